Context: an optimization exercise on an open-source flow, tuned for a short achievable clock period. The choices shown serve that exercise and are no tape-out recipe. At most, simulation tests tie the RTL to the original design; equivalence was not proved. Runs are listed by start time; runs that overlapped did not see each other's results, and the first one shown may already differ from the original design. Some runs may be left out. An edit can pass the tests and still lose a function that they never use. No functional check of the RTL was part of runs 1, 10, 12 and 13. The flow treats the clock pin as an ideal source, which a real chip does not have. No activity file was given, so power comes from the tool's default toggle rates.

$ cat flow/run.sh
#!/bin/bash
# synth_recipe.tcl (not shown) runs the flow's synth.tcl, then flattens the netlist and writes it again
# the make line also repeats each setting of config.mk as NAME=value (left out here)
make -C /OpenROAD-flow-scripts/flow DESIGN_CONFIG=/design/flow/config.mk WORK_HOME=/design/flow/orfs CLKGATE_MAP_FILE= SYNTH_SCRIPT=/design/flow/synth_recipe.tcl finish
$ cat flow/config.mk
export PLATFORM = sky130hd
export DESIGN_NAME = frame_codec_queue
export DESIGN_NICKNAME = frame_codec_queue
export VERILOG_FILES = /design/flow/design.v
export SDC_FILE = /design/flow/constraint.sdc
export NUM_CORES = 4
export LEC_CHECK = 0
export CAP_MARGIN = 20
export CORE_MARGIN = 2
export CORE_UTILIZATION = 40
export SLEW_MARGIN = 20
$ cat flow/constraint.sdc
create_clock -name core_clock -period 5.0 [get_ports {clk}]
set_input_delay 1.0000 -clock core_clock [delete_from_list [all_inputs] [get_ports {clk}]]
set_output_delay 1.0000 -clock core_clock [all_outputs]
set_load 0.01 [all_outputs]
$ cat flow/design.v
module frame_check #(
    parameter [7:0] START = 8'hA5,
    parameter [7:0] STOP  = 8'h5A
) (
    input  wire [39:0] frame,
    output wire [1:0]  status,    
    output wire [7:0]  option,
    output wire [7:0]  value
);
    localparam [1:0] ST_OK           = 2'd0;
    localparam [1:0] ST_BAD_MARKER   = 2'd1;
    localparam [1:0] ST_BAD_CHECKSUM = 2'd2;
    wire [7:0] b0 = frame[39:32];
    wire [7:0] b1 = frame[31:24];
    wire [7:0] b2 = frame[23:16];
    wire [7:0] b3 = frame[15:8];
    wire [7:0] b4 = frame[7:0];
    wire [7:0] sum        = b1 + b2;
    wire       markers_ok = (b0 == START) && (b4 == STOP);
    wire       sum_ok     = (b3 == sum);
    assign status = !markers_ok ? ST_BAD_MARKER :
                    !sum_ok     ? ST_BAD_CHECKSUM : ST_OK;
    assign option = b1;
    assign value  = b2;
endmodule
module frame_codec_queue #(
    parameter [7:0] START = 8'hA5,
    parameter [7:0] STOP  = 8'h5A
) (
    input  wire        clk,
    input  wire        rst,
    input  wire        enq_valid,
    input  wire [7:0]  enq_data,
    input  wire        deq_req,
    output wire        deq_valid,
    output wire [39:0] deq_frame,
    output wire [1:0]  deq_status,
    output wire [7:0]  deq_option,
    output wire [7:0]  deq_value,
    output wire        empty,
    output reg         full,
    input  wire [7:0]  enc_option,
    input  wire [7:0]  enc_value,
    output wire [39:0] enc_frame,
    input  wire [39:0] dec_frame,
    output wire [1:0]  dec_status,
    output wire [7:0]  dec_option,
    output wire [7:0]  dec_value
);
    localparam [1:0] ST_NONE_AVAILABLE = 2'd3;
    reg [39:0] slot [0:3];    
    reg [1:0] wfi;
    reg [2:0] wbi;
    reg [1:0] rfi;
    assign empty     = !full && (wfi == rfi);
    assign deq_valid = !empty;
    assign deq_frame = slot[rfi];
    wire [1:0] head_status;
    frame_check #(.START(START), .STOP(STOP)) u_head_check (
        .frame  (deq_frame),
        .status (head_status),
        .option (deq_option),
        .value  (deq_value)
    );
    assign deq_status = empty ? ST_NONE_AVAILABLE : head_status;
    wire       do_deq     = deq_req && deq_valid;
    wire       do_enq     = enq_valid;
    wire       last_byte  = (wbi == 3'd4);
    wire [1:0] rfi_after  = do_deq ? rfi + 2'd1 : rfi;
    wire       full_after = (do_deq && rfi == wfi) ? 1'b0 : full;
    wire [1:0] wfi_next   = wfi + 2'd1;
    always @(posedge clk) begin
        if (rst) begin
            wfi  <= 2'd0;
            wbi  <= 3'd0;
            rfi  <= 2'd0;
            full <= 1'b0;
        end else begin
            rfi  <= rfi_after;
            full <= full_after;
            if (do_enq) begin
                if (last_byte) begin
                    wbi <= 3'd0;
                    wfi <= wfi_next;
                    if (wfi_next == rfi_after)
                        full <= 1'b1;
                end else begin
                    wbi <= wbi + 3'd1;
                end
            end
        end
    end
    genvar s, b;
    generate
        for (s = 0; s < 4; s = s + 1) begin : g_slot
            for (b = 0; b < 5; b = b + 1) begin : g_byte
                always @(posedge clk) begin
                    if (!rst && do_enq && wfi == s && wbi == b)
                        slot[s][39-8*b -: 8] <= enq_data;
                end
            end
        end
    endgenerate
    wire [7:0] enc_sum = enc_option + enc_value;
    assign enc_frame = {START, enc_option, enc_value, enc_sum, STOP};
    frame_check #(.START(START), .STOP(STOP)) u_dec_check (
        .frame  (dec_frame),
        .status (dec_status),
        .option (dec_option),
        .value  (dec_value)
    );
endmodule
==> reports/results.ini, run 1 <==
[status]
outcome = complete, no violations

[logic_synthesis]
synth-main-ff-cell = edfxtp_1
synth_edf_count = 160
synthCells = 605
yosysUniqueCellTypes = 48
synth_sequential_area_ratio_pct = 60.91
postSynth.asyncResetShare_pct = 0
ys_seq_elements = 168
post_synth_instance_area_sq_um = 8152
syn_avg_cell_area_sq_um = 13.47
yosysWarningCount = 2

[setup_path]
required_ps = 4000
critical_path.cell_chain = inv_1 -> ha_1 -> buf_4 -> a222oi_1 -> mux2i_2 -> fa_2 -> a21o_1 -> a21oi_1 -> xnor2_1 -> xnor2_1 -> nand4_1 -> o32a_1 -> dlymetal6s2s_1
reg2regPathDepth = 6
critPathMostFrequentCell = xnor2_1
cp.buffers_inverters = 3
critical-path-top-delay-family = compound AO/OA/AOI/OAI gates
critical_path.endpoint_type = primary output
critical_path_peak_fanout = 10
timing.setup.critical_path_class = flop to primary output
worst_ep_arrival_time_ps = 3690
crit-reg2reg-launch = wfi[0]
crit_slowest_cell = a222oi_1
cp-start-kind = flop
worst_path_largest_cell_delay_ps = 460
reg2reg_slack_ps = 3020
worstReg2RegEnd = full
worst-path-stages = 13

[clock_network]
clk_latency_ps = 420
clock_path_buffers = 2
cts_root_buffer = clkbuf_16
cts_tree = built
tritoncts.num_buffers = 17
clock_sink_count = 168
cts.reportedPaths.clkPinSlew_ps = 60
depth_of_the_cts_h_tree = 4

[sta]
period_needed_ps = 4693
max_slew_margin_pct = 35.22
finalHoldViolCount = 0
final-max-slew-violation-count = 0
worstMarginPinSlew_ps = 968.7
setup-violations-final = 0
grt_setup_unrepaired = no
fmax_ghz = 0.2131
timing.clock.skew_ps = 6.014
period_share_pct = 93.86
setup_tns_ps = 0

[routing]
drcViolationCount = 0
dr_total_vias = 5140
dr.pass1.iters = 6
final_antenna_net_count = 0
drt-total-wl_mm = 18.88
routed_wire_length_per_instance_um = 18.51
drt_iter0_markers = 465
vias_per_cell = 5.039

[floorplanning]
design.core.area_sq_um = 20100
die_x_um = 146.8
die-area_sq_um = 21540
initial_utilization_pct = 40.55
die_y_um = 146.8
core.rowCount = 52
ioPinCount = 187

[hold_path]
hold_class = flop to flop
worstHoldStart = wbi[1]
whs_path_depth = 2
min_delay_worst_endpoint = wbi[1]

[power_and_ir_drop]
leakage_power_total_uw = 0.003874
power-per-cell-area_nw_per_um2 = 308.4
ir_worst_vdd_mv = 0.2426

[job]
max_cap_violations = 0

[placed_design]
placed_area_sq_um = 9727
detailedPlacementHpwl_mm = 13.41
placement.io_buffers = 170
globalplace.congestion = 0.8261

[global_route]
grt_pass1_vias = 5158
grt_pass1_wl_mm = 28.96
global_route_total_usage_across_every_layer_pct = 17.59
grt_antenna_before_repair = 0
grt-ovfl-total = 0
grt_max_degree = 33

[layout]
final_common_cell = clkdlybuf4s50_1
finished_cell_area_sq_um = 10380
layout-drive-gt1-share_pct = 7.867
n_antenna_cell = 0
final_cell_mix = 169 x clkdlybuf4s50_1, 160 x edfxtp_1, 49 x inv_1
nNetsFinal = 842
syn_to_final_growth_pct = 27.38

logic make-up after synthesis:
logic type,count (synthesis),share of synthesized area (%)
fa+ha+maj,37,5.956
buf+inv,132,9.455
simple gates,96,5.695
flops,168,60.91
other cells,2,0.09213
compound gates,87,8.212
xor+xnor,42,4.513
mux,41,5.173
worst max-delay path by stage:
| stage | from | endpoint |
|---|---|---|
| floorplan | rfi[0] | deq_status[1] |
| global placement | rfi[0] | deq_status[1] |
| detailed placement | rfi[0] | deq_status[1] |
| CTS | rfi[1] | deq_status[1] |
| global route | rfi[0] | deq_status[1] |
| finish | rfi[0] | deq_status[1] |
final cells by class:
cell class	count	area [sq um]
flip-flops and latches	168	4966
clock buffers	18	429.2
clock inverters	14	187.7
fillers	1681	9721
well taps	270	337.8
repair buffers	182	1794
multi-input cells	319	2485
inverters	49	183.9
worst min-delay path, stage by stage, from the launching register on:
cell      delay (ps)
dfxtp_1          340
nand2b_1          80
a21oi_1           60
flip-flops by register name, summed over array words and instances, names as in the netlist:
signal	count
slot	160
wbi	3
rfi	2
wfi	2
full	1
cells in the mapped netlist (all sizes together) (6+ instances only):
master	number	area share, %
edfxtp	160	59
buf	79	6.9
inv	49	2.3
ha	34	5.2
xnor2	34	3.7
nand2	33	1.5
mux2i	32	3.9
a222oi	28	3.4
nor2	26	1.2
a21oi	18	1.1
a22oi	10	0.92
mux2	9	1.2
dfxtp	8	2.0
xor2	8	0.86
o21ai	7	0.43
nand3	6	0.37
nand4	6	0.46
nor2b	6	0.46
power by group:
part / internal [uW] / switching [uW]
Clock: 798 / 546
Combinational: 164 / 143
Sequential: 1550 / 3.18
metrics by stage:
| stage | hold slack, ps | worst slack [ps] | power [uW] | cells | utilization, % |
|---|---|---|---|---|---|
| 2_1_floorplan | 477.8 | 344.7 | 1745 | 619 | - |
| 3_3_place_gp | 489.7 | 417.0 | 1884 | 985 | 48.38 |
| 3_5_place_dp | 509.5 | 322.0 | 1889 | 985 | 48.38 |
| 4_1_cts | 520.5 | 1.639 | 3225 | 1019 | 51.58 |
| 5_1_grt | 566.2 | 75.31 | 3310 | 1020 | 51.65 |
| 6_report | 521.9 | 307.3 | 3202 | 1020 | 51.65 |
metal layers:
| metal | track usage, % | up-vias | routed length, um |
|---|---|---|---|
| li1 | - | 2432 | - |
| met1 | 22.53 | 2501 | 8002 |
| met2 | 30.42 | 188 | 9525 |
| met3 | 4.099 | 19 | 1182 |
| met4 | 4.126 | 0 | 170 |
| met5 | 0 | - | 0 |
repair_timing:
action	4_1_cts	5_1_grt
gates resized for setup	4	2
endpoints found under the setup margin	1	1
pin swaps	1	2
setup buffers	2	1
endpoints found under the hold margin	0	0
hold buffers	0	0
==> run 2: changes to the inputs <==
==> flow/design.v (replaced) <==
module frame_check #(
    parameter [7:0] START = 8'hA5,
    parameter [7:0] STOP  = 8'h5A
) (
    input  wire [39:0] frame,
    output wire [1:0]  status,    
    output wire [7:0]  option,
    output wire [7:0]  value
);
    wire [7:0] b0 = frame[39:32];
    wire [7:0] b1 = frame[31:24];
    wire [7:0] b2 = frame[23:16];
    wire [7:0] b3 = frame[15:8];
    wire [7:0] b4 = frame[7:0];
    wire [7:0] z = b1 ^ b2 ^ b3;
    wire [7:0] k = {(b1[6:0] & b2[6:0]) | ((b1[6:0] | b2[6:0]) & ~b3[6:0]), 1'b0};
    wire       sum_ok     = (z == k);
    wire       markers_ok = (b0 == START) && (b4 == STOP);
    assign status = {markers_ok & ~sum_ok, ~markers_ok};
    assign option = b1;
    assign value  = b2;
endmodule
module frame_codec_queue #(
    parameter [7:0] START = 8'hA5,
    parameter [7:0] STOP  = 8'h5A
) (
    input  wire        clk,
    input  wire        rst,
    input  wire        enq_valid,
    input  wire [7:0]  enq_data,
    input  wire        deq_req,
    output wire        deq_valid,
    output wire [39:0] deq_frame,
    output wire [1:0]  deq_status,
    output wire [7:0]  deq_option,
    output wire [7:0]  deq_value,
    output wire        empty,
    output reg         full,
    input  wire [7:0]  enc_option,
    input  wire [7:0]  enc_value,
    output wire [39:0] enc_frame,
    input  wire [39:0] dec_frame,
    output wire [1:0]  dec_status,
    output wire [7:0]  dec_option,
    output wire [7:0]  dec_value
);
    localparam [1:0] ST_NONE_AVAILABLE = 2'd3;
    reg [39:0] slot [0:3];    
    reg [1:0]  wfi;
    reg [2:0]  wbi;
    reg [1:0]  rfi;
    reg [39:0] head;          
    reg [1:0]  head_status;   
    reg        empty_r;       
    assign empty      = empty_r;
    assign deq_valid  = ~empty_r;
    assign deq_frame  = head;
    assign deq_status = head_status;
    assign deq_option = head[31:24];
    assign deq_value  = head[23:16];
    wire       do_deq     = deq_req & ~empty_r;
    wire       do_enq     = enq_valid & ~rst;
    wire       last_byte  = (wbi == 3'd4);
    wire [1:0] rfi_inc    = rfi + 2'd1;
    wire [1:0] wfi_inc    = wfi + 2'd1;
    wire [1:0] rfi_after  = do_deq ? rfi_inc : rfi;
    wire       full_after = (do_deq && rfi == wfi) ? 1'b0 : full;
    wire       wrap       = do_enq & last_byte;
    wire [1:0] rfi_n  = rst ? 2'd0 : rfi_after;
    wire [1:0] wfi_n  = rst ? 2'd0 : (wrap ? wfi_inc : wfi);
    wire [2:0] wbi_n  = rst ? 3'd0 : (do_enq ? (last_byte ? 3'd0 : wbi + 3'd1) : wbi);
    wire       full_n = rst ? 1'b0 : ((wrap && wfi_inc == rfi_after) ? 1'b1 : full_after);
    wire [39:0] cur_slot = slot[rfi];
    wire [39:0] nxt_slot = slot[rfi_inc];
    wire        hit_cur  = (wfi == rfi);
    wire        hit_nxt  = (wfi == rfi_inc);
    wire [39:0] base_n = rst ? slot[0] : (do_deq ? nxt_slot : cur_slot);
    wire        hit_n  = rst ? 1'b0 : (do_deq ? hit_nxt : hit_cur);
    reg  [39:0] head_n;
    integer i;
    always @(*) begin
        head_n = base_n;
        for (i = 0; i < 5; i = i + 1)
            if (do_enq && hit_n && wbi == i)
                head_n[39-8*i -: 8] = enq_data;
    end
    wire        empty_n = ~full_n & (wfi_n == rfi_n);
    wire [1:0]  head_check;
    frame_check #(.START(START), .STOP(STOP)) u_head_check (
        .frame  (head_n),
        .status (head_check),
        .option (),
        .value  ()
    );
    always @(posedge clk) begin
        rfi         <= rfi_n;
        wfi         <= wfi_n;
        wbi         <= wbi_n;
        full        <= full_n;
        empty_r     <= empty_n;
        head        <= head_n;
        head_status <= empty_n ? ST_NONE_AVAILABLE : head_check;
    end
    genvar s, b;
    generate
        for (s = 0; s < 4; s = s + 1) begin : g_slot
            for (b = 0; b < 5; b = b + 1) begin : g_byte
                always @(posedge clk) begin
                    if (do_enq && wfi == s && wbi == b)
                        slot[s][39-8*b -: 8] <= enq_data;
                end
            end
        end
    endgenerate
    wire [7:0] enc_sum = enc_option + enc_value;
    assign enc_frame = {START, enc_option, enc_value, enc_sum, STOP};
    frame_check #(.START(START), .STOP(STOP)) u_dec_check (
        .frame  (dec_frame),
        .status (dec_status),
        .option (dec_option),
        .value  (dec_value)
    );
endmodule
==> reports/results.ini, run 2 <==
[power_and_ir_drop]
leakage_power_total_uw = 0.004704  ; +21%
ir_worst_vdd_mv = 0.2124  ; -12%
power-per-cell-area_nw_per_um2 = 315.1  ; +2.2%

[sta]
finalHoldViolCount = 0  ; unchanged
period_share_pct = 91.33  ; -2.5 points
max_slew_margin_pct = 24.37  ; -11 points
period_needed_ps = 4567  ; -126.3 ps
final.setup.worst_slack_ps = 433.5  ; +126.2 ps
fin_hold_ws_ps = 518.5  ; -3.359 ps
fmax_ghz = 0.2190  ; +2.8%
timing.clock.skew_ps = 11.52  ; +5.506 ps
setup_tns_ps = 0  ; unchanged
setup-violations-final = 0  ; unchanged
worstMarginPinSlew_ps = 1134  ; +165.8 ps
final-max-slew-violation-count = 0  ; unchanged
grt_setup_unrepaired = no

[logic_synthesis]
synth_top_cells_by_count = 160 x edfxtp_1, 80 x a222oi_1, 65 x buf_4
yosysMostFrequentCell = edfxtp_1
yosysUniqueCellTypes = 60  ; +25%
post_synth_instance_area_sq_um = 10180  ; +25%
yosysWarningCount = 2  ; unchanged
postSynth.asyncResetShare_pct = 0  ; unchanged
synth_top_cell_area_share_pct = 47.20  ; -12 points
post-synth-top-area-cell = edfxtp_1
synth_sequential_area_ratio_pct = 57.23  ; -3.7 points
ys_seq_elements = 211  ; +26%
synth_area_leaders = edfxtp_1 47%, dfxtp_1 10%, a222oi_1 7.9%
syn_avg_cell_area_sq_um = 12.74  ; -5.4%
synthCells = 799  ; +32%
synth-main-ff-cell = edfxtp_1
synth_edf_count = 160  ; unchanged

[clock_network]
resized_cells_post_cts = 0  ; -4
cts_root_buffer = clkbuf_16
tritoncts.num_buffers = 24  ; +7
cts.reportedPaths.clkPinSlew_ps = 50  ; about the same
clock_sink_count = 211  ; +26%
clk_latency_ps = 510  ; +90 ps
depth_of_the_cts_h_tree = 1  ; -3
cts_tree = built
number_of_buffers_added_to_fix_hold_violations_after_cts = 0  ; unchanged
clock_path_buffers = 3  ; +1
cts.repair_timing.setup_buffer_count = 0  ; -2

[routing]
drt-total-wl_mm = 29.07  ; +54%
routed_wire_length_per_instance_um = 22.72  ; +23%
dr.pass1.iters = 11  ; +5
dr_total_vias = 7415  ; +44%
final_antenna_net_count = 0  ; unchanged
vias_per_cell = 5.797  ; +15%
drt_iter0_markers = 1095  ; +140%
drcViolationCount = 0  ; unchanged

[global_route]
grt_antenna_before_repair = 0  ; unchanged
global_route_total_usage_across_every_layer_pct = 21.05  ; +3.5 points
grt_pass1_wl_mm = 42.42  ; +46%
grt_max_degree = 56  ; +70%
grt-ovfl-total = 0  ; unchanged
grt_pass1_vias = 6892  ; +34%

[setup_path]
cp.buffers_inverters = 4  ; +1
worst_ep_arrival_time_ps = 3570  ; -120 ps
reg2regPathDepth = 12  ; +6
crit_slowest_cell = clkdlybuf4s50_1
reg2reg_slack_ps = 470  ; -2550 ps
worstReg2RegEnd = head_status[1]
worst_path_largest_cell_delay_ps = 580  ; +120 ps
critical_path_peak_fanout = 2  ; -8
timing.setup.critical_path_class = input pin to primary output
critical-path-top-delay-family = buffers and inverters
cp-start-kind = input pin
critical_path.cell_chain = clkdlybuf4s50_1 -> ha_1 -> inv_1 -> fa_1 -> inv_1 -> a21oi_1 -> o21bai_1 -> a21o_1 -> a21oi_1 -> xnor2_1 -> clkdlybuf4s50_1
required_ps = 4000  ; about the same
critical_path.endpoint_type = primary output
crit-reg2reg-launch = rfi[0]

[layout]
final_cell_mix = 170 x clkdlybuf4s50_1, 160 x edfxtp_1, 80 x a222oi_1
syn_to_final_growth_pct = 25.12
biggestRegsByFlops = slot (160), head (40), wbi (3)
finished_cell_area_sq_um = 12740  ; +23%
n_antenna_cell = 0  ; unchanged
largest_register_ffs = 160  ; unchanged
final_common_cell = clkdlybuf4s50_1
largest-register = slot
nNetsFinal = 1036  ; +23%
stdcell_count = 1279  ; +25%
layout-drive-gt1-share_pct = 9.168  ; +1.3 points

[floorplanning]
core.rowCount = 58  ; +12%
design.core.area_sq_um = 25110  ; +25%
die-area_sq_um = 26740  ; +24%
die_y_um = 163.5  ; +11%
initial_utilization_pct = 40.54  ; about the same
die_x_um = 163.5  ; +11%
ioPinCount = 187  ; unchanged

[hold_path]
min_delay_worst_endpoint = wbi[1]
whs_path_depth = 2  ; unchanged
hold_class = flop to flop
worstHoldStart = wbi[1]

[placed_design]
detailedPlacementHpwl_mm = 20.18  ; +51%
placement.io_buffers = 170  ; unchanged
place_worst_setup_slack_ps = 5.925  ; -316.1 ps
placed_area_sq_um = 11950  ; +23%
placed_cells_incl_taps = 1235  ; +25%
globalplace.congestion = 0.7967  ; -3.6%

[status]
outcome = complete, no violations

[job]
max_cap_violations = 0  ; unchanged

run 2: power breakdown:
part | total, uW | switching, uW | internal, uW
Combinational | 368 | 179 | 189
Sequential | 1910 | 8.70 | 1900
Clock | 1730 | 683 | 1050
Total | 4010 | 871 | 3140
run 2: kinds of logic (layout without fill, tap and decap cells):
family	after synthesis	count (layout)	share of synthesized area [%]
AND/OR/NAND/NOR	133	133	7.338
buffers and inverters	170	306	8.899
other	2	16	0.07377
flip-flops	211	211	57.23
XOR/XNOR	30	30	2.729
AO/OA/AOI/OAI	202	202	16.64
multiplexers	14	14	1.438
adder cells (fa/ha/maj)	37	37	5.654
run 2: metrics by stage:
step	total power (uW)	utilization, %
finish	4013	50.73
detailed placement	2319	47.61
floorplan	2129	-
global route	4145	50.73
global placement	2318	47.61
CTS	4039	50.73
run 2: how the worst max path moves through the flow:
stage / start / endpoint / slack [ps] / cells after the start
after CTS: enc_option[0] / enc_frame[14] / 390 / 11
after floorplan: rst / head_status[1] / 710 / 15
final: enc_option[0] / enc_frame[14] / 430 / 11
after detailed placement: deq_req / head_status[1] / 6 / 12
after global placement: deq_req / head_status[1] / 90 / 12
after global routing: rfi[0] / head_status[1] / 220 / 12
run 2: worst register-to-register path, delay by kind of cell, from the launching register on:
family                     cells  cell delay [ps]
adders and majority gates      2             1510
AOI/OAI and AO/OA              5              990
and+or+nand+nor                2              670
DFF                            1              510
buffers and inverters          1              460
xor gates and xnor gates       1              140
muxes                          1              130
run 2: final cells by class:
class,count,area [sq um]
Sequential cell,211,5826
Fill cell,2230,12370
Inverter,60,225.2
Clock inverter,9,100.1
Clock buffer,35,683.2
Multi-Input combinational cell,432,3511
Timing Repair Buffer,202,1979
Tap cell,330,412.9
run 2: routing by layer:
metal	GRT usage, %	wire [um]
met5	0	0
met4	4.506	503
met3	3.301	3028
met2	35.02	13660
met1	29.23	11880
==> run 3: changes to the inputs <==
--- a/flow/config.mk
+++ b/flow/config.mk
@@ -5,7 +5,11 @@
 export SDC_FILE = /design/flow/constraint.sdc
 export NUM_CORES = 4
 export LEC_CHECK = 0
+export ABC_CLOCK_PERIOD_IN_PS = 1000
 export CAP_MARGIN = 20
 export CORE_MARGIN = 2
 export CORE_UTILIZATION = 40
+export GPL_TIMING_DRIVEN = 1
+export SETUP_SLACK_MARGIN = 2.5
 export SLEW_MARGIN = 20
+export TNS_END_PERCENT = 100
==> reports/results.ini, run 3 <==
[sta]
period_needed_ps = 3732  ; -834.7 ps
finalHoldViolCount = 0  ; unchanged
setup_tns_ps = 0  ; unchanged
max_slew_margin_pct = 29.06  ; +4.7 points
worstMarginPinSlew_ps = 1056  ; -78.52 ps
grt_setup_unrepaired = yes
period_share_pct = 74.64  ; -17 points
final.setup.worst_slack_ps = 1268  ; +834.7 ps
setup-violations-final = 0  ; unchanged
final-max-slew-violation-count = 0  ; unchanged
timing.clock.skew_ps = 10.08  ; -1.438 ps
fmax_ghz = 0.2680  ; +22%

[layout]
syn_to_final_growth_pct = 32.60
largest-register = slot
multiInputGateArea_sq_um = 4021  ; +15%
final_cell_mix = 160 x edfxtp_1, 80 x a222oi_1, 69 x clkdlybuf4s50_1
final_common_cell = edfxtp_1
biggestRegsByFlops = slot (160), head (40), wbi (3)
largest_register_ffs = 160  ; unchanged
seq_area_sq_um = 5838  ; +0.21%
layout-drive-gt1-share_pct = 28.17  ; +19 points
stdcell_count = 1324  ; +3.5%
nNetsFinal = 1083  ; +4.5%
n_antenna_cell = 0  ; unchanged
fill_cells = 2126  ; -4.7%

[setup_path]
critical-path-top-delay-family = compound AO/OA/AOI/OAI gates
critical_path_peak_fanout = 29  ; +27
crit_slowest_cell = fa_1
critical_path.cell_chain = inv_4 -> ha_4 -> buf_8 -> buf_12 -> a222oi_1 -> a22oi_1 -> o221ai_1 -> o21ai_1 -> fa_1 -> xnor2_1 -> nor4_4 -> or3b_1 -> mux2i_1 -> o21ai_1
cp.buffers_inverters = 3  ; -1
reg2regPathDepth = 14  ; +2
cp-start-kind = flop
crit-reg2reg-launch = rfi[0]
worst_ep_arrival_time_ps = 4120  ; +550 ps
worst-path-stages = 14  ; +3
worst_path_largest_cell_delay_ps = 480  ; -100 ps
worstSetupStartpoint = rfi[0]
critical_path.endpoint_type = flop
required_ps = 5390  ; +1390 ps
timing.setup.critical_path_class = flop to flop
critPathMostFrequentCell = o21ai_1

[power_and_ir_drop]
ir_worst_vdd_mv = 0.1653  ; -22%
leakage_power_total_uw = 0.005157  ; +9.6%
power-per-cell-area_nw_per_um2 = 288.7  ; -8.4%

[routing]
drt-total-wl_mm = 31.39  ; +8.0%
dr.pass1.iters = 11  ; unchanged
drcViolationCount = 0  ; unchanged
vias_per_cell = 5.801  ; about the same
drt_iter0_markers = 1264  ; +15%
final_antenna_net_count = 0  ; unchanged
dr_total_vias = 7681  ; +3.6%
routed_wire_length_per_instance_um = 23.71  ; +4.3%

[floorplanning]
die-area_sq_um = 26740  ; unchanged
die_y_um = 163.5  ; unchanged
design.core.area_sq_um = 25110  ; unchanged
core.rowCount = 58  ; unchanged
ioPinCount = 187  ; unchanged
die_x_um = 163.5  ; unchanged
initial_utilization_pct = 40.54  ; unchanged

[logic_synthesis]
postSynth.asyncResetShare_pct = 0  ; unchanged
synthCells = 799  ; unchanged
yosysWarningCount = 2  ; unchanged
syn_avg_cell_area_sq_um = 12.74  ; unchanged
synth_top_cell_area_share_pct = 47.20  ; unchanged
synth_edf_count = 160  ; unchanged
synth_sequential_area_ratio_pct = 57.23  ; unchanged
post_synth_instance_area_sq_um = 10180  ; unchanged
post-synth-top-area-cell = edfxtp_1
yosysMostFrequentCell = edfxtp_1
synth_top_cells_by_count = 160 x edfxtp_1, 80 x a222oi_1, 65 x buf_4
yosysUniqueCellTypes = 60  ; unchanged
ys_seq_elements = 211  ; unchanged
synth_area_leaders = edfxtp_1 47%, dfxtp_1 10%, a222oi_1 7.9%
synth-main-ff-cell = edfxtp_1

[placed_design]
detailedPlacementHpwl_mm = 20.62  ; +2.2%
placed_cells_incl_taps = 1235  ; unchanged
placement.io_buffers = 170  ; unchanged
place_worst_setup_slack_ps = 26.49  ; +20.56 ps
globalplace.congestion = 0.8361  ; +4.9%

[global_route]
grt_pass1_wl_mm = 45.07  ; +6.2%
grt_antenna_before_repair = 0  ; unchanged
global_route_total_usage_across_every_layer_pct = 22.77  ; +1.7 points
grt_max_degree = 30  ; -46%
grt_pass1_vias = 7195  ; +4.4%
grt-ovfl-total = 0  ; unchanged

[clock_network]
cts.reportedPaths.clkPinSlew_ps = 60  ; about the same
cts_tree = built
cts_root_buffer = clkbuf_16
depth_of_the_cts_h_tree = 1  ; unchanged
clock_path_buffers = 3  ; unchanged
tritoncts.num_buffers = 22  ; -8.3%
clk_latency_ps = 510  ; about the same
clock_sink_count = 211  ; unchanged

[status]
outcome = complete, no violations

[hold_path]
hold_class = flop to flop
whs_path_depth = 2  ; unchanged
worstHoldStart = wbi[1]

[job]
max_cap_violations = 0  ; unchanged

## run 3: cell counts after synthesis
No cell type changed its count.
## run 3: worst min-delay path, cell delays in order, from the launching register on
cell and delay, ps:
dfxtp_1 340, nand2b_1 80, a21oi_1 50
## run 3: area by class of cell
type	instances	area share, %
repair buffers	250	16.98
clock inverters	6	0.3893
clock buffers	34	4.820
well taps	330	3.059
multi-input cells	433	29.79
flip-flops and latches	211	43.25
inverters	60	1.706
## run 3: cell families (layout without fill, tap and decap cells)
family                     count (synthesis)  count (layout)  share of synthesized area (%)
AOI/OAI and AO/OA                        202             203                          16.64
xor gates and xnor gates                  30              30                          2.729
adders and majority gates                 37              37                          5.654
buffers and inverters                    170             350                          8.899
DFF                                      211             211                          57.23
muxes                                     14              14                          1.438
other                                      2              16                        0.07377
and+or+nand+nor                          133             133                          7.338
## run 3: worst paths after layout
kind / slack [ps] / end
setup reg to reg: 1270 / head_status[1]
hold / removal: 520 / wbi[1]
setup / recovery: 1270 / head_status[1]
hold reg to reg: 520 / wbi[1]
## run 3: power by group
| part | total, uW | switching (uW) | internal, uW |
|---|---|---|---|
| registers | 1910 | 9.81 | 1900 |
| logic | 397 | 205 | 192 |
| clock network | 1590 | 645 | 944 |
## run 3: stage by stage
step | total power, uW | area (sq um) | hold WS (ps) | util, %
6_report | 3897 | 13500 | 519.7 | 53.76
5_1_grt | 4034 | 13500 | 551.7 | 53.76
4_1_cts | 3911 | 13320 | 522.9 | 53.06
3_5_place_dp | 2333 | 12030 | 515.4 | 47.91
2_1_floorplan | 2141 | 10340 | 477.8 | -
3_3_place_gp | 2330 | 12020 | 501.4 | 47.89
## run 3: repair_timing
item | CTS | global route
resized for setup | 396 | 34
setup buffers | 37 | 10
hold buffers | 0 | 0
pin swaps | 74 | 44
endpoints found under the setup margin | 113 | 21
cloned | 2 | 0
## run 3: per-layer routing
metal | global-route usage [%] | share of wire [%] | vias to the layer above
met2 | 37.30 | 47 | 500
met3 | 4.749 | 12 | 45
met4 | 6.419 | 2.4 | 0
met5 | 0 | 0 | -
met1 | 30.67 | 39 | 3756
li1 | - | - | 3380
==> run 4: changes to the inputs <==
--- a/flow/config.mk
+++ b/flow/config.mk
@@ -5,11 +5,9 @@
 export SDC_FILE = /design/flow/constraint.sdc
 export NUM_CORES = 4
 export LEC_CHECK = 0
-export ABC_CLOCK_PERIOD_IN_PS = 1000
 export CAP_MARGIN = 20
 export CORE_MARGIN = 2
 export CORE_UTILIZATION = 40
-export GPL_TIMING_DRIVEN = 1
 export SETUP_SLACK_MARGIN = 2.5
 export SLEW_MARGIN = 20
 export TNS_END_PERCENT = 100
==> reports/results.ini, run 4 <==
[setup_path]
critical_path.endpoint_type = flop
reg2regPathDepth = 14  ; unchanged
cp-start-kind = flop
critPathMostFrequentCell = o21ai_1
timing.setup.critical_path_class = flop to flop
worst_path_largest_cell_delay_ps = 480  ; about the same
required_ps = 5390  ; about the same
worst_ep_arrival_time_ps = 4120  ; about the same
worst-path-stages = 14  ; unchanged
critical_path.cell_chain = inv_4 -> ha_4 -> buf_8 -> buf_12 -> a222oi_1 -> a22oi_1 -> o221ai_1 -> o21ai_1 -> fa_1 -> xnor2_1 -> nor4_4 -> or3b_1 -> mux2i_1 -> o21ai_1
cp.buffers_inverters = 3  ; unchanged
critical-path-top-delay-family = compound AO/OA/AOI/OAI gates
crit_slowest_cell = fa_1
critical_path_peak_fanout = 29  ; unchanged

[logic_synthesis]
yosysUniqueCellTypes = 60  ; unchanged
yosysWarningCount = 2  ; unchanged
synth_sequential_area_ratio_pct = 57.23  ; unchanged
synth_area_leaders = edfxtp_1 47%, dfxtp_1 10%, a222oi_1 7.9%
synth-main-ff-cell = edfxtp_1
synthCells = 799  ; unchanged
yosysMostFrequentCell = edfxtp_1
synth_top_cell_area_share_pct = 47.20  ; unchanged
synth_edf_count = 160  ; unchanged
post-synth-top-area-cell = edfxtp_1
syn_avg_cell_area_sq_um = 12.74  ; unchanged
post_synth_instance_area_sq_um = 10180  ; unchanged
postSynth.asyncResetShare_pct = 0  ; unchanged
synth_top_cells_by_count = 160 x edfxtp_1, 80 x a222oi_1, 65 x buf_4
ys_seq_elements = 211  ; unchanged

[clock_network]
depth_of_the_cts_h_tree = 1  ; unchanged
clk_latency_ps = 510  ; about the same
number_of_buffers_added_to_fix_hold_violations_after_cts = 0  ; unchanged
clock_path_buffers = 3  ; unchanged
clock_sink_count = 211  ; unchanged
cts_tree = built
cts.reportedPaths.clkPinSlew_ps = 60  ; about the same
tritoncts.num_buffers = 22  ; unchanged
cts_root_buffer = clkbuf_16

[routing]
drt-total-wl_mm = 31.39  ; unchanged
dr.pass1.iters = 11  ; unchanged
drcViolationCount = 0  ; unchanged
routed_wire_length_per_instance_um = 23.71  ; unchanged
vias_per_cell = 5.801  ; unchanged
drt_iter0_markers = 1264  ; unchanged
dr_total_vias = 7681  ; unchanged
final_antenna_net_count = 0  ; unchanged

[power_and_ir_drop]
power_frac_seq_pct = 49.0  ; about the same
power.share.switching_pct = 22.06  ; unchanged
ir_worst_vdd_mv = 0.1653  ; unchanged
power.net_switching_uw = 859.5  ; unchanged
leakage_power_total_uw = 0.005157  ; unchanged
combinational_power_share_pct = 10.2  ; about the same
power.internal_uw = 3037  ; unchanged
share_clk_of_total_power_pct = 40.8  ; about the same
power-per-cell-area_nw_per_um2 = 288.7  ; unchanged

[global_route]
grt_pass1_wl_mm = 45.07  ; unchanged
grt_max_degree = 30  ; unchanged
grt_antenna_before_repair = 0  ; unchanged
global_route_total_usage_across_every_layer_pct = 22.77  ; unchanged
grt_pass1_vias = 7195  ; unchanged
grt-ovfl-total = 0  ; unchanged

[layout]
final_common_cell = edfxtp_1
nNetsFinal = 1083  ; unchanged
finished_cell_area_sq_um = 13500  ; unchanged
layout-drive-gt1-share_pct = 28.17  ; unchanged
fill_cells = 2126  ; unchanged
syn_to_final_growth_pct = 32.60  ; unchanged
final_cell_mix = 160 x edfxtp_1, 80 x a222oi_1, 69 x clkdlybuf4s50_1
biggestRegsByFlops = slot (160), head (40), wbi (3)
largest-register = slot
largest_register_ffs = 160  ; unchanged
n_antenna_cell = 0  ; unchanged

[sta]
setup-violations-final = 0  ; unchanged
period_needed_ps = 3732  ; unchanged
final-max-slew-violation-count = 0  ; unchanged
worstMarginPinSlew_ps = 1056  ; unchanged
fmax_ghz = 0.2680  ; unchanged
timing.clock.skew_ps = 10.08  ; unchanged
period_share_pct = 74.64  ; unchanged
max_slew_margin_pct = 29.06  ; unchanged
grt_setup_unrepaired = yes
setup_tns_ps = 0  ; unchanged
finalHoldViolCount = 0  ; unchanged

[floorplanning]
die_y_um = 163.5  ; unchanged
design.core.area_sq_um = 25110  ; unchanged
core.rowCount = 58  ; unchanged
ioPinCount = 187  ; unchanged
die_x_um = 163.5  ; unchanged
initial_utilization_pct = 40.54  ; unchanged
die-area_sq_um = 26740  ; unchanged

[status]
outcome = complete, no violations

[placed_design]
detailedPlacementHpwl_mm = 20.62  ; unchanged
placement.io_buffers = 170  ; unchanged
globalplace.congestion = 0.8361  ; unchanged
placed_area_sq_um = 12030  ; unchanged

[hold_path]
hold_class = flop to flop
whs_path_depth = 2  ; unchanged

[job]
max_cap_violations = 0  ; unchanged

[run 4: cell counts in the layout (fill, tap and decap cells not counted)]
Identical to the previous run, type by type.
[run 4: cell families (layout without fill, tap and decap cells)]
| kind of cell | after synthesis | after routing | share of synthesized area [%] |
|---|---|---|---|
| flip-flops | 211 | 211 | 57.23 |
| XOR/XNOR | 30 | 30 | 2.729 |
| adder cells (fa/ha/maj) | 37 | 37 | 5.654 |
| AO/OA/AOI/OAI | 202 | 203 | 16.64 |
| buffers and inverters | 170 | 350 | 8.899 |
| multiplexers | 14 | 14 | 1.438 |
| AND/OR/NAND/NOR | 133 | 133 | 7.338 |
| other | 2 | 16 | 0.07377 |
[run 4: worst reg2reg max path: stages, from the launching register on]
cell and delay [ps]:
dfxtp_4 380, inv_4 60, ha_4 230, buf_8 190
buf_12 180, a222oi_1 360, a22oi_1 150, o221ai_1 340
o21ai_1 210, fa_1 480, xnor2_1 180, nor4_4 290
or3b_1 360, mux2i_1 140, o21ai_1 70
[run 4: timing repair]
item / in CTS / in global routing
endpoints found under the setup margin: 113 / 21
gates cloned: 2 / 0
pin swaps: 74 / 44
setup buffers: 37 / 10
gates resized for setup: 396 / 34
[run 4: worst paths after layout]
path / startpoint / endpoint / slack [ps]
max reg2reg: rfi[0] / head_status[1] / 1270
min reg2reg: wbi[1] / wbi[1] / 520
max: rfi[0] / head_status[1] / 1270
min: wbi[1] / wbi[1] / 520
[run 4: layout make-up]
type / count / area (sq um) / share of cell area [%]
repair buffers: 250 / 2292 / 16.98
clock buffers: 34 / 650.6 / 4.820
multi-input cells: 433 / 4021 / 29.79
clock inverters: 6 / 52.55 / 0.3893
inverters: 60 / 230.2 / 1.706
well taps: 330 / 412.9 / 3.059
flip-flops and latches: 211 / 5838 / 43.25
[run 4: through the flow]
step | cells | setup WS (ps) | total power [uW] | util (%) | hold slack [ps]
after global placement | 1235 | 169.3 | 2330 | 47.89 | 501.4
after detailed placement | 1235 | 26.49 | 2333 | 47.91 | 515.4
final | 1324 | 1268 | 3897 | 53.76 | 519.7
after CTS | 1314 | 1283 | 3911 | 53.06 | 522.9
after floorplan | 813 | 878.0 | 2141 | - | 477.8
after global routing | 1324 | 1140 | 4034 | 53.76 | 551.7
[run 4: layer usage]
layer  track usage (%)  part of all wire (%)  vias up
li1                  -                     -     3380
met1             30.67                    39     3756
met2             37.30                    47      500
met3             4.749                    12       45
met4             6.419                   2.4        0
met5                 0                     0        -
[run 4: power by group through the flow]
stage          combinational (uW)  sequential (uW)  clock [uW]
2_1_floorplan                 187             1950           0
3_3_place_gp                  380             1950           0
3_5_place_dp                  383             1950           0
4_1_cts                       388             1910        1610
5_1_grt                       424             1910        1700
6_report                      397             1910        1590
==> run 5: changes to the inputs <==
==> flow/design.v (replaced) <==
module frame_check #(
    parameter [7:0] START = 8'hA5,
    parameter [7:0] STOP  = 8'h5A
) (
    input  wire [39:0] frame,
    output wire [1:0]  status,    
    output wire [7:0]  option,
    output wire [7:0]  value
);
    wire [7:0] b0 = frame[39:32];
    wire [7:0] b1 = frame[31:24];
    wire [7:0] b2 = frame[23:16];
    wire [7:0] b3 = frame[15:8];
    wire [7:0] b4 = frame[7:0];
    wire [7:0] t     = b1 ^ b2;
    wire [7:0] carry = {(t[6:0] & ~b3[6:0]) | (~t[6:0] & b1[6:0]), 1'b0};
    wire [7:0] miss  = t ^ (b3 ^ carry);
    wire       sum_ok     = ~|miss;
    wire       markers_ok = (b0 == START) && (b4 == STOP);
    assign status = {markers_ok & ~sum_ok, ~markers_ok};
    assign option = b1;
    assign value  = b2;
endmodule
module frame_codec_queue #(
    parameter [7:0] START = 8'hA5,
    parameter [7:0] STOP  = 8'h5A
) (
    input  wire        clk,
    input  wire        rst,
    input  wire        enq_valid,
    input  wire [7:0]  enq_data,
    input  wire        deq_req,
    output wire        deq_valid,
    output wire [39:0] deq_frame,
    output wire [1:0]  deq_status,
    output wire [7:0]  deq_option,
    output wire [7:0]  deq_value,
    output wire        empty,
    output reg         full,
    input  wire [7:0]  enc_option,
    input  wire [7:0]  enc_value,
    output wire [39:0] enc_frame,
    input  wire [39:0] dec_frame,
    output wire [1:0]  dec_status,
    output wire [7:0]  dec_option,
    output wire [7:0]  dec_value
);
    localparam [1:0] ST_NONE_AVAILABLE = 2'd3;
    reg [39:0] slot [0:3];    
    reg [3:0]  wfi;           
    reg [4:0]  wbi;           
    reg [3:0]  rfi;           
    reg [39:0] head;          
    reg [39:0] nxt;           
    reg [1:0]  head_status;   
    reg        empty_r;       
    assign empty      = empty_r;
    assign deq_valid  = ~empty_r;
    assign deq_frame  = head;
    assign deq_status = head_status;
    assign deq_option = head[31:24];
    assign deq_value  = head[23:16];
    wire [3:0] rfi_inc  = {rfi[2:0], rfi[3]};
    wire [3:0] rfi_inc2 = {rfi[1:0], rfi[3:2]};
    wire [3:0] wfi_inc  = {wfi[2:0], wfi[3]};
    wire       hit_cur  = |(wfi & rfi);        
    wire       hit_nxt  = |(wfi & rfi_inc);    
    wire       hit_nxt2 = |(wfi & rfi_inc2);   
    wire       hit_prv  = |(wfi_inc & rfi);    
    wire do_deq = deq_req & ~empty_r;
    wire do_enq = enq_valid & ~rst;
    wire wrap   = do_enq & wbi[4];
    wire [3:0] rfi_n  = rst ? 4'b0001 : (do_deq ? rfi_inc : rfi);
    wire [3:0] wfi_n  = rst ? 4'b0001 : (wrap ? wfi_inc : wfi);
    wire [4:0] wbi_n  = rst ? 5'b00001 : (do_enq ? {wbi[3:0], wbi[4]} : wbi);
    wire       full_d = full & ~(do_deq & hit_cur);
    wire       meet   = do_deq ? hit_cur : hit_prv;          
    wire       full_n = ~rst & (full_d | (wrap & meet));
    wire       same_n = rst | (wrap == do_deq ? hit_cur : (wrap ? hit_prv : hit_nxt));
    wire       empty_n = ~full_n & same_n;
    wire [39:0] cur_slot  = head;
    wire [39:0] nxt2_slot = ({40{rfi_inc2[0]}} & slot[0]) | ({40{rfi_inc2[1]}} & slot[1]) |
                            ({40{rfi_inc2[2]}} & slot[2]) | ({40{rfi_inc2[3]}} & slot[3]);
    wire [39:0] head_base = rst ? slot[0] : (do_deq ? nxt : cur_slot);
    wire [39:0] nxt_base  = rst ? slot[1] : (do_deq ? nxt2_slot : nxt);
    wire        head_hit  = do_enq & (do_deq ? hit_nxt : hit_cur);
    wire        nxt_hit   = do_enq & (do_deq ? hit_nxt2 : hit_nxt);
    reg [39:0] head_n, nxt_n;
    integer i;
    always @(*) begin
        head_n = head_base;
        nxt_n  = nxt_base;
        for (i = 0; i < 5; i = i + 1) begin
            if (head_hit && wbi[i]) head_n[39-8*i -: 8] = enq_data;
            if (nxt_hit  && wbi[i]) nxt_n[39-8*i -: 8]  = enq_data;
        end
    end
    wire [1:0] head_check;
    frame_check #(.START(START), .STOP(STOP)) u_head_check (
        .frame  (head_n),
        .status (head_check),
        .option (),
        .value  ()
    );
    always @(posedge clk) begin
        rfi         <= rfi_n;
        wfi         <= wfi_n;
        wbi         <= wbi_n;
        full        <= full_n;
        empty_r     <= empty_n;
        head        <= head_n;
        nxt         <= nxt_n;
        head_status <= empty_n ? ST_NONE_AVAILABLE : head_check;
    end
    genvar s, b;
    generate
        for (s = 0; s < 4; s = s + 1) begin : g_slot
            for (b = 0; b < 5; b = b + 1) begin : g_byte
                always @(posedge clk) begin
                    if (do_enq && wfi[s] && wbi[b])
                        slot[s][39-8*b -: 8] <= enq_data;
                end
            end
        end
    endgenerate
    wire [7:0] enc_sum = enc_option + enc_value;
    assign enc_frame = {START, enc_option, enc_value, enc_sum, STOP};
    frame_check #(.START(START), .STOP(STOP)) u_dec_check (
        .frame  (dec_frame),
        .status (dec_status),
        .option (dec_option),
        .value  (dec_value)
    );
endmodule
==> flow/flow/run.sh (new file) <==
#!/bin/bash
# Standard ORFS layout, with Yosys's full-adder extraction turned off so that
# ABC maps the adders and the checksum logic as plain gates.
set -euo pipefail
bash standard.sh ADDER_MAP_FILE= finish > standard.log 2>&1
==> flow/standard.sh (new file) <==
#!/bin/bash
# synth_recipe.tcl (not shown) runs the flow's synth.tcl, then flattens the netlist and writes it again
# the make line also repeats each setting of config.mk as NAME=value (left out here)
make -C /OpenROAD-flow-scripts/flow DESIGN_CONFIG=/design/flow/config.mk WORK_HOME=/design/flow/orfs CLKGATE_MAP_FILE= SYNTH_SCRIPT=/design/flow/synth_recipe.tcl "${@:-finish}"
removed: flow/run.sh
==> reports/results.ini, run 5 <==
[power_and_ir_drop]
leakage_power_total_uw = 0.006111  ; +18%
ir_worst_vdd_mv = 0.2008  ; +21%
power-per-cell-area_nw_per_um2 = 318.3  ; +10%
total_power_uw = 4922  ; +26%

[logic_synthesis]
synth_edf_count = 200  ; +25%
ys_seq_elements = 257  ; +22%
syn_avg_cell_area_sq_um = 12.00  ; -5.8%
synthCells = 1003  ; +26%
synth_mux_area_share_pct = 7.528  ; +6.1 points
synth_simple_gate_area_share_pct = 9.525  ; +2.2 points
synthXorXnorAreaFrac_pct = 3.899  ; +1.2 points
synth_compound_area_share_pct = 10.79  ; -5.8 points
synth-main-ff-cell = edfxtp_1
post_synth_instance_area_sq_um = 12030  ; +18%
synth_sequential_area_ratio_pct = 59.39  ; +2.2 points
synth_top_cells_by_count = 200 x edfxtp_1, 92 x a21oi_1, 92 x nor2_1
synth_comb_area_leader = compound AO/OA/AOI/OAI gates
synth_top_cell_area_share_pct = 49.91  ; +2.7 points
yosysUniqueCellTypes = 52  ; -13%
yosysMostFrequentCell = edfxtp_1
post_synth_fa_ha_maj_area_fraction_pct = 1.227  ; -4.4 points
synth_area_leaders = edfxtp_1 50%, dfxtp_1 9.5%, mux2i_1 5.7%
postSynth.asyncResetShare_pct = 0  ; unchanged
post-synth-top-area-cell = edfxtp_1
yosysWarningCount = 2  ; unchanged

[routing]
dr_total_vias = 8511  ; +11%
vias_per_cell = 5.456  ; -6.0%
dr.pass1.iters = 7  ; -4
drt-total-wl_mm = 33.61  ; +7.1%
final_antenna_net_count = 0  ; unchanged
drt_iter0_markers = 804  ; -36%
routed-wl-met3_mm = 2.384  ; -34%
met1Wirelength_mm = 13.87  ; +13%
top_signal_layer_used = met4
drcViolationCount = 0  ; unchanged
routed_wire_length_per_instance_um = 21.55  ; -9.1%
met2WireLength_mm = 16.65  ; +13%

[setup_path]
required_ps = 4000  ; -1390 ps
timing.setup.critical_path_class = input pin to primary output
critical_path_peak_fanout = 3  ; -90%
worst_ep_arrival_time_ps = 3120  ; -1000 ps
critical_path.endpoint_type = primary output
cp-start-kind = input pin

[layout]
layout-drive-gt1-share_pct = 27.18  ; -0.99 points
n_antenna_cell = 0  ; unchanged
biggestRegsByFlops = slot (160), head (40), nxt (40)
final_cell_mix = 200 x edfxtp_1, 89 x nor2_1, 66 x nand2_1
syn_to_final_growth_pct = 28.50
largest_register_ffs = 160  ; unchanged
nNetsFinal = 1220  ; +13%
final_common_cell = edfxtp_1
largest-register = slot
finished_cell_area_sq_um = 15460  ; +15%

[global_route]
grt_pass1_vias = 8443  ; +17%
grt_pass1_wl_mm = 49.71  ; +10%
grt_max_degree = 49  ; +63%
global_route_total_usage_across_every_layer_pct = 20.90  ; -1.9 points
grt-ovfl-total = 0  ; unchanged
grt_antenna_before_repair = 0  ; unchanged

[sta]
finalHoldViolCount = 0  ; unchanged
period_share_pct = 82.47  ; +7.8 points
worstMarginPinSlew_ps = 953.0  ; -103.0 ps
grt_setup_unrepaired = yes
setup-violations-final = 0  ; unchanged
period_needed_ps = 4123  ; +391.7 ps
setup_tns_ps = 0  ; unchanged
fin_hold_ws_ps = 545.0  ; +25.25 ps
max_slew_margin_pct = 36.47  ; +7.4 points
final.setup.worst_slack_ps = 876.5  ; -391.7 ps
timing.clock.skew_ps = 12.96  ; +2.880 ps
fmax_ghz = 0.2425  ; -9.5%
final-max-slew-violation-count = 0  ; unchanged

[hold_path]
hold_class = flop to flop

[placed_design]
globalplace.congestion = 0.8014  ; -4.2%
placed_area_sq_um = 14080  ; +17%
placement.io_buffers = 170  ; unchanged
place_worst_setup_slack_ps = 37.08  ; +10.59 ps
detailedPlacementHpwl_mm = 22.17  ; +7.5%

[clock_network]
cts.reportedPaths.clkPinSlew_ps = 60  ; about the same
clk_latency_ps = 520  ; about the same
cts_tree = built
cts_root_buffer = clkbuf_16
clock_sink_count = 257  ; +22%
tritoncts.num_buffers = 25  ; +14%
number_of_buffers_added_to_fix_hold_violations_after_cts = 0  ; unchanged
clock_path_buffers = 3  ; unchanged
depth_of_the_cts_h_tree = 1  ; unchanged

[floorplanning]
ioPinCount = 187  ; unchanged
die_x_um = 177.4  ; +8.5%
design.core.area_sq_um = 29640  ; +18%
die_y_um = 177.4  ; +8.5%
core.rowCount = 63  ; +8.6%
initial_utilization_pct = 40.60  ; +0.056 points
die-area_sq_um = 31490  ; +18%

[job]
max_cap_violations = 0  ; unchanged

[status]
outcome = complete, no violations

[run 5: worst paths after layout]
path / to / start / cells after the start / slack (ps)
setup reg to reg: head_status[1] / rfi[2] / 8 / 2260
setup / recovery: enc_frame[15] / enc_value[1] / 10 / 880
hold / removal: rfi[0] / rfi[3] / 2 / 540
hold reg to reg: rfi[0] / rfi[3] / 2 / 540
[run 5: final cells by class]
cell class | instances | area (sq um)
fill | 2575 | 14180
sequential | 257 | 7176
multi-input combinational | 600 | 4682
timing repair buffer | 240 | 2208
clock buffer | 36 | 686.9
tap | 390 | 488.0
clock inverter | 9 | 116.4
inverter | 28 | 105.1
[run 5: power by group]
group	internal (uW)	switching [uW]	total, uW
Clock	1110	775	1880
Combinational	326	319	645
Sequential	2360	40.9	2400
[run 5: metrics by stage]
step / cells / utilization [%]
2_1_floorplan: 1017 / -
3_3_place_gp: 1472 / 47.51
3_5_place_dp: 1472 / 47.51
4_1_cts: 1551 / 51.46
5_1_grt: 1560 / 52.17
6_report: 1560 / 52.17
[run 5: logic make-up after synthesis]
logic type	after synthesis
buf+inv	161
mux	88
fa+ha+maj	14
simple gates	239
flops	257
xor+xnor	44
compound gates	198
other cells	2
[run 5: timing repair]
action,4_1_cts,5_1_grt
endpoints found under the hold margin,0,0
gates cloned,3,0
pin swaps,48,24
setup buffers,31,9
setup endpoints to repair,203,27
resized for setup,373,46
[run 5: per-layer routing]
layer,vias up,GRT usage (%)
li1,3915,-
met1,4198,27.42
met2,353,36.61
met3,45,2.528
met4,0,5.396
met5,-,0
[run 5: worst max-delay path, cell delays in order]
cell and delay, ps:
buf_6 110, nor2_4 110, a21oi_4 40, maj3_2 300, maj3_2 320, maj3_2 320
maj3_2 310, maj3_2 330, xnor2_2 130, buf_2 140
==> run 6: changes to the inputs <==
==> flow/run.sh (new file) <==
#!/bin/bash
# synth_recipe.tcl (not shown) runs the flow's synth.tcl, then flattens the netlist and writes it again
# the make line also repeats each setting of config.mk as NAME=value (left out here)
make -C /OpenROAD-flow-scripts/flow DESIGN_CONFIG=/design/flow/config.mk WORK_HOME=/design/flow/orfs CLKGATE_MAP_FILE= SYNTH_SCRIPT=/design/flow/synth_recipe.tcl finish
removed: flow/flow/run.sh
removed: flow/standard.sh
==> reports/results.ini, run 6 <==
[status]
outcome = complete, no violations

[layout]
largest-register = slot
n_antenna_cell = 0  ; unchanged
largest_register_ffs = 160  ; unchanged
syn_to_final_growth_pct = 28.01
final_cell_mix = 200 x edfxtp_1, 87 x nor2_1, 63 x nand2_1
final_common_cell = edfxtp_1
finished_cell_area_sq_um = 15360  ; -0.67%
layout-drive-gt1-share_pct = 29.37  ; +2.2 points
nNetsFinal = 1211  ; -0.74%
seq_area_sq_um = 7177  ; about the same
biggestRegsByFlops = slot (160), head (40), nxt (40)
multiInputGateArea_sq_um = 4644  ; -0.80%
fill_cells = 2534  ; -1.6%

[power_and_ir_drop]
leakage_power_total_uw = 0.006162  ; +0.84%
total_power_uw = 4776  ; -3.0%
power-per-cell-area_nw_per_um2 = 311.0  ; -2.3%
ir_worst_vdd_mv = 0.2222  ; +11%

[routing]
drt_iter0_markers = 842  ; +4.7%
drt-total-wl_mm = 34.70  ; +3.2%
routed_wire_length_per_instance_um = 22.52  ; +4.5%
drcViolationCount = 0  ; unchanged
final_antenna_net_count = 0  ; unchanged
dr.pass1.iters = 5  ; -2
vias_per_cell = 5.463  ; +0.14%
dr_total_vias = 8419  ; -1.1%

[placed_design]
detailedPlacementHpwl_mm = 22.98  ; +3.7%
globalplace.congestion = 0.8121  ; +1.3%
placement.io_buffers = 170  ; unchanged
placed_area_sq_um = 14040  ; -0.25%

[sta]
setup-violations-final = 0  ; unchanged
period_share_pct = 69.69  ; -13 points
setup_tns_ps = 0  ; unchanged
finalHoldViolCount = 0  ; unchanged
period_needed_ps = 3485  ; -638.8 ps
worstMarginPinSlew_ps = 898.5  ; -54.45 ps
max_slew_margin_pct = 40.10  ; +3.6 points
fmax_ghz = 0.2870  ; +18%
grt_setup_unrepaired = yes
final-max-slew-violation-count = 0  ; unchanged
timing.clock.skew_ps = 16.91  ; +3.946 ps

[setup_path]
crit_slowest_cell = fa_2
critical_path.endpoint_type = primary output
critical-path-top-delay-family = compound AO/OA/AOI/OAI gates
critical_path.cell_chain = buf_8 -> ha_4 -> inv_2 -> fa_2 -> inv_2 -> a21oi_2 -> o21bai_1 -> a21o_1 -> a21oi_2 -> xnor2_2 -> buf_2
required_ps = 4000  ; about the same
worst_ep_arrival_time_ps = 2480  ; -640 ps
cp-start-kind = input pin
worst_path_largest_cell_delay_ps = 380  ; +50 ps
critical_path_peak_fanout = 2  ; -1
timing.setup.critical_path_class = input pin to primary output
cp.buffers_inverters = 4  ; +2

[global_route]
grt_pass1_wl_mm = 50.16  ; +0.89%
grt_pass1_vias = 8082  ; -4.3%
grt_max_degree = 138  ; +180%
grt_antenna_before_repair = 1  ; +1
grt-ovfl-total = 0  ; unchanged
global_route_total_usage_across_every_layer_pct = 21.14  ; +0.24 points

[logic_synthesis]
synth-main-ff-cell = edfxtp_1
synth_area_leaders = edfxtp_1 50%, dfxtp_1 9.5%, mux2i_1 4.9%
yosysWarningCount = 2  ; unchanged
yosysMostFrequentCell = edfxtp_1
postSynth.asyncResetShare_pct = 0  ; unchanged
ys_seq_elements = 257  ; unchanged
post_synth_instance_area_sq_um = 12000  ; -0.29%
synthCells = 991  ; -1.2%
synth_top_cells_by_count = 200 x edfxtp_1, 95 x a21oi_1, 88 x nor2_1
synth_edf_count = 200  ; unchanged
synth_sequential_area_ratio_pct = 59.57  ; +0.17 points
syn_avg_cell_area_sq_um = 12.11  ; +0.92%
synth_top_cell_area_share_pct = 50.06  ; +0.15 points
post-synth-top-area-cell = edfxtp_1
yosysUniqueCellTypes = 56  ; +7.7%

[clock_network]
depth_of_the_cts_h_tree = 1  ; unchanged
clk_latency_ps = 530  ; about the same
cts_root_buffer = clkbuf_16
clock_path_buffers = 3  ; unchanged
cts.reportedPaths.clkPinSlew_ps = 60  ; about the same
cts_tree = built
tritoncts.num_buffers = 25  ; unchanged
clock_sink_count = 257  ; unchanged

[floorplanning]
die-area_sq_um = 31400  ; -0.28%
die_x_um = 177.2  ; -0.14%
design.core.area_sq_um = 29560  ; -0.27%
initial_utilization_pct = 40.59  ; about the same
die_y_um = 177.2  ; -0.14%
core.rowCount = 63  ; unchanged
ioPinCount = 187  ; unchanged

[job]
max_cap_violations = 0  ; unchanged

[hold_path]
hold_class = flop to flop

-- run 6: changes by cell type after synthesis, sizes merged, moves of 4 or more --
cell / before / now
nor4: 8 / 3
mux2i: 68 / 59
maj3: 14 / 9
nor2: 92 / 88
mux2: 20 / 29
nand4: 8 / 3
ha: 0 / 7
xnor2: 31 / 23
-- run 6: worst min-delay path, delay by kind of cell (launching register included) --
| kind | cells | cell delay, ps |
|---|---|---|
| DFF | 1 | 400 |
| and+or+nand+nor | 1 | 90 |
| AOI/OAI and AO/OA | 1 | 60 |
-- run 6: report_power, final --
| part | total, uW | switching, uW | internal (uW) |
|---|---|---|---|
| sequential | 2410 | 48.6 | 2360 |
| combinational | 635 | 325 | 310 |
| clock | 1730 | 773 | 961 |
| total | 4780 | 1150 | 3630 |
-- run 6: worst paths after layout --
kind | from | end | slack [ps] | cells past startpoint
max | enc_value[0] | enc_frame[14] | 1520 | 11
min reg2reg | wfi[2] | wfi[2] | 580 | 2
min | wfi[2] | wfi[2] | 580 | 2
max reg2reg | wfi[0] | head_status[1] | 2150 | 10
-- run 6: area by class of cell --
class                           instances  share of cell area (%)
Clock buffer                           30                   4.196
Clock inverter                         13                  0.5458
Inverter                               30                  0.8147
Multi-Input combinational cell        584                   30.24
Sequential cell                       257                   46.73
Tap cell                              390                   3.177
Timing Repair Buffer                  237                   14.30
-- run 6: timing repair --
action                                  in CTS  in global routing
setup buffers                               41                  2
pin swaps                                   56                 29
endpoints found under the setup margin     355                 34
gates resized for setup                    384                 46
gates cloned                                 0                  1
hold buffers                                 0                  0
-- run 6: cell families after synthesis --
family / synth area share (%)
buffers and inverters: 7.686
muxes: 7.707
other: 0.06260
adders and majority gates: 1.648
and+or+nand+nor: 8.541
AOI/OAI and AO/OA: 11.62
DFF: 59.57
xor gates and xnor gates: 3.170
-- run 6: routing by layer --
metal	routed length [um]	track usage, %	part of all wire (%)	vias to the layer above
met1	14860	28.94	43	4169
met5	0	0	0	-
met3	2537	2.706	7.3	43
met4	703	5.200	2.0	0
met2	16600	35.62	48	372
li1	-	-	-	3835
-- run 6: stage by stage --
stage	setup WS (ps)	utilization, %	instances	hold slack [ps]
after global routing	1483	51.96	1541	606.7
after CTS	1578	51.35	1538	592.3
final	1515	51.96	1541	582.8
after global placement	680.9	47.51	1454	590.3
after floorplan	1809	-	1005	537.5
after detailed placement	612.5	47.51	1454	600.5
==> run 7: changes to the inputs <==
==> flow/flow/run.sh (new file) <==
#!/bin/bash
# ORFS layout through standard.sh, with two changes to synthesis:
# Yosys's full/half-adder extraction is off (ADDER_MAP_FILE empty), and ABC
# maps the combinational logic with flow/speed.abc, a delay-driven script,
# in place of ORFS's abc_speed.script.  Everything else, registers included,
# is the standard synthesis and layout.
set -euo pipefail
W=$PWD
{
  echo 'proc abc {args} {'
  echo '  set i [lsearch -exact $args -script]'
  echo '  if {$i >= 0} { lset args [expr {$i + 1}] $::env(SPEED_ABC_SCRIPT) }'
  echo '  puts "abc with [join $args]"'
  echo '  yosys abc {*}$args'
  echo '}'
  cat synth_recipe.tcl
} > my_synth.tcl
export SPEED_ABC_SCRIPT=$W/flow/speed.abc
bash standard.sh SYNTH_SCRIPT=$W/my_synth.tcl ADDER_MAP_FILE= finish > standard.log 2>&1
==> flow/flow/speed.abc (new file) <==
strash
balance
rewrite
refactor
balance
dch -f
map -D 200
buffer -c
upsize -D 200
dnsize -D 200
==> flow/standard.sh (new file) <==
#!/bin/bash
# synth_recipe.tcl (not shown) runs the flow's synth.tcl, then flattens the netlist and writes it again
# the make line also repeats each setting of config.mk as NAME=value (left out here)
make -C /OpenROAD-flow-scripts/flow DESIGN_CONFIG=/design/flow/config.mk WORK_HOME=/design/flow/orfs CLKGATE_MAP_FILE= SYNTH_SCRIPT=/design/flow/synth_recipe.tcl "${@:-finish}"
removed: flow/run.sh
==> reports/results.ini, run 7 <==
[sta]
finalHoldViolCount = 0  ; unchanged
setup-violations-final = 0  ; unchanged
period_needed_ps = 3361  ; -123.7 ps
grt_setup_unrepaired = yes
setup_tns_ps = 0  ; unchanged
max_slew_margin_pct = 27.39  ; -13 points
worstMarginPinSlew_ps = 1085  ; +186.6 ps
fmax_ghz = 0.2975  ; +3.7%
timing.clock.skew_ps = 25.32  ; +8.414 ps
final-max-slew-violation-count = 0  ; unchanged
period_share_pct = 67.22  ; -2.5 points

[routing]
final_antenna_net_count = 0  ; unchanged
routed_wire_length_per_instance_um = 23.32  ; +3.6%
drt_iter0_markers = 1181  ; +40%
vias_per_cell = 5.793  ; +6.0%
drcViolationCount = 0  ; unchanged
dr_total_vias = 11050  ; +31%
drt-total-wl_mm = 44.47  ; +28%
dr.pass1.iters = 6  ; +1

[clock_network]
cts.reportedPaths.clkPinSlew_ps = 60  ; about the same
cts_root_buffer = clkbuf_16
depth_of_the_cts_h_tree = 1  ; unchanged
cts_tree = built
number_of_buffers_added_to_fix_hold_violations_after_cts = 0  ; unchanged
tritoncts.num_buffers = 25  ; unchanged
clock_sink_count = 257  ; unchanged
clk_latency_ps = 540  ; about the same
clock_path_buffers = 3  ; unchanged

[logic_synthesis]
synth-main-ff-cell = edfxtp_1
postSynth.asyncResetShare_pct = 0  ; unchanged
synthCells = 1306  ; +32%
syn_avg_cell_area_sq_um = 9.725  ; -20%
ys_seq_elements = 257  ; unchanged
synth_area_leaders = edfxtp_1 47%, dfxtp_1 9.0%, nand2_1 7.8%
yosysWarningCount = 2  ; unchanged
synth_sequential_area_ratio_pct = 56.27  ; -3.3 points
yosysUniqueCellTypes = 60  ; +7.1%
post_synth_instance_area_sq_um = 12700  ; +5.9%
post-synth-top-area-cell = edfxtp_1
synth_top_cell_area_share_pct = 47.29  ; -2.8 points
synth_top_cells_by_count = 263 x nand2_1, 200 x edfxtp_1, 118 x nor2_1
synth_edf_count = 200  ; unchanged
yosysMostFrequentCell = nand2_1

[global_route]
grt_max_degree = 53  ; -62%
grt_pass1_vias = 10390  ; +29%
grt-ovfl-total = 0  ; unchanged
grt_pass1_wl_mm = 64.87  ; +29%
grt_antenna_before_repair = 0  ; -1
global_route_total_usage_across_every_layer_pct = 25.78  ; +4.6 points

[layout]
n_antenna_cell = 0  ; unchanged
stdcell_count = 1907  ; +24%
largest-register = slot
final_common_cell = nand2_1
biggestRegsByFlops = slot (160), head (40), nxt (40)
layout-drive-gt1-share_pct = 23.59  ; -5.8 points
syn_to_final_growth_pct = 31.75
largest_register_ffs = 160  ; unchanged
nNetsFinal = 1555  ; +28%
final_cell_mix = 223 x nand2_1, 200 x edfxtp_1, 107 x nor2_1

[placed_design]
globalplace.congestion = 0.9248  ; +14%
placed_cells_incl_taps = 1781  ; +22%
placement.io_buffers = 170  ; unchanged
detailedPlacementHpwl_mm = 26.88  ; +17%

[power_and_ir_drop]
ir_worst_vdd_mv = 0.2359  ; +6.2%
power-per-cell-area_nw_per_um2 = 318.5  ; +2.4%
leakage_power_total_uw = 0.006594  ; +7.0%

[floorplanning]
core.rowCount = 65  ; +3.2%
die_x_um = 182.2  ; +2.8%
ioPinCount = 187  ; unchanged
die_y_um = 182.2  ; +2.8%
die-area_sq_um = 33190  ; +5.7%
design.core.area_sq_um = 31390  ; +6.2%
initial_utilization_pct = 40.46  ; -0.13 points

[setup_path]
required_ps = 4000  ; about the same
reg2reg_slack_ps = 2410  ; +260 ps
critical_path_peak_fanout = 3  ; +1
timing.setup.critical_path_class = input pin to primary output
critical_path.endpoint_type = primary output
cp-start-kind = input pin
reg2regPathDepth = 13  ; +3
worst_ep_arrival_time_ps = 2360  ; -120 ps

[hold_path]
hold_class = flop to flop
whs_path_depth = 2  ; unchanged

[job]
max_cap_violations = 0  ; unchanged

[status]
outcome = complete, no violations

==> run 7: metrics by stage <==
step                hold slack [ps]  utilization, %  power (uW)  setup slack (ps)  area [sq um]
floorplan                     508.9               -        3023              1863         13020
global placement              557.2           46.00        3385             632.4         14440
detailed placement            558.2           46.00        3394             627.4         14440
CTS                           534.4           52.01        5269              1609         16330
global route                  548.3           53.30        5501              1553         16730
finish                        537.6           53.30        5329              1639         16730
==> run 7: timing repair <==
item                       4_1_cts  5_1_grt
gates cloned                    13        2
pin swaps                       62       46
setup buffers                   54       11
resized for setup              465       72
setup endpoints to repair      338       37
==> run 7: kinds of logic after synthesis <==
kind of cell | Yosys count | share of synthesized area, %
AO/OA/AOI/OAI | 304 | 15.39
AND/OR/NAND/NOR | 492 | 17.13
other | 2 | 0.05913
buffers and inverters | 229 | 9.634
flip-flops | 257 | 56.27
XOR/XNOR | 22 | 1.517
==> run 7: report_power, final <==
group	switching (uW)	internal (uW)	leakage, uW	total [uW]
combinational	634	454	0.00392	1090
clock	800	979	0.000355	1780
sequential	67.1	2390	0.00232	2460
==> run 7: final cells by class <==
cell class,instances,area (sq um)
Multi-Input combinational cell,842,5283
Clock buffer,32,661.9
Fill cell,2693,14660
Inverter,99,421.7
Timing Repair Buffer,260,2600
Clock inverter,13,81.33
Tap cell,402,503.0
Timing Repair inverter,2,17.52
Sequential cell,257,7166
==> run 7: layer usage <==
metal | track usage, % | routed length [um]
met5 | 0 | 0
met4 | 13.26 | 2473
met3 | 3.951 | 3970
met2 | 41.60 | 20220
met1 | 33.80 | 17800
==> run 7: worst max-delay path, stage by stage <==
cell      delay, ps
buf_8           110
xnor2_4         170
nor2_2           50
a21oi_2         140
a21oi_2          80
o21bai_1        170
nand2_1          90
nand2_2          90
a21oi_2          60
buf_4           130
xor2_1          130
buf_2           140
==> run 7: worst paths after layout <==
kind	start	to
hold reg to reg	full	full
setup / recovery	enc_value[1]	enc_frame[14]
hold / removal	full	full
setup reg to reg	rfi[3]	head_status[1]
==> run 8: changes to the inputs <==
--- a/flow/design.v
+++ b/flow/design.v
@@ -123,7 +123,19 @@
             end
         end
     endgenerate
-    wire [7:0] enc_sum = enc_option + enc_value;
+    wire [7:0] eg = enc_option & enc_value;
+    wire [7:0] ep = enc_option | enc_value;
+    wire [7:0] ex = enc_option ^ enc_value;
+    wire g10 = eg[1] | ep[1] & eg[0];
+    wire g32 = eg[3] | ep[3] & eg[2];  wire p32 = ep[3] & ep[2];
+    wire g54 = eg[5] | ep[5] & eg[4];  wire p54 = ep[5] & ep[4];
+    wire g20 = eg[2] | ep[2] & g10;
+    wire g30 = g32 | p32 & g10;
+    wire g64 = eg[6] | ep[6] & g54;    wire p64 = ep[6] & p54;
+    wire g40 = eg[4] | ep[4] & g30;
+    wire g50 = g54 | p54 & g30;
+    wire g60 = g64 | p64 & g30;
+    wire [7:0] enc_sum = ex ^ {g60, g50, g40, g30, g20, g10, eg[0], 1'b0};
     assign enc_frame = {START, enc_option, enc_value, enc_sum, STOP};
     frame_check #(.START(START), .STOP(STOP)) u_dec_check (
         .frame  (dec_frame),
==> flow/flow/run.sh (replaced) <==
#!/bin/bash
# ORFS layout through standard.sh, with two changes to synthesis:
# - Yosys's full/half-adder extraction is off (ADDER_MAP_FILE empty);
# - ABC maps with flow/speed.abc, a delay-driven script, in place of ORFS's
#   abc_speed.script, and maps the purely combinational encoder and decoder
#   cones (enc_frame, dec_status) in runs of their own first, so that each is
#   mapped for its own delay rather than relaxed to the design's longest path.
# Registers, and everything after synthesis, are the standard flow's.
set -euo pipefail
W=$PWD
{
  echo 'proc abc {args} {'
  echo '  set i [lsearch -exact $args -script]'
  echo '  if {$i >= 0} { lset args [expr {$i + 1}] $::env(SPEED_ABC_SCRIPT) }'
  echo '  foreach out {enc_frame dec_status} {'
  echo '    yosys select -set cone w:$out %ci*'
  echo '    yosys abc {*}$args @cone'
  echo '  }'
  echo '  yosys select -clear'
  echo '  yosys abc {*}$args'
  echo '}'
  cat synth_recipe.tcl
} > my_synth.tcl
export SPEED_ABC_SCRIPT=$W/flow/speed.abc
bash standard.sh SYNTH_SCRIPT=$W/my_synth.tcl ADDER_MAP_FILE= finish > standard.log 2>&1
==> reports/results.ini, run 8 <==
[routing]
routed_wire_length_per_instance_um = 22.28  ; -4.4%
drt-total-wl_mm = 44.75  ; +0.63%
dr_total_vias = 11170  ; +1.1%
drt_iter0_markers = 1368  ; +16%
vias_per_cell = 5.560  ; -4.0%
final_antenna_net_count = 0  ; unchanged
dr.pass1.iters = 5  ; -1
drcViolationCount = 0  ; unchanged

[logic_synthesis]
synthCells = 1372  ; +5.1%
postSynth.asyncResetShare_pct = 0  ; unchanged
synth_sequential_area_ratio_pct = 54.89  ; -1.4 points
yosysWarningCount = 2  ; unchanged
ys_seq_elements = 257  ; unchanged
synth_edf_count = 200  ; unchanged
yosysUniqueCellTypes = 66  ; +10%
synth_top_cell_area_share_pct = 46.12  ; -1.2 points
synth_area_leaders = edfxtp_1 46%, dfxtp_1 8.8%, nand2_1 8.0%
syn_avg_cell_area_sq_um = 9.491  ; -2.4%
synth-main-ff-cell = edfxtp_1
synth_top_cells_by_count = 279 x nand2_1, 200 x edfxtp_1, 118 x nor2_1
post-synth-top-area-cell = edfxtp_1
post_synth_instance_area_sq_um = 13020  ; +2.5%
yosysMostFrequentCell = nand2_1

[sta]
final-max-slew-violation-count = 0  ; unchanged
finalHoldViolCount = 0  ; unchanged
period_share_pct = 61.05  ; -6.2 points
worstMarginPinSlew_ps = 924.6  ; -160.6 ps
timing.clock.skew_ps = 10.04  ; -15.28 ps
setup-violations-final = 0  ; unchanged
period_needed_ps = 3052  ; -308.6 ps
grt_setup_unrepaired = yes
setup_tns_ps = 0  ; unchanged
max_slew_margin_pct = 38.14  ; +11 points
fmax_ghz = 0.3276  ; +10%
final.setup.worst_slack_ps = 1948  ; +308.6 ps

[layout]
layout-drive-gt1-share_pct = 24.27  ; +0.68 points
final_common_cell = nand2_1
nNetsFinal = 1614  ; +3.8%
multiInputGateArea_sq_um = 5559  ; +5.2%
seq_area_sq_um = 7172  ; about the same
fill_cells = 2892  ; +7.4%
finalCoreUtilization_pct = 53.08  ; -0.22 points
syn_to_final_growth_pct = 31.63  ; about the same
biggestRegsByFlops = slot (160), head (40), nxt (40)
largest_register_ffs = 160  ; unchanged
final_cell_mix = 237 x nand2_1, 200 x edfxtp_1, 106 x nor2_1
n_antenna_cell = 0  ; unchanged
largest-register = slot

[floorplanning]
die_y_um = 184.4  ; +1.2%
design.core.area_sq_um = 32290  ; +2.9%
core.rowCount = 66  ; +1.5%
die-area_sq_um = 34010  ; +2.5%
initial_utilization_pct = 40.33  ; -0.13 points
die_x_um = 184.4  ; +1.2%
ioPinCount = 187  ; unchanged

[placed_design]
placement.io_buffers = 170  ; unchanged
detailedPlacementHpwl_mm = 28.15  ; +4.8%
globalplace.congestion = 0.9095  ; -1.7%
place_worst_setup_slack_ps = 789.7  ; +162.2 ps

[clock_network]
number_of_buffers_added_to_fix_hold_violations_after_cts = 0  ; unchanged
cts_tree = built
clk_latency_ps = 540  ; about the same
depth_of_the_cts_h_tree = 1  ; unchanged
tritoncts.num_buffers = 27  ; +8.0%
cts_root_buffer = clkbuf_16
clock_path_buffers = 3  ; unchanged
clock_sink_count = 257  ; unchanged
cts.reportedPaths.clkPinSlew_ps = 60  ; about the same

[global_route]
grt_pass1_vias = 10600  ; +2.0%
grt_max_degree = 52  ; -1.9%
grt_pass1_wl_mm = 65.87  ; +1.5%
grt_antenna_before_repair = 0  ; unchanged
global_route_total_usage_across_every_layer_pct = 25.78  ; about the same
grt-ovfl-total = 0  ; unchanged

[setup_path]
timing.critical_path.to = dec_status[1]
critical_path_peak_fanout = 3  ; unchanged
required_ps = 4000  ; about the same
cp-start-kind = input pin
reg2reg_slack_ps = 2380  ; -30 ps
timing.setup.critical_path_class = input pin to primary output
worst_ep_arrival_time_ps = 2050  ; -310 ps
reg2regPathDepth = 13  ; unchanged
worstReg2RegEnd = head_status[1]
critical_path.endpoint_type = primary output
worstSetupStartpoint = dec_frame[9]
crit-reg2reg-launch = rfi[2]

[job]
max_cap_violations = 0  ; unchanged

[power_and_ir_drop]
leakage_power_total_uw = 0.007020  ; +6.5%
ir_worst_vdd_mv = 0.2407  ; +2.1%
power-per-cell-area_nw_per_um2 = 316.8  ; -0.52%

[status]
outcome = complete, no violations

[hold_path]
hold_class = flop to flop

-- run 8: changes by cell type after synthesis, sizes merged, moves of 6 or more --
cell    delta
a21oi      +6
nand2     +19
nand3     +20
nand4     +10
o21bai     +7
xor2      -12
-- run 8: timing repair --
action,CTS,global route
setup endpoints to repair,343,46
setup buffers,46,6
gates cloned,17,1
resized for setup,491,88
pin swaps,80,42
-- run 8: critical path: stages --
cell and delay, ps:
dlygate4sd2_1 290, nor2_2 70, nor2_1 140, nand3_2 100, a21oi_2 160, a41oi_2 130
buf_2 160
-- run 8: how the worst min path moves through the flow --
stage	from	endpoint	slack, ps	cells after the start
after floorplan	full	full	510	2
after global placement	slot[0][36]	head[36]	540	2
after detailed placement	slot[0][36]	head[36]	540	2
after CTS	slot[0][36]	head[36]	560	2
after global routing	slot[0][35]	head[35]	620	2
final	slot[0][36]	head[36]	560	2
-- run 8: where the power goes --
part	internal, uW	switching [uW]	leakage, uW
clock	1080	830	0.000400
combinational	451	619	0.00430
sequential	2390	62.2	0.00232
total	3920	1510	0.00702
-- run 8: cell type report --
| cell class | instances | share of cell area (%) |
|---|---|---|
| clock buffer | 36 | 4.256 |
| clock inverter | 13 | 0.5986 |
| inverter | 102 | 2.475 |
| multi-input combinational | 907 | 32.43 |
| sequential | 257 | 41.84 |
| tap | 442 | 3.227 |
| timing repair buffer | 251 | 15.17 |
-- run 8: metrics by stage --
step	cells	hold WS (ps)	power [uW]	instance area, sq um
3_3_place_gp	1889	539.7	3387	14880
4_1_cts	2001	561.0	5418	16850
5_1_grt	2008	618.8	5618	17140
3_5_place_dp	1889	544.7	3391	14880
2_1_floorplan	1386	510.3	3016	13360
6_report	2008	562.1	5430	17140
-- run 8: logic make-up (layout without fill, tap and decap cells) --
group,Yosys count,in the layout,share of synthesized area (%)
AND/OR/NAND/NOR,555,564,19.21
buffers and inverters,231,402,9.378
other,2,16,0.05768
AO/OA/AOI/OAI,321,321,16.07
flip-flops,257,257,54.89
XOR/XNOR,6,6,0.4036
-- run 8: per-layer routing --
metal  share of wire (%)  track usage, %  up-vias
met2                  47           42.09      583
met1                  41           34.51     5329
met4                 3.1           8.704        0
li1                    -               -     5170
met3                 9.4           4.801       83
met5                   0               0        -
==> run 9: changes to the inputs <==
--- a/flow/config.mk
+++ b/flow/config.mk
@@ -7,7 +7,7 @@
 export LEC_CHECK = 0
 export CAP_MARGIN = 20
 export CORE_MARGIN = 2
-export CORE_UTILIZATION = 40
+export CORE_UTILIZATION = 60
 export SETUP_SLACK_MARGIN = 2.5
 export SLEW_MARGIN = 20
 export TNS_END_PERCENT = 100
==> reports/results.ini, run 9 <==
[hold_path]
worstHoldStart = rfi[3]
hold_class = flop to flop

[layout]
finished_cell_area_sq_um = 17070  ; -0.39%
fill_cells = 1299  ; -55%
layout-drive-gt1-share_pct = 24.59  ; +0.32 points
largest-register = slot
final_cell_mix = 238 x nand2_1, 200 x edfxtp_1, 109 x nor2_1
syn_to_final_growth_pct = 31.12
final_common_cell = nand2_1
n_antenna_cell = 0  ; unchanged
multiInputGateArea_sq_um = 5630  ; +1.3%
biggestRegsByFlops = slot (160), head (40), nxt (40)
nNetsFinal = 1631  ; +1.1%
largest_register_ffs = 160  ; unchanged
seq_area_sq_um = 7177  ; about the same
finalCoreUtilization_pct = 80.71  ; +28 points

[global_route]
grt-ovfl-total = 0  ; unchanged
grt_pass1_wl_mm = 62.31  ; -5.4%
grt_antenna_before_repair = 0  ; unchanged
grt_max_degree = 59  ; +13%
global_route_total_usage_across_every_layer_pct = 36.52  ; +11 points
grt_pass1_vias = 10560  ; -0.40%

[logic_synthesis]
synth_top_cells_by_count = 279 x nand2_1, 200 x edfxtp_1, 118 x nor2_1
post-synth-top-area-cell = edfxtp_1
synth_sequential_area_ratio_pct = 54.89  ; unchanged
yosysWarningCount = 2  ; unchanged
postSynth.asyncResetShare_pct = 0  ; unchanged
synth_edf_count = 200  ; unchanged
synthCells = 1372  ; unchanged
yosysUniqueCellTypes = 66  ; unchanged
post_synth_instance_area_sq_um = 13020  ; unchanged
synth_top_cell_area_share_pct = 46.12  ; unchanged
syn_avg_cell_area_sq_um = 9.491  ; unchanged
synth-main-ff-cell = edfxtp_1
yosysMostFrequentCell = nand2_1
ys_seq_elements = 257  ; unchanged
synth_area_leaders = edfxtp_1 46%, dfxtp_1 8.8%, nand2_1 8.0%

[power_and_ir_drop]
ir_worst_vdd_mv = 0.4173  ; +73%
share_clk_of_total_power_pct = 36.0  ; +0.9 points
leakage_power_total_uw = 0.007009  ; -0.16%
power.net_switching_uw = 1498  ; -0.87%
combinational_power_share_pct = 19.4  ; -0.3 points
power.share.switching_pct = 27.08  ; -0.75 points
power-per-cell-area_nw_per_um2 = 324.0  ; +2.3%
total_power_uw = 5533  ; +1.9%
power.internal_uw = 4034  ; +2.9%
power_frac_seq_pct = 44.5  ; -0.7 points

[setup_path]
cp-start-kind = input pin
critical_path.endpoint_type = primary output
timing.setup.critical_path_class = input pin to primary output
worst_ep_arrival_time_ps = 2030  ; -20 ps
required_ps = 4000  ; about the same
critical_path_peak_fanout = 4  ; +1
crit-reg2reg-launch = rfi[2]
worstSetupStartpoint = dec_frame[30]

[floorplanning]
die_x_um = 151.3  ; -18%
ioPinCount = 187  ; unchanged
design.core.area_sq_um = 21150  ; -34%
die_y_um = 151.3  ; -18%
initial_utilization_pct = 61.55  ; +21 points
die-area_sq_um = 22900  ; -33%
core.rowCount = 53  ; -20%

[clock_network]
cts.reportedPaths.clkPinSlew_ps = 70  ; about the same
clk_latency_ps = 540  ; about the same
clock_path_buffers = 3  ; unchanged
clock_sink_count = 257  ; unchanged
cts_tree = built
number_of_buffers_added_to_fix_hold_violations_after_cts = 0  ; unchanged
tritoncts.num_buffers = 26  ; -3.7%
depth_of_the_cts_h_tree = 1  ; unchanged
cts_root_buffer = clkbuf_16

[routing]
dr.pass1.iters = 7  ; +2
vias_per_cell = 6.569  ; +18%
dr_total_vias = 12200  ; +9.3%
final_antenna_net_count = 0  ; unchanged
drcViolationCount = 0  ; unchanged
routed_wire_length_per_instance_um = 23.94  ; +7.4%
drt-total-wl_mm = 44.46  ; -0.65%
drt_iter0_markers = 1853  ; +35%

[status]
outcome = complete, no violations

[sta]
final-max-slew-violation-count = 0  ; unchanged
grt_setup_unrepaired = yes
timing.clock.skew_ps = 12.45  ; +2.410 ps
setup_tns_ps = 0  ; unchanged
worstMarginPinSlew_ps = 1094  ; +169.4 ps
period_needed_ps = 3032  ; -20.22 ps
finalHoldViolCount = 0  ; unchanged
period_share_pct = 60.64  ; -0.40 points
setup-violations-final = 0  ; unchanged
fmax_ghz = 0.3298  ; +0.67%
max_slew_margin_pct = 26.80  ; -11 points

[placed_design]
globalplace.congestion = 0.9337  ; +2.7%
placed_area_sq_um = 14660  ; -1.5%
placement.io_buffers = 170  ; unchanged
detailedPlacementHpwl_mm = 26.18  ; -7.0%

[job]
max_cap_violations = 0  ; unchanged

run 9: layer usage:
layer / global-route usage [%] / vias to the layer above / wire [um]
met3: 8.133 / 241 / 6922
li1: - / 5225 / -
met2: 54.84 / 1123 / 19240
met5: 0 / - / 0
met4: 14.21 / 0 / 2222
met1: 52.03 / 5610 / 16080
run 9: layout make-up:
class                   count  share of cell area [%]
multi-input cells         909                   32.98
repair buffers            266                   15.24
clock inverters             9                  0.6888
well taps                 275                   2.015
repair inverters            1                 0.03664
clock buffers              38                   4.441
inverters                 102                   2.572
flip-flops and latches    257                   42.03
run 9: logic make-up (layout without fill, tap and decap cells):
kind of cell	Yosys count	after routing	synth area share (%)
DFF	257	257	54.89
xor gates and xnor gates	6	6	0.4036
AOI/OAI and AO/OA	321	321	16.07
buffers and inverters	231	416	9.378
other	2	16	0.05768
and+or+nand+nor	555	566	19.21
run 9: per-stage QoR:
| stage | cells | setup WS (ps) | hold WS, ps |
|---|---|---|---|
| 2_1_floorplan | 1386 | 2293 | 510.3 |
| 3_3_place_gp | 1721 | 900.1 | 530.5 |
| 3_5_place_dp | 1721 | 850.5 | 541.7 |
| 4_1_cts | 1824 | 1992 | 569.7 |
| 5_1_grt | 1857 | 1897 | 582.4 |
| 6_report | 1857 | 1968 | 568.6 |
run 9: repair_timing:
| action | in CTS | in global routing |
|---|---|---|
| resized for setup | 453 | 100 |
| setup buffers | 42 | 29 |
| hold endpoints to repair | 0 | 0 |
| pin swaps | 64 | 64 |
| setup endpoints to repair | 343 | 65 |
| gates cloned | 14 | 4 |
run 9: power by group through the flow:
stage	Combinational (uW)	Clock, uW	Sequential, uW
after global placement	850	0	2510
after CTS	961	1990	2470
after global routing	1140	2070	2470
after detailed placement	862	0	2510
final	1080	1990	2460
after floorplan	531	0	2480
run 9: path summary, 6_finish.rpt:
check	to	slack [ps]	cells after the start
max	dec_status[1]	1970	7
min	rfi[3]	570	2
max reg2reg	head_status[1]	2390	13
min reg2reg	rfi[3]	570	2
run 9: worst max-delay path: stages:
cell,delay [ps]
buf_8,100
o21bai_1,170
nand3_2,130
a21oi_2,230
a21oi_2,50
a41oi_2,180
buf_2,160
==> run 10: changes to the inputs <==
--- a/flow/design.v
+++ b/flow/design.v
@@ -5,7 +5,8 @@
     input  wire [39:0] frame,
     output wire [1:0]  status,    
     output wire [7:0]  option,
-    output wire [7:0]  value
+    output wire [7:0]  value,
+    output wire        sum_ok      
 );
     wire [7:0] b0 = frame[39:32];
     wire [7:0] b1 = frame[31:24];
@@ -15,7 +16,7 @@
     wire [7:0] t     = b1 ^ b2;
     wire [7:0] carry = {(t[6:0] & ~b3[6:0]) | (~t[6:0] & b1[6:0]), 1'b0};
     wire [7:0] miss  = t ^ (b3 ^ carry);
-    wire       sum_ok     = ~|miss;
+    assign     sum_ok     = ~|miss;
     wire       markers_ok = (b0 == START) && (b4 == STOP);
     assign status = {markers_ok & ~sum_ok, ~markers_ok};
     assign option = b1;
@@ -95,13 +96,11 @@
             if (nxt_hit  && wbi[i]) nxt_n[39-8*i -: 8]  = enq_data;
         end
     end
-    wire [1:0] head_check;
-    frame_check #(.START(START), .STOP(STOP)) u_head_check (
-        .frame  (head_n),
-        .status (head_check),
-        .option (),
-        .value  ()
-    );
+    wire [1:0] head_s, nxt_s;
+    cand_status #(.START(START), .STOP(STOP)) u_head_st (
+        .frame(head), .wbi(wbi), .hit(do_enq & hit_cur), .byte_in(enq_data), .status(head_s));
+    cand_status #(.START(START), .STOP(STOP)) u_nxt_st (
+        .frame(nxt), .wbi(wbi), .hit(do_enq & hit_nxt), .byte_in(enq_data), .status(nxt_s));
     always @(posedge clk) begin
         rfi         <= rfi_n;
         wfi         <= wfi_n;
@@ -110,7 +109,7 @@
         empty_r     <= empty_n;
         head        <= head_n;
         nxt         <= nxt_n;
-        head_status <= empty_n ? ST_NONE_AVAILABLE : head_check;
+        head_status <= empty_n ? ST_NONE_AVAILABLE : (do_deq ? nxt_s : head_s);
     end
     genvar s, b;
     generate
@@ -141,6 +140,45 @@
         .frame  (dec_frame),
         .status (dec_status),
         .option (dec_option),
-        .value  (dec_value)
+        .value  (dec_value),
+        .sum_ok ()
     );
 endmodule
+module cand_status #(
+    parameter [7:0] START = 8'hA5,
+    parameter [7:0] STOP  = 8'h5A
+) (
+    input  wire [39:0] frame,
+    input  wire [4:0]  wbi,
+    input  wire        hit,
+    input  wire [7:0]  byte_in,
+    output wire [1:0]  status
+);
+    wire [7:0] b0 = frame[39:32];
+    wire [7:0] b1 = frame[31:24];
+    wire [7:0] b2 = frame[23:16];
+    wire [7:0] b3 = frame[15:8];
+    wire [7:0] b4 = frame[7:0];
+    wire [1:0] plain;
+    wire       sok;
+    frame_check #(.START(START), .STOP(STOP)) u_check (
+        .frame(frame), .status(plain), .option(), .value(), .sum_ok(sok));
+    wire mk0 = (b0 == START);
+    wire mk4 = (b4 == STOP);
+    wire [7:0] target = wbi[0] ? START :
+                        wbi[4] ? STOP :
+                        wbi[1] ? b3 - b2 :
+                        wbi[2] ? b3 - b1 : b1 + b2;
+    wire match = (byte_in == target);
+    reg [1:0] st_match, st_miss;
+    always @(*) begin
+        if (wbi[0] | wbi[4]) begin
+            st_match = (wbi[0] ? ~mk4 : ~mk0) ? 2'd1 : (sok ? 2'd0 : 2'd2);
+            st_miss  = 2'd1;
+        end else begin
+            st_match = (mk0 & mk4) ? 2'd0 : 2'd1;
+            st_miss  = (mk0 & mk4) ? 2'd2 : 2'd1;
+        end
+    end
+    assign status = hit ? (match ? st_match : st_miss) : plain;
+endmodule
--- a/flow/flow/run.sh
+++ b/flow/flow/run.sh
@@ -5,7 +5,8 @@
 #   abc_speed.script, and maps the purely combinational encoder and decoder
 #   cones (enc_frame, dec_status) in runs of their own first, so that each is
 #   mapped for its own delay rather than relaxed to the design's longest path.
-# Registers, and everything after synthesis, are the standard flow's.
+# The port buffers are buf_8 cells.  Registers, and everything else, are
+# the standard flow's.
 set -euo pipefail
 W=$PWD
 {
@@ -22,4 +23,4 @@
   cat synth_recipe.tcl
 } > my_synth.tcl
 export SPEED_ABC_SCRIPT=$W/flow/speed.abc
-bash standard.sh SYNTH_SCRIPT=$W/my_synth.tcl ADDER_MAP_FILE= finish > standard.log 2>&1
+bash standard.sh SYNTH_SCRIPT=$W/my_synth.tcl ADDER_MAP_FILE= "BUFFER_PORTS_ARGS=-buffer_cell sky130_fd_sc_hd__buf_8" finish > standard.log 2>&1
--- a/flow/config.mk
+++ b/flow/config.mk
@@ -7,7 +7,7 @@
 export LEC_CHECK = 0
 export CAP_MARGIN = 20
 export CORE_MARGIN = 2
-export CORE_UTILIZATION = 60
+export CORE_UTILIZATION = 40
 export SETUP_SLACK_MARGIN = 2.5
 export SLEW_MARGIN = 20
 export TNS_END_PERCENT = 100
==> reports/results.ini, run 10 <==
[logic_synthesis]
synth_edf_count = 240  ; +20%
synthXorXnorAreaFrac_pct = 2.063  ; +1.7 points
synth_comb_area_leader = simple AND/OR/NAND/NOR gates
synth_top_cells_by_count = 361 x nand2_1, 240 x edfxtp_1, 207 x nor2_1
yosysUniqueCellTypes = 64  ; -3.0%
synth_compound_area_share_pct = 19.95  ; +3.9 points
post_synth_fa_ha_maj_area_fraction_pct = 0  ; unchanged
yosysMostFrequentCell = nand2_1
synth_area_leaders = edfxtp_1 46%, nand2_1 8.7%, o21ai_0 5.4%
synth_top_cell_area_share_pct = 46.06  ; -0.065 points
synth_mux_area_share_pct = 0  ; unchanged
syn_avg_cell_area_sq_um = 8.350  ; -12%
ys_seq_elements = 257  ; unchanged
postSynth.asyncResetShare_pct = 0  ; unchanged
synth_sequential_area_ratio_pct = 48.23  ; -6.7 points
synthCells = 1874  ; +37%
yosysWarningCount = 3  ; +1
post-synth-top-area-cell = edfxtp_1
synth-main-ff-cell = edfxtp_1
synth_simple_gate_area_share_pct = 20.61  ; +1.4 points
post_synth_instance_area_sq_um = 15650  ; +20%

[routing]
drcViolationCount = 0  ; unchanged
vias_per_cell = 5.656  ; -14%
dr_total_vias = 14650  ; +20%
drt_iter0_markers = 1355  ; -27%
routed_wire_length_per_instance_um = 21.23  ; -11%
final_antenna_net_count = 0  ; unchanged
dr.pass1.iters = 8  ; +1
drt-total-wl_mm = 54.99  ; +24%

[clock_network]
clock_path_buffers = 3  ; unchanged
cts_tree = built
cts.reportedPaths.clkPinSlew_ps = 60  ; about the same
clk_latency_ps = 540  ; about the same
depth_of_the_cts_h_tree = 1  ; unchanged
clock_sink_count = 257  ; unchanged
tritoncts.num_buffers = 26  ; unchanged
cts_root_buffer = clkbuf_16

[sta]
final.setup.worst_slack_ps = 2005  ; +37.47 ps
max_slew_margin_pct = 35.78  ; +9.0 points
setup-violations-final = 0  ; unchanged
fmax_ghz = 0.3339  ; +1.3%
period_share_pct = 59.89  ; -0.75 points
final-max-slew-violation-count = 0  ; unchanged
timing.clock.skew_ps = 16.55  ; +4.105 ps
period_needed_ps = 2995  ; -37.47 ps
fin_hold_ws_ps = 529.5  ; -39.11 ps
setup_tns_ps = 0  ; unchanged
grt_setup_unrepaired = yes
worstMarginPinSlew_ps = 961.0  ; -133.0 ps
finalHoldViolCount = 0  ; unchanged

[power_and_ir_drop]
total_power_uw = 6145  ; +11%
ir_worst_vdd_mv = 0.2500  ; -40%
leakage_power_total_uw = 0.008396  ; +20%
power-per-cell-area_nw_per_um2 = 295.1  ; -8.9%

[layout]
layout-drive-gt1-share_pct = 25.24  ; +0.65 points
largest_register_ffs = 160  ; unchanged
final_common_cell = nand2_1
final_cell_mix = 308 x nand2_1, 240 x edfxtp_1, 185 x nor2_1
largest-register = slot
nNetsFinal = 2120  ; +30%
syn_to_final_growth_pct = 33.07
fill_cells = 3515  ; +170%
n_antenna_cell = 0  ; unchanged
finalCoreUtilization_pct = 53.88  ; -27 points
biggestRegsByFlops = slot (160), head (40), nxt (40)

[global_route]
global_route_total_usage_across_every_layer_pct = 26.14  ; -10 points
grt_antenna_before_repair = 0  ; unchanged
grt_max_degree = 61  ; +3.4%
grt-ovfl-total = 0  ; unchanged
grt_pass1_wl_mm = 82.21  ; +32%
grt_pass1_vias = 13720  ; +30%

[floorplanning]
die_x_um = 201.8  ; +33%
die-area_sq_um = 40720  ; +78%
die_y_um = 201.8  ; +33%
initial_utilization_pct = 40.49  ; -21 points
ioPinCount = 187  ; unchanged
design.core.area_sq_um = 38650  ; +83%
core.rowCount = 72  ; +36%

[setup_path]
worst_ep_arrival_time_ps = 1990  ; -40 ps
required_ps = 4000  ; about the same
reg2reg_slack_ps = 2310  ; -80 ps
timing.setup.critical_path_class = input pin to primary output
critical_path.endpoint_type = primary output
critical_path_peak_fanout = 6  ; +2
cp-start-kind = input pin

[placed_design]
globalplace.congestion = 0.9655  ; +3.4%
detailedPlacementHpwl_mm = 38.79  ; +48%
placement.io_buffers = 170  ; unchanged
place_worst_setup_slack_ps = 1956  ; +1106 ps

[status]
outcome = complete, no violations

[hold_path]
hold_class = flop to flop

[job]
max_cap_violations = 0  ; unchanged

-- run 10: cell count changes after synthesis, sizes merged, moves of 36 or more --
cell    before  now
nand2      285  365
o21ai      117  186
dfxtp       57   17
nor2       123  213
a21oi       47  119
edfxtp     200  240
o211ai      15   51
inv        100  169
-- run 10: area by class of cell --
type	count	area, sq um	share of cell area [%]
Clock buffer	31	669.4	3.215
Clock inverter	17	142.6	0.6850
Inverter	173	670.6	3.221
Multi-Input combinational cell	1321	7697	36.97
Sequential cell	257	7556	36.29
Tap cell	518	648.1	3.113
Timing Repair Buffer	272	3431	16.48
Timing Repair inverter	1	7.507	0.03605
-- run 10: timing repair --
item,CTS,global route
setup endpoints to repair,171,189
gates resized for setup,131,86
hold buffers,0,0
gates cloned,1,0
setup buffers,74,12
pin swaps,55,29
-- run 10: metal layers --
layer	up-vias	part of all wire, %	global-route usage (%)
met3	121	8.2	3.805
li1	6876	-	-
met4	0	3.4	8.640
met1	6915	42	35.35
met2	736	47	43.19
met5	-	0	0
-- run 10: logic make-up after synthesis --
kind of cell / Yosys count
AND/OR/NAND/NOR: 759
other: 2
XOR/XNOR: 36
flip-flops: 257
AO/OA/AOI/OAI: 510
buffers and inverters: 310
-- run 10: worst max-delay path, stage by stage --
cell      delay [ps]
buf_12           110
or2_4            260
nand3_2           60
o211ai_2          70
nand4_1          100
nor2_2            50
a41oi_2          200
buf_8            130
-- run 10: stage by stage --
stage,instance area [sq um],cells
floorplan,16050,1888
global placement,18510,2455
detailed placement,18510,2455
CTS,20340,2578
global route,20820,2590
finish,20820,2590
-- run 10: where the power goes --
part           switching (uW)  internal [uW]
sequential                113           2450
combinational             995            730
clock                     796           1060
-- run 10: path summary, 6_finish.rpt --
check / cells after the start / endpoint / from
worst max-delay path: 8 / dec_status[1] / dec_frame[28]
worst min-delay path: 2 / wbi[4] / wbi[4]
worst max register to register: 14 / head_status[1] / head[17]
worst min register to register: 2 / wbi[4] / wbi[4]
==> run 11: changes to the inputs <==
==> flow/design.v: back to that of run 8 <==
==> reports/results.ini, run 11 <==
[routing]
routed_wire_length_per_instance_um = 22.01  ; +3.7%
drt-total-wl_mm = 43.87  ; -20%
met2WireLength_mm = 20.24  ; -21%
met1Wirelength_mm = 18.20  ; -21%
drcViolationCount = 0  ; unchanged
vias_per_cell = 5.613  ; -0.76%
drt_iter0_markers = 1262  ; -6.9%
routed-wl-met3_mm = 4.342  ; -3.7%
final_antenna_net_count = 0  ; unchanged
dr_total_vias = 11190  ; -24%
dr.pass1.iters = 6  ; -2
top_signal_layer_used = met5

[logic_synthesis]
synth_edf_count = 200  ; -17%
post-synth-top-area-cell = edfxtp_1
post_synth_instance_area_sq_um = 13020  ; -17%
synthCells = 1372  ; -27%
synth_top_cell_area_share_pct = 46.12  ; +0.065 points
yosysWarningCount = 2  ; -1
postSynth.asyncResetShare_pct = 0  ; unchanged
ys_seq_elements = 257  ; unchanged
synth_area_leaders = edfxtp_1 46%, dfxtp_1 8.8%, nand2_1 8.0%
yosysUniqueCellTypes = 66  ; +3.1%
synth-main-ff-cell = edfxtp_1
syn_avg_cell_area_sq_um = 9.491  ; +14%
yosysMostFrequentCell = nand2_1
synth_top_cells_by_count = 279 x nand2_1, 200 x edfxtp_1, 118 x nor2_1
synth_sequential_area_ratio_pct = 54.89  ; +6.7 points

[layout]
syn_to_final_growth_pct = 36.23
n_antenna_cell = 0  ; unchanged
nNetsFinal = 1598  ; -25%
layout-drive-gt1-share_pct = 26.43  ; +1.2 points
stdcell_count = 1993  ; -23%
biggestRegsByFlops = slot (160), head (40), nxt (40)
fill_cells = 2778  ; -21%
largest-register = slot
final_common_cell = nand2_1
seq_area_sq_um = 7156  ; -5.3%
final_cell_mix = 250 x nand2_1, 200 x edfxtp_1, 165 x buf_8
multiInputGateArea_sq_um = 5458  ; -29%
finished_cell_area_sq_um = 17740  ; -15%
largest_register_ffs = 160  ; unchanged

[power_and_ir_drop]
power.net_switching_uw = 1523  ; -20%
total_power_uw = 5567  ; -9.4%
ir_worst_vdd_mv = 0.2126  ; -15%
power.share.switching_pct = 27.35  ; -3.6 points
leakage_power_total_uw = 0.007159  ; -15%
power.internal_uw = 4044  ; -4.6%
share_clk_of_total_power_pct = 34.9  ; +4.7 points
power-per-cell-area_nw_per_um2 = 313.8  ; +6.3%
combinational_power_share_pct = 20.5  ; -7.6 points
power_frac_seq_pct = 44.6  ; +2.8 points

[sta]
max_slew_margin_pct = 23.28  ; -12 points
period_needed_ps = 3013  ; +17.85 ps
finalHoldViolCount = 0  ; unchanged
fmax_ghz = 0.3319  ; -0.59%
setup-violations-final = 0  ; unchanged
grt_setup_unrepaired = yes
final-max-slew-violation-count = 0  ; unchanged
period_share_pct = 60.25  ; +0.36 points
setup_tns_ps = 0  ; unchanged
worstMarginPinSlew_ps = 1146  ; +185.5 ps
timing.clock.skew_ps = 12.37  ; -4.176 ps

[clock_network]
clock_sink_count = 257  ; unchanged
cts_root_buffer = clkbuf_16
clock_path_buffers = 3  ; unchanged
cts_tree = built
tritoncts.num_buffers = 27  ; +3.8%
cts.reportedPaths.clkPinSlew_ps = 60  ; about the same
clk_latency_ps = 550  ; about the same
number_of_buffers_added_to_fix_hold_violations_after_cts = 0  ; unchanged
depth_of_the_cts_h_tree = 1  ; unchanged

[setup_path]
cp-start-kind = input pin
cp.buffers_inverters = 2  ; unchanged
required_ps = 4000  ; about the same
reg2reg_slack_ps = 2340  ; +30 ps
worstReg2RegEnd = head_status[1]
worst_ep_arrival_time_ps = 2010  ; +20 ps
crit-reg2reg-launch = rfi[3]
crit_slowest_cell = nor2_2
critical-path-top-delay-family = simple AND/OR/NAND/NOR gates
critical_path.endpoint_type = primary output
critical_path_peak_fanout = 4  ; -2
worst_path_largest_cell_delay_ps = 160  ; -100 ps
reg2regPathDepth = 11  ; -3
timing.setup.critical_path_class = input pin to primary output
critical_path.cell_chain = buf_8 -> o21bai_1 -> nand3_1 -> nand3_1 -> nand4_1 -> nor2_2 -> a41oi_2 -> buf_8

[floorplanning]
initial_utilization_pct = 40.33  ; -0.16 points
ioPinCount = 187  ; unchanged
design.core.area_sq_um = 32290  ; -16%
die_y_um = 184.4  ; -8.6%
die_x_um = 184.4  ; -8.6%
die-area_sq_um = 34010  ; -16%
core.rowCount = 66  ; -8.3%

[global_route]
grt_max_degree = 51  ; -16%
global_route_total_usage_across_every_layer_pct = 24.99  ; -1.2 points
grt_antenna_before_repair = 1  ; +1
grt_pass1_vias = 10400  ; -24%
grt_pass1_wl_mm = 64.31  ; -22%
grt-ovfl-total = 0  ; unchanged

[hold_path]
worstHoldStart = slot[0][35]
whs_path_depth = 2  ; unchanged
min_delay_worst_endpoint = head[35]
hold_class = flop to flop

[job]
max_cap_violations = 0  ; unchanged

[placed_design]
placed_cells_incl_taps = 1879  ; -23%
globalplace.congestion = 0.9121  ; -5.5%
detailedPlacementHpwl_mm = 28.04  ; -28%
placed_area_sq_um = 15650  ; -15%
placement.io_buffers = 170  ; unchanged

[status]
outcome = complete, no violations

## run 11: cell count changes after synthesis, moves of 65 or more
| cell | change |
|---|---|
| nor2_1 | -89 |
| a21oi_1 | -71 |
| inv_1 | -65 |
| o21ai_0 | -71 |
| nand2_1 | -82 |
## run 11: per-stage QoR
stage | hold WS [ps] | util, % | setup WS [ps]
after CTS | 585.0 | 52.68 | 1993
after floorplan | 510.3 | - | 2293
after global placement | 541.4 | 48.48 | 974.4
final | 579.9 | 54.94 | 1987
after detailed placement | 576.0 | 48.48 | 907.0
after global routing | 608.2 | 54.94 | 1949
## run 11: power by group through the flow
stage | registers [uW] | clock network [uW] | logic [uW]
2_1_floorplan | 2480 | 0 | 531
3_3_place_gp | 2520 | 0 | 983
3_5_place_dp | 2520 | 0 | 988
4_1_cts | 2480 | 1960 | 1050
5_1_grt | 2490 | 2050 | 1230
6_report | 2480 | 1940 | 1140
## run 11: kinds of logic (layout without fill, tap and decap cells)
family	after synthesis	after routing	share of synthesized area, %
buffers and inverters	231	387	9.378
DFF	257	257	54.89
xor gates and xnor gates	6	6	0.4036
and+or+nand+nor	555	564	19.21
AOI/OAI and AO/OA	321	321	16.07
other	2	16	0.05768
## run 11: what timing repair did
item / CTS / global route
setup endpoints to repair: 265 / 55
hold endpoints to repair: 0 / 0
gates cloned: 10 / 7
resized for setup: 50 / 74
setup buffers: 15 / 32
pin swaps: 20 / 40
## run 11: final cells by class
cell class	count	share of cell area, %
Timing Repair inverter	2	0.1129
Clock inverter	16	0.7830
Multi-Input combinational cell	907	30.77
Clock buffer	34	4.014
Inverter	102	2.363
Timing Repair Buffer	233	18.50
Tap cell	442	3.118
Sequential cell	257	40.34
## run 11: metal layers
metal	global-route usage (%)	up-vias
li1	-	5143
met1	35.26	5349
met2	39.73	621
met3	3.972	71
met4	7.328	2
met5	0	-
## run 11: worst max-delay path by stage
stage / start / end / slack (ps) / cells past startpoint
after global placement: rst / head_status[1] / 970 / 13
after CTS: dec_frame[20] / dec_status[1] / 1990 / 8
final: dec_frame[22] / dec_status[1] / 1990 / 8
after detailed placement: rst / head_status[1] / 910 / 13
after floorplan: dec_frame[0] / dec_status[1] / 2290 / 3
after global routing: dec_frame[20] / dec_status[1] / 1950 / 8
## run 11: worst reg2reg max path, stage by stage (launching register included)
cell and delay [ps]:
dfxtp_1 320, buf_6 210, nand2_2 140, a41oi_4 350, bufbuf_16 340, nand4_1 200, a41oi_1 330, o22ai_1 110
a21oi_1 160, nand4_1 130, o21bai_1 170, nand2_1 70
==> run 12: changes to the inputs <==
==> flow/design.v: back to that of run 10 <==
==> flow/flow/run.sh (replaced) <==
#!/bin/bash
# ORFS layout through standard.sh, with two changes to synthesis:
# - Yosys's full/half-adder extraction is off (ADDER_MAP_FILE empty);
# - ABC maps with flow/speed.abc, a delay-driven script, in place of ORFS's
#   abc_speed.script, and maps the purely combinational encoder and decoder
#   cones (enc_frame, dec_status) in runs of their own first, so that each is
#   mapped for its own delay rather than relaxed to the design's longest path,
#   without the slow cells listed in flow/slow_cells.txt (non-inverting
#   compound gates, wide stacks).
# The port buffers are buf_8 cells.  Registers, and everything else, are
# the standard flow's.
set -euo pipefail
W=$PWD
{
  echo 'proc abc {args} {'
  echo '  set i [lsearch -exact $args -script]'
  echo '  if {$i >= 0} { lset args [expr {$i + 1}] $::env(SPEED_ABC_SCRIPT) }'
  echo '  set fast $args'
  echo '  foreach c [split [string trim [read [open $::env(SLOW_CELLS)]]]] { lappend fast -dont_use sky130_fd_sc_hd__$c }'
  echo '  foreach out {enc_frame dec_status} {'
  echo '    yosys select -set cone w:$out %ci*'
  echo '    yosys abc {*}$fast @cone'
  echo '  }'
  echo '  yosys select -clear'
  echo '  yosys abc {*}$args'
  echo '}'
  cat synth_recipe.tcl
} > my_synth.tcl
export SPEED_ABC_SCRIPT=$W/flow/speed.abc
export SLOW_CELLS=$W/flow/slow_cells.txt
bash standard.sh SYNTH_SCRIPT=$W/my_synth.tcl ADDER_MAP_FILE= "BUFFER_PORTS_ARGS=-buffer_cell sky130_fd_sc_hd__buf_8" finish > standard.log 2>&1
==> flow/flow/slow_cells.txt (new file) <==
a2111o_0
a2111o_1
a2111o_2
a2111o_4
a2111o_8
a211o_0
a211o_1
a211o_2
a211o_4
a211o_8
a21bo_0
a21bo_1
a21bo_2
a21bo_4
a21bo_8
a21o_0
a21o_1
a21o_2
a21o_4
a21o_8
a221o_0
a221o_1
a221o_2
a221o_4
a221o_8
a22o_0
a22o_1
a22o_2
a22o_4
a22o_8
a2bb2o_0
a2bb2o_1
a2bb2o_2
a2bb2o_4
a2bb2o_8
a311o_0
a311o_1
a311o_2
a311o_4
a311o_8
a31o_0
a31o_1
a31o_2
a31o_4
a31o_8
a32o_0
a32o_1
a32o_2
a32o_4
a32o_8
a41o_0
a41o_1
a41o_2
a41o_4
a41o_8
and2_0
and2_1
and2_2
and2_4
and2_8
and2b_0
and2b_1
and2b_2
and2b_4
and2b_8
and3_0
and3_1
and3_2
and3_4
and3_8
and3b_0
and3b_1
and3b_2
and3b_4
and3b_8
and4_0
and4_1
and4_2
and4_4
and4_8
and4b_0
and4b_1
and4b_2
and4b_4
and4b_8
and4bb_0
and4bb_1
and4bb_2
and4bb_4
and4bb_8
or2_0
or2_1
or2_2
or2_4
or2_8
or2b_0
or2b_1
or2b_2
or2b_4
or2b_8
or3_0
or3_1
or3_2
or3_4
or3_8
or3b_0
or3b_1
or3b_2
or3b_4
or3b_8
or4_0
or4_1
or4_2
or4_4
or4_8
or4b_0
or4b_1
or4b_2
or4b_4
or4b_8
or4bb_0
or4bb_1
or4bb_2
or4bb_4
or4bb_8
o2111a_0
o2111a_1
o2111a_2
o2111a_4
o2111a_8
o211a_0
o211a_1
o211a_2
o211a_4
o211a_8
o21a_0
o21a_1
o21a_2
o21a_4
o21a_8
o21ba_0
o21ba_1
o21ba_2
o21ba_4
o21ba_8
o221a_0
o221a_1
o221a_2
o221a_4
o221a_8
o22a_0
o22a_1
o22a_2
o22a_4
o22a_8
o2bb2a_0
o2bb2a_1
o2bb2a_2
o2bb2a_4
o2bb2a_8
o311a_0
o311a_1
o311a_2
o311a_4
o311a_8
o31a_0
o31a_1
o31a_2
o31a_4
o31a_8
o41a_0
o41a_1
o41a_2
o41a_4
o41a_8
o32a_0
o32a_1
o32a_2
o32a_4
o32a_8
maj3_0
maj3_1
maj3_2
maj3_4
maj3_8
xor3_0
xor3_1
xor3_2
xor3_4
xor3_8
xnor3_0
xnor3_1
xnor3_2
xnor3_4
xnor3_8
mux2_0
mux2_1
mux2_2
mux2_4
mux2_8
mux4_0
mux4_1
mux4_2
mux4_4
mux4_8
fa_0
fa_1
fa_2
fa_4
fa_8
ha_0
ha_1
ha_2
ha_4
ha_8
fah_0
fah_1
fah_2
fah_4
fah_8
fahcin_0
fahcin_1
fahcin_2
fahcin_4
fahcin_8
fahcon_0
fahcon_1
fahcon_2
fahcon_4
fahcon_8
nor4_0
nor4_1
nor4_2
nor4_4
nor4_8
nor4b_0
nor4b_1
nor4b_2
nor4b_4
nor4b_8
nor4bb_0
nor4bb_1
nor4bb_2
nor4bb_4
nor4bb_8
a2111oi_0
a2111oi_1
a2111oi_2
a2111oi_4
a2111oi_8
o2111ai_0
o2111ai_1
o2111ai_2
o2111ai_4
o2111ai_8
a41oi_0
a41oi_1
a41oi_2
a41oi_4
a41oi_8
o41ai_0
o41ai_1
o41ai_2
o41ai_4
o41ai_8
==> flow/flow/speed.abc (replaced) <==
strash
balance
rewrite
refactor
balance
&get -n
&st
&sopb
&dsdb
&put
dch -f
map
buffer -c
upsize
dnsize
==> reports/results.ini, run 12 <==
[status]
outcome = complete, no violations

[power_and_ir_drop]
total_power_uw = 6698  ; +20%
ir_worst_vdd_mv = 0.3177  ; +49%
power-per-cell-area_nw_per_um2 = 314.8  ; +0.30%
leakage_power_total_uw = 0.008441  ; +18%

[clock_network]
depth_of_the_cts_h_tree = 1  ; unchanged
cts_tree = built
tritoncts.num_buffers = 25  ; -7.4%
number_of_buffers_added_to_fix_hold_violations_after_cts = 0  ; unchanged
clock_sink_count = 257  ; unchanged
cts.reportedPaths.clkPinSlew_ps = 70  ; about the same
clk_latency_ps = 530  ; -20 ps
clock_path_buffers = 3  ; unchanged
cts_root_buffer = clkbuf_16

[floorplanning]
design.core.area_sq_um = 39820  ; +23%
die-area_sq_um = 42040  ; +24%
ioPinCount = 187  ; unchanged
initial_utilization_pct = 40.59  ; +0.27 points
core.rowCount = 73  ; +11%
die_y_um = 205.0  ; +11%
die_x_um = 205.0  ; +11%

[setup_path]
critical_path.endpoint_type = primary output
crit-reg2reg-launch = head[11]
cp-start-kind = input pin
reg2regPathDepth = 10  ; -1
critical-path-top-delay-family = compound AO/OA/AOI/OAI gates
crit_slowest_cell = nor2_4
worst_ep_arrival_time_ps = 1960  ; -50 ps
required_ps = 4000  ; about the same
critical_path.cell_chain = buf_12 -> nor2_4 -> o21ai_4 -> a21oi_4 -> o22ai_2 -> nor2_2 -> buf_8
critical_path_peak_fanout = 4  ; unchanged
worst_path_largest_cell_delay_ps = 180  ; +20 ps
worstReg2RegEnd = head_status[1]
timing.setup.critical_path_class = input pin to primary output
cp.buffers_inverters = 2  ; unchanged
reg2reg_slack_ps = 2470  ; +130 ps

[global_route]
grt_max_degree = 79  ; +55%
grt_pass1_vias = 14100  ; +36%
grt-ovfl-total = 0  ; unchanged
grt_antenna_before_repair = 0  ; -1
grt_pass1_wl_mm = 85.59  ; +33%
global_route_total_usage_across_every_layer_pct = 26.78  ; +1.8 points

[placed_design]
placement.io_buffers = 170  ; unchanged
detailedPlacementHpwl_mm = 41.95  ; +50%
globalplace.congestion = 0.9797  ; +7.4%

[routing]
final_antenna_net_count = 0  ; unchanged
dr.pass1.iters = 6  ; unchanged
drt-total-wl_mm = 58.01  ; +32%
routed_wire_length_per_instance_um = 21.85  ; -0.73%
dr_total_vias = 15420  ; +38%
drcViolationCount = 0  ; unchanged
drt_iter0_markers = 1513  ; +20%
vias_per_cell = 5.808  ; +3.5%

[logic_synthesis]
syn_avg_cell_area_sq_um = 8.337  ; -12%
yosysMostFrequentCell = nand2_1
synth_top_cells_by_count = 425 x nand2_1, 240 x edfxtp_1, 167 x nor2_1
ys_seq_elements = 257  ; unchanged
postSynth.asyncResetShare_pct = 0  ; unchanged
synth_area_leaders = edfxtp_1 45%, nand2_1 9.9%, nand3_1 4.6%
synth_top_cell_area_share_pct = 44.58  ; -1.5 points
post-synth-top-area-cell = edfxtp_1
synth_edf_count = 240  ; +20%
synth_sequential_area_ratio_pct = 46.69  ; -8.2 points
yosysUniqueCellTypes = 67  ; +1.5%
synthCells = 1939  ; +41%
synth-main-ff-cell = edfxtp_1
yosysWarningCount = 3  ; +1
post_synth_instance_area_sq_um = 16170  ; +24%

[layout]
nNetsFinal = 2180  ; +36%
final_common_cell = nand2_1
syn_to_final_growth_pct = 31.64
n_antenna_cell = 0  ; unchanged
largest-register = slot
biggestRegsByFlops = slot (160), head (40), nxt (40)
largest_register_ffs = 160  ; unchanged
fill_cells = 3713  ; +34%
final_cell_mix = 388 x nand2_1, 240 x edfxtp_1, 165 x buf_8
layout-drive-gt1-share_pct = 25.49  ; -0.94 points

[sta]
period_needed_ps = 2965  ; -47.92 ps
max_slew_margin_pct = 42.08  ; +19 points
final-max-slew-violation-count = 0  ; unchanged
finalHoldViolCount = 0  ; unchanged
setup_tns_ps = 0  ; unchanged
timing.clock.skew_ps = 8.071  ; -4.304 ps
worstMarginPinSlew_ps = 865.6  ; -280.9 ps
setup-violations-final = 0  ; unchanged
fmax_ghz = 0.3373  ; +1.6%
period_share_pct = 59.29  ; -0.96 points
grt_setup_unrepaired = yes

[hold_path]
hold_class = flop to flop
min_delay_worst_endpoint = wbi[1]
worstHoldStart = wbi[1]
whs_path_depth = 2  ; unchanged

[job]
max_cap_violations = 0  ; unchanged

## run 12: how the worst max path moves through the flow
stage	cells past startpoint	to	from
after floorplan	4	dec_status[1]	dec_frame[36]
after detailed placement	8	head[27]	deq_req
after CTS	9	dec_status[1]	dec_frame[22]
after global routing	9	dec_status[1]	dec_frame[30]
after global placement	8	head[29]	deq_req
final	7	enc_frame[13]	enc_value[3]
## run 12: what timing repair did
item	4_1_cts	5_1_grt
hold endpoints to repair	0	0
setup buffers	49	54
setup endpoints to repair	175	258
pin swaps	22	42
gates resized for setup	75	144
## run 12: worst register-to-register path, delay by kind of cell (launching register included)
family,cells,cell delay [ps]
AND/OR/NAND/NOR,4,610
AO/OA/AOI/OAI,4,920
buffers and inverters,1,200
XOR/XNOR,1,200
flip-flops,1,530
## run 12: where the power goes
| part | internal [uW] | switching (uW) | total [uW] |
|---|---|---|---|
| clock network | 1120 | 792 | 1910 |
| logic | 890 | 1270 | 2160 |
| registers | 2480 | 149 | 2630 |
## run 12: per-stage QoR
step	hold slack [ps]	utilization [%]	std cells	cell area [sq um]	setup slack [ps]
after floorplan	483.9	-	1953	16340	2281
after global placement	481.8	47.11	2507	18760	1567
after detailed placement	488.3	47.11	2507	18760	1461
after CTS	497.2	50.95	2601	20290	2039
after global routing	555.6	53.44	2655	21280	1981
final	499.1	53.44	2655	21280	2035
## run 12: layout make-up
class	count	area, sq um	area share [%]
clock buffer	25	625.6	2.940
multi-input combinational	1413	8164	38.36
inverter	130	518.0	2.434
sequential	257	7556	35.51
timing repair buffer	285	3562	16.74
clock inverter	20	197.7	0.9290
tap	525	656.9	3.087
## run 12: logic make-up after synthesis
kind of cell | after synthesis | synth area share (%)
compound gates | 487 | 19.16
xor+xnor | 30 | 1.850
buf+inv | 283 | 8.483
flops | 257 | 46.69
other cells | 2 | 0.04646
simple gates | 880 | 23.77
## run 12: layer usage
layer	GRT usage (%)	share of wire, %	vias to the layer above
met5	0	0	-
met4	8.916	3.5	0
met3	3.182	8.2	119
met2	44.33	47	699
met1	36.43	42	7392
li1	-	-	7211
==> run 13: changes to the inputs <==
==> flow/flow/speed.abc (replaced) <==
strash
balance
rewrite
refactor
balance
dch -f
map -D 200
buffer -c
upsize -D 200
dnsize -D 200
==> reports/results.ini, run 13 <==
[power_and_ir_drop]
power.share.switching_pct = 31.08  ; -1.9 points
leakage_power_total_uw = 0.008392  ; -0.58%
ir_worst_vdd_mv = 0.2614  ; -18%
power.net_switching_uw = 1931  ; -13%
power-per-cell-area_nw_per_um2 = 298.3  ; -5.2%
power_frac_seq_pct = 41.2  ; +1.9 points
combinational_power_share_pct = 28.0  ; -4.2 points
power.internal_uw = 4282  ; -4.6%
share_clk_of_total_power_pct = 30.8  ; +2.3 points

[sta]
fin_hold_ws_ps = 575.3  ; +76.21 ps
setup-violations-final = 0  ; unchanged
max_slew_margin_pct = 24.83  ; -17 points
timing.clock.skew_ps = 11.40  ; +3.327 ps
final.setup.worst_slack_ps = 2016  ; -19.20 ps
period_share_pct = 59.68  ; +0.38 points
fmax_ghz = 0.3351  ; -0.64%
setup_tns_ps = 0  ; unchanged
finalHoldViolCount = 0  ; unchanged
grt_setup_unrepaired = yes
worstMarginPinSlew_ps = 1125  ; +259.4 ps
period_needed_ps = 2984  ; +19.20 ps
final-max-slew-violation-count = 0  ; unchanged

[routing]
dr.pass1.iters = 6  ; unchanged
routed_wire_length_per_instance_um = 21.06  ; -3.6%
drcViolationCount = 0  ; unchanged
final_antenna_net_count = 0  ; unchanged
drt_iter0_markers = 1518  ; +0.33%
dr_total_vias = 14670  ; -4.8%
drt-total-wl_mm = 54.53  ; -6.0%
vias_per_cell = 5.668  ; -2.4%

[setup_path]
critical_path.endpoint_type = primary output
timing.setup.critical_path_class = input pin to primary output
crit_slowest_cell = a31oi_4
worstReg2RegEnd = head_status[0]
reg2reg_slack_ps = 2180  ; -290 ps
critical_path.cell_chain = buf_12 -> nor2_4 -> o21ai_4 -> a31oi_4 -> buf_4 -> o211ai_2 -> nand2_2 -> buf_8
worst_path_largest_cell_delay_ps = 250  ; +70 ps
critical-path-top-delay-family = compound AO/OA/AOI/OAI gates
reg2regPathDepth = 15  ; +5
cp-start-kind = input pin
crit-reg2reg-launch = nxt[24]
cp.buffers_inverters = 3  ; +1
critical_path_peak_fanout = 5  ; +1
required_ps = 4000  ; about the same
worst_ep_arrival_time_ps = 1980  ; +20 ps

[layout]
finalCoreUtilization_pct = 54.01  ; +0.58 points
n_antenna_cell = 0  ; unchanged
biggestRegsByFlops = slot (160), head (40), nxt (40)
fill_cells = 3500  ; -5.7%
nNetsFinal = 2119  ; -2.8%
layout-drive-gt1-share_pct = 25.21  ; -0.29 points
largest_register_ffs = 160  ; unchanged
final_common_cell = nand2_1
syn_to_final_growth_pct = 33.54
final_cell_mix = 316 x nand2_1, 240 x edfxtp_1, 177 x nor2_1
largest-register = slot

[logic_synthesis]
synthCells = 1868  ; -3.7%
post_synth_instance_area_sq_um = 15590  ; -3.5%
synth-main-ff-cell = edfxtp_1
ys_seq_elements = 257  ; unchanged
syn_avg_cell_area_sq_um = 8.348  ; +0.14%
yosysUniqueCellTypes = 59  ; -12%
yosysMostFrequentCell = nand2_1
synth_area_leaders = edfxtp_1 46%, nand2_1 8.7%, o21ai_0 5.5%
postSynth.asyncResetShare_pct = 0  ; unchanged
yosysWarningCount = 3  ; unchanged
post-synth-top-area-cell = edfxtp_1
synth_sequential_area_ratio_pct = 48.40  ; +1.7 points
synth_edf_count = 240  ; unchanged
synth_top_cells_by_count = 361 x nand2_1, 240 x edfxtp_1, 211 x nor2_1
synth_top_cell_area_share_pct = 46.21  ; +1.6 points

[floorplanning]
die_y_um = 201.5  ; -1.7%
core.rowCount = 72  ; -1.4%
design.core.area_sq_um = 38560  ; -3.2%
ioPinCount = 187  ; unchanged
die_x_um = 201.5  ; -1.7%
die-area_sq_um = 40580  ; -3.5%
initial_utilization_pct = 40.45  ; -0.15 points

[clock_network]
cts.reportedPaths.clkPinSlew_ps = 60  ; about the same
depth_of_the_cts_h_tree = 1  ; unchanged
clock_sink_count = 257  ; unchanged
clk_latency_ps = 550  ; +20 ps
tritoncts.num_buffers = 27  ; +8.0%
cts_tree = built
number_of_buffers_added_to_fix_hold_violations_after_cts = 0  ; unchanged
clock_path_buffers = 3  ; unchanged
cts_root_buffer = clkbuf_16

[hold_path]
whs_path_depth = 2  ; unchanged
min_delay_worst_endpoint = rfi[3]
hold_class = flop to flop
worstHoldStart = rfi[3]

[global_route]
grt_max_degree = 61  ; -23%
grt-ovfl-total = 0  ; unchanged
grt_pass1_vias = 13520  ; -4.1%
grt_antenna_before_repair = 0  ; unchanged
grt_pass1_wl_mm = 80.67  ; -5.8%
global_route_total_usage_across_every_layer_pct = 25.71  ; -1.1 points

[placed_design]
globalplace.congestion = 0.9822  ; +0.26%
placement.io_buffers = 170  ; unchanged
detailedPlacementHpwl_mm = 38.31  ; -8.7%
place_worst_setup_slack_ps = 1904  ; +442.3 ps

[job]
max_cap_violations = 0  ; unchanged

[status]
outcome = complete, no violations

[run 13: cell types whose count changed after synthesis, moves of 10 or more]
| cell | previous run | this run |
|---|---|---|
| xor2_1 | 8 | 25 |
| a21oi_1 | 132 | 117 |
| inv_2 | 18 | 6 |
| nand4_1 | 56 | 37 |
| buf_2 | 33 | 12 |
| nand3_1 | 147 | 100 |
| nand2b_1 | 22 | 12 |
| nor2_1 | 167 | 211 |
| o21ai_0 | 103 | 172 |
| nand2_1 | 425 | 361 |
| nor3_1 | 14 | 3 |
| inv_1 | 112 | 161 |
[run 13: tightest hold or removal path, delay by kind of cell, from the launching register on]
| kind | cells | cell delay [ps] |
|---|---|---|
| compound gates | 1 | 80 |
| flops | 1 | 330 |
| buf+inv | 1 | 120 |
[run 13: area by class of cell]
| cell class | count | area [sq um] | area share (%) |
|---|---|---|---|
| Sequential cell | 257 | 7550 | 36.25 |
| Inverter | 171 | 658.1 | 3.160 |
| Timing Repair inverter | 1 | 7.507 | 0.03605 |
| Clock buffer | 29 | 683.2 | 3.280 |
| Tap cell | 518 | 648.1 | 3.112 |
| Timing Repair Buffer | 276 | 3470 | 16.66 |
| Multi-Input combinational cell | 1317 | 7652 | 36.74 |
| Clock inverter | 20 | 157.7 | 0.7570 |
[run 13: timing repair]
| item | in CTS | in global routing |
|---|---|---|
| pin swaps | 30 | 45 |
| setup endpoints to repair | 171 | 177 |
| resized for setup | 77 | 137 |
| setup buffers | 55 | 36 |
| cloned | 1 | 0 |
[run 13: cells by family (layout without fill, tap and decap cells)]
| family | after synthesis | in the layout | share of synthesized area [%] |
|---|---|---|---|
| other | 2 | 16 | 0.04816 |
| buffers and inverters | 308 | 497 | 9.082 |
| AOI/OAI and AO/OA | 504 | 504 | 19.73 |
| xor gates and xnor gates | 35 | 35 | 2.014 |
| and+or+nand+nor | 762 | 762 | 20.73 |
| DFF | 257 | 257 | 48.40 |
[run 13: routing by layer]
metal  global-route usage (%)  wire [um]
met3                    3.239       4137
met1                    34.70      22870
met5                        0          0
met4                    11.21       2478
met2                    41.65      25050
[run 13: worst max path at each step]
stage	from	end	slack [ps]	cells after the start
5_1_grt	dec_frame[24]	dec_status[1]	1970	7
4_1_cts	dec_frame[27]	dec_status[1]	2020	8
6_report	enc_value[1]	enc_frame[13]	2020	8
3_3_place_gp	nxt[30]	head_status[1]	1970	11
3_5_place_dp	wbi[1]	head_status[0]	1900	12
2_1_floorplan	dec_frame[36]	dec_status[1]	2280	4
[run 13: power by group through the flow]
stage / sequential (uW) / combinational, uW / clock [uW]
2_1_floorplan: 2580 / 883 / 0
3_3_place_gp: 2640 / 1420 / 0
3_5_place_dp: 2640 / 1430 / 0
4_1_cts: 2560 / 1570 / 1930
5_1_grt: 2560 / 1880 / 2010
6_report: 2560 / 1740 / 1910
[run 13: stage by stage]
step	cells	power, uW	area (sq um)
6_report	2589	6213	20830
5_1_grt	2589	6457	20830
4_1_cts	2553	6066	20010
3_5_place_dp	2448	4073	18460
3_3_place_gp	2448	4061	18460
2_1_floorplan	1882	3458	16000
==> run 14: changes to the inputs <==
--- a/flow/design.v
+++ b/flow/design.v
@@ -79,28 +79,27 @@
     wire       full_n = ~rst & (full_d | (wrap & meet));
     wire       same_n = rst | (wrap == do_deq ? hit_cur : (wrap ? hit_prv : hit_nxt));
     wire       empty_n = ~full_n & same_n;
-    wire [39:0] cur_slot  = head;
     wire [39:0] nxt2_slot = ({40{rfi_inc2[0]}} & slot[0]) | ({40{rfi_inc2[1]}} & slot[1]) |
                             ({40{rfi_inc2[2]}} & slot[2]) | ({40{rfi_inc2[3]}} & slot[3]);
-    wire [39:0] head_base = rst ? slot[0] : (do_deq ? nxt : cur_slot);
-    wire [39:0] nxt_base  = rst ? slot[1] : (do_deq ? nxt2_slot : nxt);
-    wire        head_hit  = do_enq & (do_deq ? hit_nxt : hit_cur);
-    wire        nxt_hit   = do_enq & (do_deq ? hit_nxt2 : hit_nxt);
-    reg [39:0] head_n, nxt_n;
+    reg  [39:0] head_w, nxt_w, nxt2_w;
     integer i;
     always @(*) begin
-        head_n = head_base;
-        nxt_n  = nxt_base;
+        head_w = head;
+        nxt_w  = nxt;
+        nxt2_w = nxt2_slot;
         for (i = 0; i < 5; i = i + 1) begin
-            if (head_hit && wbi[i]) head_n[39-8*i -: 8] = enq_data;
-            if (nxt_hit  && wbi[i]) nxt_n[39-8*i -: 8]  = enq_data;
+            if (do_enq && hit_cur  && wbi[i]) head_w[39-8*i -: 8] = enq_data;
+            if (do_enq && hit_nxt  && wbi[i]) nxt_w[39-8*i -: 8]  = enq_data;
+            if (do_enq && hit_nxt2 && wbi[i]) nxt2_w[39-8*i -: 8] = enq_data;
         end
     end
+    wire [39:0] head_n = rst ? slot[0] : (do_deq ? nxt_w : head_w);
+    wire [39:0] nxt_n  = rst ? slot[1] : (do_deq ? nxt2_w : nxt_w);
     wire [1:0] head_s, nxt_s;
-    cand_status #(.START(START), .STOP(STOP)) u_head_st (
-        .frame(head), .wbi(wbi), .hit(do_enq & hit_cur), .byte_in(enq_data), .status(head_s));
-    cand_status #(.START(START), .STOP(STOP)) u_nxt_st (
-        .frame(nxt), .wbi(wbi), .hit(do_enq & hit_nxt), .byte_in(enq_data), .status(nxt_s));
+    frame_check #(.START(START), .STOP(STOP)) u_head_st (
+        .frame(head_w), .status(head_s), .option(), .value(), .sum_ok());
+    frame_check #(.START(START), .STOP(STOP)) u_nxt_st (
+        .frame(nxt_w), .status(nxt_s), .option(), .value(), .sum_ok());
     always @(posedge clk) begin
         rfi         <= rfi_n;
         wfi         <= wfi_n;
@@ -144,41 +143,3 @@
         .sum_ok ()
     );
 endmodule
-module cand_status #(
-    parameter [7:0] START = 8'hA5,
-    parameter [7:0] STOP  = 8'h5A
-) (
-    input  wire [39:0] frame,
-    input  wire [4:0]  wbi,
-    input  wire        hit,
-    input  wire [7:0]  byte_in,
-    output wire [1:0]  status
-);
-    wire [7:0] b0 = frame[39:32];
-    wire [7:0] b1 = frame[31:24];
-    wire [7:0] b2 = frame[23:16];
-    wire [7:0] b3 = frame[15:8];
-    wire [7:0] b4 = frame[7:0];
-    wire [1:0] plain;
-    wire       sok;
-    frame_check #(.START(START), .STOP(STOP)) u_check (
-        .frame(frame), .status(plain), .option(), .value(), .sum_ok(sok));
-    wire mk0 = (b0 == START);
-    wire mk4 = (b4 == STOP);
-    wire [7:0] target = wbi[0] ? START :
-                        wbi[4] ? STOP :
-                        wbi[1] ? b3 - b2 :
-                        wbi[2] ? b3 - b1 : b1 + b2;
-    wire match = (byte_in == target);
-    reg [1:0] st_match, st_miss;
-    always @(*) begin
-        if (wbi[0] | wbi[4]) begin
-            st_match = (wbi[0] ? ~mk4 : ~mk0) ? 2'd1 : (sok ? 2'd0 : 2'd2);
-            st_miss  = 2'd1;
-        end else begin
-            st_match = (mk0 & mk4) ? 2'd0 : 2'd1;
-            st_miss  = (mk0 & mk4) ? 2'd2 : 2'd1;
-        end
-    end
-    assign status = hit ? (match ? st_match : st_miss) : plain;
-endmodule
==> flow/flow/speed.abc (replaced) <==
strash
balance
rewrite
refactor
balance
&get -n
&st
&sopb
&dsdb
&put
dch -f
map
buffer -c
upsize
dnsize
==> reports/results.ini, run 14 <==
[sta]
setup_tns_ps = 0  ; unchanged
period_needed_ps = 3024  ; +40.45 ps
worstMarginPinSlew_ps = 1075  ; -50.43 ps
finalHoldViolCount = 0  ; unchanged
final-max-slew-violation-count = 0  ; unchanged
fmax_ghz = 0.3307  ; -1.3%
final.setup.worst_slack_ps = 1976  ; -40.45 ps
max_slew_margin_pct = 28.10  ; +3.3 points
grt_setup_unrepaired = yes
period_share_pct = 60.49  ; +0.81 points
setup-violations-final = 0  ; unchanged
timing.clock.skew_ps = 32.07  ; +20.67 ps
fin_hold_ws_ps = 460.6  ; -114.7 ps

[layout]
syn_to_final_growth_pct = 34.63
biggestRegsByFlops = slot (160), head (40), nxt (40)
layout-drive-gt1-share_pct = 25.82  ; +0.62 points
nNetsFinal = 1897  ; -10%
largest_register_ffs = 160  ; unchanged
finished_cell_area_sq_um = 19250  ; -7.6%
final_cell_mix = 344 x nand2_1, 218 x o21ai_0, 166 x buf_8
n_antenna_cell = 0  ; unchanged
largest-register = slot
final_common_cell = nand2_1

[placed_design]
placement.io_buffers = 170  ; unchanged
placed_area_sq_um = 16710  ; -9.5%
detailedPlacementHpwl_mm = 33.83  ; -12%
globalplace.congestion = 0.9938  ; +1.2%
place_worst_setup_slack_ps = 1296  ; -608.2 ps

[status]
outcome = complete, no violations

[setup_path]
cp-start-kind = input pin
critical_path.endpoint_type = primary output
reg2reg_slack_ps = 2440  ; +260 ps
critical_path_peak_fanout = 5  ; unchanged
worst_ep_arrival_time_ps = 2020  ; +40 ps
required_ps = 4000  ; about the same
timing.setup.critical_path_class = input pin to primary output

[routing]
drt-total-wl_mm = 53.64  ; -1.6%
vias_per_cell = 5.923  ; +4.5%
routed_wire_length_per_instance_um = 23.20  ; +10%
final_antenna_net_count = 0  ; unchanged
drt_iter0_markers = 1683  ; +11%
dr.pass1.iters = 6  ; unchanged
drcViolationCount = 0  ; unchanged
dr_total_vias = 13690  ; -6.7%

[clock_network]
cts.reportedPaths.clkPinSlew_ps = 60  ; about the same
tritoncts.num_buffers = 28  ; +3.7%
number_of_buffers_added_to_fix_hold_violations_after_cts = 0  ; unchanged
cts_root_buffer = clkbuf_16
clock_path_buffers = 3  ; unchanged
clk_latency_ps = 580  ; +30 ps
cts_tree = built
depth_of_the_cts_h_tree = 1  ; unchanged
clock_sink_count = 257  ; unchanged

[logic_synthesis]
post-synth-top-area-cell = edfxtp_1
synth-main-ff-cell = edfxtp_1
synth_top_cell_area_share_pct = 33.60  ; -13 points
synth_sequential_area_ratio_pct = 47.18  ; -1.2 points
synthCells = 1691  ; -9.5%
postSynth.asyncResetShare_pct = 0  ; unchanged
synth_edf_count = 160  ; -33%
post_synth_instance_area_sq_um = 14300  ; -8.3%
ys_seq_elements = 257  ; unchanged
yosysUniqueCellTypes = 61  ; +3.4%
synth_top_cells_by_count = 367 x nand2_1, 231 x o21ai_0, 160 x edfxtp_1
yosysWarningCount = 2  ; -1
synth_area_leaders = edfxtp_1 34%, dfxtp_1 14%, nand2_1 9.6%
yosysMostFrequentCell = nand2_1
syn_avg_cell_area_sq_um = 8.456  ; +1.3%

[global_route]
grt_antenna_before_repair = 0  ; unchanged
grt.met3_usage_pct = 5.068  ; +1.8 points
use_met1_pct = 38.03  ; +3.3 points
grt_pass1_wl_mm = 77.52  ; -3.9%
met2_routing_resource_usage_after_global_routing_pct = 44.18  ; +2.5 points
grt_busiest_layer = met2
grt_pass1_vias = 12610  ; -6.7%
grt_max_degree = 75  ; +23%
grt-ovfl-total = 0  ; unchanged
global_route_total_usage_across_every_layer_pct = 27.92  ; +2.2 points

[floorplanning]
core.rowCount = 69  ; -4.2%
design.core.area_sq_um = 35400  ; -8.2%
ioPinCount = 187  ; unchanged
die-area_sq_um = 37280  ; -8.1%
initial_utilization_pct = 40.40  ; -0.051 points
die_x_um = 193.1  ; -4.2%
die_y_um = 193.1  ; -4.2%

[power_and_ir_drop]
leakage_power_total_uw = 0.007644  ; -8.9%
total_power_uw = 5500  ; -11%
ir_worst_vdd_mv = 0.2875  ; +10%
power-per-cell-area_nw_per_um2 = 285.7  ; -4.2%

[job]
max_cap_violations = 0  ; unchanged

[hold_path]
hold_class = flop to flop

==> run 14: cell types whose count changed in the layout (fill, tap and decap cells not counted), moves of 35 or more <==
cell      delta
nor2_1      -91
dfxtp_1     +75
inv_1       -77
a21oi_1     -47
a22oi_1     +37
buf_4       -35
o21ai_0     +66
o211ai_1    -37
edfxtp_1    -80
==> run 14: layout make-up <==
cell class,instances,area [sq um]
Fill cell,3175,16150
Multi-Input combinational cell,1209,7068
Timing Repair inverter,1,8.758
Clock inverter,20,262.8
Tap cell,461,576.8
Clock buffer,32,715.7
Sequential cell,257,6765
Timing Repair Buffer,248,3498
Inverter,84,354.1
==> run 14: kinds of logic after synthesis <==
logic type | Yosys count | synth area share, %
AO/OA/AOI/OAI | 489 | 20.83
buffers and inverters | 241 | 9.415
flip-flops | 257 | 47.18
AND/OR/NAND/NOR | 697 | 22.22
other | 2 | 0.05252
XOR/XNOR | 5 | 0.3063
==> run 14: report_power, final <==
part	switching, uW	internal (uW)	leakage [uW]
logic	494	437	0.00492
registers	59.6	2300	0.00225
clock network	912	1300	0.000470
==> run 14: final timing paths <==
kind                 start             end  cells after the start
max reg2reg         rfi[3]  head_status[1]                     12
min reg2reg    slot[1][17]         nxt[17]                      2
max          dec_frame[18]   dec_status[1]                      8
min            slot[1][17]         nxt[17]                      2
==> run 14: metal layers <==
metal  wire length, um  vias up
met5                92        -
met2             24020      794
met3              5441      132
li1                  -     6207
met1             22040     6558
met4              2039        2
==> run 14: worst max-delay path, stage by stage <==
cell and delay [ps]:
buf_8 110, o21ai_1 180, o211ai_1 110, nand4_1 130
nand2_1 100, nor2_4 160, a31oi_4 100, buf_8 130
==> run 14: timing repair <==
| item | CTS | global route |
|---|---|---|
| setup buffers | 49 | 11 |
| gates cloned | 10 | 1 |
| endpoints found under the hold margin | 0 | 0 |
| pin swaps | 40 | 34 |
| resized for setup | 106 | 71 |
| endpoints found under the setup margin | 154 | 45 |
==> run 14: stage by stage <==
stage / util, % / cells
2_1_floorplan: - / 1705
3_3_place_gp: 47.20 / 2188
3_5_place_dp: 47.21 / 2188
4_1_cts: 53.17 / 2299
5_1_grt: 54.38 / 2312
6_report: 54.38 / 2312
==> run 15: changes to the inputs <==
--- a/flow/config.mk
+++ b/flow/config.mk
@@ -8,6 +8,7 @@
 export CAP_MARGIN = 20
 export CORE_MARGIN = 2
 export CORE_UTILIZATION = 40
+export GPL_TIMING_DRIVEN = 1
 export SETUP_SLACK_MARGIN = 2.5
 export SLEW_MARGIN = 20
 export TNS_END_PERCENT = 100
==> reports/results.ini, run 15 <==
[status]
outcome = complete, no violations

[power_and_ir_drop]
power-per-cell-area_nw_per_um2 = 285.7  ; unchanged
ir_worst_vdd_mv = 0.2875  ; unchanged
power_frac_seq_pct = 42.9  ; about the same
leakage_power_total_uw = 0.007644  ; unchanged
power.internal_uw = 4036  ; unchanged
power.share.switching_pct = 26.63  ; unchanged
combinational_power_share_pct = 16.9  ; about the same
power.net_switching_uw = 1465  ; unchanged
share_clk_of_total_power_pct = 40.2  ; about the same

[routing]
drcViolationCount = 0  ; unchanged
dr.pass1.iters = 6  ; unchanged
routed_wire_length_per_instance_um = 23.20  ; unchanged
final_antenna_net_count = 0  ; unchanged
dr_total_vias = 13690  ; unchanged
vias_per_cell = 5.923  ; unchanged
drt-total-wl_mm = 53.64  ; unchanged
drt_iter0_markers = 1683  ; unchanged

[layout]
syn_to_final_growth_pct = 34.63  ; unchanged
multiInputGateArea_sq_um = 7068  ; unchanged
biggestRegsByFlops = slot (160), head (40), nxt (40)
nNetsFinal = 1897  ; unchanged
largest_register_ffs = 160  ; unchanged
n_antenna_cell = 0  ; unchanged
largest-register = slot
seq_area_sq_um = 6765  ; unchanged
stdcell_count = 2312  ; unchanged
final_cell_mix = 344 x nand2_1, 218 x o21ai_0, 166 x buf_8
finalCoreUtilization_pct = 54.38  ; unchanged
final_common_cell = nand2_1
fill_cells = 3175  ; unchanged
layout-drive-gt1-share_pct = 25.82  ; unchanged

[floorplanning]
design.core.area_sq_um = 35400  ; unchanged
ioPinCount = 187  ; unchanged
core.rowCount = 69  ; unchanged
die_x_um = 193.1  ; unchanged
die_y_um = 193.1  ; unchanged
initial_utilization_pct = 40.40  ; unchanged
die-area_sq_um = 37280  ; unchanged

[setup_path]
critical_path.endpoint_type = primary output
critical_path.cell_chain = buf_8 -> o21ai_1 -> o211ai_1 -> nand4_1 -> nand2_1 -> nor2_4 -> a31oi_4 -> buf_8
worst_ep_arrival_time_ps = 2020  ; about the same
worst_path_largest_cell_delay_ps = 180  ; about the same
required_ps = 4000  ; about the same
cp-start-kind = input pin
crit_slowest_cell = o21ai_1
timing.setup.critical_path_class = input pin to primary output
critPathMostFrequentCell = buf_8
critical_path_peak_fanout = 5  ; unchanged

[logic_synthesis]
yosysWarningCount = 2  ; unchanged
ys_seq_elements = 257  ; unchanged
yosysMostFrequentCell = nand2_1
synth_top_cell_area_share_pct = 33.60  ; unchanged
syn_avg_cell_area_sq_um = 8.456  ; unchanged
synthCells = 1691  ; unchanged
synth_area_leaders = edfxtp_1 34%, dfxtp_1 14%, nand2_1 9.6%
synth_edf_count = 160  ; unchanged
synth-main-ff-cell = edfxtp_1
synth_top_cells_by_count = 367 x nand2_1, 231 x o21ai_0, 160 x edfxtp_1
post-synth-top-area-cell = edfxtp_1
post_synth_instance_area_sq_um = 14300  ; unchanged
yosysUniqueCellTypes = 61  ; unchanged
synth_sequential_area_ratio_pct = 47.18  ; unchanged
postSynth.asyncResetShare_pct = 0  ; unchanged

[sta]
grt_setup_unrepaired = yes
setup_tns_ps = 0  ; unchanged
fmax_ghz = 0.3307  ; unchanged
worstMarginPinSlew_ps = 1075  ; unchanged
timing.clock.skew_ps = 32.07  ; unchanged
fin_hold_ws_ps = 460.6  ; unchanged
period_needed_ps = 3024  ; unchanged
max_slew_margin_pct = 28.10  ; unchanged
setup-violations-final = 0  ; unchanged
finalHoldViolCount = 0  ; unchanged
period_share_pct = 60.49  ; unchanged
final-max-slew-violation-count = 0  ; unchanged
final.setup.worst_slack_ps = 1976  ; unchanged

[global_route]
grt_antenna_before_repair = 0  ; unchanged
grt-ovfl-total = 0  ; unchanged
global_route_total_usage_across_every_layer_pct = 27.92  ; unchanged
grt_pass1_vias = 12610  ; unchanged
grt_pass1_wl_mm = 77.52  ; unchanged
grt_max_degree = 75  ; unchanged

[placed_design]
placement.io_buffers = 170  ; unchanged
globalplace.congestion = 0.9938  ; unchanged
detailedPlacementHpwl_mm = 33.83  ; unchanged
place_worst_setup_slack_ps = 1296  ; unchanged
placed_cells_incl_taps = 2188  ; unchanged

[clock_network]
clk_latency_ps = 580  ; about the same
clock_path_buffers = 3  ; unchanged
depth_of_the_cts_h_tree = 1  ; unchanged
cts_tree = built
clock_sink_count = 257  ; unchanged
number_of_buffers_added_to_fix_hold_violations_after_cts = 0  ; unchanged
cts_root_buffer = clkbuf_16
cts.reportedPaths.clkPinSlew_ps = 60  ; about the same
tritoncts.num_buffers = 28  ; unchanged

[hold_path]
hold_class = flop to flop

[job]
max_cap_violations = 0  ; unchanged

==> run 15: cell counts after synthesis <==
No cell type changed its count.
==> run 15: per-stage QoR <==
step / total power, uW / instance area (sq um)
final: 5500 / 19250
after detailed placement: 3215 / 16710
after floorplan: 2811 / 14540
after global placement: 3208 / 16710
after global routing: 5669 / 19250
after CTS: 5458 / 18820
==> run 15: cells by family (layout without fill, tap and decap cells) <==
group | count (synthesis) | after routing | synth area share, %
other | 2 | 16 | 0.05252
flip-flops | 257 | 257 | 47.18
AND/OR/NAND/NOR | 697 | 698 | 22.22
AO/OA/AOI/OAI | 489 | 490 | 20.83
buffers and inverters | 241 | 385 | 9.415
XOR/XNOR | 5 | 5 | 0.3063
==> run 15: worst paths after layout <==
kind / slack (ps) / endpoint / from / cells after the start
worst max-delay path: 1980 / dec_status[1] / dec_frame[18] / 8
worst min-delay path: 460 / nxt[17] / slot[1][17] / 2
worst min register to register: 460 / nxt[17] / slot[1][17] / 2
worst max register to register: 2440 / head_status[1] / rfi[3] / 12
==> run 15: timing repair <==
| action | CTS | global route |
|---|---|---|
| setup buffers | 49 | 11 |
| pin swaps | 40 | 34 |
| gates resized for setup | 106 | 71 |
| setup endpoints to repair | 154 | 45 |
| gates cloned | 10 | 1 |
==> run 15: worst max-delay path: cells and delay by family <==
kind / cells / cell delay [ps]
and+or+nand+nor: 3 / 390
buffers and inverters: 2 / 240
AOI/OAI and AO/OA: 3 / 390
==> run 15: layout make-up <==
class | count | area share [%]
clock buffers | 32 | 3.718
clock inverters | 20 | 1.365
inverters | 84 | 1.839
multi-input cells | 1209 | 36.72
flip-flops and latches | 257 | 35.14
well taps | 461 | 2.996
repair buffers | 248 | 18.17
repair inverters | 1 | 0.04550
==> run 15: metal layers <==
layer  vias up  GRT usage [%]  share of wire, %
met5         -              0              0.17
met4         2          10.84               3.8
met3       132          5.068                10
met2       794          44.18                45
met1      6558          38.03                41
li1       6207              -                 -
==> run 15: power groups by stage <==
stage / sequential [uW] / combinational (uW) / clock (uW)
2_1_floorplan: 2390 / 423 / 0
3_3_place_gp: 2410 / 801 / 0
3_5_place_dp: 2410 / 808 / 0
4_1_cts: 2360 / 876 / 2220
5_1_grt: 2360 / 999 / 2310
6_report: 2360 / 930 / 2210
==> run 16: changes to the inputs <==
--- a/flow/config.mk
+++ b/flow/config.mk
@@ -7,7 +7,7 @@
 export LEC_CHECK = 0
 export CAP_MARGIN = 20
 export CORE_MARGIN = 2
-export CORE_UTILIZATION = 40
+export CORE_UTILIZATION = 60
 export GPL_TIMING_DRIVEN = 1
 export SETUP_SLACK_MARGIN = 2.5
 export SLEW_MARGIN = 20
==> reports/results.ini, run 16 <==
[layout]
largest-register = slot
biggestRegsByFlops = slot (160), head (40), nxt (40)
syn_to_final_growth_pct = 28.18
final_common_cell = nand2_1
final_cell_mix = 350 x nand2_1, 220 x o21ai_0, 166 x buf_8
n_antenna_cell = 0  ; unchanged
nNetsFinal = 1866  ; -1.6%
layout-drive-gt1-share_pct = 22.45  ; -3.4 points
fill_cells = 1567  ; -51%
largest_register_ffs = 160  ; unchanged

[logic_synthesis]
synth_compound_area_share_pct = 20.83  ; unchanged
synth_comb_area_leader = simple AND/OR/NAND/NOR gates
synth-main-ff-cell = edfxtp_1
yosysWarningCount = 2  ; unchanged
synth_simple_gate_area_share_pct = 22.22  ; unchanged
synth_edf_count = 160  ; unchanged
postSynth.asyncResetShare_pct = 0  ; unchanged
syn_avg_cell_area_sq_um = 8.456  ; unchanged
synthXorXnorAreaFrac_pct = 0.3063  ; unchanged
ys_seq_elements = 257  ; unchanged
synth_sequential_area_ratio_pct = 47.18  ; unchanged
synth_mux_area_share_pct = 0  ; unchanged
synth_area_leaders = edfxtp_1 34%, dfxtp_1 14%, nand2_1 9.6%
post-synth-top-area-cell = edfxtp_1
post_synth_instance_area_sq_um = 14300  ; unchanged
yosysMostFrequentCell = nand2_1
synthCells = 1691  ; unchanged
post_synth_fa_ha_maj_area_fraction_pct = 0  ; unchanged
synth_top_cells_by_count = 367 x nand2_1, 231 x o21ai_0, 160 x edfxtp_1
yosysUniqueCellTypes = 61  ; unchanged
synth_top_cell_area_share_pct = 33.60  ; unchanged

[clock_network]
clock_sink_count = 257  ; unchanged
number_of_buffers_added_to_fix_hold_violations_after_cts = 0  ; unchanged
depth_of_the_cts_h_tree = 1  ; unchanged
clk_latency_ps = 550  ; -30 ps
cts_root_buffer = clkbuf_16
cts.reportedPaths.clkPinSlew_ps = 70  ; about the same
clock_path_buffers = 3  ; unchanged
tritoncts.num_buffers = 25  ; -11%
cts_tree = built

[setup_path]
timing.setup.critical_path_class = input pin to primary output
worstSetupStartpoint = dec_frame[0]
critPathMostFrequentCell = buf_8
cp-start-kind = input pin
crit_slowest_cell = a31oi_2
critical_path_peak_fanout = 2  ; -3
required_ps = 4000  ; about the same
critical-path-top-delay-family = simple AND/OR/NAND/NOR gates
cp.buffers_inverters = 2  ; unchanged
critical_path.endpoint_type = primary output
crit-reg2reg-launch = rfi[2]
worst_ep_arrival_time_ps = 2040  ; +20 ps
worst_path_largest_cell_delay_ps = 270  ; +90 ps
critical_path.cell_chain = buf_8 -> nand2b_4 -> nor3b_2 -> nand4_1 -> a31oi_2 -> buf_8

[sta]
final.setup.worst_slack_ps = 1962  ; -13.75 ps
period_share_pct = 60.76  ; +0.28 points
setup_tns_ps = 0  ; unchanged
setup-violations-final = 0  ; unchanged
grt_setup_unrepaired = yes
max_slew_margin_pct = 17.42  ; -11 points
fin_hold_ws_ps = 458.6  ; -2.056 ps
final-max-slew-violation-count = 0  ; unchanged
finalHoldViolCount = 0  ; unchanged
timing.clock.skew_ps = 32.31  ; +0.2378 ps
fmax_ghz = 0.3292  ; -0.45%
period_needed_ps = 3038  ; +13.75 ps
worstMarginPinSlew_ps = 1234  ; +159.6 ps

[routing]
dr.pass1.iters = 10  ; +4
dr_total_vias = 14090  ; +2.9%
final_antenna_net_count = 0  ; unchanged
drt-total-wl_mm = 50.86  ; -5.2%
routed_wire_length_per_instance_um = 23.81  ; +2.6%
drcViolationCount = 0  ; unchanged
vias_per_cell = 6.594  ; +11%
drt_iter0_markers = 2231  ; +33%

[floorplanning]
die-area_sq_um = 25080  ; -33%
design.core.area_sq_um = 23400  ; -34%
core.rowCount = 56  ; -19%
initial_utilization_pct = 61.10  ; +21 points
die_y_um = 158.4  ; -18%
die_x_um = 158.4  ; -18%
ioPinCount = 187  ; unchanged

[hold_path]
hold_class = flop to flop
worstHoldStart = slot[1][25]

[placed_design]
globalplace.congestion = 1.070  ; +7.7%
detailedPlacementHpwl_mm = 31.10  ; -8.1%
place_worst_setup_slack_ps = 1442  ; +146.4 ps
placement.io_buffers = 170  ; unchanged

[global_route]
grt_antenna_before_repair = 0  ; unchanged
global_route_total_usage_across_every_layer_pct = 37.66  ; +9.7 points
grt-ovfl-total = 0  ; unchanged
grt_max_degree = 81  ; +8.0%
grt_pass1_vias = 12640  ; +0.22%
grt_pass1_wl_mm = 71.42  ; -7.9%

[power_and_ir_drop]
ir_worst_vdd_mv = 0.3521  ; +22%
power-per-cell-area_nw_per_um2 = 281.3  ; -1.5%
leakage_power_total_uw = 0.007309  ; -4.4%

[status]
outcome = complete, no violations

[job]
max_cap_violations = 0  ; unchanged

-- run 16: changes by cell type in the layout (fill, tap and decap cells not counted), moves of 4 or more --
| cell | previous run | this run |
|---|---|---|
| inv_1 | 68 | 73 |
| o21ai_1 | 34 | 39 |
| o2111ai_1 | 5 | 9 |
| o21ai_2 | 14 | 8 |
| nand2_1 | 344 | 350 |
| buf_4 | 53 | 35 |
| o2111ai_2 | 6 | 2 |
| bufbuf_16 | 6 | 2 |
-- run 16: metal layers --
metal	vias up	routed length [um]	track usage (%)
met5	-	0	0
met2	1229	22440	58.67
met1	6493	18390	50.72
met4	0	2307	17.03
li1	6135	-	-
met3	228	7719	8.193
-- run 16: report_power, final --
part / switching (uW) / total, uW / internal, uW
sequential: 57.6 / 2360 / 2300
clock: 824 / 1900 / 1080
combinational: 483 / 891 / 409
-- run 16: final cells by class --
cell class                 count  area (sq um)  area share, %
clock buffer                  33         686.9          3.748
sequential                   257          6754          36.85
tap                          319         399.1          2.178
clock inverter                13         137.6         0.7510
timing repair buffer         221          3157          17.22
multi-input combinational   1209          6842          37.33
inverter                      84         351.6          1.918
-- run 16: stage by stage --
| step | area, sq um | utilization [%] | cells | total power, uW |
|---|---|---|---|---|
| global placement | 16510 | 70.56 | 2044 | 3186 |
| global route | 18330 | 78.31 | 2136 | 5291 |
| floorplan | 14540 | - | 1705 | 2811 |
| detailed placement | 16510 | 70.56 | 2044 | 3201 |
| finish | 18330 | 78.31 | 2136 | 5156 |
| CTS | 17880 | 76.38 | 2109 | 5078 |
-- run 16: timing repair --
action	CTS	global route
pin swaps	27	22
endpoints found under the setup margin	126	64
resized for setup	73	46
cloned	3	3
setup buffers	16	24
-- run 16: cells by family after synthesis --
kind of cell	after synthesis
AO/OA/AOI/OAI	489
XOR/XNOR	5
buffers and inverters	241
flip-flops	257
other	2
AND/OR/NAND/NOR	697
-- run 16: final timing paths --
kind	endpoint	slack [ps]	cells past startpoint
setup / recovery	dec_status[1]	1960	6
hold / removal	nxt[25]	460	2
setup reg to reg	head_status[1]	2210	10
hold reg to reg	nxt[25]	460	2
-- run 16: worst reg2reg max path, stage by stage, from the launching register on --
cell,delay [ps]
dfxtp_2,440
buf_12,240
nand2_4,150
a41oi_4,550
o21ai_0,320
o21ai_1,220
nand3_1,110
a32oi_1,200
nand4_1,140
o21bai_1,190
nand3_1,90
==> run 17: changes to the inputs <==
--- a/flow/design.v
+++ b/flow/design.v
@@ -13,10 +13,9 @@
     wire [7:0] b2 = frame[23:16];
     wire [7:0] b3 = frame[15:8];
     wire [7:0] b4 = frame[7:0];
-    wire [7:0] t     = b1 ^ b2;
-    wire [7:0] carry = {(t[6:0] & ~b3[6:0]) | (~t[6:0] & b1[6:0]), 1'b0};
-    wire [7:0] miss  = t ^ (b3 ^ carry);
-    assign     sum_ok     = ~|miss;
+    wire [7:0] x = b1 ^ b2 ^ ~b3;
+    wire [7:0] y = {(b1[6:0] & b2[6:0]) | ((b1[6:0] | b2[6:0]) & ~b3[6:0]), 1'b0};
+    assign     sum_ok = &(x ^ y);
     wire       markers_ok = (b0 == START) && (b4 == STOP);
     assign status = {markers_ok & ~sum_ok, ~markers_ok};
     assign option = b1;
--- a/flow/config.mk
+++ b/flow/config.mk
@@ -7,8 +7,7 @@
 export LEC_CHECK = 0
 export CAP_MARGIN = 20
 export CORE_MARGIN = 2
-export CORE_UTILIZATION = 60
-export GPL_TIMING_DRIVEN = 1
+export CORE_UTILIZATION = 40
 export SETUP_SLACK_MARGIN = 2.5
 export SLEW_MARGIN = 20
 export TNS_END_PERCENT = 100
==> reports/results.ini, run 17 <==
[status]
outcome = complete, no violations

[logic_synthesis]
yosysWarningCount = 2  ; unchanged
yosysUniqueCellTypes = 58  ; -4.9%
post-synth-top-area-cell = edfxtp_1
postSynth.asyncResetShare_pct = 0  ; unchanged
synth_comb_area_leader = simple AND/OR/NAND/NOR gates
synth_simple_gate_area_share_pct = 22.29  ; +0.072 points
synthCells = 1678  ; -0.77%
synth-main-ff-cell = edfxtp_1
post_synth_instance_area_sq_um = 14370  ; +0.46%
synth_area_leaders = edfxtp_1 33%, dfxtp_1 14%, nand2_1 8.3%
synth_sequential_area_ratio_pct = 46.96  ; -0.22 points
synth_compound_area_share_pct = 21.07  ; +0.24 points
ys_seq_elements = 257  ; unchanged
synth_mux_area_share_pct = 0.4181  ; +0.42 points
yosysMostFrequentCell = nand2_1
post_synth_fa_ha_maj_area_fraction_pct = 0  ; unchanged
synth_top_cells_by_count = 316 x nand2_1, 160 x edfxtp_1, 159 x o21ai_0
syn_avg_cell_area_sq_um = 8.561  ; +1.2%
synth_edf_count = 160  ; unchanged
synthXorXnorAreaFrac_pct = 0.2439  ; -0.062 points
synth_top_cell_area_share_pct = 33.45  ; -0.16 points

[floorplanning]
ioPinCount = 187  ; unchanged
core.rowCount = 69  ; +23%
design.core.area_sq_um = 35480  ; +52%
die_y_um = 193.5  ; +22%
initial_utilization_pct = 40.48  ; -21 points
die-area_sq_um = 37440  ; +49%
die_x_um = 193.5  ; +22%

[layout]
largest_register_ffs = 160  ; unchanged
biggestRegsByFlops = slot (160), head (40), nxt (40)
n_antenna_cell = 0  ; unchanged
layout-drive-gt1-share_pct = 29.18  ; +6.7 points
nNetsFinal = 1910  ; +2.4%
largest-register = slot
syn_to_final_growth_pct = 37.71
final_cell_mix = 278 x nand2_1, 167 x buf_8, 160 x edfxtp_1
seq_area_sq_um = 6763  ; +0.13%
multiInputGateArea_sq_um = 7491  ; +9.5%
final_common_cell = nand2_1
fill_cells = 3072  ; +96%

[sta]
final-max-slew-violation-count = 0  ; unchanged
period_needed_ps = 2993  ; -45.10 ps
setup-violations-final = 0  ; unchanged
max_slew_margin_pct = 26.14  ; +8.7 points
worstMarginPinSlew_ps = 1104  ; -130.3 ps
timing.clock.skew_ps = 27.62  ; -4.684 ps
period_share_pct = 59.86  ; -0.90 points
fin_hold_ws_ps = 475.8  ; +17.26 ps
setup_tns_ps = 0  ; unchanged
fmax_ghz = 0.3341  ; +1.5%
grt_setup_unrepaired = yes
finalHoldViolCount = 0  ; unchanged

[clock_network]
clk_latency_ps = 560  ; about the same
depth_of_the_cts_h_tree = 1  ; unchanged
clock_path_buffers = 3  ; unchanged
cts_root_buffer = clkbuf_16
cts.reportedPaths.clkPinSlew_ps = 60  ; about the same
clock_sink_count = 257  ; unchanged
cts_tree = built
tritoncts.num_buffers = 28  ; +12%

[routing]
routed_wire_length_per_instance_um = 23.94  ; +0.57%
drt_iter0_markers = 1792  ; -20%
dr.pass1.iters = 6  ; -4
drcViolationCount = 0  ; unchanged
final_antenna_net_count = 0  ; unchanged
vias_per_cell = 6.009  ; -8.9%
dr_total_vias = 13970  ; -0.81%
drt-total-wl_mm = 55.67  ; +9.5%

[setup_path]
timing.setup.critical_path_class = input pin to primary output
cp-start-kind = input pin
critical_path_peak_fanout = 4  ; +2
required_ps = 4000  ; about the same
critical_path.endpoint_type = primary output
worst_ep_arrival_time_ps = 1990  ; -50 ps

[hold_path]
hold_class = flop to flop

[placed_design]
globalplace.congestion = 0.9498  ; -11%
detailedPlacementHpwl_mm = 34.85  ; +12%
placement.io_buffers = 170  ; unchanged

[power_and_ir_drop]
total_power_uw = 5699  ; +11%
power-per-cell-area_nw_per_um2 = 288.1  ; +2.4%
ir_worst_vdd_mv = 0.2395  ; -32%
leakage_power_total_uw = 0.007840  ; +7.3%

[global_route]
grt_pass1_vias = 12700  ; +0.49%
grt-ovfl-total = 0  ; unchanged
grt_pass1_wl_mm = 79.83  ; +12%
grt_max_degree = 80  ; -1.2%
grt_antenna_before_repair = 0  ; unchanged
global_route_total_usage_across_every_layer_pct = 27.56  ; -10 points

[job]
max_cap_violations = 0  ; unchanged

run 17: cell types whose count changed in the layout (fill, tap and decap cells not counted), sizes merged, moves of 9 or more:
cell	change
nand2	-61
inv	-14
a31oi	+31
nand4	+11
a21oi	+19
o2111ai	+26
nand2b	+9
o21ai	-89
nor2	+28
buf	+53
run 17: routing by layer:
| metal | track usage, % | share of wire, % | up-vias |
|---|---|---|---|
| met5 | 0 | 0 | - |
| met1 | 38.59 | 42 | 6693 |
| met4 | 9.415 | 3.8 | 0 |
| met2 | 42.91 | 45 | 802 |
| met3 | 5.038 | 9.5 | 122 |
| li1 | - | - | 6354 |
run 17: logic make-up after synthesis:
| logic type | count (synthesis) |
|---|---|
| AOI/OAI and AO/OA | 475 |
| muxes | 6 |
| DFF | 257 |
| buffers and inverters | 241 |
| other | 2 |
| xor gates and xnor gates | 4 |
| and+or+nand+nor | 693 |
run 17: layout make-up:
type / count / share of cell area, %
clock buffer: 36 / 3.902
clock inverter: 16 / 0.7273
inverter: 75 / 1.543
multi-input combinational: 1201 / 37.87
sequential: 257 / 34.19
tap: 461 / 2.916
timing repair buffer: 279 / 18.86
run 17: final timing paths:
kind | slack [ps] | to | cells past startpoint | startpoint
setup reg to reg | 2480 | head_status[1] | 11 | rfi[2]
hold / removal | 480 | nxt[37] | 2 | slot[1][37]
hold reg to reg | 480 | nxt[37] | 2 | slot[1][37]
setup / recovery | 2010 | dec_status[1] | 8 | dec_frame[10]
run 17: worst max-delay path, stage by stage:
cell and delay, ps:
buf_8 90, nor2b_4 180, o21ai_1 90, nand3_1 70, nand4_1 150, nor2_2 200, a21oi_2 80, buf_8 120
run 17: power by group:
| group | switching [uW] | internal, uW | leakage [uW] |
|---|---|---|---|
| clock network | 885 | 1190 | 0.000439 |
| registers | 79.3 | 2320 | 0.00226 |
| logic | 661 | 558 | 0.00514 |
| total | 1620 | 4070 | 0.00784 |
run 17: what timing repair did:
action                     CTS  global route
setup endpoints to repair   86            48
setup buffers               24            65
resized for setup           59           170
pin swaps                   31            58
gates cloned                 6            10
hold endpoints to repair     0             0
hold buffers                 0             0
run 17: through the flow:
stage / util, % / cell area, sq um / setup WS [ps] / instances
floorplan: - / 14670 / 2322 / 1692
global placement: 47.50 / 16850 / 1239 / 2168
detailed placement: 47.51 / 16860 / 1209 / 2168
CTS: 51.59 / 18300 / 1933 / 2250
global route: 55.75 / 19780 / 1953 / 2325
finish: 55.75 / 19780 / 2007 / 2325
==> run 18: changes to the inputs <==
--- a/flow/config.mk
+++ b/flow/config.mk
@@ -8,6 +8,7 @@
 export CAP_MARGIN = 20
 export CORE_MARGIN = 2
 export CORE_UTILIZATION = 40
+export PLACE_DENSITY = 0.75
 export SETUP_SLACK_MARGIN = 2.5
 export SLEW_MARGIN = 20
 export TNS_END_PERCENT = 100
==> reports/results.ini, run 18 <==
[status]
outcome = complete, no violations

[logic_synthesis]
ys_seq_elements = 257  ; unchanged
yosysMostFrequentCell = nand2_1
synth_top_cell_area_share_pct = 33.45  ; unchanged
synthCells = 1678  ; unchanged
yosysUniqueCellTypes = 58  ; unchanged
post_synth_fa_ha_maj_area_fraction_pct = 0  ; unchanged
synth_area_leaders = edfxtp_1 33%, dfxtp_1 14%, nand2_1 8.3%
post_synth_instance_area_sq_um = 14370  ; unchanged
synth_compound_area_share_pct = 21.07  ; unchanged
synth_mux_area_share_pct = 0.4181  ; unchanged
postSynth.asyncResetShare_pct = 0  ; unchanged
synthXorXnorAreaFrac_pct = 0.2439  ; unchanged
syn_avg_cell_area_sq_um = 8.561  ; unchanged
post-synth-top-area-cell = edfxtp_1
synth_top_cells_by_count = 316 x nand2_1, 160 x edfxtp_1, 159 x o21ai_0
yosysWarningCount = 2  ; unchanged
synth_comb_area_leader = simple AND/OR/NAND/NOR gates
synth_sequential_area_ratio_pct = 46.96  ; unchanged
synth_edf_count = 160  ; unchanged
synth_simple_gate_area_share_pct = 22.29  ; unchanged
synth-main-ff-cell = edfxtp_1

[layout]
layout-drive-gt1-share_pct = 26.76  ; -2.4 points
biggestRegsByFlops = slot (160), head (40), nxt (40)
largest_register_ffs = 160  ; unchanged
syn_to_final_growth_pct = 37.68  ; about the same
nNetsFinal = 1894  ; -0.84%
stdcell_count = 2307  ; -0.77%
n_antenna_cell = 0  ; unchanged
final_cell_mix = 286 x nand2_1, 167 x buf_8, 160 x edfxtp_1
final_common_cell = nand2_1
largest-register = slot

[setup_path]
timing.critical_path.to = dec_status[1]
required_ps = 4000  ; about the same
worstSetupStartpoint = dec_frame[27]
cp-start-kind = input pin
timing.setup.critical_path_class = input pin to primary output
critical_path.cell_chain = buf_8 -> nor2b_2 -> o21ai_2 -> nand3_1 -> nand3_1 -> nor2_1 -> a21oi_2 -> buf_8
reg2reg_slack_ps = 2500  ; +20 ps
critical_path.endpoint_type = primary output
worst_path_largest_cell_delay_ps = 190  ; about the same
crit_slowest_cell = a21oi_2
worst_ep_arrival_time_ps = 2010  ; +20 ps
worstReg2RegEnd = head_status[1]
crit-reg2reg-launch = rfi[3]
reg2regPathDepth = 11  ; unchanged
critical_path_peak_fanout = 5  ; +1

[sta]
grt_setup_unrepaired = yes
finalHoldViolCount = 0  ; unchanged
timing.clock.skew_ps = 11.92  ; -15.71 ps
worstMarginPinSlew_ps = 1054  ; -49.89 ps
fmax_ghz = 0.3326  ; -0.44%
fin_hold_ws_ps = 473.3  ; -2.485 ps
period_share_pct = 60.13  ; +0.27 points
setup_tns_ps = 0  ; unchanged
period_needed_ps = 3006  ; +13.33 ps
max_slew_margin_pct = 29.48  ; +3.3 points
final-max-slew-violation-count = 0  ; unchanged
setup-violations-final = 0  ; unchanged

[global_route]
grt_pass1_wl_mm = 79.66  ; -0.21%
grt-ovfl-total = 0  ; unchanged
grt_pass1_vias = 13200  ; +3.9%
global_route_total_usage_across_every_layer_pct = 27.36  ; -0.20 points
grt_antenna_before_repair = 0  ; unchanged
grt_max_degree = 80  ; unchanged

[floorplanning]
initial_utilization_pct = 40.48  ; unchanged
core.rowCount = 69  ; unchanged
ioPinCount = 187  ; unchanged
die-area_sq_um = 37440  ; unchanged
die_x_um = 193.5  ; unchanged
design.core.area_sq_um = 35480  ; unchanged
die_y_um = 193.5  ; unchanged

[power_and_ir_drop]
total_power_uw = 5834  ; +2.4%
leakage_power_total_uw = 0.007814  ; -0.34%
ir_worst_vdd_mv = 0.1819  ; -24%
power-per-cell-area_nw_per_um2 = 295.0  ; +2.4%

[routing]
routed_wire_length_per_instance_um = 24.41  ; +1.9%
final_antenna_net_count = 0  ; unchanged
drt_iter0_markers = 2173  ; +21%
dr_total_vias = 14440  ; +3.4%
drt-total-wl_mm = 56.31  ; +1.2%
vias_per_cell = 6.260  ; +4.2%
drcViolationCount = 0  ; unchanged
dr.pass1.iters = 6  ; unchanged

[clock_network]
clock_path_buffers = 3  ; unchanged
clock_sink_count = 257  ; unchanged
clk_latency_ps = 560  ; about the same
depth_of_the_cts_h_tree = 1  ; unchanged
cts.reportedPaths.clkPinSlew_ps = 70  ; about the same
cts_tree = built
cts_root_buffer = clkbuf_16
number_of_buffers_added_to_fix_hold_violations_after_cts = 0  ; unchanged
tritoncts.num_buffers = 26  ; -7.1%

[placed_design]
globalplace.congestion = 0.9491  ; about the same
placement.io_buffers = 170  ; unchanged
detailedPlacementHpwl_mm = 33.12  ; -5.0%
placed_cells_incl_taps = 2167  ; -0.046%

[hold_path]
hold_class = flop to flop

[job]
max_cap_violations = 0  ; unchanged

[run 18: stage by stage]
step                util [%]  area (sq um)  setup WS, ps
finish                 55.74         19780          1994
global route           55.74         19780          1928
CTS                    52.87         18760          1975
detailed placement     47.48         16850          1388
global placement       47.48         16850          1454
floorplan                  -         14670          2322
[run 18: logic make-up (layout without fill, tap and decap cells)]
logic type | count (synthesis) | count (layout)
and+or+nand+nor | 693 | 698
AOI/OAI and AO/OA | 475 | 477
xor gates and xnor gates | 4 | 4
other | 2 | 16
buffers and inverters | 241 | 388
muxes | 6 | 6
DFF | 257 | 257
[run 18: repair_timing]
action / CTS / global route
gates resized for setup: 113 / 93
pin swaps: 37 / 60
endpoints found under the setup margin: 71 / 37
gates cloned: 12 / 8
setup buffers: 22 / 50
[run 18: layout make-up]
cell class | count | area, sq um
clock buffer | 30 | 675.6
clock inverter | 18 | 284.0
fill | 2886 | 15710
inverter | 75 | 302.8
multi-input combinational | 1201 | 7381
sequential | 257 | 6769
tap | 461 | 576.8
timing repair buffer | 265 | 3789
[run 18: report_power, final]
group,internal (uW),total (uW),switching [uW],leakage [uW]
clock,1340,2210,879,0.000467
combinational,554,1220,665,0.00509
sequential,2320,2400,79.9,0.00226
[run 18: worst min path at each step]
stage,from,end,slack (ps),cells after the start
6_report,slot[1][19],nxt[19],470,2
5_1_grt,slot[1][19],nxt[19],490,2
4_1_cts,slot[1][19],nxt[19],470,2
3_5_place_dp,slot[1][19],nxt[19],470,2
3_3_place_gp,slot[1][6],nxt[6],450,2
2_1_floorplan,slot[1][38],nxt[38],440,2
[run 18: critical path: cells and delay by family]
kind            cells  cell delay, ps
simple gates        4             410
compound gates      2             350
buf+inv             2             240
[run 18: layer usage]
layer | wire, um | part of all wire (%) | GRT usage, %
met4 | 3157 | 5.6 | 12.75
met3 | 7231 | 13 | 6.869
met5 | 0 | 0 | 0
met2 | 25840 | 46 | 44.23
met1 | 20090 | 36 | 34.42
==> run 19: changes to the inputs <==
--- a/flow/config.mk
+++ b/flow/config.mk
@@ -8,7 +8,7 @@
 export CAP_MARGIN = 20
 export CORE_MARGIN = 2
 export CORE_UTILIZATION = 40
-export PLACE_DENSITY = 0.75
+export PLACE_DENSITY = 0.85
 export SETUP_SLACK_MARGIN = 2.5
 export SLEW_MARGIN = 20
 export TNS_END_PERCENT = 100
==> reports/results.ini, run 19 <==
[setup_path]
worst_ep_arrival_time_ps = 2010  ; about the same
reg2regPathDepth = 14  ; +3
timing.setup.critical_path_class = input pin to primary output
required_ps = 4000  ; about the same
cp-start-kind = input pin
critical_path_peak_fanout = 5  ; unchanged
critical_path.endpoint_type = primary output

[sta]
worstMarginPinSlew_ps = 1145  ; +91.30 ps
finalHoldViolCount = 0  ; unchanged
setup-violations-final = 0  ; unchanged
final.setup.worst_slack_ps = 1985  ; -8.650 ps
grt_setup_unrepaired = yes
period_needed_ps = 3015  ; +8.650 ps
final-max-slew-violation-count = 0  ; unchanged
timing.clock.skew_ps = 18.85  ; +6.931 ps
setup_tns_ps = 0  ; unchanged
period_share_pct = 60.30  ; +0.17 points
fmax_ghz = 0.3317  ; -0.29%
max_slew_margin_pct = 23.37  ; -6.1 points

[floorplanning]
initial_utilization_pct = 40.48  ; unchanged
core.rowCount = 69  ; unchanged
ioPinCount = 187  ; unchanged
die_y_um = 193.5  ; unchanged
die-area_sq_um = 37440  ; unchanged
design.core.area_sq_um = 35480  ; unchanged
die_x_um = 193.5  ; unchanged

[power_and_ir_drop]
power-per-cell-area_nw_per_um2 = 290.9  ; -1.4%
ir_worst_vdd_mv = 0.2333  ; +28%
leakage_power_total_uw = 0.007807  ; about the same
total_power_uw = 5797  ; -0.63%

[logic_synthesis]
synth_top_cell_area_share_pct = 33.45  ; unchanged
synth-main-ff-cell = edfxtp_1
syn_avg_cell_area_sq_um = 8.561  ; unchanged
synth_area_leaders = edfxtp_1 33%, dfxtp_1 14%, nand2_1 8.3%
yosysWarningCount = 2  ; unchanged
postSynth.asyncResetShare_pct = 0  ; unchanged
yosysUniqueCellTypes = 58  ; unchanged
synthCells = 1678  ; unchanged
synth_edf_count = 160  ; unchanged
post_synth_instance_area_sq_um = 14370  ; unchanged
yosysMostFrequentCell = nand2_1
ys_seq_elements = 257  ; unchanged
synth_sequential_area_ratio_pct = 46.96  ; unchanged
synth_top_cells_by_count = 316 x nand2_1, 160 x edfxtp_1, 159 x o21ai_0
post-synth-top-area-cell = edfxtp_1

[status]
outcome = complete, no violations

[layout]
largest-register = slot
largest_register_ffs = 160  ; unchanged
fill_cells = 2715  ; -5.9%
final_common_cell = nand2_1
layout-drive-gt1-share_pct = 27.72  ; +0.96 points
nNetsFinal = 1907  ; +0.69%
biggestRegsByFlops = slot (160), head (40), nxt (40)
syn_to_final_growth_pct = 38.72
final_cell_mix = 285 x nand2_1, 164 x buf_8, 160 x edfxtp_1
n_antenna_cell = 0  ; unchanged

[global_route]
global_route_total_usage_across_every_layer_pct = 27.37  ; about the same
grt_pass1_wl_mm = 80.79  ; +1.4%
grt-ovfl-total = 0  ; unchanged
grt_antenna_before_repair = 0  ; unchanged
grt_pass1_vias = 13610  ; +3.1%
grt_max_degree = 76  ; -5.0%

[placed_design]
place_worst_setup_slack_ps = 1378  ; -9.640 ps
placement.io_buffers = 170  ; unchanged
globalplace.congestion = 0.9892  ; +4.2%
detailedPlacementHpwl_mm = 32.82  ; -0.90%

[hold_path]
whs_path_depth = 2  ; unchanged
hold_class = flop to flop

[routing]
dr.pass1.iters = 8  ; +2
dr_total_vias = 15340  ; +6.2%
routed_wire_length_per_instance_um = 26.49  ; +8.5%
drt-total-wl_mm = 61.42  ; +9.1%
final_antenna_net_count = 0  ; unchanged
vias_per_cell = 6.615  ; +5.7%
drt_iter0_markers = 2867  ; +32%
drcViolationCount = 0  ; unchanged

[clock_network]
clock_sink_count = 257  ; unchanged
cts_tree = built
number_of_buffers_added_to_fix_hold_violations_after_cts = 0  ; unchanged
cts.reportedPaths.clkPinSlew_ps = 70  ; about the same
tritoncts.num_buffers = 25  ; -3.8%
clock_path_buffers = 3  ; unchanged
depth_of_the_cts_h_tree = 1  ; unchanged
clk_latency_ps = 580  ; +20 ps
cts_root_buffer = clkbuf_16

[job]
max_cap_violations = 0  ; unchanged

-- run 19: logic make-up after synthesis --
logic type / Yosys count / share of synthesized area, %
simple gates: 693 / 22.29
compound gates: 475 / 21.07
flops: 257 / 46.96
buf+inv: 241 / 8.963
mux: 6 / 0.4181
xor+xnor: 4 / 0.2439
other cells: 2 / 0.05228
-- run 19: cell type report --
type	count	area [sq um]	area share (%)
well taps	461	576.8	2.895
inverters	75	301.5	1.513
flip-flops and latches	257	6769	33.97
multi-input cells	1200	7481	37.54
repair buffers	280	3902	19.58
clock inverters	15	227.7	1.143
clock buffers	31	668.1	3.353
-- run 19: worst paths after layout --
kind	startpoint	endpoint	slack (ps)
hold / removal	slot[1][26]	nxt[26]	490
hold reg to reg	slot[1][26]	nxt[26]	490
setup / recovery	dec_frame[17]	dec_status[1]	1990
setup reg to reg	rfi[3]	head_status[1]	2300
-- run 19: critical path, stage by stage --
cell and delay [ps]:
buf_8 110, nand2b_1 200, nand2_1 130, nand3_1 100, nand4_1 130, nor2_2 70, a21oi_2 160, buf_8 120
-- run 19: what timing repair did --
action	CTS	global route
pin swaps	24	64
gates cloned	10	8
gates resized for setup	90	130
endpoints found under the setup margin	91	38
setup buffers	29	59
-- run 19: routing by layer --
metal / vias to the layer above / track usage, % / part of all wire (%)
met1: 6977 / 33.24 / 33
met2: 1568 / 44.60 / 43
met5: - / 0 / 0
li1: 6322 / - / -
met3: 474 / 7.200 / 15
met4: 0 / 14.42 / 8.8
-- run 19: power by group --
part           internal (uW)  leakage [uW]  switching (uW)
clock                   1220      0.000438             891
combinational            568       0.00511             711
sequential              2320       0.00226            87.4
-- run 19: metrics by stage --
step                hold slack (ps)  instances  util [%]  area, sq um
finish                        486.8       2319     56.16        19930
detailed placement            467.0       2167     47.48        16850
global route                  507.0       2319     56.16        19930
global placement              458.2       2167     47.48        16850
floorplan                     444.5       1692         -        14670
CTS                           478.0       2252     52.48        18620
==> run 20: changes to the inputs <==
--- a/flow/flow/run.sh
+++ b/flow/flow/run.sh
@@ -7,7 +7,9 @@
 #   mapped for its own delay rather than relaxed to the design's longest path,
 #   without the slow cells listed in flow/slow_cells.txt (non-inverting
 #   compound gates, wide stacks).
-# The port buffers are buf_8 cells.  Registers, and everything else, are
+# The port buffers are buf_8 cells, and flow/io.tcl groups the encoder's
+# and decoder's pins before pin placement.  After clock tree synthesis,
+# flow/size.tcl sizes the cells on the worst paths (see there).  Registers, and everything else, are
 # the standard flow's.
 set -euo pipefail
 W=$PWD
@@ -28,4 +30,7 @@
 } > my_synth.tcl
 export SPEED_ABC_SCRIPT=$W/flow/speed.abc
 export SLOW_CELLS=$W/flow/slow_cells.txt
-bash standard.sh SYNTH_SCRIPT=$W/my_synth.tcl ADDER_MAP_FILE= "BUFFER_PORTS_ARGS=-buffer_cell sky130_fd_sc_hd__buf_8" finish > standard.log 2>&1
+ARGS=(SYNTH_SCRIPT=$W/my_synth.tcl ADDER_MAP_FILE= "BUFFER_PORTS_ARGS=-buffer_cell sky130_fd_sc_hd__buf_8" PRE_IO_PLACEMENT_TCL=$W/flow/io.tcl)
+bash standard.sh "${ARGS[@]}" cts > standard_cts.log 2>&1
+ORFS_RESULTS=$W/orfs/results/sky130hd/frame_codec_queue/base openroad -no_init -exit flow/size.tcl > size.log 2>&1
+bash standard.sh "${ARGS[@]}" finish > standard.log 2>&1
==> flow/flow/io.tcl (new file) <==
# Pin groups for the two purely combinational blocks, so that each output
# pin sits in the middle of the input pins it depends on.
# Decoder: dec_status between the checksum bytes (b1, b2, b3 bit by bit),
# with the marker bytes b0 and b4 at the two ends.
set dec {}
for {set i 7} {$i >= 0} {incr i -1} { lappend dec "dec_frame\[[expr 32 + $i]\]" }
for {set i 7} {$i >= 4} {incr i -1} {
  foreach base {24 16 8} { lappend dec "dec_frame\[[expr $base + $i]\]" }
}
lappend dec {dec_status[1]} {dec_status[0]}
for {set i 3} {$i >= 0} {incr i -1} {
  foreach base {24 16 8} { lappend dec "dec_frame\[[expr $base + $i]\]" }
}
for {set i 7} {$i >= 0} {incr i -1} { lappend dec "dec_frame\[$i\]" }
set_io_pin_constraint -group -order -pin_names $dec
# Encoder: the sum byte enc_frame[15:8] between the operand bits.
set enc {}
for {set i 7} {$i >= 4} {incr i -1} { lappend enc "enc_option\[$i\]" "enc_value\[$i\]" }
for {set i 15} {$i >= 8} {incr i -1} { lappend enc "enc_frame\[$i\]" }
for {set i 3} {$i >= 0} {incr i -1} { lappend enc "enc_option\[$i\]" "enc_value\[$i\]" }
set_io_pin_constraint -group -order -pin_names $enc
==> flow/flow/size.tcl (new file) <==
# Greedy gate sizing on the critical paths after clock tree synthesis:
# each cell on the 20 worst paths is tried in every drive strength of its
# own family and kept in the one that gives the best worst slack; then the
# placement is legalized again.  Reads and rewrites 4_cts.odb.
set results $::env(ORFS_RESULTS)
set platform $::env(FLOW_HOME)/platforms/sky130hd
read_db $results/4_cts.odb
read_liberty $platform/lib/sky130_fd_sc_hd__tt_025C_1v80.lib
read_sdc $results/4_cts.sdc
source $platform/setRC.tcl
set_propagated_clock [all_clocks]
estimate_parasitics -placement

proc greedy_size {rounds} {
  for {set r 0} {$r < $rounds} {incr r} {
    set improved 0
    set insts {}
    array unset seen
    foreach p [find_timing_paths -path_delay max -group_path_count 20 -endpoint_path_count 1] {
      foreach pt [get_property $p points] {
        set pin [get_property $pt pin]
        if {[llength $pin] != 1 || [get_property $pin is_port]} continue
        set inst [get_cells -quiet -of_objects $pin]
        if {[llength $inst] != 1} continue
        set name [get_full_name $inst]
        if {![info exists seen($name)]} { set seen($name) 1; lappend insts $inst }
      }
    }
    foreach inst $insts {
      set cur [get_property [get_lib_cells -of_objects $inst] name]
      # registers keep their cells; only combinational cells and buffers are sized
      if {[string match "*df*" $cur] || [string match "*clkbuf*" $cur]} continue
      if {![regexp {^(.*)_[0-9]+$} $cur -> fam]} continue
      set best $cur
      set bestws [sta::worst_slack_cmd max]
      foreach lc [get_lib_cells */${fam}_*] {
        set n [get_property $lc name]
        if {$n eq $cur || ![regexp {^(.*)_[0-9]+$} $n -> f] || $f ne $fam} continue
        replace_cell $inst $lc
        set ws [sta::worst_slack_cmd max]
        if {$ws > $bestws + 1e-13} { set bestws $ws; set best $n }
      }
      if {$best ne $cur} { set improved 1 }
      replace_cell $inst [lindex [get_lib_cells */$best] 0]
    }
    puts "sizing round $r: worst slack [sta::worst_slack_cmd max]"
    if {!$improved} break
  }
}

puts "before sizing: worst slack [sta::worst_slack_cmd max]"
greedy_size 5
detailed_placement
check_placement -verbose
estimate_parasitics -placement
puts "after sizing and legalizing: worst slack [sta::worst_slack_cmd max]"
write_db $results/4_cts.odb
--- a/flow/config.mk
+++ b/flow/config.mk
@@ -8,7 +8,6 @@
 export CAP_MARGIN = 20
 export CORE_MARGIN = 2
 export CORE_UTILIZATION = 40
-export PLACE_DENSITY = 0.85
 export SETUP_SLACK_MARGIN = 2.5
 export SLEW_MARGIN = 20
 export TNS_END_PERCENT = 100
==> reports/results.ini, run 20 <==
[logic_synthesis]
yosysUniqueCellTypes = 58  ; unchanged
post_synth_fa_ha_maj_area_fraction_pct = 0  ; unchanged
synth_area_leaders = edfxtp_1 33%, dfxtp_1 14%, nand2_1 8.3%
ys_seq_elements = 257  ; unchanged
synthCells = 1678  ; unchanged
yosysMostFrequentCell = nand2_1
syn_avg_cell_area_sq_um = 8.561  ; unchanged
synthXorXnorAreaFrac_pct = 0.2439  ; unchanged
post_synth_instance_area_sq_um = 14370  ; unchanged
synth_mux_area_share_pct = 0.4181  ; unchanged
synth_compound_area_share_pct = 21.07  ; unchanged
synth_edf_count = 160  ; unchanged
synth_comb_area_leader = simple AND/OR/NAND/NOR gates
yosysWarningCount = 2  ; unchanged
post-synth-top-area-cell = edfxtp_1
postSynth.asyncResetShare_pct = 0  ; unchanged
synth_simple_gate_area_share_pct = 22.29  ; unchanged
synth-main-ff-cell = edfxtp_1
synth_top_cells_by_count = 316 x nand2_1, 160 x edfxtp_1, 159 x o21ai_0
synth_top_cell_area_share_pct = 33.45  ; unchanged
synth_sequential_area_ratio_pct = 46.96  ; unchanged

[layout]
largest-register = slot
syn_to_final_growth_pct = 40.74
layout-drive-gt1-share_pct = 29.70  ; +2.0 points
nNetsFinal = 1925  ; +0.94%
final_cell_mix = 278 x nand2_1, 160 x buf_8, 160 x edfxtp_1
largest_register_ffs = 160  ; unchanged
biggestRegsByFlops = slot (160), head (40), nxt (40)
fill_cells = 2978  ; +9.7%
final_common_cell = nand2_1
finished_cell_area_sq_um = 20220  ; +1.5%
multiInputGateArea_sq_um = 7671  ; +2.5%
seq_area_sq_um = 6768  ; about the same
n_antenna_cell = 0  ; unchanged

[floorplanning]
ioPinCount = 187  ; unchanged
die-area_sq_um = 37440  ; unchanged
die_x_um = 193.5  ; unchanged
core.rowCount = 69  ; unchanged
initial_utilization_pct = 40.48  ; unchanged
design.core.area_sq_um = 35480  ; unchanged
die_y_um = 193.5  ; unchanged

[sta]
grt_setup_unrepaired = yes
fin_hold_ws_ps = 475.6  ; -11.25 ps
fmax_ghz = 0.3394  ; +2.3%
timing.clock.skew_ps = 15.84  ; -3.010 ps
period_share_pct = 58.93  ; -1.4 points
max_slew_margin_pct = 24.45  ; +1.1 points
period_needed_ps = 2946  ; -68.61 ps
finalHoldViolCount = 0  ; unchanged
setup_tns_ps = 0  ; unchanged
final-max-slew-violation-count = 0  ; unchanged
setup-violations-final = 0  ; unchanged
worstMarginPinSlew_ps = 1129  ; -16.17 ps

[setup_path]
crit_slowest_cell = a211oi_4
worst-path-stages = 7  ; -1
critical_path.cell_chain = buf_12 -> nor2_4 -> o21ai_4 -> nand2_2 -> o21ai_2 -> a211oi_4 -> buf_8
reg2reg_slack_ps = 2590  ; +290 ps
critical_path_peak_fanout = 5  ; unchanged
required_ps = 4000  ; about the same
reg2regPathDepth = 13  ; -1
cp.buffers_inverters = 2  ; unchanged
critical_path.endpoint_type = primary output
critical-path-top-delay-family = compound AO/OA/AOI/OAI gates
timing.setup.critical_path_class = input pin to primary output
worst_path_largest_cell_delay_ps = 230  ; +30 ps
worst_ep_arrival_time_ps = 1950  ; -60 ps
timing.critical_path.to = enc_frame[14]
worstReg2RegEnd = head_status[1]
cp-start-kind = input pin
worstSetupStartpoint = enc_option[5]
crit-reg2reg-launch = rfi[2]

[clock_network]
tritoncts.num_buffers = 28  ; +12%
cts_tree = built
number_of_buffers_added_to_fix_hold_violations_after_cts = 0  ; unchanged
cts.reportedPaths.clkPinSlew_ps = 70  ; about the same
clk_latency_ps = 570  ; about the same
clock_sink_count = 257  ; unchanged
clock_path_buffers = 3  ; unchanged
cts_root_buffer = clkbuf_16
depth_of_the_cts_h_tree = 1  ; unchanged

[power_and_ir_drop]
power_frac_seq_pct = 42.0  ; +0.5 points
power.internal_uw = 4069  ; -0.96%
power.share.switching_pct = 28.97  ; -0.16 points
share_clk_of_total_power_pct = 36.0  ; -0.4 points
combinational_power_share_pct = 22.0  ; about the same
leakage_power_total_uw = 0.007999  ; +2.4%
power.net_switching_uw = 1659  ; -1.7%
power-per-cell-area_nw_per_um2 = 283.4  ; -2.6%
ir_worst_vdd_mv = 0.2436  ; +4.4%

[job]
max_cap_violations = 0  ; unchanged

[global_route]
grt_antenna_before_repair = 0  ; unchanged
grt_pass1_wl_mm = 82.20  ; +1.7%
grt_max_degree = 74  ; -2.6%
grt-ovfl-total = 0  ; unchanged
grt_pass1_vias = 12770  ; -6.2%
global_route_total_usage_across_every_layer_pct = 28.88  ; +1.5 points

[placed_design]
placed_area_sq_um = 16860  ; +0.10%
placement.io_buffers = 170  ; unchanged
detailedPlacementHpwl_mm = 35.69  ; +8.8%
globalplace.congestion = 0.9517  ; -3.8%

[routing]
vias_per_cell = 6.100  ; -7.8%
drcViolationCount = 0  ; unchanged
drt_iter0_markers = 1839  ; -36%
routed_wire_length_per_instance_um = 25.02  ; -5.5%
final_antenna_net_count = 0  ; unchanged
dr_total_vias = 14270  ; -7.0%
drt-total-wl_mm = 58.55  ; -4.7%
dr.pass1.iters = 6  ; -2

[hold_path]
hold_class = flop to flop

[status]
outcome = complete, no violations

[run 20: power by group through the flow]
stage,Combinational [uW],Sequential (uW),Clock [uW]
2_1_floorplan,572,2420,0
4_1_cts,1130,2400,2070
3_5_place_dp,1040,2440,0
6_report,1260,2410,2060
3_3_place_gp,1030,2440,0
5_1_grt,1340,2410,2160
[run 20: cells by family (layout without fill, tap and decap cells)]
kind of cell / Yosys count / in the layout
and+or+nand+nor: 693 / 702
AOI/OAI and AO/OA: 475 / 477
DFF: 257 / 257
buffers and inverters: 241 / 417
muxes: 6 / 6
xor gates and xnor gates: 4 / 4
other: 2 / 16
[run 20: layout make-up]
cell class / count / share of cell area (%)
tap: 461 / 2.853
timing repair buffer: 290 / 19.69
sequential: 257 / 33.48
clock inverter: 19 / 0.8788
multi-input combinational: 1205 / 37.94
clock buffer: 33 / 3.658
inverter: 75 / 1.504
[run 20: repair_timing]
action,4_1_cts,5_1_grt
gates resized for setup,104,136
hold endpoints to repair,0,0
setup buffers,36,59
cloned,13,10
pin swaps,37,53
endpoints found under the setup margin,76,28
[run 20: metrics by stage]
step	power (uW)	std cells	utilization [%]	worst slack [ps]
after floorplan	2989	1692	-	2322
after global placement	3477	2169	47.52	1289
after detailed placement	3483	2169	47.53	1197
after CTS	5601	2270	53.13	1999
after global routing	5908	2340	56.98	2004
final	5729	2340	56.98	2054
[run 20: worst min-delay path by stage]
stage	slack, ps	end	depth (start not counted)	from
after floorplan	440	nxt[38]	2	slot[1][38]
after global placement	460	nxt[0]	2	slot[1][0]
after detailed placement	470	nxt[25]	2	slot[1][25]
after CTS	470	nxt[29]	2	slot[1][29]
after global routing	490	nxt[29]	2	slot[1][29]
final	480	nxt[29]	2	slot[1][29]
[run 20: tightest hold or removal path, delay by kind of cell, from the launching register on]
kind	cells	cell delay (ps)
DFF	1	340
AOI/OAI and AO/OA	1	60
and+or+nand+nor	1	50
[run 20: layer usage]
metal	track usage, %	vias up	part of all wire [%]
met4	10.26	0	4.4
met2	46.24	922	45
li1	-	6382	-
met5	0	-	0
met3	5.997	161	10
met1	38.76	6809	40
==> run 21: changes to the inputs <==
--- a/flow/flow/size.tcl
+++ b/flow/flow/size.tcl
@@ -37,11 +37,13 @@
         set n [get_property $lc name]
         if {$n eq $cur || ![regexp {^(.*)_[0-9]+$} $n -> f] || $f ne $fam} continue
         replace_cell $inst $lc
+        estimate_parasitics -placement
         set ws [sta::worst_slack_cmd max]
         if {$ws > $bestws + 1e-13} { set bestws $ws; set best $n }
       }
       if {$best ne $cur} { set improved 1 }
       replace_cell $inst [lindex [get_lib_cells */$best] 0]
+      estimate_parasitics -placement
     }
     puts "sizing round $r: worst slack [sta::worst_slack_cmd max]"
     if {!$improved} break
@@ -49,7 +51,7 @@
 }
 
 puts "before sizing: worst slack [sta::worst_slack_cmd max]"
-greedy_size 5
+greedy_size 6
 detailed_placement
 check_placement -verbose
 estimate_parasitics -placement
==> reports/results.ini, run 21 <==
[routing]
top_signal_layer_used = met4
drt_iter0_markers = 1970  ; +7.1%
met2WireLength_mm = 26.51  ; -0.33%
drt-total-wl_mm = 58.29  ; -0.46%
drcViolationCount = 0  ; unchanged
final_antenna_net_count = 0  ; unchanged
dr_total_vias = 14210  ; -0.45%
met1Wirelength_mm = 23.32  ; about the same
routed_wire_length_per_instance_um = 24.95  ; -0.29%
routed-wl-met3_mm = 5.795  ; -4.5%
dr.pass1.iters = 6  ; unchanged
vias_per_cell = 6.083  ; -0.28%

[setup_path]
crit_slowest_cell = nor2b_2
worst_path_largest_cell_delay_ps = 160  ; -70 ps
worst_ep_arrival_time_ps = 1930  ; -20 ps
cp-start-kind = input pin
worst-path-stages = 8  ; +1
worstSetupStartpoint = dec_frame[14]
reg2regPathDepth = 13  ; unchanged
critical_path_peak_fanout = 4  ; -1
required_ps = 4000  ; about the same
critical-path-top-delay-family = simple AND/OR/NAND/NOR gates
critical_path.cell_chain = buf_6 -> nor2b_2 -> a21oi_1 -> nand3_1 -> nand4_2 -> nor2_2 -> a21oi_2 -> buf_2
cp.buffers_inverters = 2  ; unchanged
crit-reg2reg-launch = wfi[2]
timing.setup.critical_path_class = input pin to primary output
critical_path.endpoint_type = primary output

[hold_path]
whs_path_depth = 2  ; unchanged
hold_class = flop to flop
worstHoldStart = slot[1][29]

[logic_synthesis]
synth_sequential_area_ratio_pct = 46.96  ; unchanged
post-synth-top-area-cell = edfxtp_1
yosysUniqueCellTypes = 58  ; unchanged
syn_avg_cell_area_sq_um = 8.561  ; unchanged
yosysMostFrequentCell = nand2_1
synth_top_cells_by_count = 316 x nand2_1, 160 x edfxtp_1, 159 x o21ai_0
synth-main-ff-cell = edfxtp_1
yosysWarningCount = 2  ; unchanged
synthCells = 1678  ; unchanged
postSynth.asyncResetShare_pct = 0  ; unchanged
post_synth_instance_area_sq_um = 14370  ; unchanged
synth_top_cell_area_share_pct = 33.45  ; unchanged
ys_seq_elements = 257  ; unchanged
synth_area_leaders = edfxtp_1 33%, dfxtp_1 14%, nand2_1 8.3%
synth_edf_count = 160  ; unchanged

[placed_design]
placement.io_buffers = 170  ; unchanged
placed_cells_incl_taps = 2169  ; unchanged
globalplace.congestion = 0.9517  ; unchanged
placed_area_sq_um = 16860  ; unchanged
detailedPlacementHpwl_mm = 35.69  ; unchanged

[floorplanning]
die-area_sq_um = 37440  ; unchanged
die_y_um = 193.5  ; unchanged
ioPinCount = 187  ; unchanged
design.core.area_sq_um = 35480  ; unchanged
die_x_um = 193.5  ; unchanged
core.rowCount = 69  ; unchanged
initial_utilization_pct = 40.48  ; unchanged

[sta]
fin_hold_ws_ps = 475.1  ; -0.4570 ps
setup-violations-final = 0  ; unchanged
finalHoldViolCount = 0  ; unchanged
period_needed_ps = 2932  ; -14.30 ps
final-max-slew-violation-count = 0  ; unchanged
grt_setup_unrepaired = yes
timing.clock.skew_ps = 12.25  ; -3.584 ps
setup_tns_ps = 0  ; unchanged
period_share_pct = 58.64  ; -0.29 points
worstMarginPinSlew_ps = 1095  ; -33.69 ps
fmax_ghz = 0.3411  ; +0.49%
max_slew_margin_pct = 26.71  ; +2.3 points

[clock_network]
clk_latency_ps = 570  ; about the same
cts_tree = built
cts.reportedPaths.clkPinSlew_ps = 60  ; about the same
clock_sink_count = 257  ; unchanged
clock_path_buffers = 3  ; unchanged
depth_of_the_cts_h_tree = 1  ; unchanged
cts_root_buffer = clkbuf_16
tritoncts.num_buffers = 28  ; unchanged
number_of_buffers_added_to_fix_hold_violations_after_cts = 0  ; unchanged

[layout]
final_common_cell = nand2_1
final_cell_mix = 280 x nand2_1, 160 x edfxtp_1, 158 x buf_8
largest-register = slot
n_antenna_cell = 0  ; unchanged
syn_to_final_growth_pct = 40.19
biggestRegsByFlops = slot (160), head (40), nxt (40)
stdcell_count = 2336  ; -0.17%
nNetsFinal = 1921  ; -0.21%
layout-drive-gt1-share_pct = 29.23  ; -0.47 points
finished_cell_area_sq_um = 20140  ; -0.39%
largest_register_ffs = 160  ; unchanged

[global_route]
grt_antenna_before_repair = 0  ; unchanged
grt_max_degree = 74  ; unchanged
grt_pass1_vias = 12790  ; +0.15%
grt_pass1_wl_mm = 82.17  ; about the same
global_route_total_usage_across_every_layer_pct = 28.88  ; about the same
grt-ovfl-total = 0  ; unchanged

[job]
max_cap_violations = 0  ; unchanged

[power_and_ir_drop]
total_power_uw = 5718  ; -0.18%
ir_worst_vdd_mv = 0.2450  ; +0.59%
power-per-cell-area_nw_per_um2 = 283.9  ; +0.21%
leakage_power_total_uw = 0.007963  ; -0.45%

[status]
outcome = complete, no violations

==> run 21: through the flow <==
| stage | util [%] | setup slack [ps] |
|---|---|---|
| after global routing | 56.75 | 2020 |
| final | 56.75 | 2068 |
| after floorplan | - | 2322 |
| after global placement | 47.52 | 1289 |
| after detailed placement | 47.53 | 1197 |
| after CTS | 53.13 | 1999 |
==> run 21: path summary, 6_finish.rpt <==
| kind | slack [ps] | endpoint |
|---|---|---|
| hold / removal | 480 | nxt[29] |
| setup / recovery | 2070 | dec_status[1] |
| hold reg to reg | 480 | nxt[29] |
| setup reg to reg | 2580 | head_status[1] |
==> run 21: worst reg2reg max path: stages (launching register included) <==
cell	delay (ps)
dfxtp_2	470
nand2_4	170
nand4_4	160
clkbuf_4	220
buf_4	130
nand3_2	160
nand2_1	140
o21ai_2	110
nand3b_1	210
o2bb2ai_1	140
nand2_1	80
nand4_1	90
o21ai_2	140
nand3_1	70
==> run 21: kinds of logic after synthesis <==
group / count (synthesis) / share of synthesized area, %
AOI/OAI and AO/OA: 475 / 21.07
and+or+nand+nor: 693 / 22.29
xor gates and xnor gates: 4 / 0.2439
DFF: 257 / 46.96
buffers and inverters: 241 / 8.963
muxes: 6 / 0.4181
other: 2 / 0.05228
==> run 21: final cells by class <==
class                           count  area [sq um]
Fill cell                        2998         15340
Multi-Input combinational cell   1205          7634
Sequential cell                   257          6768
Timing Repair Buffer              286          3939
Clock buffer                       33         739.5
Tap cell                          461         576.8
Inverter                           75         304.0
Clock inverter                     19         177.7
==> run 21: repair_timing <==
item / in CTS / in global routing
setup endpoints to repair: 76 / 28
setup buffers: 36 / 55
gates resized for setup: 104 / 123
pin swaps: 37 / 45
gates cloned: 13 / 10
==> run 21: report_power, final <==
group / switching (uW) / internal, uW
Sequential: 84.0 / 2320
Combinational: 674 / 575
Clock: 898 / 1170
==> run 21: metal layers <==
| layer | GRT usage, % | vias to the layer above |
|---|---|---|
| met1 | 38.76 | 6785 |
| met5 | 0 | - |
| met2 | 46.04 | 886 |
| li1 | - | 6379 |
| met4 | 10.74 | 0 |
| met3 | 5.980 | 160 |
==> run 22: changes to the inputs <==
--- a/flow/flow/run.sh
+++ b/flow/flow/run.sh
@@ -8,8 +8,7 @@
 #   without the slow cells listed in flow/slow_cells.txt (non-inverting
 #   compound gates, wide stacks).
 # The port buffers are buf_8 cells, and flow/io.tcl groups the encoder's
-# and decoder's pins before pin placement.  After clock tree synthesis,
-# flow/size.tcl sizes the cells on the worst paths (see there).  Registers, and everything else, are
+# and decoder's pins before pin placement.  Registers, and everything else, are
 # the standard flow's.
 set -euo pipefail
 W=$PWD
@@ -30,7 +29,4 @@
 } > my_synth.tcl
 export SPEED_ABC_SCRIPT=$W/flow/speed.abc
 export SLOW_CELLS=$W/flow/slow_cells.txt
-ARGS=(SYNTH_SCRIPT=$W/my_synth.tcl ADDER_MAP_FILE= "BUFFER_PORTS_ARGS=-buffer_cell sky130_fd_sc_hd__buf_8" PRE_IO_PLACEMENT_TCL=$W/flow/io.tcl)
-bash standard.sh "${ARGS[@]}" cts > standard_cts.log 2>&1
-ORFS_RESULTS=$W/orfs/results/sky130hd/frame_codec_queue/base openroad -no_init -exit flow/size.tcl > size.log 2>&1
-bash standard.sh "${ARGS[@]}" finish > standard.log 2>&1
+bash standard.sh SYNTH_SCRIPT=$W/my_synth.tcl ADDER_MAP_FILE= "BUFFER_PORTS_ARGS=-buffer_cell sky130_fd_sc_hd__buf_8" PRE_IO_PLACEMENT_TCL=$W/flow/io.tcl finish > standard.log 2>&1
removed: flow/flow/size.tcl
==> reports/results.ini, run 22 <==
[hold_path]
whs_path_depth = 2  ; unchanged
hold_class = flop to flop
worstHoldStart = slot[1][29]
min_delay_worst_endpoint = nxt[29]

[clock_network]
cts_tree = built
clk_latency_ps = 570  ; about the same
cts_root_buffer = clkbuf_16
tritoncts.num_buffers = 28  ; unchanged
cts.reportedPaths.clkPinSlew_ps = 70  ; about the same
clock_sink_count = 257  ; unchanged
depth_of_the_cts_h_tree = 1  ; unchanged
clock_path_buffers = 3  ; unchanged

[power_and_ir_drop]
total_power_uw = 5718  ; about the same
power-per-cell-area_nw_per_um2 = 284.2  ; about the same
leakage_power_total_uw = 0.007937  ; -0.33%
ir_worst_vdd_mv = 0.2441  ; -0.39%

[placed_design]
placed_cells_incl_taps = 2169  ; unchanged
placement.io_buffers = 170  ; unchanged
globalplace.congestion = 0.9517  ; unchanged
detailedPlacementHpwl_mm = 35.69  ; unchanged

[logic_synthesis]
post-synth-top-area-cell = edfxtp_1
ys_seq_elements = 257  ; unchanged
yosysMostFrequentCell = nand2_1
synth_area_leaders = edfxtp_1 33%, dfxtp_1 14%, nand2_1 8.3%
synth_mux_area_share_pct = 0.4181  ; unchanged
synth_comb_area_leader = simple AND/OR/NAND/NOR gates
yosysWarningCount = 2  ; unchanged
postSynth.asyncResetShare_pct = 0  ; unchanged
post_synth_instance_area_sq_um = 14370  ; unchanged
synth_edf_count = 160  ; unchanged
synth-main-ff-cell = edfxtp_1
post_synth_fa_ha_maj_area_fraction_pct = 0  ; unchanged
synth_simple_gate_area_share_pct = 22.29  ; unchanged
synth_compound_area_share_pct = 21.07  ; unchanged
synthXorXnorAreaFrac_pct = 0.2439  ; unchanged
synth_sequential_area_ratio_pct = 46.96  ; unchanged
synth_top_cells_by_count = 316 x nand2_1, 160 x edfxtp_1, 159 x o21ai_0
synth_top_cell_area_share_pct = 33.45  ; unchanged
synthCells = 1678  ; unchanged
syn_avg_cell_area_sq_um = 8.561  ; unchanged
yosysUniqueCellTypes = 58  ; unchanged

[routing]
routed-wl-met3_mm = 6.053  ; +4.5%
dr_total_vias = 14200  ; -0.11%
final_antenna_net_count = 0  ; unchanged
drt-total-wl_mm = 58.29  ; about the same
dr.pass1.iters = 12  ; +6
drt_iter0_markers = 1958  ; -0.61%
top_signal_layer_used = met4
met2WireLength_mm = 26.44  ; -0.28%
vias_per_cell = 6.071  ; -0.19%
met1Wirelength_mm = 23.14  ; -0.74%
routed_wire_length_per_instance_um = 24.93  ; about the same
drcViolationCount = 0  ; unchanged

[setup_path]
reg2reg_slack_ps = 2600  ; +20 ps
reg2regPathDepth = 11  ; -2
cp-start-kind = input pin
worst_ep_arrival_time_ps = 1970  ; +40 ps
critical_path_peak_fanout = 4  ; unchanged
worstReg2RegEnd = head_status[0]
crit-reg2reg-launch = rfi[2]
critical_path.endpoint_type = primary output
required_ps = 4000  ; about the same
timing.setup.critical_path_class = input pin to primary output

[sta]
period_share_pct = 59.31  ; +0.67 points
setup-violations-final = 0  ; unchanged
worstMarginPinSlew_ps = 1108  ; +12.80 ps
grt_setup_unrepaired = yes
period_needed_ps = 2965  ; +33.49 ps
final-max-slew-violation-count = 0  ; unchanged
timing.clock.skew_ps = 12.85  ; +0.5994 ps
finalHoldViolCount = 0  ; unchanged
fin_hold_ws_ps = 473.9  ; -1.261 ps
setup_tns_ps = 0  ; unchanged
fmax_ghz = 0.3372  ; -1.1%
max_slew_margin_pct = 25.85  ; -0.86 points

[layout]
nNetsFinal = 1923  ; +0.10%
layout-drive-gt1-share_pct = 29.36  ; +0.13 points
syn_to_final_growth_pct = 40.07  ; about the same
n_antenna_cell = 0  ; unchanged
final_common_cell = nand2_1
finalCoreUtilization_pct = 56.71  ; about the same
final_cell_mix = 280 x nand2_1, 167 x buf_8, 160 x edfxtp_1
biggestRegsByFlops = slot (160), head (40), nxt (40)
stdcell_count = 2338  ; +0.086%
largest_register_ffs = 160  ; unchanged
largest-register = slot

[floorplanning]
initial_utilization_pct = 40.48  ; unchanged
die_y_um = 193.5  ; unchanged
core.rowCount = 69  ; unchanged
die_x_um = 193.5  ; unchanged
ioPinCount = 187  ; unchanged
design.core.area_sq_um = 35480  ; unchanged
die-area_sq_um = 37440  ; unchanged

[global_route]
global_route_total_usage_across_every_layer_pct = 28.81  ; -0.073 points
grt_pass1_vias = 12730  ; -0.42%
grt-ovfl-total = 0  ; unchanged
grt_max_degree = 74  ; unchanged
grt_antenna_before_repair = 0  ; unchanged
grt_pass1_wl_mm = 81.94  ; -0.29%

[status]
outcome = complete, no violations

[job]
max_cap_violations = 0  ; unchanged

-- run 22: cell type report --
| class | count | area, sq um |
|---|---|---|
| inverter | 75 | 304.0 |
| fill | 2989 | 15360 |
| sequential | 257 | 6768 |
| multi-input combinational | 1205 | 7611 |
| clock buffer | 33 | 739.5 |
| clock inverter | 19 | 177.7 |
| timing repair buffer | 288 | 3944 |
| tap | 461 | 576.8 |
-- run 22: metrics by stage --
stage               area, sq um  setup slack [ps]
floorplan                 14670              2322
global placement          16860              1289
detailed placement        16860              1197
CTS                       18850              1999
global route              20120              1988
finish                    20120              2035
-- run 22: worst max path at each step --
stage	endpoint	depth (start not counted)	slack, ps	startpoint
floorplan	dec_status[1]	4	2320	dec_frame[36]
global placement	head_status[1]	11	1290	rst
detailed placement	head_status[1]	11	1200	rst
CTS	dec_status[1]	8	2000	dec_frame[13]
global route	enc_frame[12]	8	1990	enc_value[3]
finish	enc_frame[13]	7	2030	enc_value[3]
-- run 22: layer usage --
layer  GRT usage [%]  vias up
met2           46.12      891
met4           10.21        0
met5               0        -
met1           38.70     6757
met3           5.962      161
li1                -     6386
-- run 22: timing repair --
item,CTS,global route
hold buffers,0,0
pin swaps,37,48
gates cloned,13,10
setup buffers,36,57
resized for setup,104,136
endpoints found under the setup margin,76,28
-- run 22: kinds of logic after synthesis --
logic type / count (synthesis)
xor gates and xnor gates: 4
buffers and inverters: 241
other: 2
DFF: 257
and+or+nand+nor: 693
AOI/OAI and AO/OA: 475
muxes: 6
-- run 22: power breakdown --
| group | internal (uW) | switching [uW] |
|---|---|---|
| clock | 1170 | 898 |
| sequential | 2320 | 84.1 |
| combinational | 574 | 674 |
| total | 4060 | 1660 |
-- run 22: worst max-delay path: stages --
cell	delay (ps)
buf_12	110
nor2_4	180
o21ai_4	110
a21oi_4	200
o22ai_2	100
nor2_2	140
buf_8	110
==> run 23: changes to the inputs <==
--- a/flow/flow/run.sh
+++ b/flow/flow/run.sh
@@ -8,7 +8,8 @@
 #   without the slow cells listed in flow/slow_cells.txt (non-inverting
 #   compound gates, wide stacks).
 # The port buffers are buf_8 cells, and flow/io.tcl groups the encoder's
-# and decoder's pins before pin placement.  Registers, and everything else, are
+# and decoder's pins before pin placement.  After clock tree synthesis,
+# flow/size.tcl sizes the cells on the worst paths (see there).  Registers, and everything else, are
 # the standard flow's.
 set -euo pipefail
 W=$PWD
@@ -29,4 +30,7 @@
 } > my_synth.tcl
 export SPEED_ABC_SCRIPT=$W/flow/speed.abc
 export SLOW_CELLS=$W/flow/slow_cells.txt
-bash standard.sh SYNTH_SCRIPT=$W/my_synth.tcl ADDER_MAP_FILE= "BUFFER_PORTS_ARGS=-buffer_cell sky130_fd_sc_hd__buf_8" PRE_IO_PLACEMENT_TCL=$W/flow/io.tcl finish > standard.log 2>&1
+ARGS=(SYNTH_SCRIPT=$W/my_synth.tcl ADDER_MAP_FILE= "BUFFER_PORTS_ARGS=-buffer_cell sky130_fd_sc_hd__buf_8" PRE_IO_PLACEMENT_TCL=$W/flow/io.tcl)
+bash standard.sh "${ARGS[@]}" cts > standard_cts.log 2>&1
+ORFS_RESULTS=$W/orfs/results/sky130hd/frame_codec_queue/base openroad -no_init -exit flow/size.tcl > size.log 2>&1
+bash standard.sh "${ARGS[@]}" finish > standard.log 2>&1
==> flow/flow/size.tcl (new file) <==
# Greedy gate sizing on the critical paths after clock tree synthesis:
# each cell on the 40 worst paths is tried in every drive strength of its
# own family and kept in the one that gives the best worst slack; then the
# placement is legalized again.  Reads and rewrites 4_cts.odb.
set results $::env(ORFS_RESULTS)
set platform $::env(FLOW_HOME)/platforms/sky130hd
read_db $results/4_cts.odb
read_liberty $platform/lib/sky130_fd_sc_hd__tt_025C_1v80.lib
read_sdc $results/4_cts.sdc
source $platform/setRC.tcl
set_propagated_clock [all_clocks]
estimate_parasitics -placement

proc greedy_size {rounds} {
  for {set r 0} {$r < $rounds} {incr r} {
    set improved 0
    set insts {}
    array unset seen
    foreach p [find_timing_paths -path_delay max -group_path_count 40 -endpoint_path_count 1] {
      foreach pt [get_property $p points] {
        set pin [get_property $pt pin]
        if {[llength $pin] != 1 || [get_property $pin is_port]} continue
        set inst [get_cells -quiet -of_objects $pin]
        if {[llength $inst] != 1} continue
        set name [get_full_name $inst]
        if {![info exists seen($name)]} { set seen($name) 1; lappend insts $inst }
      }
    }
    foreach inst $insts {
      set cur [get_property [get_lib_cells -of_objects $inst] name]
      # registers keep their cells; only combinational cells and buffers are sized
      if {[string match "*df*" $cur] || [string match "*clkbuf*" $cur]} continue
      if {![regexp {^(.*)_[0-9]+$} $cur -> fam]} continue
      set best $cur
      set bestws [sta::worst_slack_cmd max]
      foreach lc [get_lib_cells */${fam}_*] {
        set n [get_property $lc name]
        if {$n eq $cur || ![regexp {^(.*)_[0-9]+$} $n -> f] || $f ne $fam} continue
        replace_cell $inst $lc
        estimate_parasitics -placement
        set ws [sta::worst_slack_cmd max]
        if {$ws > $bestws + 1e-13} { set bestws $ws; set best $n }
      }
      if {$best ne $cur} { set improved 1 }
      replace_cell $inst [lindex [get_lib_cells */$best] 0]
      estimate_parasitics -placement
    }
    puts "sizing round $r: worst slack [sta::worst_slack_cmd max]"
    if {!$improved} break
  }
}

puts "before sizing: worst slack [sta::worst_slack_cmd max]"
greedy_size 12
detailed_placement
check_placement -verbose
estimate_parasitics -placement
puts "after sizing and legalizing: worst slack [sta::worst_slack_cmd max]"
write_db $results/4_cts.odb
==> reports/results.ini, run 23 <==
[logic_synthesis]
yosysWarningCount = 2  ; unchanged
synth_edf_count = 160  ; unchanged
synth-main-ff-cell = edfxtp_1
synth_sequential_area_ratio_pct = 46.96  ; unchanged
yosysMostFrequentCell = nand2_1
post-synth-top-area-cell = edfxtp_1
synthCells = 1678  ; unchanged
synth_top_cells_by_count = 316 x nand2_1, 160 x edfxtp_1, 159 x o21ai_0
synth_area_leaders = edfxtp_1 33%, dfxtp_1 14%, nand2_1 8.3%
ys_seq_elements = 257  ; unchanged
postSynth.asyncResetShare_pct = 0  ; unchanged
post_synth_instance_area_sq_um = 14370  ; unchanged
syn_avg_cell_area_sq_um = 8.561  ; unchanged
synth_top_cell_area_share_pct = 33.45  ; unchanged
yosysUniqueCellTypes = 58  ; unchanged

[setup_path]
worst_ep_arrival_time_ps = 1920  ; -50 ps
required_ps = 4000  ; about the same
crit_slowest_cell = a211oi_4
critical_path_peak_fanout = 3  ; -1
worst_path_largest_cell_delay_ps = 270  ; +70 ps
cp-start-kind = input pin
reg2reg_slack_ps = 2580  ; -20 ps
timing.setup.critical_path_class = input pin to primary output
critical_path.cell_chain = buf_8 -> nand2_8 -> o21ai_4 -> a21oi_4 -> a211oi_4 -> buf_6
reg2regPathDepth = 13  ; +2
critical_path.endpoint_type = primary output
worst-path-stages = 6  ; -1
crit-reg2reg-launch = wfi[2]
worstReg2RegEnd = head_status[1]
critical-path-top-delay-family = compound AO/OA/AOI/OAI gates
cp.buffers_inverters = 2  ; unchanged

[sta]
timing.clock.skew_ps = 11.41  ; -1.446 ps
setup_tns_ps = 0  ; unchanged
period_needed_ps = 2925  ; -40.77 ps
final-max-slew-violation-count = 0  ; unchanged
grt_setup_unrepaired = yes
max_slew_margin_pct = 25.80  ; -0.045 points
period_share_pct = 58.49  ; -0.82 points
setup-violations-final = 0  ; unchanged
worstMarginPinSlew_ps = 1109  ; +0.6696 ps
fmax_ghz = 0.3419  ; +1.4%
finalHoldViolCount = 0  ; unchanged

[clock_network]
depth_of_the_cts_h_tree = 1  ; unchanged
cts_root_buffer = clkbuf_16
clock_path_buffers = 3  ; unchanged
clk_latency_ps = 570  ; about the same
cts_tree = built
clock_sink_count = 257  ; unchanged
cts.reportedPaths.clkPinSlew_ps = 60  ; about the same
number_of_buffers_added_to_fix_hold_violations_after_cts = 0  ; unchanged
tritoncts.num_buffers = 28  ; unchanged

[hold_path]
min_delay_worst_endpoint = nxt[28]
hold_class = flop to flop
worstHoldStart = slot[1][28]
whs_path_depth = 2  ; unchanged

[power_and_ir_drop]
share_clk_of_total_power_pct = 36.1  ; about the same
power.net_switching_uw = 1665  ; +0.54%
power.internal_uw = 4071  ; +0.21%
power-per-cell-area_nw_per_um2 = 283.0  ; -0.41%
leakage_power_total_uw = 0.008033  ; +1.2%
power.share.switching_pct = 29.02  ; +0.066 points
combinational_power_share_pct = 22.0  ; +0.2 points
ir_worst_vdd_mv = 0.2458  ; +0.71%
power_frac_seq_pct = 41.9  ; -0.2 points

[placed_design]
placement.io_buffers = 170  ; unchanged
detailedPlacementHpwl_mm = 35.69  ; unchanged
globalplace.congestion = 0.9517  ; unchanged
placed_area_sq_um = 16860  ; unchanged

[job]
max_cap_violations = 0  ; unchanged

[global_route]
grt_max_degree = 74  ; unchanged
grt_antenna_before_repair = 0  ; unchanged
global_route_total_usage_across_every_layer_pct = 28.89  ; +0.084 points
grt_pass1_wl_mm = 82.19  ; +0.31%
grt-ovfl-total = 0  ; unchanged
grt_pass1_vias = 12780  ; +0.36%

[routing]
drcViolationCount = 0  ; unchanged
dr.pass1.iters = 6  ; -6
drt_iter0_markers = 1824  ; -6.8%
routed_wire_length_per_instance_um = 25.02  ; +0.36%
vias_per_cell = 6.079  ; +0.12%
final_antenna_net_count = 0  ; unchanged
dr_total_vias = 14220  ; +0.20%
drt-total-wl_mm = 58.55  ; +0.45%

[layout]
final_common_cell = nand2_1
n_antenna_cell = 0  ; unchanged
biggestRegsByFlops = slot (160), head (40), nxt (40)
finalCoreUtilization_pct = 57.11  ; +0.41 points
syn_to_final_growth_pct = 41.07
layout-drive-gt1-share_pct = 29.75  ; +0.39 points
finished_cell_area_sq_um = 20260  ; +0.72%
final_cell_mix = 280 x nand2_1, 160 x edfxtp_1, 156 x buf_8
fill_cells = 2987  ; -0.067%
nNetsFinal = 1925  ; +0.10%
largest_register_ffs = 160  ; unchanged
largest-register = slot

[floorplanning]
core.rowCount = 69  ; unchanged
design.core.area_sq_um = 35480  ; unchanged
die-area_sq_um = 37440  ; unchanged
ioPinCount = 187  ; unchanged
initial_utilization_pct = 40.48  ; unchanged
die_x_um = 193.5  ; unchanged
die_y_um = 193.5  ; unchanged

[status]
outcome = complete, no violations

[run 23: changes by cell type in the layout (fill, tap and decap cells not counted), moves of 3 or more]
cell	delta
nor2b_2	-5
nor2b_4	+5
buf_12	+8
nand3_2	+3
buf_8	-11
[run 23: worst register-to-register path: cells and delay by family, from the launching register on]
| kind | cells | cell delay (ps) |
|---|---|---|
| flip-flops | 1 | 470 |
| buffers and inverters | 2 | 350 |
| AND/OR/NAND/NOR | 8 | 1070 |
| AO/OA/AOI/OAI | 3 | 400 |
[run 23: worst max path at each step]
stage,start,endpoint
after detailed placement,rst,head_status[1]
after global routing,dec_frame[11],dec_status[1]
after global placement,rst,head_status[1]
after CTS,dec_frame[13],dec_status[1]
final,enc_value[0],enc_frame[14]
after floorplan,dec_frame[36],dec_status[1]
[run 23: cell type report]
class | instances | area (sq um) | area share, %
clock inverters | 19 | 177.7 | 0.8768
clock buffers | 33 | 739.5 | 3.649
multi-input cells | 1205 | 7717 | 38.08
repair buffers | 290 | 3981 | 19.65
well taps | 461 | 576.8 | 2.846
flip-flops and latches | 257 | 6768 | 33.40
inverters | 75 | 304.0 | 1.500
[run 23: power groups by stage]
| stage | clock network [uW] | registers, uW | logic, uW |
|---|---|---|---|
| 2_1_floorplan | 0 | 2420 | 572 |
| 3_3_place_gp | 0 | 2440 | 1030 |
| 3_5_place_dp | 0 | 2440 | 1040 |
| 4_1_cts | 2070 | 2400 | 1130 |
| 5_1_grt | 2160 | 2410 | 1340 |
| 6_report | 2070 | 2410 | 1260 |
[run 23: metal layers]
layer	global-route usage, %	routed length, um
met5	0	0
met4	10.69	2676
met3	5.980	5962
met2	46.10	26620
met1	38.77	23290
[run 23: per-stage QoR]
step	power [uW]	std cells	setup WS [ps]	hold WS, ps
5_1_grt	5913	2340	2031	492.2
4_1_cts	5601	2270	1999	474.9
6_report	5736	2340	2075	471.5
2_1_floorplan	2989	1692	2322	444.5
3_3_place_gp	3477	2169	1289	456.7
3_5_place_dp	3483	2169	1197	466.2
[run 23: cells by family (layout without fill, tap and decap cells)]
group | Yosys count | after routing | share of synthesized area (%)
AND/OR/NAND/NOR | 693 | 702 | 22.29
buffers and inverters | 241 | 417 | 8.963
flip-flops | 257 | 257 | 46.96
multiplexers | 6 | 6 | 0.4181
XOR/XNOR | 4 | 4 | 0.2439
AO/OA/AOI/OAI | 475 | 477 | 21.07
other | 2 | 16 | 0.05228
[run 23: what timing repair did]
| item | CTS | global route |
|---|---|---|
| gates cloned | 13 | 10 |
| endpoints found under the setup margin | 76 | 28 |
| setup buffers | 36 | 59 |
| pin swaps | 37 | 52 |
| gates resized for setup | 104 | 128 |

-- afterwards: timing with drivers on the ports --
Ports are ideal in the flow. The routed layouts listed here were re-timed in OpenROAD.
Step 1 (the two cells are an assumption about what drives the block):
set clk [get_ports {clk}]
set_driving_cell -lib_cell sky130_fd_sc_hd__clkbuf_16 $clk
set_driving_cell -lib_cell sky130_fd_sc_hd__buf_2 [delete_from_list [all_inputs] $clk]
Step 2 adds t to the input delays and takes it off the output delays; t is the mean of the earliest and latest rising clock arrival at the registers after step 1. Input paths then give back, and output paths get back, about the clock's delay inside the block.
Slacks: ideal / step 1 / step 2; pairs: ideal / step 1.
| run | shift t [ns] | slack for setup (ns) | worst register clock-pin slew, ns | worst data-port slew with drivers (ns) |
|---|---|---|---|---|
| run 1 | 0.458 | 0.307 / 0.266 / 0.394 | 0.07 / 0.07 | 0.05 |
| run 2 | 0.558 | 0.434 / 0.409 / -0.023 | 0.06 / 0.06 | 0.06 |
| run 3 | 0.550 | 1.268 / 1.268 / 0.726 | 0.06 / 0.06 | 0.06 |
| run 4 | 0.550 | 1.268 / 1.268 / 0.726 | 0.06 / 0.06 | 0.06 |
| run 5 | 0.560 | 0.877 / 0.841 / 0.841 | 0.07 / 0.07 | 0.11 |
| run 6 | 0.571 | 1.515 / 1.457 / 1.457 | 0.07 / 0.07 | 0.10 |
| run 7 | 0.575 | 1.639 / 1.577 / 1.577 | 0.07 / 0.07 | 0.15 |
| run 8 | 0.581 | 1.948 / 1.919 / 1.739 | 0.07 / 0.07 | 0.11 |
| run 9 | 0.576 | 1.968 / 1.925 / 1.786 | 0.07 / 0.07 | 0.07 |
| run 10 | 0.583 | 2.005 / 1.955 / 1.955 | 0.06 / 0.06 | 0.11 |
| run 11 | 0.590 | 1.987 / 1.934 / 1.626 | 0.07 / 0.07 | 0.25 |
| run 12 | 0.569 | 2.035 / 1.985 / 1.975 | 0.07 / 0.07 | 0.08 |
| run 13 | 0.598 | 2.016 / 1.947 / 1.850 | 0.06 / 0.06 | 0.09 |
| run 14 | 0.618 | 1.976 / 1.934 / 1.636 | 0.07 / 0.07 | 0.32 |
| run 15 | 0.618 | 1.976 / 1.934 / 1.636 | 0.07 / 0.07 | 0.32 |
| run 16 | 0.589 | 1.962 / 1.891 / 1.367 | 0.07 / 0.07 | 0.20 |
| run 17 | 0.599 | 2.007 / 1.952 / 1.701 | 0.07 / 0.07 | 0.34 |
| run 18 | 0.613 | 1.994 / 1.933 / 1.705 | 0.07 / 0.07 | 0.33 |
| run 19 | 0.632 | 1.985 / 1.941 / 1.635 | 0.07 / 0.07 | 0.38 |
| run 20 | 0.615 | 2.054 / 2.002 / 1.737 | 0.07 / 0.07 | 0.40 |
| run 21 | 0.615 | 2.068 / 2.007 / 1.740 | 0.07 / 0.07 | 0.39 |
| run 22 | 0.615 | 2.035 / 1.979 / 1.753 | 0.07 / 0.07 | 0.40 |
| run 23 | 0.615 | 2.075 / 2.010 / 1.751 | 0.07 / 0.07 | 0.40 |
Met with ideal ports but missed after step 2: setup timing in run 2. For run 16, which loses most, drivers alone change the setup slack by -0.071 ns; drivers and shift together by -0.595 ns.
